From an optimization exercise on the open Yosys and OpenROAD flow, aimed at a short achievable clock period and few clock cycles per item; shortcuts taken in it are not production practice. At most, simulation tests tie the RTL to the original design; equivalence was not proved. Runs are listed by start time; runs that overlapped did not see each other's results, and the first one shown may already differ from the original design. The series may have gaps, and a smaller design here may also do less where the tests do not look. For runs 4 to 6, 9 to 11, 14, 15 and 18, only the layout was checked, not whether the RTL still works.

**run.sh**
```bash
#!/bin/bash
# synth_recipe.tcl (not shown) runs the flow's synth.tcl, then flattens the netlist and writes it again
# the make line also repeats each setting of config.mk as NAME=value (left out here)
make -C /OpenROAD-flow-scripts/flow DESIGN_CONFIG=/design/flow/config.mk WORK_HOME=/design/flow/orfs CLKGATE_MAP_FILE= SYNTH_SCRIPT=/design/flow/synth_recipe.tcl finish
```
**config.mk**
```make
export PLATFORM = sky130hd
export DESIGN_NAME = se_framer
export DESIGN_NICKNAME = se_framer
export VERILOG_FILES = /design/flow/design.v
export SDC_FILE = /design/flow/constraint.sdc
export NUM_CORES = 4
export LEC_CHECK = 0
export CAP_MARGIN = 20
export CORE_MARGIN = 2
export CORE_UTILIZATION = 40
export PLACE_DENSITY = 0.6
export SLEW_MARGIN = 20
```
**constraint.sdc**
```tcl
create_clock -name core_clock -period 5.0 [get_ports {clk}]
set_input_delay 1.0000 -clock core_clock [delete_from_list [all_inputs] [get_ports {clk}]]
set_output_delay 1.0000 -clock core_clock [all_outputs]
set_load 0.01 [all_outputs]
```
**design.v**
```verilog
module se_crc16 (
  input  wire        clk,
  input  wire        clear,    
  input  wire        step,     
  input  wire        d,        
  output reg  [15:0] acc
);
  wire [15:0] shifted = {acc[14:0], 1'b0};
  always @(posedge clk) begin
    if (clear)
      acc <= 16'h0000;
    else if (step)
      acc <= (d != acc[15]) ? (shifted ^ 16'h8005) : shifted;
  end
endmodule
module se_framer (
  input  wire        clk,
  input  wire        rst,
  input  wire        cmd_valid,
  output wire        cmd_ready,
  input  wire [1:0]  cmd_op,
  input  wire [7:0]  cmd_len,
  input  wire [7:0]  cmd_opcode,
  input  wire [7:0]  cmd_p1,
  input  wire [15:0] cmd_p2,
  input  wire        in_valid,
  output wire        in_ready,
  input  wire [7:0]  in_data,
  input  wire        in_last,
  output wire        out_valid,
  input  wire        out_ready,
  output wire [7:0]  out_data,
  output wire        res_valid,
  input  wire        res_ready,
  output wire [2:0]  res_err,
  output wire [15:0] res_crc,
  output wire [4:0]  res_attempts
);
  localparam [1:0] OP_CRC  = 2'd0,
                   OP_SEND = 2'd1,
                   OP_RECV = 2'd2;
  localparam [2:0] E_OK     = 3'd0,
                   E_READ   = 3'd1,
                   E_LENGTH = 3'd2,
                   E_CKSUM  = 3'd3,
                   E_INV    = 3'd4,
                   E_PROTO  = 3'd5;
  localparam [7:0] MAX_PAYLOAD   = 8'd248;
  localparam [7:0] MAX_RECV      = 8'd252;
  localparam [4:0] READ_ATTEMPTS = 5'd21;
  localparam [2:0] S_IDLE   = 3'd0,
                   S_FETCH  = 3'd1,   
                   S_CRC    = 3'd2,   
                   S_EMIT   = 3'd3,   
                   S_RNEXT  = 3'd4,   
                   S_RESULT = 3'd5;
  reg [2:0]  state;
  reg [1:0]  op;
  reg [7:0]  len;
  reg [7:0]  opcode;
  reg [7:0]  p1;
  reg [15:0] p2;
  reg [8:0]  idx;        
  reg [8:0]  pos;        
  reg [7:0]  cur;        
  reg        cur_last;   
  reg [2:0]  bitcnt;
  reg        len_ok;     
  reg [7:0]  rx_lo;      
  reg [4:0]  attempts;
  reg [2:0]  err;
  wire        crc_clear = (state == S_IDLE) ||
                          (state == S_RNEXT && pos != k - 9'd1 && cur_last);
  wire        crc_step  = (state == S_CRC);
  wire [15:0] crc;
  se_crc16 u_crc (
    .clk   (clk),
    .clear (crc_clear),
    .step  (crc_step),
    .d     (cur[bitcnt]),
    .acc   (crc)
  );
  wire [8:0] plen = {1'b0, len};
  wire [8:0] k    = plen + 9'd3;      
  assign cmd_ready = (state == S_IDLE);
  reg fetch_in;   
  always @(*) begin
    fetch_in = 1'b0;
    if (state == S_FETCH) begin
      case (op)
        OP_CRC:  fetch_in = 1'b1;
        OP_SEND: fetch_in = (idx >= 9'd6) && (idx < plen + 9'd6);
        OP_RECV: fetch_in = 1'b1;
        default: fetch_in = 1'b0;
      endcase
    end
  end
  assign in_ready = fetch_in;
  assign out_valid    = (state == S_EMIT);
  assign out_data     = cur;
  assign res_valid    = (state == S_RESULT);
  assign res_err      = err;
  assign res_crc      = crc;
  assign res_attempts = attempts;
  always @(posedge clk) begin
    if (rst) begin
      state <= S_IDLE;
    end else begin
      case (state)
        S_IDLE: begin
          if (cmd_valid) begin
            op       <= cmd_op;
            len      <= cmd_len;
            opcode   <= cmd_opcode;
            p1       <= cmd_p1;
            p2       <= cmd_p2;
            idx      <= 9'd0;
            pos      <= 9'd0;
            attempts <= 5'd0;
            err      <= E_OK;
            case (cmd_op)
              OP_CRC:  state <= (cmd_len == 8'd0) ? S_RESULT : S_FETCH;
              OP_SEND: begin
                if (cmd_len > MAX_PAYLOAD) begin
                  err   <= E_INV;
                  state <= S_RESULT;
                end else begin
                  state <= S_FETCH;
                end
              end
              OP_RECV: begin
                if (cmd_len > MAX_RECV) begin
                  err   <= E_INV;
                  state <= S_RESULT;
                end else begin
                  state <= S_FETCH;
                end
              end
              default: begin
                err   <= E_PROTO;
                state <= S_RESULT;
              end
            endcase
          end
        end
        S_FETCH: begin
          bitcnt <= 3'd0;
          case (op)
            OP_CRC: begin
              if (in_valid) begin
                cur   <= in_data;
                state <= S_CRC;
              end
            end
            OP_SEND: begin
              if (idx == 9'd0) begin
                cur   <= 8'h03;                  
                state <= S_EMIT;
              end else if (idx == 9'd1) begin
                cur   <= len + 8'd7;             
                state <= S_CRC;
              end else if (idx == 9'd2) begin
                cur   <= opcode;
                state <= S_CRC;
              end else if (idx == 9'd3) begin
                cur   <= p1;
                state <= S_CRC;
              end else if (idx == 9'd4) begin
                cur   <= p2[7:0];
                state <= S_CRC;
              end else if (idx == 9'd5) begin
                cur   <= p2[15:8];
                state <= S_CRC;
              end else if (idx < plen + 9'd6) begin
                if (in_valid) begin
                  cur   <= in_data;
                  state <= S_CRC;
                end
              end else if (idx == plen + 9'd6) begin
                cur   <= crc[7:0];
                state <= S_EMIT;
              end else begin
                cur   <= crc[15:8];
                state <= S_EMIT;
              end
            end
            default: begin   
              if (in_valid) begin
                cur      <= in_data;
                cur_last <= in_last;
                if (pos == 9'd0)
                  len_ok <= ({1'b0, in_data} == k);
                if (pos < k - 9'd2)
                  state <= S_CRC;                
                else
                  state <= S_RNEXT;              
              end
            end
          endcase
        end
        S_CRC: begin
          bitcnt <= bitcnt + 3'd1;
          if (bitcnt == 3'd7) begin
            case (op)
              OP_CRC: begin
                idx <= idx + 9'd1;
                if (idx + 9'd1 == plen)
                  state <= S_RESULT;
                else
                  state <= S_FETCH;
              end
              OP_SEND: state <= S_EMIT;
              default: state <= S_RNEXT;
            endcase
          end
        end
        S_EMIT: begin
          if (out_ready) begin
            if (idx == plen + 9'd7) begin
              state <= S_RESULT;
            end else begin
              idx   <= idx + 9'd1;
              state <= S_FETCH;
            end
          end
        end
        S_RNEXT: begin
          if (pos == k - 9'd2)
            rx_lo <= cur;
          if (pos == k - 9'd1) begin
            attempts <= attempts + 5'd1;
            if (!len_ok)
              err <= E_LENGTH;
            else if ({cur, rx_lo} != crc)
              err <= E_CKSUM;
            else
              err <= E_OK;
            state <= S_RESULT;
          end else if (cur_last) begin
            attempts <= attempts + 5'd1;
            pos      <= 9'd0;
            if (attempts + 5'd1 == READ_ATTEMPTS) begin
              err   <= E_READ;
              state <= S_RESULT;
            end else begin
              state <= S_FETCH;
            end
          end else begin
            pos   <= pos + 9'd1;
            state <= S_FETCH;
          end
        end
        S_RESULT: begin
          if (res_ready)
            state <= S_IDLE;
        end
        default: state <= S_IDLE;
      endcase
    end
  end
endmodule
```
==> summary.txt, run 1 <==
status=finished clean; post-DP HPWL=15.1 mm; Layout area overhead=19.8%; initial core utilization=41.2%; Hold-fix buffers, CTS=0; drt total wl=between 15 and 20 mm; critical path arrival=between 3000 and 4000 ps; register area share after synthesis=between 40 and 50%; commonest cells in the synthesized netlist=edfxtp_1, nand2_1, nor2_1, xnor2_1, a21oi_1; Setup TNS=0 ps; antenna cells=0; Core ar.=17400 um2; Root Driver=clkbuf_16; max-slew violations=0; drt wl/cell=about 19 um; drt pass-1 iters=5; Critical Path Start Type=flop; Mean Syn Cell Area=approximately 10 um2; GRT Total Usage=21.8%; Yosys reg bits=108; I/O pin cnt=a little over 90; H-tree levels=3; RSZ-0062 raised after global routing=false; fraction of layout cells with a size suffix above 1=7.95%; Tmin final=between 4000 and 5000 ps; syn_nets=between 800 and 900; Final Hold Viols=0; post_cts resized=0; Max Buffers Root-to-Sink=2; chip width=between 100 and 150 um; vias in the first global route=5569; area of the multi-input gates=~3900 um2; TritonCTS clock tree=built; CP max FO=13; height of the die=about 140 um; PortBufs=around 90; CTS Buf Count=9; fraction of registers with async set/reset=0%; Rel. slew slack=a little under two fifths; Num Clock Sinks=roughly 110; clock-pin slew on the worst setup and hold paths=80 ps; MaxCap Viol Count=0; Post-Syn Area=just over 7000 um2; largest net degree at the start of global routing=32; Nets=just under 900; Gate Count Post-Synth=about 720; Fillers=around 1600; remaining global-route overflow=0; top-area cell type share of the netlist area=a little under two fifths; clk_skew=just under 8 ps; kind of critical path=reg2out; synth top area cells=edfxtp_1, ha_1, xnor2_1; clock latency (worst-skew pair)=370 ps; Tightest Pin Transition=924 ps; Finish-stage setup viols=0; cell type contributing the most total cell area after synthesis=edfxtp_1; initial DRC count=about 550; Final ANT Viol Nets=0; Distinct cells, synth=77; warnings from Yosys=2; Die ar.=between 15000 and 20000 um2; Synth Flop Type=edfxtp_1; most frequent cell after synthesis=edfxtp_1; Residual DRC=0; Post-synth EDFFs=~90; register area=around 3100 um2; Req. time, crit path=~4000 ps; GPL Wtd Cong=approximately 0.9; Via density=5.51; FMAX=0.211 GHz; min-delay worst type=reg2reg; Critical Path End Type=output port; initial antenna violation count=0; # rows=48; first-pass GRT wire length=approximately 31 mm; Tcrit/Tclk final=approximately 95%; post-CTS setup buffer count=0; via count=5679
-- cells in the final DEF, fill, tap and decap left out, drive strengths merged, types with 5 or more instances in the layout --
cell	n
mux2i	23
clkdlybuf4s50	92
nand2b	10
a31oi	7
nor4	14
nand2	75
and3	11
xor2	43
a211oi	6
and2	10
dfxtp	19
clkbuf	9
nand4	11
nor3	14
edfxtp	89
or3	6
xnor2	46
o21ai	39
a21oi	53
nand3	25
ha	36
inv	27
buf	10
nor2	61
o211ai	5
-- layer usage --
metal	part of all wire (%)	wire length, um	up-vias	global-route usage [%]
met4	2.5	497	0	7.03
met2	45	8870	182	33.9
met5	0	0	-	0
met1	47	9270	2696	30.6
li1	-	-	2772	-
met3	5.1	1010	29	4.17
-- final timing paths --
check,from,to,slack (ps),depth (start not counted)
setup / recovery,len[3]$_DFFE_PP_,in_ready,260,11
hold / removal,u_crc.acc[10]$_SDFFE_PP0P_,u_crc.acc[11]$_SDFFE_PP0P_,530,2
setup reg to reg,len[1]$_DFFE_PP_,state[2]$_SDFFE_PP0P_,1060,15
hold reg to reg,u_crc.acc[10]$_SDFFE_PP0P_,u_crc.acc[11]$_SDFFE_PP0P_,530,2
-- metrics by stage --
step           hold slack, ps  std cells  cell area (um2)  utilization [%]  setup slack, ps
3_5_place_dp              520       1012             8290             47.6              639
3_3_place_gp              509       1011             8270             47.5              692
4_1_cts                   531       1028             8580             49.3              202
5_1_grt                   546       1030             8600             49.4             51.0
6_report                  529       1030             8600             49.4              260
2_1_floorplan             523        716             7180                -             1420
-- area by class of cell --
| class | instances | area share, % |
|---|---|---|
| well taps | 225 | 3.27 |
| inverters | 25 | 1.09 |
| multi-input cells | 554 | 44.9 |
| flip-flops and latches | 108 | 35.5 |
| repair buffers | 102 | 11.7 |
| clock inverters | 7 | 0.844 |
| clock buffers | 9 | 2.62 |
-- logic make-up after synthesis --
family | count (synthesis) | synth area share [%]
XOR/XNOR | 93 | 12.5
multiplexers | 28 | 4.31
buffers and inverters | 54 | 3.70
AO/OA/AOI/OAI | 145 | 13.4
adder cells (fa/ha/maj) | 36 | 6.28
AND/OR/NAND/NOR | 252 | 17.3
flip-flops | 108 | 42.5
-- state kept, by name, indices dropped and copies added, names as in the netlist, 2 cells and up --
register / count
bitcnt: 3
u_crc.acc: 16
err: 3
len: 8
cur: 8
p1: 8
idx: 9
p2: 16
op: 2
rx_lo: 8
attempts: 5
opcode: 8
state: 3
pos: 9
-- worst max-delay path, stage by stage, from the launching register on --
cell and delay, ps:
edfxtp_1 680, nand3_2 170, a21o_2 230, or2_2 280, ha_1 290, nand2_1 90, nor2_1 50, a211oi_1 410
nand2_1 140, a211o_1 280, a21oi_1 170, clkdlybuf4s50_1 570
Testbench counts, summed over its fixed seeds: cycles 395,677, items 40,905.
Power of run 1 is not shown: the default activity estimate is doubtful for this run.
==> inputs of run 2 (changes only) <==
==> design.v (replaced) <==
module se_crc16 (
  input  wire [15:0] c,
  input  wire [7:0]  b,
  output reg  [15:0] n
);
  integer j;
  always @(*) begin
    n = c;
    for (j = 0; j < 8; j = j + 1)
      n = {n[14:0], 1'b0} ^ ((b[j] ^ n[15]) ? 16'h8005 : 16'h0000);
  end
endmodule
module se_sfifo #(parameter W = 8, parameter D = 4) (
  input  wire         clk,
  input  wire         clr,
  input  wire         push,
  input  wire [W-1:0] din,
  input  wire         pop,
  output wire [W-1:0] head,
  output reg  [D-1:0] vld     
);
  reg  [W*D-1:0]     ev;
  wire [D:0]         vx = {1'b0, vld};
  wire [D:0]         vp = {vld, 1'b1};
  wire [W*(D+1)-1:0] ex = {din, ev};
  integer i;
  assign head = ev[W-1:0];
  always @(posedge clk) begin
    for (i = 0; i < D; i = i + 1) begin
      if (pop) begin
        if (vx[i+1]) ev[i*W +: W] <= ex[(i+1)*W +: W];
        else if (push) ev[i*W +: W] <= din;
      end else if (push && !vld[i] && vp[i]) begin
        ev[i*W +: W] <= din;
      end
      if (clr) vld[i] <= 1'b0;
      else if (pop) vld[i] <= vx[i+1] | (push & vld[i]);
      else if (push) vld[i] <= vld[i] | vp[i];
    end
  end
endmodule
module se_framer (
  input  wire        clk,
  input  wire        rst,
  input  wire        cmd_valid,
  output wire        cmd_ready,
  input  wire [1:0]  cmd_op,
  input  wire [7:0]  cmd_len,
  input  wire [7:0]  cmd_opcode,
  input  wire [7:0]  cmd_p1,
  input  wire [15:0] cmd_p2,
  input  wire        in_valid,
  output wire        in_ready,
  input  wire [7:0]  in_data,
  input  wire        in_last,
  output wire        out_valid,
  input  wire        out_ready,
  output wire [7:0]  out_data,
  output wire        res_valid,
  input  wire        res_ready,
  output wire [2:0]  res_err,
  output wire [15:0] res_crc,
  output wire [4:0]  res_attempts
);
  localparam integer MAXF = 8;     
  localparam integer PQD  = 32;    
  localparam [1:0] K_CRC = 2'd0, K_SEND = 2'd1, K_RECV = 2'd2, K_NONE = 2'd3;
  reg        cr_q;
  reg  [4:0] nfl;         
  reg        rf_q;        
  reg        c0_v;
  reg  [1:0] c0_op;
  reg  [7:0] c0_len, c0_opc, c0_p1;
  reg [15:0] c0_p2;
  wire cmd_fire = cmd_valid & cr_q;
  assign cmd_ready = cr_q;
  always @(posedge clk) begin
    c0_op  <= cmd_op;
    c0_len <= cmd_len;
    c0_opc <= cmd_opcode;
    c0_p1  <= cmd_p1;
    c0_p2  <= cmd_p2;
    c0_v   <= cmd_fire & ~rst;
  end
  reg        c1_v;
  reg  [1:0] c1_kind;
  reg  [2:0] c1_err;
  reg        c1_snd;      
  reg  [7:0] c1_a;        
  reg        c1_a1;       
  reg  [7:0] c1_k;        
  reg  [7:0] c1_len, c1_L, c1_opc, c1_p1;
  reg [15:0] c1_p2;
  always @(posedge clk) begin
    c1_v   <= c0_v & ~rst;
    c1_len <= c0_len;
    c1_L   <= c0_len + 8'd7;
    c1_opc <= c0_opc;
    c1_p1  <= c0_p1;
    c1_p2  <= c0_p2;
    c1_k   <= c0_len + 8'd3;
    c1_a   <= (c0_op == 2'd2) ? c0_len + 8'd2 : c0_len;
    c1_a1  <= (c0_op != 2'd2) && (c0_len == 8'd1);
    c1_snd <= (c0_op == 2'd1) && (c0_len <= 8'd248);
    case (c0_op)
      2'd0: begin
        c1_kind <= (c0_len == 8'd0) ? K_NONE : K_CRC;
        c1_err  <= 3'd0;
      end
      2'd1: begin
        c1_kind <= (c0_len > 8'd248 || c0_len == 8'd0) ? K_NONE : K_SEND;
        c1_err  <= (c0_len > 8'd248) ? 3'd4 : 3'd0;
      end
      2'd2: begin
        c1_kind <= (c0_len > 8'd252) ? K_NONE : K_RECV;
        c1_err  <= (c0_len > 8'd252) ? 3'd4 : 3'd0;
      end
      default: begin
        c1_kind <= K_NONE;
        c1_err  <= 3'd5;
      end
    endcase
  end
  wire [15:0] h1, h2, h3, h4, h5;
  se_crc16 u_h1 (.c(16'h0000), .b(c1_L),        .n(h1));
  se_crc16 u_h2 (.c(h1),       .b(c1_opc),      .n(h2));
  se_crc16 u_h3 (.c(h2),       .b(c1_p1),       .n(h3));
  se_crc16 u_h4 (.c(h3),       .b(c1_p2[7:0]),  .n(h4));
  se_crc16 u_h5 (.c(h4),       .b(c1_p2[15:8]), .n(h5));
  reg        c2_v;
  reg  [1:0] c2_kind;
  reg  [2:0] c2_err;
  reg        c2_snd;
  reg  [7:0] c2_a, c2_k;
  reg        c2_a1;
  reg [15:0] c2_init;
  reg  [7:0] c2_len, c2_L, c2_opc, c2_p1;
  reg [15:0] c2_p2;
  reg        c2_p0, c2_p1f;   
  always @(posedge clk) begin
    c2_v    <= c1_v & ~rst;
    c2_kind <= c1_kind;
    c2_err  <= c1_err;
    c2_snd  <= c1_snd;
    c2_a    <= c1_a;
    c2_a1   <= c1_a1;
    c2_k    <= c1_k;
    c2_init <= c1_snd ? h5 : 16'h0000;
    c2_len  <= c1_len;
    c2_L    <= c1_L;
    c2_opc  <= c1_opc;
    c2_p1   <= c1_p1;
    c2_p2   <= c1_p2;
    c2_p0   <= (c1_len == 8'd0);
    c2_p1f  <= (c1_len == 8'd1);
  end
  localparam integer CQW = 2 + 3 + 1 + 8 + 1 + 8 + 16;
  wire [CQW-1:0] cq_h;
  wire [MAXF-1:0] cq_vld;
  wire cq_pop;
  se_sfifo #(.W(CQW), .D(MAXF)) u_cq (
    .clk(clk), .clr(rst), .push(c2_v),
    .din({c2_kind, c2_err, c2_snd, c2_a, c2_a1, c2_k, c2_init}),
    .pop(cq_pop), .head(cq_h), .vld(cq_vld)
  );
  wire [1:0]  cqh_kind = cq_h[CQW-1 -: 2];
  wire [2:0]  cqh_err  = cq_h[CQW-3 -: 3];
  wire        cqh_snd  = cq_h[CQW-6];
  wire [7:0]  cqh_a    = cq_h[CQW-7 -: 8];
  wire        cqh_a1   = cq_h[CQW-15];
  wire [7:0]  cqh_k    = cq_h[CQW-16 -: 8];
  wire [15:0] cqh_init = cq_h[15:0];
  localparam integer SQW = 8 + 8 + 8 + 8 + 16 + 2;
  wire [SQW-1:0] sq_h;
  wire [MAXF-1:0] sq_vld;
  wire sq_pop;
  se_sfifo #(.W(SQW), .D(MAXF)) u_sq (
    .clk(clk), .clr(rst), .push(c2_v & c2_snd),
    .din({c2_len, c2_L, c2_opc, c2_p1, c2_p2, c2_p0, c2_p1f}),
    .pop(sq_pop), .head(sq_h), .vld(sq_vld)
  );
  wire [7:0]  sqh_len = sq_h[SQW-1 -: 8];
  wire [7:0]  sqh_L   = sq_h[SQW-9 -: 8];
  wire [7:0]  sqh_opc = sq_h[SQW-17 -: 8];
  wire [7:0]  sqh_p1  = sq_h[SQW-25 -: 8];
  wire [15:0] sqh_p2  = sq_h[17:2];
  wire        sqh_p0  = sq_h[1];
  wire        sqh_p1f = sq_h[0];
  reg        ir_q;
  reg        ib_v;
  reg  [7:0] ib_d;
  reg        ib_l;
  assign in_ready = ir_q;
  always @(posedge clk) begin
    ib_d <= in_data;
    ib_l <= in_last;
    ib_v <= in_valid & ir_q & ~rst;
  end
  wire [8:0] iq_h;
  wire [3:0] iq_vld;
  wire       take;
  se_sfifo #(.W(9), .D(4)) u_iq (
    .clk(clk), .clr(rst), .push(ib_v), .din({ib_l, ib_d}),
    .pop(take), .head(iq_h), .vld(iq_vld)
  );
  wire [1:0] in_pend = {1'b0, ib_v} + {1'b0, ir_q};
  wire in_room = (in_pend == 2'd0) ? ~iq_vld[3] :
                 (in_pend == 2'd1) ? ~iq_vld[2] : ~iq_vld[1];
  wire in_dem  = (nfl != 5'd0) | c0_v | cmd_fire;
  always @(posedge clk)
    ir_q <= ~rst & in_room & in_dem;
  reg        ip_v;
  reg  [1:0] ip_kind;
  reg  [2:0] ip_err;
  reg        ip_snd;
  reg  [7:0] ip_rem;      
  reg        ip_rem1;
  reg  [7:0] ip_k1;       
  reg  [7:0] ip_k;
  reg [15:0] ip_init;
  reg        ip_fresh;    
  reg [15:0] crc_q;
  reg  [7:0] togo;        
  reg        t0, t1;      
  reg        first;
  reg        len_ok;
  reg  [7:0] rx_lo;
  reg  [4:0] att;
  reg        att20;
  wire       pq_full;
  wire [7:0] b  = iq_h[7:0];
  wire       bl = iq_h[8];
  wire [15:0] cbase = ip_fresh ? ip_init : crc_q;
  wire [15:0] cnext;
  se_crc16 u_crc (.c(cbase), .b(b), .n(cnext));
  wire is_recv = (ip_kind == K_RECV);
  wire is_send = (ip_kind == K_SEND);
  assign take  = ip_v & (ip_kind != K_NONE) & iq_vld[0] & ~(is_send & pq_full);
  wire done_none  = ip_v & (ip_kind == K_NONE);
  wire done_cs    = take & ~ip_kind[1] & ip_rem1;
  wire done_full  = take & is_recv & t0;
  wire done_short = take & is_recv & ~t0 & bl & att20;
  wire done       = done_none | done_cs | done_full | done_short;
  wire adv        = ~ip_v | done;
  assign cq_pop   = adv & cq_vld[0];
  reg        pr_v;
  reg  [2:0] pr_err;
  reg  [4:0] pr_att;
  reg        pr_snd;
  always @(posedge clk) begin
    pr_v   <= done & ~rst;
    pr_snd <= ip_snd;
    pr_att <= done_short ? 5'd21 : att + 5'd1;
    if (done_none)
      pr_err <= ip_err;
    else if (done_short)
      pr_err <= 3'd1;
    else if (done_full)
      pr_err <= !len_ok ? 3'd2 : ({b, rx_lo} != crc_q) ? 3'd3 : 3'd0;
    else
      pr_err <= 3'd0;
  end
  always @(posedge clk) begin
    if (done_none) begin
      crc_q <= ip_init;
    end else if (take & ~(is_recv & (t0 | t1))) begin
      crc_q    <= cnext;
      ip_fresh <= 1'b0;
    end
    if (take) begin
      ip_rem  <= ip_rem - 8'd1;
      ip_rem1 <= (ip_rem == 8'd2);
    end
    if (take & is_recv) begin
      if (first) len_ok <= (b == ip_k);
      first <= 1'b0;
      if (t1) rx_lo <= b;
      if (~t0 & bl) begin
        att      <= att + 5'd1;
        att20    <= (att == 5'd19);
        togo     <= ip_k1;
        t0       <= 1'b0;
        t1       <= 1'b0;
        first    <= 1'b1;
        ip_fresh <= 1'b1;
      end else begin
        togo <= togo - 8'd1;
        t1   <= (togo == 8'd2);
        t0   <= t1;
      end
    end
    if (adv) begin
      ip_kind  <= cqh_kind;
      ip_err   <= cqh_err;
      ip_snd   <= cqh_snd;
      ip_rem   <= cqh_a;
      ip_rem1  <= cqh_a1;
      ip_k1    <= cqh_a;
      ip_k     <= cqh_k;
      ip_init  <= cqh_init;
      ip_fresh <= 1'b1;
      togo     <= cqh_a;
      t0       <= 1'b0;
      t1       <= 1'b0;
      first    <= 1'b1;
      att      <= 5'd0;
      att20    <= 1'b0;
    end
    if (rst)
      ip_v <= 1'b0;
    else if (adv)
      ip_v <= cq_vld[0];
  end
  wire [7:0]     pq_h;
  wire [PQD-1:0] pq_vld;
  wire           pq_pop;
  assign pq_full = pq_vld[PQD-1];
  se_sfifo #(.W(8), .D(PQD)) u_pq (
    .clk(clk), .clr(rst), .push(take & is_send), .din(b),
    .pop(pq_pop), .head(pq_h), .vld(pq_vld)
  );
  wire [15:0]     sc_h;
  wire [MAXF-1:0] sc_vld;
  wire            sc_pop;
  se_sfifo #(.W(16), .D(MAXF)) u_sc (
    .clk(clk), .clr(rst), .push(pr_v & pr_snd), .din(crc_q),
    .pop(sc_pop), .head(sc_h), .vld(sc_vld)
  );
  localparam integer RQW = 3 + 16 + 5 + 1;
  wire [RQW-1:0]  rq_h;
  wire [MAXF-1:0] rq_vld;
  wire            rq_pop;
  se_sfifo #(.W(RQW), .D(MAXF)) u_rq (
    .clk(clk), .clr(rst), .push(pr_v), .din({pr_err, crc_q, pr_att, pr_snd}),
    .pop(rq_pop), .head(rq_h), .vld(rq_vld)
  );
  reg  [3:0] ph;          
  reg  [7:0] prem;
  reg        prem1;
  reg        os_v;        
  reg  [7:0] obyte;
  reg        oav;
  always @(*) begin
    case (ph)
      4'd0:    obyte = 8'h03;
      4'd1:    obyte = sqh_L;
      4'd2:    obyte = sqh_opc;
      4'd3:    obyte = sqh_p1;
      4'd4:    obyte = sqh_p2[7:0];
      4'd5:    obyte = sqh_p2[15:8];
      4'd6:    obyte = pq_h;
      4'd7:    obyte = sc_h[7:0];
      default: obyte = sc_h[15:8];
    endcase
    case (ph)
      4'd6:       oav = sq_vld[0] & pq_vld[0];
      4'd7, 4'd8: oav = sq_vld[0] & sc_vld[0];
      default:    oav = sq_vld[0];
    endcase
  end
  wire olast  = (ph == 4'd8);
  wire o_push = ~os_v & oav;
  assign pq_pop = o_push & (ph == 4'd6);
  assign sc_pop = o_push & olast;
  assign sq_pop = o_push & olast;
  always @(posedge clk) begin
    if (o_push) begin
      case (ph)
        4'd5: begin
          ph    <= sqh_p0 ? 4'd7 : 4'd6;
          prem  <= sqh_len;
          prem1 <= sqh_p1f;
        end
        4'd6: begin
          if (prem1) ph <= 4'd7;
          prem  <= prem - 8'd1;
          prem1 <= (prem == 8'd2);
        end
        4'd8:    ph <= 4'd0;
        default: ph <= ph + 4'd1;
      endcase
    end
    if (rst) ph <= 4'd0;
  end
  reg        m_v;
  reg  [7:0] m_d;
  reg        m_l;
  reg  [7:0] os_d;
  reg        os_l;
  reg        ol_q;        
  wire m_free = ~m_v | out_ready;
  always @(posedge clk) begin
    if (m_free) begin
      m_d <= os_v ? os_d : obyte;
      m_l <= os_v ? os_l : olast;
    end else if (o_push) begin
      os_d <= obyte;
      os_l <= olast;
    end
    if (rst) begin
      m_v  <= 1'b0;
      os_v <= 1'b0;
    end else if (m_free) begin
      m_v  <= os_v | o_push;
      os_v <= 1'b0;
    end else if (o_push) begin
      os_v <= 1'b1;
    end
    ol_q <= ~rst & m_v & out_ready & m_l;
  end
  assign out_valid = m_v;
  assign out_data  = m_d;
  reg  [3:0] otok;        
  reg        rs_v;
  wire rqh_snd = rq_h[0];
  wire r_push  = ~rs_v & rq_vld[0] & (~rqh_snd | (otok != 4'd0));
  assign rq_pop = r_push;
  always @(posedge clk) begin
    if (rst)
      otok <= 4'd0;
    else
      otok <= otok + {3'd0, ol_q} - {3'd0, r_push & rqh_snd};
  end
  reg             r_v;
  reg [RQW-1:1]   r_d;
  reg [RQW-1:1]   rs_d;
  wire r_free = ~r_v | res_ready;
  always @(posedge clk) begin
    if (r_free)
      r_d <= rs_v ? rs_d : rq_h[RQW-1:1];
    else if (r_push)
      rs_d <= rq_h[RQW-1:1];
    if (rst) begin
      r_v  <= 1'b0;
      rs_v <= 1'b0;
    end else if (r_free) begin
      r_v  <= rs_v | r_push;
      rs_v <= 1'b0;
    end else if (r_push) begin
      rs_v <= 1'b1;
    end
    rf_q <= ~rst & r_v & res_ready;
  end
  assign res_valid    = r_v;
  assign res_err      = r_d[RQW-1 -: 3];
  assign res_crc      = r_d[RQW-4 -: 16];
  assign res_attempts = r_d[5:1];
  wire [5:0] nfl_sum = {1'b0, nfl} + {5'd0, c0_v} + {5'd0, cr_q} + 6'd1;
  always @(posedge clk) begin
    if (rst) begin
      nfl  <= 5'd0;
      cr_q <= 1'b0;
    end else begin
      nfl  <= nfl + {4'd0, c0_v} - {4'd0, rf_q};
      cr_q <= (nfl_sum <= MAXF);
    end
  end
endmodule
==> run 2 against run 1 <==
Highest routed layer unchanged. Clock skew increased by 17 ps. Synthesized cell count rose to 6.0 times the previous value. Final cell count rose to 6.8 times the previous value. Die area grew to 9.6 times the previous value. Global-route usage shrank 6.9 points.
==> summary.txt, run 2 <==
status=finished clean; Gate Count Post-Synth=4320 (+500%); via count=35296 (+520%); remaining global-route overflow=0 (unchanged); Tightest Pin Transition=1080 ps (+155 ps); Fillers=15304 (+850%); area of the multi-input gates=20400 um2 (+430%); post-CTS setup buffer count=0 (unchanged); vias in the first global route=35605 (+540%); MaxCap Viol Count=0 (unchanged); commonest cells in the synthesized netlist=edfxtp_1, mux2_2, dfxtp_1, a21oi_1, nand2_1; register area share after synthesis=70.4% (+28 points); height of the die=428 um (+210%); kind of critical path=reg2reg; RSZ-0062 raised after global routing=false; initial antenna violation count=4 (+4); fraction of registers with async set/reset=0% (unchanged); drt wl/cell=19.8 um (+3.5%); Nets=4540 (+410%); Die ar.=184000 um2 (+860%); Final ANT Viol Nets=0 (unchanged); H-tree levels=4 (+1); initial DRC count=2886 (+430%); Setup TNS=0 ps (unchanged); Post-Syn Area=72100 um2 (+900%); most flop-heavy register=u_sq.ev; post-DP HPWL=86.8 mm (+470%); drt total wl=138 mm (+600%); Via density=5.07 (-8.0%); Largest regs=u_sq.ev: 400 flops, u_cq.ev: 304 flops, u_pq.ev: 256 flops; clk_skew=24.6 ps (+16.9 ps); critical path arrival=3970 ps (+230 ps); cell type contributing the most total cell area after synthesis=edfxtp_1; FMAX=0.280 GHz (+33%); warnings from Yosys=8 (+6); Max Buffers Root-to-Sink=3 (+1); commonest non-fill, non-tap cell in the layout=edfxtp_1; synth top area cells=edfxtp_1, mux2_2, dfxtp_1; post_cts resized=0 (unchanged); min-delay worst type=reg2reg; GPL Wtd Cong=0.827 (-8.3%); Num Clock Sinks=1795 (+1600%); most frequent cell after synthesis=edfxtp_1; TritonCTS clock tree=built; Critical Path Start Type=flop; max FFs per register=400; drt pass-1 iters=8 (+3); clock-pin slew on the worst setup and hold paths=60 ps (-20 ps); I/O pin cnt=93 (unchanged); Layout area overhead=13.6%; Rel. slew slack=27.3% (-11 points); first-pass GRT wire length=216 mm (+590%); clock latency (worst-skew pair)=800 ps (+430 ps); Residual DRC=0 (unchanged); Core ar.=179000 um2 (+930%); Hold-fix buffers, CTS=0 (unchanged); Tcrit/Tclk final=71.5% (-23 points); CTS Buf Count=183 (+174); Post-synth EDFFs=1478 (+1600%); register area=50700 um2 (+1600%); GRT Total Usage=14.9% (-6.9 points); chip width=428 um (+210%); CP max FO=67 (+54); largest net degree at the start of global routing=79 (+150%); max-slew violations=0 (unchanged); Tmin final=3570 ps (-1170 ps); Final Hold Viols=0 (unchanged); Finish-stage setup viols=0 (unchanged); Synth Flop Type=edfxtp_1; initial core utilization=40.3% (-0.90 points); Critical Path End Type=flop; # rows=155 (+220%); Yosys reg bits=1795 (+1600%); syn_nets=4415 (+450%); top-area cell type share of the netlist area=61.6% (+24 points); Mean Syn Cell Area=16.7 um2 (+66%); PortBufs=92 (unchanged); Distinct cells, synth=63 (-18%); fraction of layout cells with a size suffix above 1=35.1% (+27 points); Root Driver=clkbuf_16; commonest cells after routing, fill and taps aside=edfxtp_1, mux2_2, dfxtp_1; Req. time, crit path=5400 ps (+1400 ps)
==> run 2: critical path: stages (launching register included) <==
cell and delay [ps]:
dfxtp_1 370, inv_1 120, ha_1 470, nand2_1 500
nor4_4 400, buf_12 280, a21oi_1 70, o21ai_0 840
==> run 2: stage by stage <==
| stage | setup WS [ps] | hold WS [ps] | utilization, % | cell area (um2) | instances |
|---|---|---|---|---|---|
| after floorplan | 162 | 310 | - | 72100 | 4320 |
| after global placement | 1500 | 311 | 42.4 | 75700 | 6607 |
| after detailed placement | 1370 | 312 | 42.4 | 75800 | 6608 |
| after CTS | 1350 | 325 | 45.7 | 81800 | 6954 |
| after global routing | 1120 | 328 | 45.8 | 81900 | 6962 |
| final | 1430 | 324 | 45.8 | 81900 | 6962 |
==> run 2: area by class of cell <==
class | instances | area share [%]
multi-input combinational | 2216 | 24.9
sequential | 1795 | 62.0
tap | 2355 | 3.60
clock inverter | 72 | 0.769
timing repair buffer | 162 | 1.86
clock buffer | 274 | 6.55
inverter | 87 | 0.399
antenna | 1 | 0.00306
==> run 2: worst paths after layout <==
path	start	endpoint	slack [ps]	cells after the start
max	ph[0]$_SDFFE_PP0P_	u_pq.ev[195]$_DFFE_PP_	1430	7
max reg2reg	ph[0]$_SDFFE_PP0P_	u_pq.ev[195]$_DFFE_PP_	1430	7
min reg2reg	c1_k[2]$_DFF_P_	c2_k[2]$_DFF_P_	320	0
min	c1_k[2]$_DFF_P_	c2_k[2]$_DFF_P_	320	0
==> run 2: kinds of logic after synthesis <==
logic type,count (synthesis),share of synthesized area (%)
AOI/OAI and AO/OA,383,3.11
xor gates and xnor gates,172,2.21
adders and majority gates,38,0.691
buffers and inverters,309,1.75
DFF,1795,70.4
muxes,1240,19.3
and+or+nand+nor,383,2.50
==> run 2: metal layers <==
layer / part of all wire (%) / global-route usage, % / routed length [um]
met5: 0 / 0 / 0
met4: 2.7 / 4.92 / 3670
met2: 46 / 23.3 / 63200
met1: 47 / 21.1 / 64700
met3: 4.3 / 2.51 / 5960
Testbench counts for the RTL of run 2, summed over its fixed seeds: cycles 38,869, items 40,905.
Power of run 2 is not shown: the default activity estimate is doubtful for this run.
==> inputs of run 3 (changes only) <==
--- a/config.mk
+++ b/config.mk
@@ -6,7 +6,9 @@
 export NUM_CORES = 4
 export LEC_CHECK = 0
+export ABC_CLOCK_PERIOD_IN_PS = 1800
 export CAP_MARGIN = 20
 export CORE_MARGIN = 2
 export CORE_UTILIZATION = 40
 export PLACE_DENSITY = 0.6
+export SETUP_SLACK_MARGIN = 3.0
 export SLEW_MARGIN = 20
==> run 3 against run 2 <==
Setup slack better by 1000 ps. Sequential cell count is the same. Still clean on timing, DRC and antenna. Final cell count rose by 10%. First-iteration DRC count is 22% higher. Routed wire length grew 35%. Non-clock buffer count increased by 612. Core utilization grew 8.8 points. Sequential share of layout area down 9.9 points. Critical path depth grew 7. Critical path type unchanged.
==> summary.txt, run 3 <==
Root Driver=clkbuf_16; post-synthesis xor/xnor area fraction=2.21% (unchanged); final worst-path setup slack=2470 ps (+1040 ps); via count=40578 (+15%); Finish-stage setup viols=0 (unchanged); Worst setup startpoint=ph[1]$_SDFFE_PP0P_; CTS Buf Count=184 (+0.55%); status=finished clean; Synth Flop Type=edfxtp_1; Layout area overhead=35.4%; FMAX=0.395 GHz (+41%); syn_nets=4415 (unchanged); Cell Chain, Critical Path=inv_4, ha_4, nand3b_1, buf_4, buf_6, inv_8, and3_4, buf_6, buf_12, nand2_8, o21ai_4, buf_12, buf_6, buf_12; GPL Wtd Cong=0.813 (-1.7%); Critical Path End Type=flop; fraction of layout cells with a size suffix above 1=51.0% (+16 points); TritonCTS clock tree=built; post-synthesis compound-gate area fraction=3.11% (unchanged); Final Instance Area=97500 um2 (+19%); r2r worst-path depth=14 (+7); Max Buffers Root-to-Sink=3 (unchanged); Post-synth EDFFs=1478 (unchanged); commonest non-fill, non-tap cell in the layout=edfxtp_1; CP Buf/Inv Count=9 (+7); initial antenna violation count=2 (-2); post-DP HPWL=87.0 mm (+0.28%); Nets=5256 (+16%); area share of and/or/nand/nor cells after synthesis=2.50% (unchanged); clock latency (worst-skew pair)=850 ps (+50 ps); max-slew violations=0 (unchanged); Critical Path Start Type=flop; register area=50800 um2 (+0.12%); Tmin final=2530 ps (-1040 ps); vias in the first global route=39712 (+12%); Via density=5.28 (+4.2%); max FFs per register=400 (unchanged); Adder-Cell Fraction of Synth Area=0.691% (unchanged); PortBufs=92 (unchanged); Residual DRC=0 (unchanged); placed inst area=75800 um2 (about the same); I/O pin cnt=93 (unchanged); clk_skew=71.8 ps (+47.1 ps); Fillers=13386 (-13%); Place WS=1000 ps (-369 ps); fraction of registers with async set/reset=0% (unchanged); CP max stage cell=dfxtp_4; initial DRC count=3533 (+22%); Post-Syn Area=72100 um2 (unchanged); synth top area cells=edfxtp_1, mux2_2, dfxtp_1; drt wl/cell=24.1 um (+22%); worst setup path endpoint=u_sq.ev[98]$_DFFE_PP_; CP max FO=9 (-87%); MaxCap Viol Count=0 (unchanged); clock-pin slew on the worst setup and hold paths=60 ps (about the same); first-pass GRT wire length=257 mm (+19%); Mean Syn Cell Area=16.7 um2 (unchanged); H-tree levels=4 (unchanged); kind of critical path=reg2reg; drt total wl=185 mm (+35%); Yosys reg bits=1795 (unchanged); Critical Path Stages=14 (+7); Final ANT Viol Nets=0 (unchanged); top-area cell type share of the netlist area=61.6% (unchanged); commonest cells after routing, fill and taps aside=edfxtp_1, mux2_2, dfxtp_1; # rows=155 (unchanged); Die ar.=184000 um2 (unchanged); GRT Total Usage=18.2% (+3.3 points); Tcrit/Tclk final=50.6% (-21 points); Final Hold Viols=0 (unchanged); initial core utilization=40.3% (unchanged); Distinct cells, synth=63 (unchanged); FF-to-FF setup slack=2470 ps (+1040 ps); main combinational cell family by area after synthesis=multiplexers; Num Clock Sinks=1795 (unchanged); area of the multi-input gates=25700 um2 (+26%); worst r2r src=ph[1]$_SDFFE_PP0P_; Hold-fix buffers, CTS=0 (unchanged); cell type contributing the most total cell area after synthesis=edfxtp_1; Req. time, crit path=5560 ps (+160 ps); critical path arrival=3090 ps (-880 ps); chip width=428 um (unchanged); CP top delay family=buffers and inverters; Slowest Stage Delay on Critical Path=360 ps (-480 ps); Setup TNS=0 ps (unchanged); reg2reg end=u_sq.ev[98]$_DFFE_PP_; largest net degree at the start of global routing=73 (-7.6%); Largest regs=u_sq.ev: 400 flops, u_cq.ev: 304 flops, u_pq.ev: 256 flops; min-delay worst type=reg2reg; Core ar.=179000 um2 (unchanged); commonest cells in the synthesized netlist=edfxtp_1, mux2_2, dfxtp_1, a21oi_1, nand2_1; register area share after synthesis=70.4% (unchanged); most flop-heavy register=u_sq.ev; drt pass-1 iters=5 (-3); Rel. slew slack=16.4% (-11 points); Tightest Pin Transition=1250 ps (+172 ps); multiplexer share of the synthesized area=19.3% (unchanged); warnings from Yosys=8 (unchanged); most frequent cell after synthesis=edfxtp_1; remaining global-route overflow=0 (unchanged); Gate Count Post-Synth=4320 (unchanged); height of the die=428 um (unchanged); RSZ-0062 raised after global routing=true
-- run 3: cell counts after synthesis --
No cell type changed its count.
-- run 3: worst min-delay path by stage --
stage | start | cells after the start | end
after floorplan | c0_opc[0]$_DFF_P_ | 0 | c1_opc[0]$_DFF_P_
after global placement | c0_p2[2]$_DFF_P_ | 0 | c1_p2[2]$_DFF_P_
after detailed placement | c0_opc[2]$_DFF_P_ | 0 | c1_opc[2]$_DFF_P_
after CTS | c0_opc[2]$_DFF_P_ | 0 | c1_opc[2]$_DFF_P_
after global routing | c1_err[2]$_DFF_P_ | 0 | c2_err[2]$_DFF_P_
final | c0_p2[14]$_DFF_P_ | 0 | c1_p2[14]$_DFF_P_
-- run 3: worst register-to-register path, stage by stage (launching register included) --
cell,delay [ps]
dfxtp_4,360
inv_4,60
ha_4,130
nand3b_1,140
buf_4,180
buf_6,120
inv_8,50
and3_4,260
buf_6,140
buf_12,110
nand2_8,130
o21ai_4,170
buf_12,180
buf_6,110
buf_12,120
-- run 3: layer usage --
layer,vias up,share of wire [%],global-route usage [%]
met4,2,3.5,6.12
met1,20644,41,24.4
li1,18280,-,-
met2,1295,50,30.1
met3,357,5.3,2.90
met5,-,0.0070,0
-- run 3: logic make-up after synthesis --
family / after synthesis
AOI/OAI and AO/OA: 383
xor gates and xnor gates: 172
adders and majority gates: 38
buffers and inverters: 309
DFF: 1795
muxes: 1240
and+or+nand+nor: 383
-- run 3: repair_timing --
action,in CTS,in global routing
cloned,181,105
endpoints found under the setup margin,2740,2673
resized for setup,1033,455
pin swaps,120,128
setup buffers,284,153
-- run 3: area by class of cell --
type / instances / area share, %
Multi-Input combinational cell: 2319 / 26.3
Sequential cell: 1795 / 52.1
Inverter: 87 / 0.354
Clock inverter: 86 / 0.795
Tap cell: 2355 / 3.02
Clock buffer: 263 / 5.33
Antenna cell: 2 / 0.00513
Timing Repair Buffer: 774 / 12.1
-- run 3: stage by stage --
step	instances	util (%)	hold WS [ps]
floorplan	4320	-	310
global placement	6607	42.4	313
detailed placement	6607	42.4	312
CTS	7421	51.5	326
global route	7680	54.6	327
finish	7681	54.6	322
Power of run 3 is not shown: the default activity estimate is doubtful for this run.
==> inputs of run 4 (changes only) <==
--- a/design.v
+++ b/design.v
@@ -40,4 +40,33 @@
   end
 endmodule
+module se_cfifo #(parameter W = 8, parameter AW = 2) (
+  input  wire         clk,
+  input  wire         clr,
+  input  wire         push,
+  input  wire [W-1:0] din,
+  input  wire         pop,
+  output wire [W-1:0] head,
+  output wire         nempty,
+  output wire         full
+);
+  localparam integer D = 1 << AW;
+  reg [W*D-1:0] ev;
+  reg [AW:0]    wp, rp;
+  integer i;
+  always @(posedge clk) begin
+    for (i = 0; i < D; i = i + 1)
+      if (push && wp[AW-1:0] == i) ev[i*W +: W] <= din;
+    if (clr) begin
+      wp <= {(AW+1){1'b0}};
+      rp <= {(AW+1){1'b0}};
+    end else begin
+      if (push) wp <= wp + 1'b1;
+      if (pop)  rp <= rp + 1'b1;
+    end
+  end
+  assign head   = ev[rp[AW-1:0]*W +: W];
+  assign nempty = (wp != rp);
+  assign full   = (wp[AW-1:0] == rp[AW-1:0]) && (wp[AW] != rp[AW]);
+endmodule
 module se_framer (
   input  wire        clk,
@@ -63,9 +92,10 @@
   output wire [4:0]  res_attempts
 );
-  localparam integer MAXF = 8;     
-  localparam integer PQD  = 32;    
+  localparam integer MAXF = 4;     
+  localparam integer QAW  = 2;     
+  localparam integer PAW  = 4;     
   localparam [1:0] K_CRC = 2'd0, K_SEND = 2'd1, K_RECV = 2'd2, K_NONE = 2'd3;
   reg        cr_q;
-  reg  [4:0] nfl;         
+  reg  [3:0] nfl;         
   reg        rf_q;        
   reg        c0_v;
@@ -89,18 +119,16 @@
   reg  [7:0] c1_a;        
   reg        c1_a1;       
-  reg  [7:0] c1_k;        
-  reg  [7:0] c1_len, c1_L, c1_opc, c1_p1;
+  reg  [7:0] c1_L, c1_opc, c1_p1;
   reg [15:0] c1_p2;
+  wire c0_snd = (c0_op == 2'd1) && (c0_len <= 8'd248);
   always @(posedge clk) begin
     c1_v   <= c0_v & ~rst;
-    c1_len <= c0_len;
     c1_L   <= c0_len + 8'd7;
     c1_opc <= c0_opc;
     c1_p1  <= c0_p1;
     c1_p2  <= c0_p2;
-    c1_k   <= c0_len + 8'd3;
     c1_a   <= (c0_op == 2'd2) ? c0_len + 8'd2 : c0_len;
     c1_a1  <= (c0_op != 2'd2) && (c0_len == 8'd1);
-    c1_snd <= (c0_op == 2'd1) && (c0_len <= 8'd248);
+    c1_snd <= c0_snd;
     case (c0_op)
       2'd0: begin
@@ -128,39 +156,11 @@
   se_crc16 u_h4 (.c(h3),       .b(c1_p2[7:0]),  .n(h4));
   se_crc16 u_h5 (.c(h4),       .b(c1_p2[15:8]), .n(h5));
-  reg        c2_v;
-  reg  [1:0] c2_kind;
-  reg  [2:0] c2_err;
-  reg        c2_snd;
-  reg  [7:0] c2_a, c2_k;
-  reg        c2_a1;
-  reg [15:0] c2_init;
-  reg  [7:0] c2_len, c2_L, c2_opc, c2_p1;
-  reg [15:0] c2_p2;
-  reg        c2_p0, c2_p1f;   
-  always @(posedge clk) begin
-    c2_v    <= c1_v & ~rst;
-    c2_kind <= c1_kind;
-    c2_err  <= c1_err;
-    c2_snd  <= c1_snd;
-    c2_a    <= c1_a;
-    c2_a1   <= c1_a1;
-    c2_k    <= c1_k;
-    c2_init <= c1_snd ? h5 : 16'h0000;
-    c2_len  <= c1_len;
-    c2_L    <= c1_L;
-    c2_opc  <= c1_opc;
-    c2_p1   <= c1_p1;
-    c2_p2   <= c1_p2;
-    c2_p0   <= (c1_len == 8'd0);
-    c2_p1f  <= (c1_len == 8'd1);
-  end
-  localparam integer CQW = 2 + 3 + 1 + 8 + 1 + 8 + 16;
+  localparam integer CQW = 2 + 3 + 1 + 8 + 1 + 16;
   wire [CQW-1:0] cq_h;
-  wire [MAXF-1:0] cq_vld;
-  wire cq_pop;
-  se_sfifo #(.W(CQW), .D(MAXF)) u_cq (
-    .clk(clk), .clr(rst), .push(c2_v),
-    .din({c2_kind, c2_err, c2_snd, c2_a, c2_a1, c2_k, c2_init}),
-    .pop(cq_pop), .head(cq_h), .vld(cq_vld)
+  wire cq_ne, cq_full, cq_pop;
+  se_cfifo #(.W(CQW), .AW(QAW)) u_cq (
+    .clk(clk), .clr(rst), .push(c1_v),
+    .din({c1_kind, c1_err, c1_snd, c1_a, c1_a1, c1_snd ? h5 : 16'h0000}),
+    .pop(cq_pop), .head(cq_h), .nempty(cq_ne), .full(cq_full)
   );
   wire [1:0]  cqh_kind = cq_h[CQW-1 -: 2];
@@ -168,23 +168,17 @@
   wire        cqh_snd  = cq_h[CQW-6];
   wire [7:0]  cqh_a    = cq_h[CQW-7 -: 8];
-  wire        cqh_a1   = cq_h[CQW-15];
-  wire [7:0]  cqh_k    = cq_h[CQW-16 -: 8];
+  wire        cqh_a1   = cq_h[16];
   wire [15:0] cqh_init = cq_h[15:0];
-  localparam integer SQW = 8 + 8 + 8 + 8 + 16 + 2;
-  wire [SQW-1:0] sq_h;
-  wire [MAXF-1:0] sq_vld;
-  wire sq_pop;
-  se_sfifo #(.W(SQW), .D(MAXF)) u_sq (
-    .clk(clk), .clr(rst), .push(c2_v & c2_snd),
-    .din({c2_len, c2_L, c2_opc, c2_p1, c2_p2, c2_p0, c2_p1f}),
-    .pop(sq_pop), .head(sq_h), .vld(sq_vld)
+  wire [39:0] sq_h;
+  wire sq_ne, sq_full, sq_pop;
+  se_cfifo #(.W(40), .AW(QAW)) u_sq (
+    .clk(clk), .clr(rst), .push(c0_v & c0_snd),
+    .din({c0_len, c0_opc, c0_p1, c0_p2}),
+    .pop(sq_pop), .head(sq_h), .nempty(sq_ne), .full(sq_full)
   );
-  wire [7:0]  sqh_len = sq_h[SQW-1 -: 8];
-  wire [7:0]  sqh_L   = sq_h[SQW-9 -: 8];
-  wire [7:0]  sqh_opc = sq_h[SQW-17 -: 8];
-  wire [7:0]  sqh_p1  = sq_h[SQW-25 -: 8];
-  wire [15:0] sqh_p2  = sq_h[17:2];
-  wire        sqh_p0  = sq_h[1];
-  wire        sqh_p1f = sq_h[0];
+  wire [7:0]  sqh_len = sq_h[39:32];
+  wire [7:0]  sqh_opc = sq_h[31:24];
+  wire [7:0]  sqh_p1  = sq_h[23:16];
+  wire [15:0] sqh_p2  = sq_h[15:0];
   reg        ir_q;
   reg        ib_v;
@@ -207,5 +201,5 @@
   wire in_room = (in_pend == 2'd0) ? ~iq_vld[3] :
                  (in_pend == 2'd1) ? ~iq_vld[2] : ~iq_vld[1];
-  wire in_dem  = (nfl != 5'd0) | c0_v | cmd_fire;
+  wire in_dem  = (nfl != 4'd0) | c0_v | cmd_fire;
   always @(posedge clk)
     ir_q <= ~rst & in_room & in_dem;
@@ -217,5 +211,5 @@
   reg        ip_rem1;
   reg  [7:0] ip_k1;       
-  reg  [7:0] ip_k;
+  reg  [7:0] ip_k;        
   reg [15:0] ip_init;
   reg        ip_fresh;    
@@ -243,5 +237,5 @@
   wire done       = done_none | done_cs | done_full | done_short;
   wire adv        = ~ip_v | done;
-  assign cq_pop   = adv & cq_vld[0];
+  assign cq_pop   = adv & cq_ne;
   reg        pr_v;
   reg  [2:0] pr_err;
@@ -297,5 +291,5 @@
       ip_rem1  <= cqh_a1;
       ip_k1    <= cqh_a;
-      ip_k     <= cqh_k;
+      ip_k     <= cqh_a + 8'd1;
       ip_init  <= cqh_init;
       ip_fresh <= 1'b1;
@@ -310,134 +304,102 @@
       ip_v <= 1'b0;
     else if (adv)
-      ip_v <= cq_vld[0];
+      ip_v <= cq_ne;
   end
-  wire [7:0]     pq_h;
-  wire [PQD-1:0] pq_vld;
-  wire           pq_pop;
-  assign pq_full = pq_vld[PQD-1];
-  se_sfifo #(.W(8), .D(PQD)) u_pq (
+  wire [7:0] pq_h;
+  wire       pq_ne, pq_pop;
+  se_cfifo #(.W(8), .AW(PAW)) u_pq (
     .clk(clk), .clr(rst), .push(take & is_send), .din(b),
-    .pop(pq_pop), .head(pq_h), .vld(pq_vld)
+    .pop(pq_pop), .head(pq_h), .nempty(pq_ne), .full(pq_full)
   );
-  wire [15:0]     sc_h;
-  wire [MAXF-1:0] sc_vld;
-  wire            sc_pop;
-  se_sfifo #(.W(16), .D(MAXF)) u_sc (
+  wire [15:0] sc_h;
+  wire        sc_ne, sc_full, sc_pop;
+  se_cfifo #(.W(16), .AW(QAW)) u_sc (
     .clk(clk), .clr(rst), .push(pr_v & pr_snd), .din(crc_q),
-    .pop(sc_pop), .head(sc_h), .vld(sc_vld)
+    .pop(sc_pop), .head(sc_h), .nempty(sc_ne), .full(sc_full)
   );
   localparam integer RQW = 3 + 16 + 5 + 1;
-  wire [RQW-1:0]  rq_h;
-  wire [MAXF-1:0] rq_vld;
-  wire            rq_pop;
-  se_sfifo #(.W(RQW), .D(MAXF)) u_rq (
+  wire [RQW-1:0] rq_h;
+  wire           rq_ne, rq_full, rq_pop;
+  se_cfifo #(.W(RQW), .AW(QAW)) u_rq (
     .clk(clk), .clr(rst), .push(pr_v), .din({pr_err, crc_q, pr_att, pr_snd}),
-    .pop(rq_pop), .head(rq_h), .vld(rq_vld)
+    .pop(rq_pop), .head(rq_h), .nempty(rq_ne), .full(rq_full)
   );
-  reg  [3:0] ph;          
-  reg  [7:0] prem;
+  reg  [8:0] ph;          
+  reg  [7:0] prem;        
   reg        prem1;
-  reg        os_v;        
-  reg  [7:0] obyte;
-  reg        oav;
-  always @(*) begin
-    case (ph)
-      4'd0:    obyte = 8'h03;
-      4'd1:    obyte = sqh_L;
-      4'd2:    obyte = sqh_opc;
-      4'd3:    obyte = sqh_p1;
-      4'd4:    obyte = sqh_p2[7:0];
-      4'd5:    obyte = sqh_p2[15:8];
-      4'd6:    obyte = pq_h;
-      4'd7:    obyte = sc_h[7:0];
-      default: obyte = sc_h[15:8];
-    endcase
-    case (ph)
-      4'd6:       oav = sq_vld[0] & pq_vld[0];
-      4'd7, 4'd8: oav = sq_vld[0] & sc_vld[0];
-      default:    oav = sq_vld[0];
-    endcase
-  end
-  wire olast  = (ph == 4'd8);
-  wire o_push = ~os_v & oav;
-  assign pq_pop = o_push & (ph == 4'd6);
-  assign sc_pop = o_push & olast;
-  assign sq_pop = o_push & olast;
-  always @(posedge clk) begin
-    if (o_push) begin
-      case (ph)
-        4'd5: begin
-          ph    <= sqh_p0 ? 4'd7 : 4'd6;
-          prem  <= sqh_len;
-          prem1 <= sqh_p1f;
-        end
-        4'd6: begin
-          if (prem1) ph <= 4'd7;
-          prem  <= prem - 8'd1;
-          prem1 <= (prem == 8'd2);
-        end
-        4'd8:    ph <= 4'd0;
-        default: ph <= ph + 4'd1;
-      endcase
-    end
-    if (rst) ph <= 4'd0;
-  end
-  reg        m_v;
+  reg        m_v;         
   reg  [7:0] m_d;
-  reg        m_l;
-  reg  [7:0] os_d;
-  reg        os_l;
+  reg        m_l;         
   reg        ol_q;        
+  wire [7:0] sqh_L = sqh_len + 8'd7;
+  wire [7:0] obyte = ({8{ph[0]}} & 8'h03)        |
+                     ({8{ph[1]}} & sqh_L)        |
+                     ({8{ph[2]}} & sqh_opc)      |
+                     ({8{ph[3]}} & sqh_p1)       |
+                     ({8{ph[4]}} & sqh_p2[7:0])  |
+                     ({8{ph[5]}} & sqh_p2[15:8]) |
+                     ({8{ph[6]}} & pq_h)         |
+                     ({8{ph[7]}} & sc_h[7:0])    |
+                     ({8{ph[8]}} & sc_h[15:8]);
+  wire oav    = sq_ne & (ph[6] ? pq_ne : (ph[7] | ph[8]) ? sc_ne : 1'b1);
   wire m_free = ~m_v | out_ready;
+  wire o_push = m_free & oav;
+  wire p0     = (sqh_len == 8'd0);
+  assign pq_pop = o_push & ph[6];
+  assign sc_pop = o_push & ph[8];
+  assign sq_pop = o_push & ph[8];
   always @(posedge clk) begin
-    if (m_free) begin
-      m_d <= os_v ? os_d : obyte;
-      m_l <= os_v ? os_l : olast;
-    end else if (o_push) begin
-      os_d <= obyte;
-      os_l <= olast;
-    end
     if (rst) begin
-      m_v  <= 1'b0;
-      os_v <= 1'b0;
-    end else if (m_free) begin
-      m_v  <= os_v | o_push;
-      os_v <= 1'b0;
+      ph <= 9'd1;
     end else if (o_push) begin
-      os_v <= 1'b1;
+      ph[0] <= ph[8];
+      ph[1] <= ph[0];
+      ph[2] <= ph[1];
+      ph[3] <= ph[2];
+      ph[4] <= ph[3];
+      ph[5] <= ph[4];
+      ph[6] <= (ph[5] & ~p0) | (ph[6] & ~prem1);
+      ph[7] <= (ph[5] & p0) | (ph[6] & prem1);
+      ph[8] <= ph[7];
+    end
+    if (o_push) begin
+      if (ph[5]) begin
+        prem  <= sqh_len;
+        prem1 <= (sqh_len == 8'd1);
+      end else begin
+        prem  <= prem - 8'd1;
+        prem1 <= (prem == 8'd2);
+      end
+    end
+    if (m_free) begin
+      m_d <= obyte;
+      m_l <= ph[8];
     end
+    if (rst)
+      m_v <= 1'b0;
+    else if (m_free)
+      m_v <= o_push;
     ol_q <= ~rst & m_v & out_ready & m_l;
   end
   assign out_valid = m_v;
   assign out_data  = m_d;
-  reg  [3:0] otok;        
-  reg        rs_v;
+  reg  [2:0] otok;        
+  reg        r_v;
+  reg [RQW-1:1] r_d;
   wire rqh_snd = rq_h[0];
-  wire r_push  = ~rs_v & rq_vld[0] & (~rqh_snd | (otok != 4'd0));
+  wire r_free  = ~r_v | res_ready;
+  wire r_push  = r_free & rq_ne & (~rqh_snd | (otok != 3'd0));
   assign rq_pop = r_push;
   always @(posedge clk) begin
     if (rst)
-      otok <= 4'd0;
+      otok <= 3'd0;
     else
-      otok <= otok + {3'd0, ol_q} - {3'd0, r_push & rqh_snd};
-  end
-  reg             r_v;
-  reg [RQW-1:1]   r_d;
-  reg [RQW-1:1]   rs_d;
-  wire r_free = ~r_v | res_ready;
-  always @(posedge clk) begin
+      otok <= otok + {2'd0, ol_q} - {2'd0, r_push & rqh_snd};
     if (r_free)
-      r_d <= rs_v ? rs_d : rq_h[RQW-1:1];
-    else if (r_push)
-      rs_d <= rq_h[RQW-1:1];
-    if (rst) begin
-      r_v  <= 1'b0;
-      rs_v <= 1'b0;
-    end else if (r_free) begin
-      r_v  <= rs_v | r_push;
-      rs_v <= 1'b0;
-    end else if (r_push) begin
-      rs_v <= 1'b1;
-    end
+      r_d <= rq_h[RQW-1:1];
+    if (rst)
+      r_v <= 1'b0;
+    else if (r_free)
+      r_v <= r_push;
     rf_q <= ~rst & r_v & res_ready;
   end
@@ -446,11 +408,11 @@
   assign res_crc      = r_d[RQW-4 -: 16];
   assign res_attempts = r_d[5:1];
-  wire [5:0] nfl_sum = {1'b0, nfl} + {5'd0, c0_v} + {5'd0, cr_q} + 6'd1;
+  wire [4:0] nfl_sum = {1'b0, nfl} + {4'd0, c0_v} + {4'd0, cr_q} + 5'd1;
   always @(posedge clk) begin
     if (rst) begin
-      nfl  <= 5'd0;
+      nfl  <= 4'd0;
       cr_q <= 1'b0;
     end else begin
-      nfl  <= nfl + {4'd0, c0_v} - {4'd0, rf_q};
+      nfl  <= nfl + {3'd0, c0_v} - {3'd0, rf_q};
       cr_q <= (nfl_sum <= MAXF);
     end
==> run 4 against run 3 <==
Design area decreased by 54%. Highest routed layer is now met4. Clock skew decreased by 6.8 ps. Final cell count decreased by 52%. Synthesized area decreased by 51%. Critical path depth decreased by 2. Hold slack improved by 59 ps. First-iteration DRC count decreased by 42%. Register-to-register slack about the same. Sequential cell count decreased by 877. Via count decreased by 52%. Core utilization decreased by 3.4 points.
==> summary.txt, run 4 <==
chip width=302 um (-29%); Core ar.=88200 um2 (-51%); Adder-Cell Fraction of Synth Area=2.03% (+1.3 points); Residual DRC=0 (unchanged); drt wl/cell=23.6 um (-1.9%); CP max FO=3 (-6); Post-Syn Area=35600 um2 (-51%); FF-to-FF setup slack=2470 ps (about the same); H-tree levels=3 (-1); initial antenna violation count=3 (+1); post-synthesis compound-gate area fraction=2.78% (-0.33 points); register area share after synthesis=72.1% (+1.7 points); most frequent cell after synthesis=edfxtp_1; post-synthesis xor/xnor area fraction=5.80% (+3.6 points); max FFs per register=160 (-60%); Setup TNS=0 ps (unchanged); Synth Flop Type=edfxtp_1; Rel. slew slack=28.3% (+12 points); Post-synth EDFFs=729 (-51%); max-slew violations=0 (unchanged); reg2reg end=otok[2]$_SDFF_PP0_; Tcrit/Tclk final=50.6% (about the same); most flop-heavy register=u_sq.ev; GRT Total Usage=18.4% (+0.20 points); initial core utilization=40.4% (+0.059 points); Mean Syn Cell Area=17.4 um2 (+4.4%); Die ar.=91400 um2 (-50%); MaxCap Viol Count=0 (unchanged); clk_skew=65.0 ps (-6.75 ps); fraction of registers with async set/reset=0% (unchanged); Num Clock Sinks=918 (-49%); Worst Hold End=c1_p1[1]$_DFF_P_; Layout area overhead=26.8%; hold path cells=0 (unchanged); commonest cells after routing, fill and taps aside=edfxtp_1, buf_4, dfxtp_1; RSZ-0062 raised after global routing=true; Tmin final=2530 ps (+2.42 ps); clock latency (worst-skew pair)=680 ps (-170 ps); CTS Buf Count=94 (-49%); Via density=5.30 (+0.27%); Distinct cells, synth=66 (+4.8%); Tightest Pin Transition=1070 ps (-177 ps); initial DRC count=2041 (-42%); status=finished clean; Final ANT Viol Nets=0 (unchanged); area share of and/or/nand/nor cells after synthesis=4.76% (+2.3 points); drt pass-1 iters=5 (unchanged); hold_sp=c0_p1[1]$_DFF_P_; syn_nets=2157 (-51%); Hold-fix buffers, CTS=0 (unchanged); drt total wl=86.6 mm (-53%); # rows=109 (-30%); Root Driver=clkbuf_16; antenna cells=0 (-2); r2r worst-path depth=12 (-2); Worst setup startpoint=u_rq.rp[0]$_SDFFE_PP0P_; kind of critical path=reg2reg; Finish-stage setup viols=0 (unchanged); warnings from Yosys=8 (unchanged); vias in the first global route=19199 (-52%); Fillers=6958 (-48%); Final Hold Viols=0 (unchanged); synth top area cells=edfxtp_1, dfxtp_1, mux4_2; Nets=2528 (-52%); min-delay worst type=reg2reg; height of the die=302 um (-29%); Largest regs=u_sq.ev: 160 flops, u_pq.ev: 128 flops, u_cq.ev: 120 flops; cell type contributing the most total cell area after synthesis=edfxtp_1; post-DP HPWL=49.5 mm (-43%); I/O pin cnt=93 (unchanged); Req. time, crit path=5550 ps (about the same); commonest non-fill, non-tap cell in the layout=edfxtp_1; via count=19399 (-52%); Critical Path End Type=flop; Critical Path Start Type=flop; critical path arrival=3080 ps (about the same); GPL Wtd Cong=0.778 (-4.3%); largest net degree at the start of global routing=35 (-52%); Yosys reg bits=918 (-49%); TritonCTS clock tree=built; fraction of layout cells with a size suffix above 1=34.0% (-17 points); PortBufs=92 (unchanged); Gate Count Post-Synth=2044 (-53%); clock-pin slew on the worst setup and hold paths=60 ps (about the same); remaining global-route overflow=0 (unchanged); main combinational cell family by area after synthesis=multiplexers; commonest cells in the synthesized netlist=edfxtp_1, dfxtp_1, mux4_2, xnor2_1, nor2_1; FMAX=0.395 GHz (about the same); worst r2r src=u_rq.rp[0]$_SDFFE_PP0P_; top-area cell type share of the netlist area=61.5% (-0.12 points); multiplexer share of the synthesized area=11.0% (-8.4 points); first-pass GRT wire length=124 mm (-52%); Max Buffers Root-to-Sink=3 (unchanged)
## run 4: cell count changes in the layout (fill, tap and decap cells not counted), moves of 131 or more
cell / change
clkbuf_16: -148
buf_6: -131
dfxtp_1: -140
edfxtp_1: -749
mux4_2: +142
mux2_2: -1093
## run 4: logic make-up after synthesis
logic type,Yosys count
xor gates and xnor gates,214
DFF,918
buffers and inverters,137
adders and majority gates,56
muxes,208
and+or+nand+nor,352
AOI/OAI and AO/OA,159
## run 4: repair_timing
action,4_1_cts,5_1_grt
pin swaps,55,70
setup buffers,119,64
resized for setup,383,171
endpoints found under the setup margin,578,454
cloned,37,14
## run 4: metal layers
metal	vias to the layer above	GRT usage (%)	part of all wire [%]
met3	128	2.70	6.4
met2	636	29.5	48
met1	10046	26.3	43
li1	8589	-	-
met5	-	0	0
met4	0	5.10	2.4
## run 4: layout make-up
type / count / area [um2] / share of cell area (%)
clock buffer: 132 / 2610 / 5.77
clock inverter: 46 / 547 / 1.21
tap: 1165 / 1460 / 3.23
timing repair inverter: 3 / 43.8 / 0.0970
sequential: 918 / 25800 / 57.1
multi-input combinational: 1028 / 11200 / 24.9
timing repair buffer: 317 / 3270 / 7.24
inverter: 53 / 221 / 0.491
## run 4: worst max path at each step
stage / to / slack, ps / cells after the start
2_1_floorplan: otok[2]$_SDFF_PP0_ / 2170 / 11
3_3_place_gp: otok[2]$_SDFF_PP0_ / 1450 / 12
3_5_place_dp: otok[2]$_SDFF_PP0_ / 1450 / 12
4_1_cts: otok[2]$_SDFF_PP0_ / 2470 / 12
5_1_grt: otok[2]$_SDFF_PP0_ / 2370 / 12
6_report: otok[2]$_SDFF_PP0_ / 2470 / 12
## run 4: worst max-delay path: stages (launching register included)
cell and delay (ps):
dfxtp_4 370, mux4_2 540, nand2_2 100, o311ai_4 100
nor2_1 130, ha_1 260, inv_2 70, ha_4 120
inv_2 30, fa_2 340, xor2_2 160, xnor2_1 150
nor2_1 50
## run 4: per-stage QoR
stage / worst slack (ps) / util (%) / instance area, um2 / hold WS (ps) / std cells
floorplan: 2170 / - / 36100 / 323 / 2044
global placement: 1450 / 43.3 / 38200 / 376 / 3250
finish: 2470 / 51.2 / 45100 / 381 / 3662
CTS: 2470 / 49.4 / 43600 / 382 / 3584
global route: 2370 / 51.2 / 45100 / 403 / 3662
detailed placement: 1450 / 43.3 / 38200 / 374 / 3250
Power of run 4 is not shown: the default activity estimate is doubtful for this run.
==> inputs of run 5 (changes only) <==
--- a/config.mk
+++ b/config.mk
@@ -9,6 +9,6 @@
 export CAP_MARGIN = 20
 export CORE_MARGIN = 2
-export CORE_UTILIZATION = 40
-export PLACE_DENSITY = 0.6
+export CORE_UTILIZATION = 60
+export PLACE_DENSITY = 0.7
 export SETUP_SLACK_MARGIN = 3.0
 export SLEW_MARGIN = 20
==> run 5 against run 4 <==
Via count increased by 0.19%. Sequential cell count unchanged. Sequential share of layout area up 2.1 points. First-iteration DRC count up 5.1%. Global-route usage up 8.7 points. Fmax up 1.4%. Largest cell class unchanged. Clock-buffer cell count is 2 lower. Synthesized area is the same. Register-to-register slack improved by 40 ps. Synthesized cell count is the same. Still clean. Clock skew fell by 40 ps. Setup slack gained 36 ps.
==> summary.txt, run 5 <==
status=finished clean; CP Buf/Inv Count=2 (unchanged); Via density=6.04 (+14%); max FFs per register=160 (unchanged); GPL Wtd Cong=0.785 (+0.89%); fraction of registers with async set/reset=0% (unchanged); CP max stage cell=mux4_2; min-delay worst type=reg2reg; Req. time, crit path=5480 ps (-70 ps); Root Driver=clkbuf_16; register area share after synthesis=72.1% (unchanged); FF-to-FF setup slack=2500 ps (+40 ps); # rows=89 (-18%); warnings from Yosys=8 (unchanged); Residual DRC=0 (unchanged); most frequent cell after synthesis=edfxtp_1; commonest cells in the synthesized netlist=edfxtp_1, dfxtp_1, mux4_2, xnor2_1, nor2_1; placed cell count=2853 (-12%); Rel. slew slack=31.4% (+3.2 points); clock-pin slew on the worst setup and hold paths=70 ps (about the same); chip width=248 um (-18%); most flop-heavy register=u_sq.ev; Critical Path Start Type=flop; clock latency (worst-skew pair)=640 ps (-40 ps); Layout area overhead=22.4%; CP max FO=2 (-1); Max Buffers Root-to-Sink=3 (unchanged); post-DP HPWL=46.4 mm (-6.3%); Gate Count Post-Synth=2044 (unchanged); remaining global-route overflow=0 (unchanged); FMAX=0.401 GHz (+1.4%); Largest regs=u_sq.ev: 160 flops, u_pq.ev: 128 flops, u_cq.ev: 120 flops; first-pass GRT wire length=121 mm (-2.5%); max-slew violations=0 (unchanged); Critical Path End Type=flop; post-route core utilization=74.1% (+23 points); initial antenna violation count=1 (-2); GRT Total Usage=27.1% (+8.7 points); Cell Chain, Critical Path=mux4_2, nand2_2, o311ai_4, nor2_1, ha_1, inv_2, ha_4, inv_2, fa_2, xor2_2, xnor2_1, nor2_1; Num Clock Sinks=918 (unchanged); Mean Syn Cell Area=17.4 um2 (unchanged); Post-Syn Area=35600 um2 (unchanged); via count=19436 (+0.19%); Core ar.=58800 um2 (-33%); Tightest Pin Transition=1030 ps (-46.0 ps); vias in the first global route=19090 (-0.57%); drt total wl=83.2 mm (-3.9%); PortBufs=92 (unchanged); I/O pin cnt=93 (unchanged); Finish-stage setup viols=0 (unchanged); Synth Flop Type=edfxtp_1; height of the die=248 um (-18%); Final Non-Filler Cells=3217 (-12%); H-tree levels=3 (unchanged); synth top area cells=edfxtp_1, dfxtp_1, mux4_2; drt pass-1 iters=6 (+1); commonest non-fill, non-tap cell in the layout=edfxtp_1; Distinct cells, synth=66 (unchanged); CP top delay family=adder cells; largest net degree at the start of global routing=46 (+31%); cell type contributing the most total cell area after synthesis=edfxtp_1; top-area cell type share of the netlist area=61.5% (unchanged); antenna cells=0 (unchanged); Post-synth EDFFs=729 (unchanged); initial DRC count=2145 (+5.1%); Yosys reg bits=918 (unchanged); critical path arrival=2980 ps (-100 ps); commonest cells after routing, fill and taps aside=edfxtp_1, dfxtp_1, mux4_2; MaxCap Viol Count=0 (unchanged); Nets=2478 (-2.0%); Setup TNS=0 ps (unchanged); kind of critical path=reg2reg; RSZ-0062 raised after global routing=true; clk_skew=24.7 ps (-40.3 ps); CTS Buf Count=91 (-3.2%); drt wl/cell=25.9 um (+9.4%); Hold-fix buffers, CTS=0 (unchanged); TritonCTS clock tree=built; syn_nets=2157 (unchanged); Slowest Stage Delay on Critical Path=510 ps (-30 ps); Tcrit/Tclk final=49.9% (-0.71 points); Final ANT Viol Nets=0 (unchanged); Final Hold Viols=0 (unchanged); fraction of layout cells with a size suffix above 1=31.9% (-2.1 points); initial core utilization=60.6% (+20 points); Tmin final=2500 ps (-35.6 ps); Die ar.=61300 um2 (-33%)
-- run 5: worst paths after layout --
check / startpoint / to / cells after the start
worst max-delay path: u_rq.rp[0]$_SDFFE_PP0P_ / otok[2]$_SDFF_PP0_ / 12
worst max register to register: u_rq.rp[0]$_SDFFE_PP0P_ / otok[2]$_SDFF_PP0_ / 12
worst min register to register: ip_snd$_DFFE_PP_ / pr_snd$_DFF_P_ / 0
worst min-delay path: ip_snd$_DFFE_PP_ / pr_snd$_DFF_P_ / 0
-- run 5: stage by stage --
stage / hold slack, ps / instance area (um2) / worst slack [ps]
after global placement: 334 / 37700 / 1390
after detailed placement: 335 / 37700 / 1370
after CTS: 358 / 42600 / 2490
after floorplan: 323 / 36100 / 2170
after global routing: 376 / 43600 / 2410
final: 363 / 43600 / 2500
-- run 5: cell families (layout without fill, tap and decap cells) --
group | after synthesis | count (layout) | share of synthesized area [%]
muxes | 208 | 208 | 11.0
AOI/OAI and AO/OA | 159 | 160 | 2.78
adders and majority gates | 56 | 56 | 2.03
xor gates and xnor gates | 214 | 214 | 5.80
and+or+nand+nor | 352 | 378 | 4.76
buffers and inverters | 137 | 510 | 1.57
DFF | 918 | 918 | 72.1
-- run 5: worst reg2reg max path, cell delays in order (launching register included) --
cell and delay (ps):
dfxtp_4 350, mux4_2 510, nand2_2 100, o311ai_4 100, nor2_1 110, ha_1 250
inv_2 70, ha_4 120, inv_2 30, fa_2 340, xor2_2 170, xnor2_1 150
nor2_1 50
-- run 5: cell type report --
| type | count | area [um2] |
|---|---|---|
| flip-flops and latches | 918 | 25800 |
| fillers | 3377 | 15200 |
| multi-input cells | 1016 | 10800 |
| repair buffers | 282 | 2860 |
| clock buffers | 130 | 2590 |
| well taps | 773 | 967 |
| clock inverters | 42 | 335 |
| inverters | 53 | 224 |
| repair inverters | 3 | 38.8 |
-- run 5: per-layer routing --
layer | vias up | global-route usage (%) | share of wire [%] | wire length [um]
li1 | 8479 | - | - | -
met1 | 10017 | 38.3 | 41 | 33900
met2 | 784 | 43.8 | 49 | 41100
met3 | 156 | 4.21 | 6.3 | 5280
met4 | 0 | 8.95 | 3.5 | 2950
met5 | - | 0 | 0 | 0
-- run 5: repair_timing --
action | 4_1_cts | 5_1_grt
endpoints found under the hold margin | 0 | 0
pin swaps | 53 | 48
cloned | 28 | 12
setup endpoints to repair | 592 | 527
gates resized for setup | 353 | 110
setup buffers | 108 | 44
Power of run 5 is not shown: the default activity estimate is doubtful for this run.
==> inputs of run 6 (changes only) <==
--- a/design.v
+++ b/design.v
@@ -93,24 +93,11 @@
 );
   localparam integer MAXF = 4;     
-  localparam integer QAW  = 2;     
-  localparam integer PAW  = 4;     
+  localparam integer PQD  = 16;    
   localparam [1:0] K_CRC = 2'd0, K_SEND = 2'd1, K_RECV = 2'd2, K_NONE = 2'd3;
   reg        cr_q;
   reg  [3:0] nfl;         
   reg        rf_q;        
-  reg        c0_v;
-  reg  [1:0] c0_op;
-  reg  [7:0] c0_len, c0_opc, c0_p1;
-  reg [15:0] c0_p2;
   wire cmd_fire = cmd_valid & cr_q;
   assign cmd_ready = cr_q;
-  always @(posedge clk) begin
-    c0_op  <= cmd_op;
-    c0_len <= cmd_len;
-    c0_opc <= cmd_opcode;
-    c0_p1  <= cmd_p1;
-    c0_p2  <= cmd_p2;
-    c0_v   <= cmd_fire & ~rst;
-  end
   reg        c1_v;
   reg  [1:0] c1_kind;
@@ -119,28 +106,31 @@
   reg  [7:0] c1_a;        
   reg        c1_a1;       
-  reg  [7:0] c1_L, c1_opc, c1_p1;
+  reg  [7:0] c1_len, c1_L, c1_opc, c1_p1;
   reg [15:0] c1_p2;
-  wire c0_snd = (c0_op == 2'd1) && (c0_len <= 8'd248);
+  reg        c1_p0, c1_p1f;
   always @(posedge clk) begin
-    c1_v   <= c0_v & ~rst;
-    c1_L   <= c0_len + 8'd7;
-    c1_opc <= c0_opc;
-    c1_p1  <= c0_p1;
-    c1_p2  <= c0_p2;
-    c1_a   <= (c0_op == 2'd2) ? c0_len + 8'd2 : c0_len;
-    c1_a1  <= (c0_op != 2'd2) && (c0_len == 8'd1);
-    c1_snd <= c0_snd;
-    case (c0_op)
+    c1_v   <= cmd_fire & ~rst;
+    c1_len <= cmd_len;
+    c1_L   <= cmd_len + 8'd7;
+    c1_opc <= cmd_opcode;
+    c1_p1  <= cmd_p1;
+    c1_p2  <= cmd_p2;
+    c1_p0  <= (cmd_len == 8'd0);
+    c1_p1f <= (cmd_len == 8'd1);
+    c1_a   <= (cmd_op == 2'd2) ? cmd_len + 8'd2 : cmd_len;
+    c1_a1  <= (cmd_op != 2'd2) && (cmd_len == 8'd1);
+    c1_snd <= (cmd_op == 2'd1) && (cmd_len <= 8'd248);
+    case (cmd_op)
       2'd0: begin
-        c1_kind <= (c0_len == 8'd0) ? K_NONE : K_CRC;
+        c1_kind <= (cmd_len == 8'd0) ? K_NONE : K_CRC;
         c1_err  <= 3'd0;
       end
       2'd1: begin
-        c1_kind <= (c0_len > 8'd248 || c0_len == 8'd0) ? K_NONE : K_SEND;
-        c1_err  <= (c0_len > 8'd248) ? 3'd4 : 3'd0;
+        c1_kind <= (cmd_len > 8'd248 || cmd_len == 8'd0) ? K_NONE : K_SEND;
+        c1_err  <= (cmd_len > 8'd248) ? 3'd4 : 3'd0;
       end
       2'd2: begin
-        c1_kind <= (c0_len > 8'd252) ? K_NONE : K_RECV;
-        c1_err  <= (c0_len > 8'd252) ? 3'd4 : 3'd0;
+        c1_kind <= (cmd_len > 8'd252) ? K_NONE : K_RECV;
+        c1_err  <= (cmd_len > 8'd252) ? 3'd4 : 3'd0;
       end
       default: begin
@@ -159,26 +149,24 @@
   wire [CQW-1:0] cq_h;
   wire cq_ne, cq_full, cq_pop;
-  se_cfifo #(.W(CQW), .AW(QAW)) u_cq (
+  se_cfifo #(.W(CQW), .AW(2)) u_cq (
     .clk(clk), .clr(rst), .push(c1_v),
     .din({c1_kind, c1_err, c1_snd, c1_a, c1_a1, c1_snd ? h5 : 16'h0000}),
     .pop(cq_pop), .head(cq_h), .nempty(cq_ne), .full(cq_full)
   );
-  wire [1:0]  cqh_kind = cq_h[CQW-1 -: 2];
-  wire [2:0]  cqh_err  = cq_h[CQW-3 -: 3];
-  wire        cqh_snd  = cq_h[CQW-6];
-  wire [7:0]  cqh_a    = cq_h[CQW-7 -: 8];
-  wire        cqh_a1   = cq_h[16];
-  wire [15:0] cqh_init = cq_h[15:0];
-  wire [39:0] sq_h;
+  localparam integer SQW = 8 + 8 + 8 + 8 + 16 + 2;
+  wire [SQW-1:0] sq_h;
   wire sq_ne, sq_full, sq_pop;
-  se_cfifo #(.W(40), .AW(QAW)) u_sq (
-    .clk(clk), .clr(rst), .push(c0_v & c0_snd),
-    .din({c0_len, c0_opc, c0_p1, c0_p2}),
+  se_cfifo #(.W(SQW), .AW(2)) u_sq (
+    .clk(clk), .clr(rst), .push(c1_v & c1_snd),
+    .din({c1_len, c1_L, c1_opc, c1_p1, c1_p2, c1_p0, c1_p1f}),
     .pop(sq_pop), .head(sq_h), .nempty(sq_ne), .full(sq_full)
   );
-  wire [7:0]  sqh_len = sq_h[39:32];
-  wire [7:0]  sqh_opc = sq_h[31:24];
-  wire [7:0]  sqh_p1  = sq_h[23:16];
-  wire [15:0] sqh_p2  = sq_h[15:0];
+  wire [7:0]  sqh_len = sq_h[49:42];
+  wire [7:0]  sqh_L   = sq_h[41:34];
+  wire [7:0]  sqh_opc = sq_h[33:26];
+  wire [7:0]  sqh_p1  = sq_h[25:18];
+  wire [15:0] sqh_p2  = sq_h[17:2];
+  wire        sqh_p0  = sq_h[1];
+  wire        sqh_p1f = sq_h[0];
   reg        ir_q;
   reg        ib_v;
@@ -198,10 +186,17 @@
     .pop(take), .head(iq_h), .vld(iq_vld)
   );
-  wire [1:0] in_pend = {1'b0, ib_v} + {1'b0, ir_q};
-  wire in_room = (in_pend == 2'd0) ? ~iq_vld[3] :
-                 (in_pend == 2'd1) ? ~iq_vld[2] : ~iq_vld[1];
-  wire in_dem  = (nfl != 4'd0) | c0_v | cmd_fire;
+  wire in_room = (ib_v & ir_q)  ? ~iq_vld[1] :
+                 (ib_v | ir_q)  ? ~iq_vld[2] : ~iq_vld[3];
+  wire in_dem  = nfl[0] | c1_v | cmd_fire;
   always @(posedge clk)
     ir_q <= ~rst & in_room & in_dem;
+  reg        nx_v;
+  reg  [1:0] nx_kind;
+  reg  [2:0] nx_err;
+  reg        nx_snd;
+  reg  [7:0] nx_a;
+  reg        nx_a1;
+  reg [15:0] nx_init;
+  assign cq_pop = ~nx_v & cq_ne;
   reg        ip_v;
   reg  [1:0] ip_kind;
@@ -219,5 +214,5 @@
   reg        first;
   reg        len_ok;
-  reg  [7:0] rx_lo;
+  reg        lo_ok;       
   reg  [4:0] att;
   reg        att20;
@@ -237,5 +232,4 @@
   wire done       = done_none | done_cs | done_full | done_short;
   wire adv        = ~ip_v | done;
-  assign cq_pop   = adv & cq_ne;
   reg        pr_v;
   reg  [2:0] pr_err;
@@ -251,5 +245,5 @@
       pr_err <= 3'd1;
     else if (done_full)
-      pr_err <= !len_ok ? 3'd2 : ({b, rx_lo} != crc_q) ? 3'd3 : 3'd0;
+      pr_err <= !len_ok ? 3'd2 : (!lo_ok || b != crc_q[15:8]) ? 3'd3 : 3'd0;
     else
       pr_err <= 3'd0;
@@ -269,5 +263,5 @@
       if (first) len_ok <= (b == ip_k);
       first <= 1'b0;
-      if (t1) rx_lo <= b;
+      if (t1) lo_ok <= (b == crc_q[7:0]);
       if (~t0 & bl) begin
         att      <= att + 5'd1;
@@ -285,14 +279,14 @@
     end
     if (adv) begin
-      ip_kind  <= cqh_kind;
-      ip_err   <= cqh_err;
-      ip_snd   <= cqh_snd;
-      ip_rem   <= cqh_a;
-      ip_rem1  <= cqh_a1;
-      ip_k1    <= cqh_a;
-      ip_k     <= cqh_a + 8'd1;
-      ip_init  <= cqh_init;
+      ip_kind  <= nx_kind;
+      ip_err   <= nx_err;
+      ip_snd   <= nx_snd;
+      ip_rem   <= nx_a;
+      ip_rem1  <= nx_a1;
+      ip_k1    <= nx_a;
+      ip_k     <= nx_a + 8'd1;
+      ip_init  <= nx_init;
       ip_fresh <= 1'b1;
-      togo     <= cqh_a;
+      togo     <= nx_a;
       t0       <= 1'b0;
       t1       <= 1'b0;
@@ -301,27 +295,43 @@
       att20    <= 1'b0;
     end
-    if (rst)
+    if (cq_pop) begin
+      nx_kind <= cq_h[CQW-1 -: 2];
+      nx_err  <= cq_h[CQW-3 -: 3];
+      nx_snd  <= cq_h[CQW-6];
+      nx_a    <= cq_h[CQW-7 -: 8];
+      nx_a1   <= cq_h[16];
+      nx_init <= cq_h[15:0];
+    end
+    if (rst) begin
       ip_v <= 1'b0;
-    else if (adv)
-      ip_v <= cq_ne;
+      nx_v <= 1'b0;
+    end else begin
+      if (adv) ip_v <= nx_v;
+      if (~nx_v) nx_v <= cq_ne;
+      else if (adv) nx_v <= 1'b0;
+    end
   end
-  wire [7:0] pq_h;
-  wire       pq_ne, pq_pop;
-  se_cfifo #(.W(8), .AW(PAW)) u_pq (
+  wire [7:0]     pq_h;
+  wire [PQD-1:0] pq_vld;
+  wire           pq_pop;
+  assign pq_full = pq_vld[PQD-1];
+  se_sfifo #(.W(8), .D(PQD)) u_pq (
     .clk(clk), .clr(rst), .push(take & is_send), .din(b),
-    .pop(pq_pop), .head(pq_h), .nempty(pq_ne), .full(pq_full)
+    .pop(pq_pop), .head(pq_h), .vld(pq_vld)
   );
-  wire [15:0] sc_h;
-  wire        sc_ne, sc_full, sc_pop;
-  se_cfifo #(.W(16), .AW(QAW)) u_sc (
+  wire [15:0]     sc_h;
+  wire [MAXF-1:0] sc_vld;
+  wire            sc_pop;
+  se_sfifo #(.W(16), .D(MAXF)) u_sc (
     .clk(clk), .clr(rst), .push(pr_v & pr_snd), .din(crc_q),
-    .pop(sc_pop), .head(sc_h), .nempty(sc_ne), .full(sc_full)
+    .pop(sc_pop), .head(sc_h), .vld(sc_vld)
   );
   localparam integer RQW = 3 + 16 + 5 + 1;
-  wire [RQW-1:0] rq_h;
-  wire           rq_ne, rq_full, rq_pop;
-  se_cfifo #(.W(RQW), .AW(QAW)) u_rq (
+  wire [RQW-1:0]  rq_h;
+  wire [MAXF-1:0] rq_vld;
+  wire            rq_pop;
+  se_sfifo #(.W(RQW), .D(MAXF)) u_rq (
     .clk(clk), .clr(rst), .push(pr_v), .din({pr_err, crc_q, pr_att, pr_snd}),
-    .pop(rq_pop), .head(rq_h), .nempty(rq_ne), .full(rq_full)
+    .pop(rq_pop), .head(rq_h), .vld(rq_vld)
   );
   reg  [8:0] ph;          
@@ -332,5 +342,4 @@
   reg        m_l;         
   reg        ol_q;        
-  wire [7:0] sqh_L = sqh_len + 8'd7;
   wire [7:0] obyte = ({8{ph[0]}} & 8'h03)        |
                      ({8{ph[1]}} & sqh_L)        |
@@ -342,8 +351,7 @@
                      ({8{ph[7]}} & sc_h[7:0])    |
                      ({8{ph[8]}} & sc_h[15:8]);
-  wire oav    = sq_ne & (ph[6] ? pq_ne : (ph[7] | ph[8]) ? sc_ne : 1'b1);
+  wire oav    = sq_ne & (ph[6] ? pq_vld[0] : (ph[7] | ph[8]) ? sc_vld[0] : 1'b1);
   wire m_free = ~m_v | out_ready;
   wire o_push = m_free & oav;
-  wire p0     = (sqh_len == 8'd0);
   assign pq_pop = o_push & ph[6];
   assign sc_pop = o_push & ph[8];
@@ -359,6 +367,6 @@
       ph[4] <= ph[3];
       ph[5] <= ph[4];
-      ph[6] <= (ph[5] & ~p0) | (ph[6] & ~prem1);
-      ph[7] <= (ph[5] & p0) | (ph[6] & prem1);
+      ph[6] <= (ph[5] & ~sqh_p0) | (ph[6] & ~prem1);
+      ph[7] <= (ph[5] & sqh_p0) | (ph[6] & prem1);
       ph[8] <= ph[7];
     end
@@ -366,5 +374,5 @@
       if (ph[5]) begin
         prem  <= sqh_len;
-        prem1 <= (sqh_len == 8'd1);
+        prem1 <= sqh_p1f;
       end else begin
         prem  <= prem - 8'd1;
@@ -372,34 +380,28 @@
       end
     end
-    if (m_free) begin
-      m_d <= obyte;
-      m_l <= ph[8];
-    end
-    if (rst)
-      m_v <= 1'b0;
-    else if (m_free)
-      m_v <= o_push;
+    m_d <= ({8{m_free}} & obyte) | ({8{~m_free}} & m_d);
+    m_l <= (m_free & ph[8]) | (~m_free & m_l);
+    m_v <= ~rst & ((m_free & o_push) | ~m_free);
     ol_q <= ~rst & m_v & out_ready & m_l;
   end
   assign out_valid = m_v;
   assign out_data  = m_d;
-  reg  [2:0] otok;        
-  reg        r_v;
-  reg [RQW-1:1] r_d;
+  reg  [3:0]     otok;    
+  reg            r_v;
+  reg [RQW-1:1]  r_d;
   wire rqh_snd = rq_h[0];
   wire r_free  = ~r_v | res_ready;
-  wire r_push  = r_free & rq_ne & (~rqh_snd | (otok != 3'd0));
+  wire r_push  = r_free & rq_vld[0] & (~rqh_snd | otok[0]);
+  wire otok_dn = r_push & rqh_snd;
   assign rq_pop = r_push;
   always @(posedge clk) begin
     if (rst)
-      otok <= 3'd0;
-    else
-      otok <= otok + {2'd0, ol_q} - {2'd0, r_push & rqh_snd};
-    if (r_free)
-      r_d <= rq_h[RQW-1:1];
-    if (rst)
-      r_v <= 1'b0;
-    else if (r_free)
-      r_v <= r_push;
+      otok <= 4'd0;
+    else if (ol_q & ~otok_dn)
+      otok <= {otok[2:0], 1'b1};
+    else if (~ol_q & otok_dn)
+      otok <= {1'b0, otok[3:1]};
+    r_d <= ({(RQW-1){r_free}} & rq_h[RQW-1:1]) | ({(RQW-1){~r_free}} & r_d);
+    r_v <= ~rst & ((r_free & r_push) | ~r_free);
     rf_q <= ~rst & r_v & res_ready;
   end
@@ -408,5 +410,6 @@
   assign res_crc      = r_d[RQW-4 -: 16];
   assign res_attempts = r_d[5:1];
-  wire [4:0] nfl_sum = {1'b0, nfl} + {4'd0, c0_v} + {4'd0, cr_q} + 5'd1;
+  wire cr_next = (c1_v & cr_q) ? ~nfl[1] :
+                 (c1_v | cr_q) ? ~nfl[2] : ~nfl[3];
   always @(posedge clk) begin
     if (rst) begin
@@ -414,6 +417,9 @@
       cr_q <= 1'b0;
     end else begin
-      nfl  <= nfl + {3'd0, c0_v} - {3'd0, rf_q};
-      cr_q <= (nfl_sum <= MAXF);
+      if (c1_v & ~rf_q)
+        nfl <= {nfl[2:0], 1'b1};
+      else if (~c1_v & rf_q)
+        nfl <= {1'b0, nfl[3:1]};
+      cr_q <= cr_next;
     end
   end
==> run 6 against run 5 <==
Synthesized cell count grew 8.7%. Critical path type unchanged. Clock skew down 1.7 ps. Routed wire length up 4.2%.
==> summary.txt, run 6 <==
status=finished clean; Tmin final=2570 ps (+69.2 ps); antenna cells=0 (unchanged); RSZ-0062 raised after global routing=true; remaining global-route overflow=0 (unchanged); FMAX=0.390 GHz (-2.7%); Final ANT Viol Nets=0 (unchanged); commonest non-fill, non-tap cell in the layout=edfxtp_1; Nets=2639 (+6.5%); Residual DRC=0 (unchanged); Yosys reg bits=951 (+3.6%); max FFs per register=200 (+25%); I/O pin cnt=93 (unchanged); commonest cells in the synthesized netlist=edfxtp_1, mux2_2, dfxtp_1, xnor2_1, nor2_1; most flop-heavy register=u_sq.ev; kind of critical path=reg2reg; warnings from Yosys=8 (unchanged); worst r2r src=c1_p1[2]$_DFF_P_; Rel. slew slack=32.8% (+1.4 points); Final Hold Viols=0 (unchanged); top-area cell type share of the netlist area=63.2% (+1.7 points); Num Clock Sinks=951 (+3.6%); GRT Total Usage=26.3% (-0.79 points); clock-pin slew on the worst setup and hold paths=70 ps (about the same); reg2reg end=u_cq.ev[77]$_DFFE_PP_; Core ar.=61800 um2 (+5.2%); first-pass GRT wire length=127 mm (+5.2%); drt total wl=86.7 mm (+4.2%); TritonCTS clock tree=built; vias in the first global route=21032 (+10%); Gate Count Post-Synth=2222 (+8.7%); CP max FO=4 (+2); Root Driver=clkbuf_16; Largest regs=u_sq.ev: 200 flops, u_pq.ev: 128 flops, u_cq.ev: 120 flops; CTS Buf Count=92 (+1.1%); register area share after synthesis=71.6% (-0.46 points); fraction of layout cells with a size suffix above 1=40.2% (+8.3 points); MaxCap Viol Count=0 (unchanged); Critical Path Start Type=flop; initial core utilization=60.9% (+0.32 points); hold path cells=0 (unchanged); Post-synth EDFFs=792 (+8.6%); Synth Flop Type=edfxtp_1; Max Buffers Root-to-Sink=3 (unchanged); Critical Path End Type=flop; syn_nets=2305 (+6.9%); Post-Syn Area=37600 um2 (+5.7%); CP max stage cell=xnor3_4; post-DP HPWL=47.5 mm (+2.4%); most frequent cell after synthesis=edfxtp_1; Setup TNS=0 ps (unchanged); largest net degree at the start of global routing=53 (+15%); via count=20812 (+7.1%); Tightest Pin Transition=1010 ps (-20.3 ps); height of the die=254 um (+2.8%); r2r worst-path depth=7 (-5); chip width=254 um (+2.8%); clock latency (worst-skew pair)=640 ps (about the same); PortBufs=92 (unchanged); Distinct cells, synth=58 (-12%); fraction of registers with async set/reset=0% (unchanged); Layout area overhead=25.7%; Worst Hold End=pr_snd$_DFF_P_; Fillers=3412 (+1.0%); commonest cells after routing, fill and taps aside=edfxtp_1, mux2_2, buf_4; cell type contributing the most total cell area after synthesis=edfxtp_1; Via density=6.00 (-0.76%); GPL Wtd Cong=0.789 (+0.43%); FF-to-FF setup slack=2430 ps (-70 ps); clk_skew=23.0 ps (-1.68 ps); critical path arrival=3040 ps (+60 ps); Mean Syn Cell Area=16.9 um2 (-2.8%); hold_sp=ip_snd$_DFFE_PN_; Req. time, crit path=5470 ps (about the same); drt wl/cell=25.0 um (-3.4%); max-slew violations=0 (unchanged); Cell Chain, Critical Path=xor2_1, xnor3_4, xnor3_1, xor3_2, xnor3_2, xor2_2, nor2_2; initial DRC count=1706 (-20%); Die ar.=64800 um2 (+5.6%); H-tree levels=3 (unchanged); drt pass-1 iters=6 (unchanged); initial antenna violation count=0 (-1); Finish-stage setup viols=0 (unchanged); Slowest Stage Delay on Critical Path=510 ps (about the same); synth top area cells=edfxtp_1, dfxtp_1, mux2_2; min-delay worst type=reg2reg; # rows=91 (+2.2%); Tcrit/Tclk final=51.3% (+1.4 points)
-- run 6: cell count changes after synthesis, moves of 23 or more --
cell | previous run | this run
mux2_2 | 35 | 273
edfxtp_1 | 729 | 792
mux4_2 | 142 | 80
dfxtp_1 | 189 | 159
ha_1 | 53 | 26
a21oi_1 | 59 | 85
clkbuf_1 | 50 | 73
-- run 6: cell type report --
class                           instances  area (um2)  area share, %
Inverter                               35         144          0.304
Tap cell                              837        1050           2.21
Multi-Input combinational cell       1160       12500           26.5
Sequential cell                       951       27100           57.3
Clock inverter                         55         568           1.20
Timing Repair Buffer                  316        3440           7.28
Clock buffer                          117        2480           5.24
-- run 6: how the worst max path moves through the flow --
stage / end / slack [ps] / startpoint
finish: u_cq.ev[77]$_DFFE_PP_ / 2430 / c1_p1[2]$_DFF_P_
global route: u_cq.ev[77]$_DFFE_PP_ / 2340 / c1_L[5]$_DFF_P_
CTS: u_cq.ev[77]$_DFFE_PP_ / 2360 / c1_L[5]$_DFF_P_
detailed placement: u_sc.ev[20]$_DFFE_PP_ / 1000 / out_ready
global placement: u_sc.ev[19]$_DFFE_PP_ / 1160 / out_ready
floorplan: u_sc.ev[32]$_DFFE_PP_ / 2290 / out_ready
-- run 6: layer usage --
layer	share of wire [%]	vias to the layer above	GRT usage (%)
li1	-	9211	-
met1	41	10746	36.1
met2	51	707	44.8
met3	5.0	148	3.56
met4	2.6	0	7.04
met5	0	-	0
-- run 6: stage by stage --
step / hold WS [ps] / instances / instance area [um2] / worst slack (ps) / util [%]
2_1_floorplan: 323 / 2222 / 38800 / 2290 / -
3_3_place_gp: 336 / 3073 / 40200 / 1160 / 65.1
3_5_place_dp: 330 / 3073 / 40200 / 998 / 65.1
4_1_cts: 338 / 3412 / 46000 / 2360 / 74.4
5_1_grt: 357 / 3471 / 47300 / 2340 / 76.5
6_report: 340 / 3471 / 47300 / 2430 / 76.5
-- run 6: critical path, delay by kind of cell (launching register included) --
family	cells	cell delay (ps)
XOR/XNOR	6	1900
flip-flops	1	340
AND/OR/NAND/NOR	1	150
-- run 6: cell families (layout without fill, tap and decap cells) --
kind of cell / Yosys count / count (layout) / share of synthesized area (%)
adder cells (fa/ha/maj): 26 / 26 / 0.864
XOR/XNOR: 182 / 182 / 4.95
AO/OA/AOI/OAI: 223 / 229 / 3.56
AND/OR/NAND/NOR: 324 / 342 / 3.90
flip-flops: 951 / 951 / 71.6
buffers and inverters: 135 / 523 / 1.39
multiplexers: 381 / 381 / 13.7
-- run 6: what timing repair did --
action	4_1_cts	5_1_grt
setup buffers	139	46
resized for setup	432	169
pin swaps	73	62
hold buffers	0	0
gates cloned	28	13
setup endpoints to repair	1120	820
Power of run 6 is not shown: the default activity estimate is doubtful for this run.
==> inputs of run 7 (changes only) <==
--- a/design.v
+++ b/design.v
@@ -40,5 +40,5 @@
   end
 endmodule
-module se_cfifo #(parameter W = 8, parameter AW = 2) (
+module se_ofifo #(parameter W = 8, parameter D = 4) (
   input  wire         clk,
   input  wire         clr,
@@ -46,26 +46,31 @@
   input  wire [W-1:0] din,
   input  wire         pop,
-  output wire [W-1:0] head,
-  output wire         nempty,
-  output wire         full
+  output reg  [W-1:0] head,
+  output reg  [D-1:0] cnt     
 );
-  localparam integer D = 1 << AW;
   reg [W*D-1:0] ev;
-  reg [AW:0]    wp, rp;
+  reg [D-1:0]   wr, rd;
   integer i;
+  always @(*) begin
+    head = {W{1'b0}};
+    for (i = 0; i < D; i = i + 1)
+      head = head | ({W{rd[i]}} & ev[i*W +: W]);
+  end
   always @(posedge clk) begin
     for (i = 0; i < D; i = i + 1)
-      if (push && wp[AW-1:0] == i) ev[i*W +: W] <= din;
+      if (push && wr[i]) ev[i*W +: W] <= din;
     if (clr) begin
-      wp <= {(AW+1){1'b0}};
-      rp <= {(AW+1){1'b0}};
+      wr  <= {{(D-1){1'b0}}, 1'b1};
+      rd  <= {{(D-1){1'b0}}, 1'b1};
+      cnt <= {D{1'b0}};
     end else begin
-      if (push) wp <= wp + 1'b1;
-      if (pop)  rp <= rp + 1'b1;
+      if (push) wr <= {wr[D-2:0], wr[D-1]};
+      if (pop)  rd <= {rd[D-2:0], rd[D-1]};
+      if (push & ~pop)
+        cnt <= {cnt[D-2:0], 1'b1};
+      else if (pop & ~push)
+        cnt <= {1'b0, cnt[D-1:1]};
     end
   end
-  assign head   = ev[rp[AW-1:0]*W +: W];
-  assign nempty = (wp != rp);
-  assign full   = (wp[AW-1:0] == rp[AW-1:0]) && (wp[AW] != rp[AW]);
 endmodule
 module se_framer (
@@ -100,4 +105,9 @@
   wire cmd_fire = cmd_valid & cr_q;
   assign cmd_ready = cr_q;
+  wire [15:0] g1, g2, g3, g4;
+  se_crc16 u_g1 (.c(16'h0000), .b(cmd_opcode),   .n(g1));
+  se_crc16 u_g2 (.c(g1),       .b(cmd_p1),       .n(g2));
+  se_crc16 u_g3 (.c(g2),       .b(cmd_p2[7:0]),  .n(g3));
+  se_crc16 u_g4 (.c(g3),       .b(cmd_p2[15:8]), .n(g4));
   reg        c1_v;
   reg  [1:0] c1_kind;
@@ -109,4 +119,5 @@
   reg [15:0] c1_p2;
   reg        c1_p0, c1_p1f;
+  reg [15:0] c1_g;        
   always @(posedge clk) begin
     c1_v   <= cmd_fire & ~rst;
@@ -116,4 +127,5 @@
     c1_p1  <= cmd_p1;
     c1_p2  <= cmd_p2;
+    c1_g   <= g4;
     c1_p0  <= (cmd_len == 8'd0);
     c1_p1f <= (cmd_len == 8'd1);
@@ -140,25 +152,28 @@
     endcase
   end
-  wire [15:0] h1, h2, h3, h4, h5;
-  se_crc16 u_h1 (.c(16'h0000), .b(c1_L),        .n(h1));
-  se_crc16 u_h2 (.c(h1),       .b(c1_opc),      .n(h2));
-  se_crc16 u_h3 (.c(h2),       .b(c1_p1),       .n(h3));
-  se_crc16 u_h4 (.c(h3),       .b(c1_p2[7:0]),  .n(h4));
-  se_crc16 u_h5 (.c(h4),       .b(c1_p2[15:8]), .n(h5));
+  wire [15:0] f1, f2, f3, f4, f5;
+  se_crc16 u_f1 (.c(16'h0000), .b(c1_L),  .n(f1));
+  se_crc16 u_f2 (.c(f1),       .b(8'h00), .n(f2));
+  se_crc16 u_f3 (.c(f2),       .b(8'h00), .n(f3));
+  se_crc16 u_f4 (.c(f3),       .b(8'h00), .n(f4));
+  se_crc16 u_f5 (.c(f4),       .b(8'h00), .n(f5));
+  wire [15:0] hcrc = f5 ^ c1_g;
   localparam integer CQW = 2 + 3 + 1 + 8 + 1 + 16;
-  wire [CQW-1:0] cq_h;
-  wire cq_ne, cq_full, cq_pop;
-  se_cfifo #(.W(CQW), .AW(2)) u_cq (
+  wire [CQW-1:0]  cq_h;
+  wire [MAXF-1:0] cq_cnt;
+  wire            cq_pop;
+  se_ofifo #(.W(CQW), .D(MAXF)) u_cq (
     .clk(clk), .clr(rst), .push(c1_v),
-    .din({c1_kind, c1_err, c1_snd, c1_a, c1_a1, c1_snd ? h5 : 16'h0000}),
-    .pop(cq_pop), .head(cq_h), .nempty(cq_ne), .full(cq_full)
+    .din({c1_kind, c1_err, c1_snd, c1_a, c1_a1, c1_snd ? hcrc : 16'h0000}),
+    .pop(cq_pop), .head(cq_h), .cnt(cq_cnt)
   );
   localparam integer SQW = 8 + 8 + 8 + 8 + 16 + 2;
-  wire [SQW-1:0] sq_h;
-  wire sq_ne, sq_full, sq_pop;
-  se_cfifo #(.W(SQW), .AW(2)) u_sq (
+  wire [SQW-1:0]  sq_h;
+  wire [MAXF-1:0] sq_cnt;
+  wire            sq_pop;
+  se_ofifo #(.W(SQW), .D(MAXF)) u_sq (
     .clk(clk), .clr(rst), .push(c1_v & c1_snd),
     .din({c1_len, c1_L, c1_opc, c1_p1, c1_p2, c1_p0, c1_p1f}),
-    .pop(sq_pop), .head(sq_h), .nempty(sq_ne), .full(sq_full)
+    .pop(sq_pop), .head(sq_h), .cnt(sq_cnt)
   );
   wire [7:0]  sqh_len = sq_h[49:42];
@@ -198,5 +213,5 @@
   reg        nx_a1;
   reg [15:0] nx_init;
-  assign cq_pop = ~nx_v & cq_ne;
+  assign cq_pop = ~nx_v & cq_cnt[0];
   reg        ip_v;
   reg  [1:0] ip_kind;
@@ -308,30 +323,30 @@
     end else begin
       if (adv) ip_v <= nx_v;
-      if (~nx_v) nx_v <= cq_ne;
+      if (~nx_v) nx_v <= cq_cnt[0];
       else if (adv) nx_v <= 1'b0;
     end
   end
   wire [7:0]     pq_h;
-  wire [PQD-1:0] pq_vld;
+  wire [PQD-1:0] pq_cnt;
   wire           pq_pop;
-  assign pq_full = pq_vld[PQD-1];
-  se_sfifo #(.W(8), .D(PQD)) u_pq (
+  assign pq_full = pq_cnt[PQD-1];
+  se_ofifo #(.W(8), .D(PQD)) u_pq (
     .clk(clk), .clr(rst), .push(take & is_send), .din(b),
-    .pop(pq_pop), .head(pq_h), .vld(pq_vld)
+    .pop(pq_pop), .head(pq_h), .cnt(pq_cnt)
   );
   wire [15:0]     sc_h;
-  wire [MAXF-1:0] sc_vld;
+  wire [MAXF-1:0] sc_cnt;
   wire            sc_pop;
-  se_sfifo #(.W(16), .D(MAXF)) u_sc (
+  se_ofifo #(.W(16), .D(MAXF)) u_sc (
     .clk(clk), .clr(rst), .push(pr_v & pr_snd), .din(crc_q),
-    .pop(sc_pop), .head(sc_h), .vld(sc_vld)
+    .pop(sc_pop), .head(sc_h), .cnt(sc_cnt)
   );
   localparam integer RQW = 3 + 16 + 5 + 1;
   wire [RQW-1:0]  rq_h;
-  wire [MAXF-1:0] rq_vld;
+  wire [MAXF-1:0] rq_cnt;
   wire            rq_pop;
-  se_sfifo #(.W(RQW), .D(MAXF)) u_rq (
+  se_ofifo #(.W(RQW), .D(MAXF)) u_rq (
     .clk(clk), .clr(rst), .push(pr_v), .din({pr_err, crc_q, pr_att, pr_snd}),
-    .pop(rq_pop), .head(rq_h), .vld(rq_vld)
+    .pop(rq_pop), .head(rq_h), .cnt(rq_cnt)
   );
   reg  [8:0] ph;          
@@ -339,5 +354,5 @@
   reg        prem1;
   reg        m_v;         
-  reg  [7:0] m_d;
+  reg  [7:0] m_d, m_dh;   
   reg        m_l;         
   reg        ol_q;        
@@ -351,5 +366,5 @@
                      ({8{ph[7]}} & sc_h[7:0])    |
                      ({8{ph[8]}} & sc_h[15:8]);
-  wire oav    = sq_ne & (ph[6] ? pq_vld[0] : (ph[7] | ph[8]) ? sc_vld[0] : 1'b1);
+  wire oav    = sq_cnt[0] & (ph[6] ? pq_cnt[0] : (ph[7] | ph[8]) ? sc_cnt[0] : 1'b1);
   wire m_free = ~m_v | out_ready;
   wire o_push = m_free & oav;
@@ -380,7 +395,8 @@
       end
     end
-    m_d <= ({8{m_free}} & obyte) | ({8{~m_free}} & m_d);
-    m_l <= (m_free & ph[8]) | (~m_free & m_l);
-    m_v <= ~rst & ((m_free & o_push) | ~m_free);
+    m_d  <= m_free ? obyte : m_dh;
+    m_dh <= m_free ? obyte : m_d;
+    m_l  <= m_free ? ph[8] : m_l;
+    m_v  <= ~rst & ((m_free & o_push) | ~m_free);
     ol_q <= ~rst & m_v & out_ready & m_l;
   end
@@ -389,8 +405,8 @@
   reg  [3:0]     otok;    
   reg            r_v;
-  reg [RQW-1:1]  r_d;
+  reg [RQW-1:1]  r_d, r_dh;   
   wire rqh_snd = rq_h[0];
   wire r_free  = ~r_v | res_ready;
-  wire r_push  = r_free & rq_vld[0] & (~rqh_snd | otok[0]);
+  wire r_push  = r_free & rq_cnt[0] & (~rqh_snd | otok[0]);
   wire otok_dn = r_push & rqh_snd;
   assign rq_pop = r_push;
@@ -402,6 +418,7 @@
     else if (~ol_q & otok_dn)
       otok <= {1'b0, otok[3:1]};
-    r_d <= ({(RQW-1){r_free}} & rq_h[RQW-1:1]) | ({(RQW-1){~r_free}} & r_d);
-    r_v <= ~rst & ((r_free & r_push) | ~r_free);
+    r_d  <= r_free ? rq_h[RQW-1:1] : r_dh;
+    r_dh <= r_free ? rq_h[RQW-1:1] : r_d;
+    r_v  <= ~rst & ((r_free & r_push) | ~r_free);
     rf_q <= ~rst & r_v & res_ready;
   end
--- a/config.mk
+++ b/config.mk
@@ -6,5 +6,5 @@
 export NUM_CORES = 4
 export LEC_CHECK = 0
-export ABC_CLOCK_PERIOD_IN_PS = 1800
+export ABC_CLOCK_PERIOD_IN_PS = 900
 export CAP_MARGIN = 20
 export CORE_MARGIN = 2
==> run 7 against run 6 <==
Clock skew rose by 11 ps. Sequential cell count rose by 108. Die area rose by 3.6%. Critical path type unchanged. First-iteration DRC count up 25%. Non-clock buffer count down 58. Global-route usage is 1.1 points higher. Routed wire length up 7.0%. Synthesized area up 3.7%. Register-to-register slack improved by 340 ps. Synthesized cell count is 22% higher.
==> summary.txt, run 7 <==
drt total wl=92.8 mm (+7.0%); r2r worst-path depth=7 (unchanged); GPL Wtd Cong=0.865 (+9.7%); Critical Path Start Type=flop; Critical Path End Type=flop; warnings from Yosys=8 (unchanged); Largest regs=u_sq.ev: 200 flops, u_pq.ev: 128 flops, u_cq.ev: 120 flops; # rows=93 (+2.2%); Yosys reg bits=1059 (+11%); Finish-stage setup viols=0 (unchanged); clock-pin slew on the worst setup and hold paths=60 ps (about the same); drt wl/cell=24.0 um (-3.8%); RSZ-0062 raised after global routing=true; hold_sp=ip_snd$_DFFE_PN_; max-slew violations=0 (unchanged); clock latency (worst-skew pair)=670 ps (+30 ps); Core ar.=64300 um2 (+4.1%); Req. time, crit path=5400 ps (-70 ps); min-delay worst type=reg2reg; post-DP HPWL=55.0 mm (+16%); Synth Flop Type=edfxtp_1; Via density=6.08 (+1.5%); fraction of layout cells with a size suffix above 1=20.7% (-19 points); Die ar.=67100 um2 (+3.6%); first-pass GRT wire length=139 mm (+9.0%); hold path cells=0 (unchanged); CTS Buf Count=99 (+7.6%); FF-to-FF setup slack=2780 ps (+340 ps); Layout area overhead=19.1%; most flop-heavy register=u_sq.ev; height of the die=259 um (+1.8%); Setup TNS=0 ps (unchanged); I/O pin cnt=93 (unchanged); Nets=2993 (+13%); Hold-fix buffers, CTS=0 (unchanged); Rel. slew slack=34.5% (+1.7 points); commonest cells in the synthesized netlist=edfxtp_1, dfxtp_1, a22oi_1, nand2_1, nor2_1; reg2reg end=crc_q[1]$_DFFE_PP_; MaxCap Viol Count=0 (unchanged); kind of critical path=reg2reg; Distinct cells, synth=56 (-3.4%); Post-Syn Area=39000 um2 (+3.7%); initial DRC count=2131 (+25%); top-area cell type share of the netlist area=58.5% (-4.7 points); initial antenna violation count=2 (+2); Cell Chain, Critical Path=buf_6, mux2i_1, xor2_1, xnor2_2, xnor3_2, xnor2_1, mux2_2; clk_skew=33.7 ps (+10.7 ps); CP max FO=6 (+2); Tcrit/Tclk final=44.5% (-6.9 points); chip width=259 um (+1.8%); most frequent cell after synthesis=edfxtp_1; commonest cells after routing, fill and taps aside=edfxtp_1, a22oi_1, dfxtp_1; commonest non-fill, non-tap cell in the layout=edfxtp_1; fraction of registers with async set/reset=0% (unchanged); Worst Hold End=pr_snd$_DFF_P_; Slowest Stage Delay on Critical Path=450 ps (-60 ps); H-tree levels=3 (unchanged); max FFs per register=200 (unchanged); critical path arrival=2620 ps (-420 ps); PortBufs=92 (unchanged); vias in the first global route=23047 (+9.6%); Gate Count Post-Synth=2704 (+22%); synth top area cells=edfxtp_1, dfxtp_1, a22oi_1; Post-synth EDFFs=760 (-4.0%); worst r2r src=ip_fresh$_SDFF_PN1_; FMAX=0.450 GHz (+15%); Tmin final=2220 ps (-343 ps); Mean Syn Cell Area=14.4 um2 (-15%); drt pass-1 iters=8 (+2); Num Clock Sinks=1059 (+11%); GRT Total Usage=27.4% (+1.1 points); CP max stage cell=dfxtp_4; Final Hold Viols=0 (unchanged); Final ANT Viol Nets=0 (unchanged); Root Driver=clkbuf_16; register area share after synthesis=73.8% (+2.2 points); initial core utilization=60.6% (-0.24 points); syn_nets=2782 (+21%); via count=23481 (+13%); remaining global-route overflow=0 (unchanged); Residual DRC=0 (unchanged); largest net degree at the start of global routing=96 (+81%); status=finished clean; cell type contributing the most total cell area after synthesis=edfxtp_1; TritonCTS clock tree=built; Tightest Pin Transition=978 ps (-29.6 ps); Max Buffers Root-to-Sink=3 (unchanged)
[run 7: changes by cell type after synthesis, moves of 42 or more]
cell | previous run | this run
dfxtp_1 | 159 | 299
clkbuf_1 | 73 | 143
nor2_1 | 111 | 166
o21a_1 | 7 | 65
mux2_2 | 273 | 29
a22oi_1 | 36 | 266
nand3_1 | 20 | 62
nand2_1 | 106 | 213
mux4_2 | 80 | 0
a21oi_1 | 85 | 137
[run 7: final cells by class]
| type | count | area, um2 |
|---|---|---|
| Fill cell | 4040 | 17900 |
| Antenna cell | 2 | 5.00 |
| Timing Repair Buffer | 258 | 2560 |
| Tap cell | 855 | 1070 |
| Clock buffer | 143 | 2860 |
| Multi-Input combinational cell | 1455 | 10400 |
| Timing Repair inverter | 1 | 30.0 |
| Inverter | 41 | 216 |
| Clock inverter | 45 | 424 |
| Sequential cell | 1059 | 28900 |
[run 7: critical path: cells and delay by family (launching register included)]
kind      cells  cell delay (ps)
xor+xnor      4              950
flops         1              450
mux           2              450
buf+inv       1              120
[run 7: stage by stage]
step | setup slack (ps) | cell area (um2) | hold WS (ps) | util (%) | cells
after floorplan | 2430 | 39300 | 323 | - | 2704
after global placement | 1200 | 40900 | 338 | 63.5 | 3532
after detailed placement | 1150 | 40900 | 333 | 63.5 | 3532
final | 2780 | 46500 | 348 | 72.2 | 3859
after CTS | 2810 | 45700 | 334 | 71.1 | 3817
after global routing | 2710 | 46500 | 359 | 72.2 | 3857
[run 7: worst max path at each step]
stage / to / slack, ps / start
after floorplan: u_pq.cnt[11]$_SDFFE_PP0P_ / 2430 / out_ready
after global placement: u_sq.cnt[1]$_SDFFE_PP0P_ / 1200 / out_ready
after detailed placement: u_sq.cnt[2]$_SDFFE_PP0P_ / 1150 / out_ready
after CTS: u_sq.ev[146]$_DFFE_PP_ / 2810 / c1_snd$_DFF_P_
after global routing: crc_q[0]$_DFFE_PP_ / 2710 / ip_fresh$_SDFF_PN1_
final: crc_q[1]$_DFFE_PP_ / 2780 / ip_fresh$_SDFF_PN1_
[run 7: kinds of logic (layout without fill, tap and decap cells)]
group | count (synthesis) | after routing | share of synthesized area [%]
other cells | 0 | 2 | 0
flops | 1059 | 1059 | 73.8
compound gates | 615 | 615 | 10.9
mux | 78 | 78 | 2.09
fa+ha+maj | 21 | 21 | 0.673
xor+xnor | 180 | 180 | 4.26
buf+inv | 195 | 488 | 1.89
simple gates | 556 | 561 | 6.33
[run 7: what timing repair did]
| action | CTS | global route |
|---|---|---|
| cloned | 8 | 2 |
| gates resized for setup | 438 | 137 |
| pin swaps | 40 | 45 |
| setup buffers | 89 | 38 |
| setup endpoints to repair | 562 | 391 |
[run 7: layer usage]
metal  part of all wire [%]  vias to the layer above  GRT usage, %
met3                    6.5                      180          3.69
met4                    3.6                        0          10.4
li1                       -                    10566             -
met1                     40                    11840          37.5
met2                     50                      895          45.2
met5                      0                        -             0
Testbench counts for the RTL of run 7, summed over its fixed seeds: cycles 38,999, items 40,905.
Power of run 7 is not shown: the default activity estimate is doubtful for this run.
==> inputs of run 8 (changes only) <==
--- a/config.mk
+++ b/config.mk
@@ -6,5 +6,5 @@
 export NUM_CORES = 4
 export LEC_CHECK = 0
-export ABC_CLOCK_PERIOD_IN_PS = 900
+export ABC_CLOCK_PERIOD_IN_PS = 1800
 export CAP_MARGIN = 20
 export CORE_MARGIN = 2
==> run 8 against run 7 <==
Non-clock buffer count unchanged. Core utilization is the same. Clock-buffer cell count unchanged. Synthesized area did not move. Largest cell class unchanged. Setup slack did not move. Design area did not move. Sequential cell count is the same.
==> summary.txt, run 8 <==
RSZ-0062 raised after global routing=true; Largest regs=u_sq.ev: 200 flops, u_pq.ev: 128 flops, u_cq.ev: 120 flops; initial DRC count=2131 (unchanged); Tightest Pin Transition=978 ps (unchanged); Layout area overhead=19.1% (unchanged); post-synthesis xor/xnor area fraction=4.26% (unchanged); max-slew violations=0 (unchanged); MaxCap Viol Count=0 (unchanged); placed cell count=3532 (unchanged); # rows=93 (unchanged); Synth Flop Type=edfxtp_1; worst r2r src=ip_fresh$_SDFF_PN1_; commonest cells after routing, fill and taps aside=edfxtp_1, a22oi_1, dfxtp_1; Core ar.=64300 um2 (unchanged); Adder-Cell Fraction of Synth Area=0.673% (unchanged); largest net degree at the start of global routing=96 (unchanged); first-pass GRT wire length=139 mm (unchanged); clock latency (worst-skew pair)=670 ps (about the same); multiplexer share of the synthesized area=2.09% (unchanged); most flop-heavy register=u_sq.ev; Rel. slew slack=34.5% (unchanged); drt wl/cell=24.0 um (unchanged); commonest cells in the synthesized netlist=edfxtp_1, dfxtp_1, a22oi_1, nand2_1, nor2_1; Final ANT Viol Nets=0 (unchanged); initial core utilization=60.6% (unchanged); vias in the first global route=23047 (unchanged); FMAX=0.450 GHz (unchanged); post-DP HPWL=55.0 mm (unchanged); register area=28900 um2 (unchanged); fraction of layout cells with a size suffix above 1=20.7% (unchanged); critical path arrival=2620 ps (about the same); fraction of registers with async set/reset=0% (unchanged); H-tree levels=3 (unchanged); Critical Path Start Type=flop; Post-Syn Area=39000 um2 (unchanged); Final Non-Filler Cells=3859 (unchanged); Worst setup startpoint=ip_fresh$_SDFF_PN1_; Final Hold Viols=0 (unchanged); warnings from Yosys=8 (unchanged); Tmin final=2220 ps (unchanged); Num Clock Sinks=1059 (unchanged); CP max FO=6 (unchanged); Residual DRC=0 (unchanged); clk_skew=33.7 ps (unchanged); hold_sp=ip_snd$_DFFE_PN_; main combinational cell family by area after synthesis=compound AO/OA/AOI/OAI gates; synth top area cells=edfxtp_1, dfxtp_1, a22oi_1; area share of and/or/nand/nor cells after synthesis=6.33% (unchanged); Critical Path End Type=flop; Die ar.=67100 um2 (unchanged); Via density=6.08 (unchanged); post-synthesis compound-gate area fraction=10.9% (unchanged); chip width=259 um (unchanged); height of the die=259 um (unchanged); FF-to-FF setup slack=2780 ps (about the same); via count=23481 (unchanged); GPL Wtd Cong=0.865 (unchanged); kind of critical path=reg2reg; commonest non-fill, non-tap cell in the layout=edfxtp_1; Gate Count Post-Synth=2704 (unchanged); initial antenna violation count=2 (unchanged); status=finished clean; top-area cell type share of the netlist area=58.5% (unchanged); Root Driver=clkbuf_16; min-delay worst type=reg2reg; Setup TNS=0 ps (unchanged); remaining global-route overflow=0 (unchanged); Yosys reg bits=1059 (unchanged); Nets=2993 (unchanged); Finish-stage setup viols=0 (unchanged); Distinct cells, synth=56 (unchanged); Max Buffers Root-to-Sink=3 (unchanged); Req. time, crit path=5400 ps (about the same); r2r worst-path depth=7 (unchanged); worst setup path endpoint=crc_q[1]$_DFFE_PP_; Mean Syn Cell Area=14.4 um2 (unchanged); reg2reg end=crc_q[1]$_DFFE_PP_; max FFs per register=200 (unchanged); most frequent cell after synthesis=edfxtp_1; Fillers=4040 (unchanged); area of the multi-input gates=10400 um2 (unchanged); Post-synth EDFFs=760 (unchanged); GRT Total Usage=27.4% (unchanged); I/O pin cnt=93 (unchanged); Tcrit/Tclk final=44.5% (unchanged); drt total wl=92.8 mm (unchanged); CTS Buf Count=99 (unchanged); cell type contributing the most total cell area after synthesis=edfxtp_1; drt pass-1 iters=8 (unchanged); register area share after synthesis=73.8% (unchanged); clock-pin slew on the worst setup and hold paths=60 ps (about the same); syn_nets=2782 (unchanged); PortBufs=92 (unchanged); TritonCTS clock tree=built
-- run 8: layout make-up --
| cell class | instances | area share, % |
|---|---|---|
| Tap cell | 855 | 2.30 |
| Multi-Input combinational cell | 1455 | 22.4 |
| Antenna cell | 2 | 0.0108 |
| Clock inverter | 45 | 0.913 |
| Inverter | 41 | 0.466 |
| Sequential cell | 1059 | 62.2 |
| Timing Repair Buffer | 258 | 5.50 |
| Clock buffer | 143 | 6.15 |
| Timing Repair inverter | 1 | 0.0646 |
-- run 8: stage by stage --
stage               setup slack [ps]  util, %  hold slack [ps]  cell area [um2]
floorplan                       2430        -              323            39300
global placement                1200     63.5              338            40900
detailed placement              1150     63.5              333            40900
CTS                             2810     71.1              334            45700
global route                    2710     72.2              359            46500
finish                          2780     72.2              348            46500
-- run 8: timing repair --
action                                  in CTS  in global routing
pin swaps                                   40                 45
gates resized for setup                    438                137
hold buffers                                 0                  0
gates cloned                                 8                  2
hold endpoints to repair                     0                  0
endpoints found under the setup margin     562                391
setup buffers                               89                 38
-- run 8: worst min path at each step --
stage | endpoint | slack [ps] | depth (start not counted)
floorplan | pr_snd$_DFF_P_ | 320 | 0
global placement | pr_snd$_DFF_P_ | 340 | 0
detailed placement | pr_snd$_DFF_P_ | 330 | 0
CTS | pr_snd$_DFF_P_ | 330 | 0
global route | pr_snd$_DFF_P_ | 360 | 0
finish | pr_snd$_DFF_P_ | 350 | 0
-- run 8: per-layer routing --
metal	GRT usage [%]	routed length [um]	vias to the layer above
met1	37.5	37300	11840
met2	45.2	46000	895
met4	10.4	3360	0
met3	3.69	6070	180
li1	-	-	10566
met5	0	0	-
-- run 8: logic make-up after synthesis --
logic type	Yosys count
muxes	78
AOI/OAI and AO/OA	615
xor gates and xnor gates	180
DFF	1059
buffers and inverters	195
adders and majority gates	21
and+or+nand+nor	556
-- run 8: worst max-delay path, stage by stage (launching register included) --
cell and delay (ps):
dfxtp_4 450, buf_6 120, mux2i_1 200, xor2_1 290, xnor2_2 180, xnor3_2 340
xnor2_1 140, mux2_2 250
Power of run 8 is not shown: the default activity estimate is doubtful for this run.
==> inputs of run 9 (changes only) <==
--- a/design.v
+++ b/design.v
@@ -222,7 +222,5 @@
   reg  [7:0] ip_k1;       
   reg  [7:0] ip_k;        
-  reg [15:0] ip_init;
-  reg        ip_fresh;    
-  reg [15:0] crc_q;
+  reg [15:0] crc_q, crc_h;   
   reg  [7:0] togo;        
   reg        t0, t1;      
@@ -235,7 +233,6 @@
   wire [7:0] b  = iq_h[7:0];
   wire       bl = iq_h[8];
-  wire [15:0] cbase = ip_fresh ? ip_init : crc_q;
   wire [15:0] cnext;
-  se_crc16 u_crc (.c(cbase), .b(b), .n(cnext));
+  se_crc16 u_crc (.c(crc_q), .b(b), .n(cnext));
   wire is_recv = (ip_kind == K_RECV);
   wire is_send = (ip_kind == K_SEND);
@@ -251,24 +248,24 @@
   reg  [4:0] pr_att;
   reg        pr_snd;
+  reg [15:0] pr_crc;
+  wire restart = take & is_recv & ~t0 & bl;
+  wire c_init  = adv | restart;
+  wire c_step  = take & ~(is_recv & (t0 | t1));
+  wire [15:0] c_new = c_init ? (nx_init & {16{adv}}) : cnext;
   always @(posedge clk) begin
     pr_v   <= done & ~rst;
     pr_snd <= ip_snd;
-    pr_att <= done_short ? 5'd21 : att + 5'd1;
-    if (done_none)
+    pr_att <= (is_recv & ~t0) ? 5'd21 : att + 5'd1;
+    pr_crc <= ip_kind[1] ? crc_q : cnext;
+    if (ip_kind == K_NONE)
       pr_err <= ip_err;
-    else if (done_short)
-      pr_err <= 3'd1;
-    else if (done_full)
-      pr_err <= !len_ok ? 3'd2 : (!lo_ok || b != crc_q[15:8]) ? 3'd3 : 3'd0;
+    else if (is_recv)
+      pr_err <= ~t0 ? 3'd1 : !len_ok ? 3'd2 : (!lo_ok || b != crc_q[15:8]) ? 3'd3 : 3'd0;
     else
       pr_err <= 3'd0;
   end
   always @(posedge clk) begin
-    if (done_none) begin
-      crc_q <= ip_init;
-    end else if (take & ~(is_recv & (t0 | t1))) begin
-      crc_q    <= cnext;
-      ip_fresh <= 1'b0;
-    end
+    crc_q <= (c_init | c_step) ? c_new : crc_h;
+    crc_h <= (c_init | c_step) ? c_new : crc_q;
     if (take) begin
       ip_rem  <= ip_rem - 8'd1;
@@ -286,5 +283,4 @@
         t1       <= 1'b0;
         first    <= 1'b1;
-        ip_fresh <= 1'b1;
       end else begin
         togo <= togo - 8'd1;
@@ -301,6 +297,4 @@
       ip_k1    <= nx_a;
       ip_k     <= nx_a + 8'd1;
-      ip_init  <= nx_init;
-      ip_fresh <= 1'b1;
       togo     <= nx_a;
       t0       <= 1'b0;
@@ -339,5 +333,5 @@
   wire            sc_pop;
   se_ofifo #(.W(16), .D(MAXF)) u_sc (
-    .clk(clk), .clr(rst), .push(pr_v & pr_snd), .din(crc_q),
+    .clk(clk), .clr(rst), .push(pr_v & pr_snd), .din(pr_crc),
     .pop(sc_pop), .head(sc_h), .cnt(sc_cnt)
   );
@@ -347,5 +341,5 @@
   wire            rq_pop;
   se_ofifo #(.W(RQW), .D(MAXF)) u_rq (
-    .clk(clk), .clr(rst), .push(pr_v), .din({pr_err, crc_q, pr_att, pr_snd}),
+    .clk(clk), .clr(rst), .push(pr_v), .din({pr_err, pr_crc, pr_att, pr_snd}),
     .pop(rq_pop), .head(rq_h), .cnt(rq_cnt)
   );
==> run 9 against run 8 <==
Final cell count grew 1.7%. Core utilization grew 1.0 points. Routed wire length grew 3.2%. Clock-buffer cell count grew 5. Fmax grew 0.43%. Still clean. Hold slack gained 13 ps. Critical endpoint is now crc_h[15]$_DFF_P_.
==> summary.txt, run 9 <==
Critical Path End Type=flop; Synth Flop Type=edfxtp_1; reg2reg end=crc_h[15]$_DFF_P_; Nets=3058 (+2.2%); kind of critical path=reg2reg; Gate Count Post-Synth=2755 (+1.9%); CP max FO=3 (-3); FF-to-FF setup slack=2790 ps (about the same); MaxCap Viol Count=0 (unchanged); cell type contributing the most total cell area after synthesis=edfxtp_1; H-tree levels=3 (unchanged); fraction of layout cells with a size suffix above 1=22.3% (+1.5 points); Rel. slew slack=39.2% (+4.7 points); Largest regs=u_sq.ev: 200 flops, u_pq.ev: 128 flops, u_cq.ev: 120 flops; most frequent cell after synthesis=edfxtp_1; max-slew violations=0 (unchanged); Distinct cells, synth=54 (-3.6%); CP top delay family=XOR/XNOR gates; Via density=6.10 (+0.28%); GRT Total Usage=28.1% (+0.65 points); Mean Syn Cell Area=14.3 um2 (-1.2%); synth top area cells=edfxtp_1, dfxtp_1, a22oi_1; drt wl/cell=24.4 um (+1.5%); Final Hold Viols=0 (unchanged); commonest non-fill, non-tap cell in the layout=edfxtp_1; register area share after synthesis=73.3% (-0.51 points); commonest cells after routing, fill and taps aside=edfxtp_1, dfxtp_1, a22oi_1; largest net degree at the start of global routing=92 (-4.2%); initial core utilization=60.8% (+0.16 points); min-delay worst type=reg2reg; CP Buf/Inv Count=0 (-1); critical path arrival=2810 ps (+190 ps); via count=23944 (+2.0%); initial antenna violation count=3 (+1); CTS Buf Count=103 (+4.0%); Worst setup startpoint=u_iq.ev[5]$_DFFE_PP_; placed inst area=41200 um2 (+0.71%); post-DP HPWL=55.4 mm (+0.66%); commonest cells in the synthesized netlist=edfxtp_1, dfxtp_1, a22oi_1, nand2_1, nor2_1; Core ar.=64600 um2 (+0.36%); Die ar.=67500 um2 (+0.62%); RSZ-0062 raised after global routing=true; post-route core utilization=73.2% (+1.0 points); Yosys reg bits=1074 (+1.4%); I/O pin cnt=93 (unchanged); vias in the first global route=23707 (+2.9%); Setup TNS=0 ps (unchanged); most flop-heavy register=u_sq.ev; Post-Syn Area=39300 um2 (+0.63%); first-pass GRT wire length=142 mm (+2.7%); placed cell count=3583 (+1.4%); worst r2r src=u_iq.ev[5]$_DFFE_PP_; height of the die=260 um (+0.31%); Layout area overhead=20.4%; Critical Path Stages=6 (-1); warnings from Yosys=8 (unchanged); clock latency (worst-skew pair)=660 ps (about the same); status=finished clean; max FFs per register=200 (unchanged); Hold-fix buffers, CTS=0 (unchanged); Tmin final=2210 ps (-9.41 ps); Critical Path Start Type=flop; TritonCTS clock tree=built; Slowest Stage Delay on Critical Path=540 ps (+90 ps); Tightest Pin Transition=908 ps (-70.5 ps); Num Clock Sinks=1074 (+1.4%); Root Driver=clkbuf_16; GPL Wtd Cong=0.841 (-2.7%); clk_skew=27.0 ps (-6.73 ps); Cell Chain, Critical Path=xor2_2, xnor2_2, xnor3_2, xor3_1, o311ai_4, o21a_1; drt pass-1 iters=6 (-2); Final Instance Area=47300 um2 (+1.8%); top-area cell type share of the netlist area=55.7% (-2.8 points); initial DRC count=2364 (+11%); Residual DRC=0 (unchanged); remaining global-route overflow=0 (unchanged); antenna cells=0 (-2); drt total wl=95.7 mm (+3.2%); Post-synth EDFFs=728 (-4.2%); Max Buffers Root-to-Sink=3 (unchanged); Req. time, crit path=5600 ps (+200 ps); Final Non-Filler Cells=3924 (+1.7%); chip width=260 um (+0.31%); CP max stage cell=xnor3_2; worst setup path endpoint=crc_h[15]$_DFF_P_; # rows=93 (unchanged); Finish-stage setup viols=0 (unchanged); Final ANT Viol Nets=0 (unchanged); clock-pin slew on the worst setup and hold paths=60 ps (about the same); fraction of registers with async set/reset=0% (unchanged); Tcrit/Tclk final=44.3% (-0.19 points); syn_nets=2833 (+1.8%); FMAX=0.452 GHz (+0.43%); r2r worst-path depth=6 (-1); PortBufs=92 (unchanged)
==> run 9: final cells by class <==
type	count	area (um2)
Fill cell	3978	17300
Timing Repair Buffer	269	2710
Multi-Input combinational cell	1486	10800
Timing Repair inverter	2	25.0
Clock inverter	46	534
Clock buffer	148	2990
Inverter	44	224
Tap cell	855	1070
Sequential cell	1074	28900
==> run 9: worst min path at each step <==
stage / slack, ps / start / cells past startpoint / to
2_1_floorplan: 320 / ip_snd$_DFFE_PN_ / 0 / pr_snd$_DFF_P_
3_3_place_gp: 340 / ip_snd$_DFFE_PN_ / 0 / pr_snd$_DFF_P_
3_5_place_dp: 340 / ip_snd$_DFFE_PN_ / 0 / pr_snd$_DFF_P_
4_1_cts: 340 / ip_snd$_DFFE_PN_ / 0 / pr_snd$_DFF_P_
5_1_grt: 360 / ip_snd$_DFFE_PN_ / 0 / pr_snd$_DFF_P_
6_report: 360 / ip_snd$_DFFE_PN_ / 0 / pr_snd$_DFF_P_
==> run 9: per-layer routing <==
metal / share of wire [%] / vias to the layer above / routed length, um / global-route usage, %
met5: 0.014 / - / 13 / 0
met4: 3.5 / 2 / 3310 / 10.1
met3: 7.0 / 212 / 6700 / 5.06
met2: 49 / 990 / 46600 / 45.7
met1: 41 / 11982 / 39100 / 38.2
li1: - / 10758 / - / -
==> run 9: kinds of logic (layout without fill, tap and decap cells) <==
logic type	Yosys count	count (layout)	share of synthesized area, %
mux	74	74	2.01
simple gates	559	564	6.28
flops	1074	1074	73.3
xor+xnor	178	178	4.15
fa+ha+maj	21	21	0.669
buf+inv	200	509	1.91
compound gates	649	649	11.7
==> run 9: metrics by stage <==
step	hold slack [ps]	worst slack (ps)
after global placement	337	1390
after global routing	362	2740
after detailed placement	343	1270
after CTS	342	2790
after floorplan	323	2300
final	361	2790
==> run 9: what timing repair did <==
action,CTS,global route
setup endpoints to repair,588,373
hold endpoints to repair,0,0
setup buffers,95,36
gates cloned,13,3
resized for setup,517,114
pin swaps,55,61
Power of run 9 is not shown: the default activity estimate is doubtful for this run.
==> inputs of run 10 (changes only) <==
--- a/config.mk
+++ b/config.mk
@@ -6,8 +6,9 @@
 export NUM_CORES = 4
 export LEC_CHECK = 0
-export ABC_CLOCK_PERIOD_IN_PS = 1800
 export CAP_MARGIN = 20
 export CORE_MARGIN = 2
 export CORE_UTILIZATION = 60
+export CTS_CLUSTER_DIAMETER = 100
+export CTS_CLUSTER_SIZE = 24
 export PLACE_DENSITY = 0.7
 export SETUP_SLACK_MARGIN = 3.0
==> run 10 against run 9 <==
Still clean on timing, DRC and antenna. Routed wire length is 2.3% lower. Setup slack improved by 19 ps. Clock-buffer cell count fell by 58. Synthesized cell count unchanged. Die area unchanged. Fmax increased by 0.85%. First-iteration DRC count down 0.93%. Synthesized area unchanged. Critical path type unchanged. Critical endpoint is now u_rq.cnt[1]$_SDFFE_PP0P_. Largest cell class unchanged. Highest routed layer unchanged.
==> summary.txt, run 10 <==
Distinct cells, synth=54 (unchanged); Critical Path Start Type=flop; H-tree levels=2 (-1); Mean Syn Cell Area=14.3 um2 (unchanged); Tightest Pin Transition=1030 ps (+126 ps); Req. time, crit path=5490 ps (-110 ps); Core ar.=64600 um2 (unchanged); initial antenna violation count=2 (-1); commonest cells after routing, fill and taps aside=edfxtp_1, dfxtp_1, a22oi_1; commonest non-fill, non-tap cell in the layout=edfxtp_1; height of the die=260 um (unchanged); initial DRC count=2342 (-0.93%); remaining global-route overflow=0 (unchanged); Critical Path End Type=flop; TritonCTS clock tree=built; FMAX=0.456 GHz (+0.85%); fraction of layout cells with a size suffix above 1=19.6% (-2.6 points); Rel. slew slack=30.8% (-8.4 points); via count=23541 (-1.7%); most flop-heavy register=u_sq.ev; warnings from Yosys=8 (unchanged); drt total wl=93.6 mm (-2.3%); max FFs per register=200 (unchanged); Via density=6.13 (+0.52%); Final ANT Viol Nets=0 (unchanged); chip width=260 um (unchanged); top-area cell type share of the netlist area=55.7% (unchanged); CP max FO=4 (+1); Nets=3020 (-1.2%); Root Driver=clkbuf_16; post-DP HPWL=55.4 mm (unchanged); synth top area cells=edfxtp_1, dfxtp_1, a22oi_1; Num Clock Sinks=1074 (unchanged); Gate Count Post-Synth=2755 (unchanged); Residual DRC=0 (unchanged); status=finished clean; cell type contributing the most total cell area after synthesis=edfxtp_1; Yosys reg bits=1074 (unchanged); Synth Flop Type=edfxtp_1; first-pass GRT wire length=139 mm (-2.4%); drt pass-1 iters=6 (unchanged); Tmin final=2190 ps (-18.6 ps); GPL Wtd Cong=0.841 (unchanged); Setup TNS=0 ps (unchanged); Tcrit/Tclk final=43.9% (-0.37 points); clock-pin slew on the worst setup and hold paths=100 ps (+40 ps); commonest cells in the synthesized netlist=edfxtp_1, dfxtp_1, a22oi_1, nand2_1, nor2_1; kind of critical path=reg2reg; largest net degree at the start of global routing=92 (unchanged); MaxCap Viol Count=0 (unchanged); RSZ-0062 raised after global routing=true; PortBufs=92 (unchanged); drt wl/cell=24.4 um (about the same); fraction of registers with async set/reset=0% (unchanged); I/O pin cnt=93 (unchanged); clock latency (worst-skew pair)=650 ps (about the same); CTS Buf Count=50 (-51%); Die ar.=67500 um2 (unchanged); clk_skew=24.7 ps (-2.20 ps); GRT Total Usage=27.2% (-0.86 points); min-delay worst type=reg2reg; initial core utilization=60.8% (unchanged); Post-synth EDFFs=728 (unchanged); most frequent cell after synthesis=edfxtp_1; Largest regs=u_sq.ev: 200 flops, u_pq.ev: 128 flops, u_cq.ev: 120 flops; antenna cells=0 (unchanged); Layout area overhead=15.6%; Max Buffers Root-to-Sink=3 (unchanged); Post-Syn Area=39300 um2 (unchanged); vias in the first global route=22771 (-3.9%); register area share after synthesis=73.3% (unchanged); Finish-stage setup viols=0 (unchanged); max-slew violations=0 (unchanged); Final Hold Viols=0 (unchanged); syn_nets=2833 (unchanged); critical path arrival=2680 ps (-130 ps); # rows=93 (unchanged)
[run 10: cell count changes in the layout (fill, tap and decap cells not counted), sizes merged]
cell and delta:
clkdlybuf4s50 -1, buf +14, dlygate4sd2 +1, bufbuf +1, clkbuf -56, clkinv -24
clkinvlp -6, inv -2, dlymetal6s2s +1, bufinv -11, clkdlybuf4s15 -3
[run 10: kinds of logic (layout without fill, tap and decap cells)]
family	count (synthesis)	in the layout	share of synthesized area, %
buffers and inverters	200	423	1.91
adder cells (fa/ha/maj)	21	21	0.669
multiplexers	74	74	2.01
flip-flops	1074	1074	73.3
AO/OA/AOI/OAI	649	649	11.7
AND/OR/NAND/NOR	559	564	6.28
XOR/XNOR	178	178	4.15
[run 10: repair_timing]
| item | 4_1_cts | 5_1_grt |
|---|---|---|
| setup endpoints to repair | 587 | 373 |
| setup buffers | 87 | 55 |
| hold buffers | 0 | 0 |
| pin swaps | 55 | 59 |
| gates resized for setup | 511 | 124 |
| gates cloned | 13 | 7 |
[run 10: worst max-delay path: stages (launching register included)]
cell and delay, ps:
dfxtp_4 360, buf_12 120, a22o_1 230, a221oi_4 300, o21ai_2 110, nor2b_2 170
buf_6 130, inv_4 30, ha_4 170, mux2i_1 140, nor2_1 70, a21oi_1 140
nor2_1 50
[run 10: per-layer routing]
layer,part of all wire [%],track usage (%),wire [um]
met1,41,38.1,38300
met2,49,45.4,46200
met3,7.0,3.60,6580
met5,0.024,0,22
met4,2.7,7.14,2480
[run 10: layout make-up]
class | instances | area (um2)
multi-input combinational | 1486 | 10900
clock inverter | 3 | 41.3
fill | 4244 | 19200
tap | 855 | 1070
timing repair buffer | 284 | 2860
timing repair inverter | 2 | 22.5
sequential | 1074 | 28900
clock buffer | 90 | 1420
inverter | 44 | 220
[run 10: worst paths after layout]
path	start	endpoint	slack, ps	cells after the start
worst max-delay path	u_rq.rd[0]$_SDFFE_PP1P_	u_rq.cnt[1]$_SDFFE_PP0P_	2810	12
worst min-delay path	ip_snd$_DFFE_PN_	pr_snd$_DFF_P_	360	0
worst max register to register	u_rq.rd[0]$_SDFFE_PP1P_	u_rq.cnt[1]$_SDFFE_PP0P_	2810	12
worst min register to register	ip_snd$_DFFE_PN_	pr_snd$_DFF_P_	360	0
[run 10: through the flow]
step	cell area (um2)	hold slack, ps	utilization, %	std cells	worst slack, ps
detailed placement	41200	343	63.7	3583	1270
floorplan	39600	323	-	2755	2300
global placement	41200	337	63.7	3583	1390
global route	45400	378	70.3	3838	2720
finish	45400	363	70.3	3838	2810
CTS	44500	366	68.9	3776	2780
Power of run 10 is not shown: the default activity estimate is doubtful for this run.
==> inputs of run 11 (changes only) <==
--- a/config.mk
+++ b/config.mk
@@ -9,6 +9,6 @@
 export CORE_MARGIN = 2
 export CORE_UTILIZATION = 60
-export CTS_CLUSTER_DIAMETER = 100
-export CTS_CLUSTER_SIZE = 24
+export CTS_CLUSTER_DIAMETER = 60
+export CTS_CLUSTER_SIZE = 30
 export PLACE_DENSITY = 0.7
 export SETUP_SLACK_MARGIN = 3.0
==> run 11 against run 10 <==
Still clean. Core utilization grew 0.37 points. Global-route usage fell by 0.087 points. Via count is 0.27% lower. First-iteration DRC count fell by 3.5%. Setup slack worse by 3.8 ps. Critical path depth stayed put. Sequential cell count unchanged. Clock-buffer cell count decreased by 27. Clock skew up 3.8 ps. Fmax decreased by 0.18%. Routed wire length about the same. Non-clock buffer count down 23. Critical endpoint unchanged. Largest cell class unchanged. Highest routed layer unchanged.
==> summary.txt, run 11 <==
MaxCap Viol Count=0 (unchanged); Residual DRC=0 (unchanged); Tmin final=2200 ps (+3.85 ps); Num Clock Sinks=1074 (unchanged); vias in the first global route=22880 (+0.48%); remaining global-route overflow=0 (unchanged); worst r2r src=u_rq.rd[0]$_SDFFE_PP1P_; Critical Path Stages=12 (unchanged); Die ar.=67500 um2 (unchanged); warnings from Yosys=8 (unchanged); Post-Syn Area=39300 um2 (unchanged); Fillers=4159 (-2.0%); antenna cells=0 (unchanged); Worst path most repeated cell=nor2_1; initial core utilization=60.8% (unchanged); drt total wl=93.5 mm (about the same); height of the die=260 um (unchanged); Max Buffers Root-to-Sink=3 (unchanged); Slowest Stage Delay on Critical Path=370 ps (about the same); Setup TNS=0 ps (unchanged); commonest cells in the synthesized netlist=edfxtp_1, dfxtp_1, a22oi_1, nand2_1, nor2_1; Finish-stage setup viols=0 (unchanged); kind of critical path=reg2reg; FF-to-FF setup slack=2800 ps (about the same); drt wl/cell=24.5 um (+0.35%); Yosys reg bits=1074 (unchanged); CP top delay family=compound AO/OA/AOI/OAI gates; CP Buf/Inv Count=3 (unchanged); first-pass GRT wire length=139 mm (about the same); most frequent cell after synthesis=edfxtp_1; via count=23478 (-0.27%); cell type contributing the most total cell area after synthesis=edfxtp_1; CP max FO=4 (unchanged); top-area cell type share of the netlist area=55.7% (unchanged); Final ANT Viol Nets=0 (unchanged); Critical Path Start Type=flop; Rel. slew slack=29.7% (-1.1 points); synth top area cells=edfxtp_1, dfxtp_1, a22oi_1; commonest non-fill, non-tap cell in the layout=edfxtp_1; commonest cells after routing, fill and taps aside=edfxtp_1, dfxtp_1, a22oi_1; critical path arrival=2690 ps (about the same); Final Hold Viols=0 (unchanged); RSZ-0062 raised after global routing=true; initial antenna violation count=2 (unchanged); TritonCTS clock tree=built; Synth Flop Type=edfxtp_1; Cell Chain, Critical Path=buf_12, a22o_1, a221oi_4, o21ai_2, nor2b_2, buf_6, inv_4, ha_4, mux2i_1, nor2_1, a21oi_1, nor2_1; fraction of layout cells with a size suffix above 1=20.6% (+0.91 points); max FFs per register=200 (unchanged); hold slack=348 ps (-14.3 ps); Worst setup startpoint=u_rq.rd[0]$_SDFFE_PP1P_; reg2reg end=u_rq.cnt[1]$_SDFFE_PP0P_; r2r worst-path depth=12 (unchanged); syn_nets=2833 (unchanged); Root Driver=clkbuf_16; worst setup path endpoint=u_rq.cnt[1]$_SDFFE_PP0P_; # rows=93 (unchanged); FMAX=0.455 GHz (-0.18%); Distinct cells, synth=54 (unchanged); CP max stage cell=dfxtp_4; Critical Path End Type=flop; Req. time, crit path=5490 ps (about the same); post-route core utilization=70.7% (+0.37 points); Layout area overhead=16.2%; Post-synth EDFFs=728 (unchanged); clk_skew=28.5 ps (+3.80 ps); Core ar.=64600 um2 (unchanged); Gate Count Post-Synth=2755 (unchanged); placed cell count=3583 (unchanged); initial DRC count=2261 (-3.5%); PortBufs=92 (unchanged); largest net degree at the start of global routing=92 (unchanged); register area share after synthesis=73.3% (unchanged); drt pass-1 iters=6 (unchanged); Final Non-Filler Cells=3822 (-0.42%); status=finished clean; most flop-heavy register=u_sq.ev; Mean Syn Cell Area=14.3 um2 (unchanged); Tcrit/Tclk final=44.0% (+0.077 points); chip width=260 um (unchanged); I/O pin cnt=93 (unchanged); GRT Total Usage=27.1% (-0.087 points); max-slew violations=0 (unchanged); min-delay worst type=reg2reg; Largest regs=u_sq.ev: 200 flops, u_pq.ev: 128 flops, u_cq.ev: 120 flops; GPL Wtd Cong=0.841 (unchanged); Via density=6.14 (+0.15%); H-tree levels=2 (unchanged); post-DP HPWL=55.4 mm (unchanged); Nets=3000 (-0.66%); fraction of registers with async set/reset=0% (unchanged); clock-pin slew on the worst setup and hold paths=110 ps (about the same); clock latency (worst-skew pair)=660 ps (about the same); Tightest Pin Transition=1060 ps (+21.1 ps); CTS Buf Count=53 (+6.0%)
==> run 11: area by class of cell <==
type                    instances  area, um2  area share [%]
repair inverters                2       17.5          0.0384
well taps                     855       1070            2.34
multi-input cells            1486      10900            23.9
inverters                      44        218           0.477
clock buffers                  63       1430            3.13
flip-flops and latches       1074      28900            63.3
clock inverters                37        433           0.949
repair buffers                261       2640            5.78
==> run 11: stage by stage <==
stage / instance area [um2] / setup WS [ps]
after detailed placement: 41200 / 1270
after global placement: 41200 / 1390
after CTS: 44700 / 2780
after floorplan: 39600 / 2300
after global routing: 45600 / 2710
final: 45600 / 2800
==> run 11: worst min-delay path by stage <==
stage / cells after the start / startpoint / end
after global placement: 0 / ip_snd$_DFFE_PN_ / pr_snd$_DFF_P_
after CTS: 0 / ip_snd$_DFFE_PN_ / pr_snd$_DFF_P_
after global routing: 0 / ip_snd$_DFFE_PN_ / pr_snd$_DFF_P_
after detailed placement: 0 / ip_snd$_DFFE_PN_ / pr_snd$_DFF_P_
final: 0 / ip_snd$_DFFE_PN_ / pr_snd$_DFF_P_
after floorplan: 0 / ip_snd$_DFFE_PN_ / pr_snd$_DFF_P_
==> run 11: kinds of logic (layout without fill, tap and decap cells) <==
logic type / after synthesis / in the layout / share of synthesized area, %
flops: 1074 / 1074 / 73.3
compound gates: 649 / 649 / 11.7
fa+ha+maj: 21 / 21 / 0.669
mux: 74 / 74 / 2.01
xor+xnor: 178 / 178 / 4.15
simple gates: 559 / 564 / 6.28
buf+inv: 200 / 407 / 1.91
==> run 11: repair_timing <==
action | CTS | global route
resized for setup | 493 | 158
setup buffers | 85 | 36
setup endpoints to repair | 587 | 361
hold buffers | 0 | 0
cloned | 9 | 9
pin swaps | 50 | 72
==> run 11: metal layers <==
layer	track usage (%)	vias to the layer above	routed length, um
li1	-	10578	-
met1	37.8	11812	38600
met2	45.2	939	45800
met3	3.17	147	6300
met4	8.43	2	2740
met5	0	-	9
==> run 11: worst reg2reg max path, stage by stage (launching register included) <==
cell and delay (ps):
dfxtp_4 370, buf_12 130, a22o_1 230, a221oi_4 290, o21ai_2 110, nor2b_2 160, buf_6 130, inv_4 40
ha_4 170, mux2i_1 140, nor2_1 70, a21oi_1 140, nor2_1 60
Power of run 11 is not shown: the default activity estimate is doubtful for this run.
==> inputs of run 12 (changes only) <==
--- a/design.v
+++ b/design.v
@@ -40,4 +40,40 @@
   end
 endmodule
+module se_hfifo #(parameter W = 8, parameter D = 4) (
+  input  wire         clk,
+  input  wire         clr,
+  input  wire         push,
+  input  wire [W-1:0] din,
+  input  wire         pop,
+  output wire [W-1:0] head,
+  output reg  [D-1:0] vld     
+);
+  reg  [W-1:0]       h0, h1;  
+  reg  [W*D-1:0]     ev;      
+  wire [D:0]         vx = {1'b0, vld};
+  wire [D:0]         vp = {vld, 1'b1};
+  wire [W*(D+1)-1:0] ex = {din, ev};
+  wire               load0 = pop | (push & ~vld[0]);
+  wire [W-1:0]       n0 = (pop & vld[1]) ? ev[W +: W] : din;
+  integer i;
+  assign head = h0;
+  always @(posedge clk) begin
+    h0 <= load0 ? n0 : h1;
+    h1 <= load0 ? n0 : h0;
+    for (i = 1; i < D; i = i + 1) begin
+      if (pop) begin
+        if (vx[i+1]) ev[i*W +: W] <= ex[(i+1)*W +: W];
+        else if (push) ev[i*W +: W] <= din;
+      end else if (push && !vld[i] && vp[i]) begin
+        ev[i*W +: W] <= din;
+      end
+    end
+    for (i = 0; i < D; i = i + 1) begin
+      if (clr) vld[i] <= 1'b0;
+      else if (pop) vld[i] <= vx[i+1] | (push & vld[i]);
+      else if (push) vld[i] <= vld[i] | vp[i];
+    end
+  end
+endmodule
 module se_ofifo #(parameter W = 8, parameter D = 4) (
   input  wire         clk,
@@ -67,8 +103,8 @@
       if (push) wr <= {wr[D-2:0], wr[D-1]};
       if (pop)  rd <= {rd[D-2:0], rd[D-1]};
-      if (push & ~pop)
+      if (pop)
+        cnt <= push ? cnt : {1'b0, cnt[D-1:1]};
+      else if (push)
         cnt <= {cnt[D-2:0], 1'b1};
-      else if (pop & ~push)
-        cnt <= {1'b0, cnt[D-1:1]};
     end
   end
@@ -105,9 +141,11 @@
   wire cmd_fire = cmd_valid & cr_q;
   assign cmd_ready = cr_q;
-  wire [15:0] g1, g2, g3, g4;
-  se_crc16 u_g1 (.c(16'h0000), .b(cmd_opcode),   .n(g1));
-  se_crc16 u_g2 (.c(g1),       .b(cmd_p1),       .n(g2));
-  se_crc16 u_g3 (.c(g2),       .b(cmd_p2[7:0]),  .n(g3));
-  se_crc16 u_g4 (.c(g3),       .b(cmd_p2[15:8]), .n(g4));
+  wire [15:0] ga1, ga2, ga3, ga4, gb1, gb2;
+  se_crc16 u_ga1 (.c(16'h0000), .b(cmd_opcode),   .n(ga1));
+  se_crc16 u_ga2 (.c(ga1),      .b(cmd_p1),       .n(ga2));
+  se_crc16 u_ga3 (.c(ga2),      .b(8'h00),        .n(ga3));
+  se_crc16 u_ga4 (.c(ga3),      .b(8'h00),        .n(ga4));
+  se_crc16 u_gb1 (.c(16'h0000), .b(cmd_p2[7:0]),  .n(gb1));
+  se_crc16 u_gb2 (.c(gb1),      .b(cmd_p2[15:8]), .n(gb2));
   reg        c1_v;
   reg  [1:0] c1_kind;
@@ -119,5 +157,6 @@
   reg [15:0] c1_p2;
   reg        c1_p0, c1_p1f;
-  reg [15:0] c1_g;        
+  reg [15:0] c1_ga;       
+  reg [15:0] c1_gb;       
   always @(posedge clk) begin
     c1_v   <= cmd_fire & ~rst;
@@ -127,5 +166,6 @@
     c1_p1  <= cmd_p1;
     c1_p2  <= cmd_p2;
-    c1_g   <= g4;
+    c1_ga  <= ga4;
+    c1_gb  <= gb2;
     c1_p0  <= (cmd_len == 8'd0);
     c1_p1f <= (cmd_len == 8'd1);
@@ -158,5 +198,5 @@
   se_crc16 u_f4 (.c(f3),       .b(8'h00), .n(f4));
   se_crc16 u_f5 (.c(f4),       .b(8'h00), .n(f5));
-  wire [15:0] hcrc = f5 ^ c1_g;
+  wire [15:0] hcrc = f5 ^ c1_ga ^ c1_gb;
   localparam integer CQW = 2 + 3 + 1 + 8 + 1 + 16;
   wire [CQW-1:0]  cq_h;
@@ -194,9 +234,11 @@
     ib_v <= in_valid & ir_q & ~rst;
   end
-  wire [8:0] iq_h;
-  wire [3:0] iq_vld;
-  wire       take;
-  se_sfifo #(.W(9), .D(4)) u_iq (
-    .clk(clk), .clr(rst), .push(ib_v), .din({ib_l, ib_d}),
+  wire [15:0] ib_bb;
+  se_crc16 u_bb (.c(16'h0000), .b(ib_d), .n(ib_bb));
+  wire [24:0] iq_h;
+  wire [3:0]  iq_vld;
+  wire        take;
+  se_hfifo #(.W(25), .D(4)) u_iq (
+    .clk(clk), .clr(rst), .push(ib_v), .din({ib_l, ib_d, ib_bb}),
     .pop(take), .head(iq_h), .vld(iq_vld)
   );
@@ -231,13 +273,19 @@
   reg        att20;
   wire       pq_full;
-  wire [7:0] b  = iq_h[7:0];
-  wire       bl = iq_h[8];
-  wire [15:0] cnext;
-  se_crc16 u_crc (.c(crc_q), .b(b), .n(cnext));
-  wire is_recv = (ip_kind == K_RECV);
-  wire is_send = (ip_kind == K_SEND);
-  assign take  = ip_v & (ip_kind != K_NONE) & iq_vld[0] & ~(is_send & pq_full);
-  wire done_none  = ip_v & (ip_kind == K_NONE);
-  wire done_cs    = take & ~ip_kind[1] & ip_rem1;
+  wire [7:0]  b  = iq_h[23:16];
+  wire        bl = iq_h[24];
+  wire [15:0] bb = iq_h[15:0];
+  wire [15:0] czero;
+  se_crc16 u_crc (.c(crc_q), .b(8'h00), .n(czero));
+  wire [15:0] cnext = czero ^ bb;
+  reg ip_cs;      
+  reg ip_rv;      
+  reg ip_sd;      
+  reg ip_nn;      
+  wire is_recv = ip_rv;
+  wire is_send = ip_sd;
+  assign take  = (ip_cs | ip_rv) & iq_vld[0] & ~(ip_sd & pq_full);
+  wire done_none  = ip_nn;
+  wire done_cs    = take & ip_cs & ip_rem1;
   wire done_full  = take & is_recv & t0;
   wire done_short = take & is_recv & ~t0 & bl & att20;
@@ -312,7 +360,17 @@
       nx_init <= cq_h[15:0];
     end
+    if (adv) begin
+      ip_cs <= nx_v & ~nx_kind[1];
+      ip_rv <= nx_v & (nx_kind == K_RECV);
+      ip_sd <= nx_v & (nx_kind == K_SEND);
+      ip_nn <= nx_v & (nx_kind == K_NONE);
+    end
     if (rst) begin
-      ip_v <= 1'b0;
-      nx_v <= 1'b0;
+      ip_v  <= 1'b0;
+      nx_v  <= 1'b0;
+      ip_cs <= 1'b0;
+      ip_rv <= 1'b0;
+      ip_sd <= 1'b0;
+      ip_nn <= 1'b0;
     end else begin
       if (adv) ip_v <= nx_v;
@@ -408,8 +466,8 @@
     if (rst)
       otok <= 4'd0;
-    else if (ol_q & ~otok_dn)
+    else if (otok_dn)
+      otok <= ol_q ? otok : {1'b0, otok[3:1]};
+    else if (ol_q)
       otok <= {otok[2:0], 1'b1};
-    else if (~ol_q & otok_dn)
-      otok <= {1'b0, otok[3:1]};
     r_d  <= r_free ? rq_h[RQW-1:1] : r_dh;
     r_dh <= r_free ? rq_h[RQW-1:1] : r_d;
--- a/config.mk
+++ b/config.mk
@@ -6,9 +6,8 @@
 export NUM_CORES = 4
 export LEC_CHECK = 0
+export ABC_CLOCK_PERIOD_IN_PS = 1800
 export CAP_MARGIN = 20
 export CORE_MARGIN = 2
 export CORE_UTILIZATION = 60
-export CTS_CLUSTER_DIAMETER = 60
-export CTS_CLUSTER_SIZE = 30
 export PLACE_DENSITY = 0.7
 export SETUP_SLACK_MARGIN = 3.0
==> run 12 against run 11 <==
Sequential share of layout area fell by 1.8 points. Synthesized area rose by 8.0%. Hold slack improved by 75 ps. Critical path depth fell by 5.
==> summary.txt, run 12 <==
status=finished clean; met2 WL=48.7 mm (+6.2%); initial DRC count=2545 (+13%); Setup TNS=0 ps (unchanged); FF-to-FF setup slack=2770 ps (-30 ps); Mean Syn Cell Area=14.1 um2 (-1.1%); CP top delay family=compound AO/OA/AOI/OAI gates; PortBufs=92 (unchanged); Tcrit/Tclk final=44.5% (+0.56 points); RSZ-0062 raised after global routing=true; commonest non-fill, non-tap cell in the layout=edfxtp_1; initial core utilization=60.6% (-0.25 points); Final ANT Viol Nets=0 (unchanged); hold slack=424 ps (+75.4 ps); Max Buffers Root-to-Sink=3 (unchanged); register area share after synthesis=72.5% (-0.84 points); Largest regs=u_sq.ev: 200 flops, u_pq.ev: 128 flops, u_cq.ev: 120 flops; H-tree levels=3 (+1); drt pass-1 iters=7 (+1); critical path arrival=2790 ps (+100 ps); commonest cells in the synthesized netlist=edfxtp_1, dfxtp_1, nand2_1, a22oi_1; GRT Total Usage=27.2% (+0.049 points); TritonCTS clock tree=built; r2r worst-path depth=7 (-5); routed length on met3=7.26 mm (+15%); Critical Path End Type=flop; CTS Buf Count=112 (+110%); drt total wl=101 mm (+8.0%); Nets=3267 (+8.9%); vias in the first global route=25008 (+9.3%); # rows=97 (+4.3%); Finish-stage setup viols=0 (unchanged); initial antenna violation count=2 (unchanged); Place WS=1580 ps (+314 ps); Post-synth EDFFs=746 (+2.5%); Yosys reg bits=1162 (+8.2%); chip width=270 um (+3.9%); Die ar.=72800 um2 (+7.9%); clock latency (worst-skew pair)=680 ps (+20 ps); Distinct cells, synth=76 (+41%); via count=25682 (+9.4%); Synth Flop Type=edfxtp_1; hold path cells=0 (unchanged); commonest cells after routing, fill and taps aside=edfxtp_1, dfxtp_1, nand2_1; fraction of layout cells with a size suffix above 1=19.5% (-1.1 points); max-slew violations=0 (unchanged); WL met1=42.0 mm (+8.9%); top-area cell type share of the netlist area=52.8% (-2.8 points); height of the die=270 um (+3.9%); CP max FO=5 (+1); CP Buf/Inv Count=2 (-1); Fillers=4470 (+7.5%); post-DP HPWL=60.6 mm (+9.5%); min-delay worst type=reg2reg; Layout area overhead=18.5%; hold_sp=nx_snd$_DFFE_PP_; Cell Chain, Critical Path=buf_12, buf_4, a22o_1, a221oi_2, nand4_1, a2111o_1, o21a_1; Root Driver=clkbuf_16; Hold-fix buffers, CTS=0 (unchanged); largest net degree at the start of global routing=67 (-27%); max layer used=met4; max FFs per register=200 (unchanged); kind of critical path=reg2reg; MaxCap Viol Count=0 (unchanged); Tightest Pin Transition=1100 ps (+44.8 ps); Via density=6.06 (-1.3%); fraction of registers with async set/reset=0% (unchanged); Residual DRC=0 (unchanged); Post-Syn Area=42400 um2 (+8.0%); Critical Path Start Type=flop; CP max stage cell=a2111o_1; most frequent cell after synthesis=edfxtp_1; clk_skew=27.9 ps (-0.643 ps); Req. time, crit path=5560 ps (+70 ps); I/O pin cnt=93 (unchanged); most flop-heavy register=u_sq.ev; drt wl/cell=23.9 um (-2.5%); synth top area cells=edfxtp_1, dfxtp_1, a22oi_1; first-pass GRT wire length=151 mm (+9.0%); Rel. slew slack=26.7% (-3.0 points); post-route core utilization=71.8% (+1.1 points); cell type contributing the most total cell area after synthesis=edfxtp_1; warnings from Yosys=8 (unchanged); remaining global-route overflow=0 (unchanged); final worst-path setup slack=2770 ps (-28.1 ps); Gate Count Post-Synth=3007 (+9.1%); reg2reg end=m_d[1]$_DFF_P_; Tmin final=2230 ps (+28.1 ps); Core ar.=70000 um2 (+8.4%); syn_nets=3079 (+8.7%); Num Clock Sinks=1162 (+8.2%); Slowest Stage Delay on Critical Path=530 ps (+160 ps); Worst Hold End=ip_snd$_DFFE_PN_; Final Hold Viols=0 (unchanged); clock-pin slew on the worst setup and hold paths=60 ps (-50 ps); worst r2r src=u_pq.rd[12]$_SDFFE_PP0P_; FMAX=0.449 GHz (-1.3%); GPL Wtd Cong=0.853 (+1.4%)
## run 12: layer usage
metal  global-route usage [%]  up-vias
li1                         -    11648
met5                        0        -
met3                     4.54      159
met2                     44.6      977
met4                     8.14        0
met1                     37.7    12898
## run 12: cell families after synthesis
| kind of cell | count (synthesis) | share of synthesized area, % |
|---|---|---|
| fa+ha+maj | 15 | 0.443 |
| mux | 45 | 1.14 |
| xor+xnor | 210 | 4.76 |
| compound gates | 742 | 12.5 |
| buf+inv | 225 | 2.12 |
| flops | 1162 | 72.5 |
| simple gates | 608 | 6.59 |
## run 12: area by class of cell
type	instances	area [um2]	area share, %
flip-flops and latches	1162	30900	61.5
multi-input cells	1628	11800	23.4
repair inverters	2	27.5	0.0548
clock buffers	154	3130	6.23
diodes	2	5.00	0.00996
well taps	940	1180	2.34
repair buffers	234	2360	4.70
inverters	55	273	0.543
clock inverters	58	593	1.18
## run 12: what timing repair did
action,CTS,global route
pin swaps,40,39
gates resized for setup,407,143
cloned,10,5
endpoints found under the setup margin,753,466
setup buffers,63,37
## run 12: worst max-delay path by stage
stage	from	endpoint	slack, ps	depth (start not counted)
floorplan	cmd_p1[1]	c1_ga[0]$_DFF_P_	2740	4
global placement	out_ready	u_sq.cnt[2]$_SDFFE_PP0P_	1700	7
detailed placement	out_ready	u_sq.cnt[1]$_SDFFE_PP0P_	1580	7
CTS	r_v$_DFF_P_	res_valid	2830	1
global route	u_pq.rd[12]$_SDFFE_PP0P_	m_dh[7]$_DFF_P_	2780	7
finish	u_pq.rd[12]$_SDFFE_PP0P_	m_d[1]$_DFF_P_	2770	7
## run 12: through the flow
stage          instances  instance area, um2
5_1_grt             4233               50200
6_report            4235               50300
3_3_place_gp        3905               44200
3_5_place_dp        3906               44300
4_1_cts             4191               49300
2_1_floorplan       3007               42600
Testbench counts for the RTL of run 12, summed over its fixed seeds: cycles 38,999, items 40,905.
Power of run 12 is not shown: the default activity estimate is doubtful for this run.
==> inputs of run 13 (changes only) <==
--- a/config.mk
+++ b/config.mk
@@ -6,8 +6,9 @@
 export NUM_CORES = 4
 export LEC_CHECK = 0
-export ABC_CLOCK_PERIOD_IN_PS = 1800
 export CAP_MARGIN = 20
 export CORE_MARGIN = 2
 export CORE_UTILIZATION = 60
+export CTS_CLUSTER_DIAMETER = 100
+export CTS_CLUSTER_SIZE = 24
 export PLACE_DENSITY = 0.7
 export SETUP_SLACK_MARGIN = 3.0
==> run 13 against run 12 <==
Final cell count decreased by 3.1%. Clock skew is 8.5 ps lower. Routed wire length shrank 4.4%. Core utilization fell by 3.8 points. Still clean on timing, DRC and antenna. Highest routed layer unchanged. Design area down 5.4%. Setup slack gained 96 ps. Via count is 3.8% lower. Synthesized cell count unchanged. First-iteration DRC count shrank 6.6%. Sequential cell count stayed put. Critical path depth shrank 1. Synthesized area did not move.
==> summary.txt, run 13 <==
via count=24697 (-3.8%); Synth Flop Type=edfxtp_1; drt wl/cell=23.5 um (-1.4%); Req. time, crit path=5540 ps (-20 ps); Critical Path Start Type=flop; fraction of layout cells with a size suffix above 1=15.4% (-4.1 points); commonest non-fill, non-tap cell in the layout=edfxtp_1; commonest cells in the synthesized netlist=edfxtp_1, dfxtp_1, nand2_1, a22oi_1; Residual DRC=0 (unchanged); kind of critical path=reg2reg; worst setup path endpoint=m_d[0]$_DFF_P_; Post-Syn Area=42400 um2 (unchanged); max-slew violations=0 (unchanged); clock-pin slew on the worst setup and hold paths=90 ps (+30 ps); Yosys reg bits=1162 (unchanged); vias in the first global route=23948 (-4.2%); Distinct cells, synth=76 (unchanged); FMAX=0.469 GHz (+4.5%); Final ANT Viol Nets=0 (unchanged); GRT Total Usage=26.2% (-0.98 points); Root Driver=clkbuf_16; clock latency (worst-skew pair)=650 ps (-30 ps); I/O pin cnt=93 (unchanged); CP max FO=6 (+1); Tcrit/Tclk final=42.6% (-1.9 points); drt pass-1 iters=7 (unchanged); Num Clock Sinks=1162 (unchanged); initial antenna violation count=1 (-1); most frequent cell after synthesis=edfxtp_1; Setup TNS=0 ps (unchanged); Gate Count Post-Synth=3007 (unchanged); drt total wl=96.5 mm (-4.4%); Layout area overhead=12.2%; warnings from Yosys=8 (unchanged); Fillers=4831 (+8.1%); Final Hold Viols=0 (unchanged); max FFs per register=200 (unchanged); worst r2r src=u_pq.rd[1]$_SDFFE_PP0P_; hold_sp=ip_snd$_DFFE_PN_; post-DP HPWL=60.6 mm (unchanged); first-pass GRT wire length=146 mm (-3.4%); H-tree levels=2 (-1); register area share after synthesis=72.5% (unchanged); largest net degree at the start of global routing=67 (unchanged); r2r worst-path depth=6 (-1); fraction of registers with async set/reset=0% (unchanged); TritonCTS clock tree=built; synth top area cells=edfxtp_1, dfxtp_1, a22oi_1; cell type contributing the most total cell area after synthesis=edfxtp_1; MaxCap Viol Count=0 (unchanged); hold slack=426 ps (+1.82 ps); height of the die=270 um (unchanged); Final Instance Area=47600 um2 (-5.4%); Max Buffers Root-to-Sink=3 (unchanged); Nets=3189 (-2.4%); Final Non-Filler Cells=4103 (-3.1%); Tightest Pin Transition=1110 ps (+11.6 ps); Tmin final=2130 ps (-95.9 ps); status=finished clean; Critical Path End Type=flop; Finish-stage setup viols=0 (unchanged); # rows=97 (unchanged); most flop-heavy register=u_sq.ev; RSZ-0062 raised after global routing=true; min-delay worst type=reg2reg; initial core utilization=60.6% (unchanged); Rel. slew slack=25.9% (-0.78 points); top-area cell type share of the netlist area=52.8% (unchanged); chip width=270 um (unchanged); commonest cells after routing, fill and taps aside=edfxtp_1, dfxtp_1, nand2_1; Die ar.=72800 um2 (unchanged); syn_nets=3079 (unchanged); Largest regs=u_sq.ev: 200 flops, u_pq.ev: 128 flops, u_cq.ev: 120 flops; Worst setup startpoint=u_pq.rd[1]$_SDFFE_PP0P_; clk_skew=19.4 ps (-8.52 ps); Post-synth EDFFs=746 (unchanged); critical path arrival=2670 ps (-120 ps); placed inst area=44300 um2 (unchanged); FF-to-FF setup slack=2870 ps (+100 ps); Mean Syn Cell Area=14.1 um2 (unchanged); Core ar.=70000 um2 (unchanged); PortBufs=92 (unchanged); initial DRC count=2376 (-6.6%); GPL Wtd Cong=0.853 (unchanged); reg2reg end=m_d[0]$_DFF_P_; Via density=6.02 (-0.74%); CTS Buf Count=55 (-51%); antenna cells=0 (-2); remaining global-route overflow=0 (unchanged); placed cell count=3906 (unchanged)
run 13: what timing repair did:
action	in CTS	in global routing
setup endpoints to repair	753	334
hold buffers	0	0
resized for setup	404	81
cloned	8	1
pin swaps	41	25
setup buffers	56	29
run 13: cells by family after synthesis:
logic type,Yosys count,synth area share [%]
buffers and inverters,225,2.12
xor gates and xnor gates,210,4.76
muxes,45,1.14
AOI/OAI and AO/OA,742,12.5
adders and majority gates,15,0.443
DFF,1162,72.5
and+or+nand+nor,608,6.59
run 13: layout make-up:
type	instances	area [um2]	share of cell area (%)
clock buffers	100	1590	3.34
clock inverters	3	48.8	0.103
inverters	55	269	0.566
multi-input cells	1628	11600	24.4
flip-flops and latches	1162	30900	65.0
well taps	940	1180	2.47
repair buffers	214	1960	4.13
repair inverters	1	8.76	0.0184
run 13: through the flow:
| step | util [%] | setup slack, ps |
|---|---|---|
| after floorplan | - | 2740 |
| after global placement | 63.2 | 1700 |
| after detailed placement | 63.2 | 1580 |
| after CTS | 67.2 | 2850 |
| after global routing | 67.9 | 2840 |
| final | 67.9 | 2870 |
run 13: how the worst min path moves through the flow:
stage	endpoint	slack, ps	cells past startpoint
after CTS	pr_snd$_DFF_P_	420	0
final	pr_snd$_DFF_P_	430	0
after detailed placement	u_iq.h0[9]$_DFF_P_	410	1
after global routing	pr_snd$_DFF_P_	440	0
after global placement	ip_snd$_DFFE_PN_	410	0
after floorplan	pr_snd$_DFF_P_	320	0
run 13: metal layers:
metal	vias to the layer above	GRT usage [%]	wire length (um)
li1	11397	-	-
met1	12363	37.1	40900
met2	828	43.4	47100
met3	109	3.35	6240
met4	0	6.67	2310
met5	-	0	0
run 13: worst max-delay path, cell delays in order, from the launching register on:
cell      delay [ps]
dfxtp_4          380
clkbuf_2         160
a22o_1           240
a221oi_2         210
nand4_1          380
a2111o_1         530
o21a_1           120
Power of run 13 is not shown: the default activity estimate is doubtful for this run.
==> inputs of run 14 (changes only) <==
--- a/design.v
+++ b/design.v
@@ -110,4 +110,31 @@
   end
 endmodule
+module se_hofifo #(parameter W = 8, parameter D = 16) (
+  input  wire         clk,
+  input  wire         clr,
+  input  wire         push,
+  input  wire [W-1:0] din,
+  input  wire         pop,
+  output reg  [W-1:0] head,
+  output reg          hv,      
+  output wire         full
+);
+  wire [W-1:0] bhead;
+  wire [D-1:0] bcnt;
+  wire         bne   = bcnt[0];
+  wire         hload = pop | ~hv;
+  wire         bpush = push & ((hv & ~pop) | bne);
+  wire         bpop  = hload & bne;
+  assign full = bcnt[D-1];
+  se_ofifo #(.W(W), .D(D)) u_body (
+    .clk(clk), .clr(clr), .push(bpush), .din(din),
+    .pop(bpop), .head(bhead), .cnt(bcnt)
+  );
+  always @(posedge clk) begin
+    if (hload) head <= bne ? bhead : din;
+    if (clr) hv <= 1'b0;
+    else if (hload) hv <= bne | push;
+  end
+endmodule
 module se_framer (
   input  wire        clk,
@@ -133,9 +160,9 @@
   output wire [4:0]  res_attempts
 );
-  localparam integer MAXF = 4;     
+  localparam integer MAXF = 3;     
   localparam integer PQD  = 16;    
   localparam [1:0] K_CRC = 2'd0, K_SEND = 2'd1, K_RECV = 2'd2, K_NONE = 2'd3;
   reg        cr_q;
-  reg  [3:0] nfl;         
+  reg  [2:0] nfl;         
   reg        rf_q;        
   wire cmd_fire = cmd_valid & cr_q;
@@ -380,10 +407,9 @@
   end
   wire [7:0]     pq_h;
-  wire [PQD-1:0] pq_cnt;
+  wire           pq_ne;
   wire           pq_pop;
-  assign pq_full = pq_cnt[PQD-1];
-  se_ofifo #(.W(8), .D(PQD)) u_pq (
+  se_hofifo #(.W(8), .D(PQD)) u_pq (
     .clk(clk), .clr(rst), .push(take & is_send), .din(b),
-    .pop(pq_pop), .head(pq_h), .cnt(pq_cnt)
+    .pop(pq_pop), .head(pq_h), .hv(pq_ne), .full(pq_full)
   );
   wire [15:0]     sc_h;
@@ -418,5 +444,5 @@
                      ({8{ph[7]}} & sc_h[7:0])    |
                      ({8{ph[8]}} & sc_h[15:8]);
-  wire oav    = sq_cnt[0] & (ph[6] ? pq_cnt[0] : (ph[7] | ph[8]) ? sc_cnt[0] : 1'b1);
+  wire oav    = sq_cnt[0] & (ph[6] ? pq_ne : (ph[7] | ph[8]) ? sc_cnt[0] : 1'b1);
   wire m_free = ~m_v | out_ready;
   wire o_push = m_free & oav;
@@ -448,5 +474,5 @@
     end
     m_d  <= m_free ? obyte : m_dh;
-    m_dh <= m_free ? obyte : m_d;
+    m_dh <= m_free ? obyte : m_dh;
     m_l  <= m_free ? ph[8] : m_l;
     m_v  <= ~rst & ((m_free & o_push) | ~m_free);
@@ -455,5 +481,5 @@
   assign out_valid = m_v;
   assign out_data  = m_d;
-  reg  [3:0]     otok;    
+  reg  [2:0]     otok;    
   reg            r_v;
   reg [RQW-1:1]  r_d, r_dh;   
@@ -465,11 +491,11 @@
   always @(posedge clk) begin
     if (rst)
-      otok <= 4'd0;
+      otok <= 3'd0;
     else if (otok_dn)
-      otok <= ol_q ? otok : {1'b0, otok[3:1]};
+      otok <= ol_q ? otok : {1'b0, otok[2:1]};
     else if (ol_q)
-      otok <= {otok[2:0], 1'b1};
+      otok <= {otok[1:0], 1'b1};
     r_d  <= r_free ? rq_h[RQW-1:1] : r_dh;
-    r_dh <= r_free ? rq_h[RQW-1:1] : r_d;
+    r_dh <= r_free ? rq_h[RQW-1:1] : r_dh;
     r_v  <= ~rst & ((r_free & r_push) | ~r_free);
     rf_q <= ~rst & r_v & res_ready;
@@ -479,15 +505,15 @@
   assign res_crc      = r_d[RQW-4 -: 16];
   assign res_attempts = r_d[5:1];
-  wire cr_next = (c1_v & cr_q) ? ~nfl[1] :
-                 (c1_v | cr_q) ? ~nfl[2] : ~nfl[3];
+  wire cr_next = (c1_v & cr_q) ? ~nfl[0] :
+                 (c1_v | cr_q) ? ~nfl[1] : ~nfl[2];
   always @(posedge clk) begin
     if (rst) begin
-      nfl  <= 4'd0;
+      nfl  <= 3'd0;
       cr_q <= 1'b0;
     end else begin
       if (c1_v & ~rf_q)
-        nfl <= {nfl[2:0], 1'b1};
+        nfl <= {nfl[1:0], 1'b1};
       else if (~c1_v & rf_q)
-        nfl <= {1'b0, nfl[3:1]};
+        nfl <= {1'b0, nfl[2:1]};
       cr_q <= cr_next;
     end
==> run 14 against run 13 <==
Still clean. Synthesized cell count fell by 14%. Fmax fell by 6.6%. Clock-buffer cell count fell by 18. Non-clock buffer count fell by 21. Core utilization rose by 0.24 points. Setup slack got worse by 150 ps. Routed wire length fell by 11%. Sequential share of layout area rose by 0.11 points. Register-to-register slack got worse by 150 ps. Clock skew rose by 9.7 ps. Critical path type unchanged. Critical endpoint is now m_dh[3]$_DFFE_PP_. Highest routed layer is now met5.
==> summary.txt, run 14 <==
PortBufs=92 (unchanged); Max Buffers Root-to-Sink=3 (unchanged); CP max FO=8 (+2); kind of critical path=reg2reg; critical path arrival=2650 ps (-20 ps); Setup TNS=0 ps (unchanged); GRT met2 Usage=42.3% (-1.1 points); Post-synth EDFFs=665 (-11%); largest net degree at the start of global routing=72 (+7.5%); MaxCap Viol Count=0 (unchanged); # rows=90 (-7.2%); clk_skew=29.1 ps (+9.68 ps); CTS Buf Count=47 (-15%); GRT Total Usage=26.8% (+0.60 points); Mean Syn Cell Area=14.2 um2 (+0.71%); Critical Path End Type=flop; GPL Wtd Cong=0.904 (+5.9%); syn_nets=2664 (-13%); drt wl/cell=24.4 um (+3.8%); min-delay worst type=reg2reg; Fillers=4152 (-14%); Final Hold Viols=0 (unchanged); Critical Path Start Type=flop; Die ar.=63300 um2 (-13%); Gate Count Post-Synth=2592 (-14%); Via density=6.13 (+1.9%); status=finished clean; initial DRC count=2932 (+23%); warnings from Yosys=9 (+1); hold path cells=1 (+1); Hold-fix buffers, CTS=0 (unchanged); remaining global-route overflow=0 (unchanged); drt pass-1 iters=7 (unchanged); Residual DRC=0 (unchanged); Largest regs=u_sq.ev: 150 flops, u_pq.u_body.ev: 128 flops, u_cq.ev: 90 flops; Layout area overhead=12.0%; synth top area cells=edfxtp_1, dfxtp_1, a222oi_1; clock latency (worst-skew pair)=640 ps (about the same); top-area cell type share of the netlist area=54.3% (+1.4 points); Rel. slew slack=35.7% (+9.8 points); Distinct cells, synth=73 (-3.9%); Post-Syn Area=36800 um2 (-13%); antenna cells=0 (unchanged); FMAX=0.438 GHz (-6.6%); Finish-stage setup viols=0 (unchanged); M3 GR Usage=5.19% (+1.8 points); cell type contributing the most total cell area after synthesis=edfxtp_1; Tcrit/Tclk final=45.6% (+3.0 points); worst r2r src=u_sq.rd[0]$_SDFFE_PP1P_; RSZ-0062 raised after global routing=true; r2r worst-path depth=4 (-2); most frequent cell after synthesis=edfxtp_1; reg2reg end=m_dh[3]$_DFFE_PP_; first-pass GRT wire length=127 mm (-13%); Worst Hold End=u_iq.h0[0]$_DFF_P_; vias in the first global route=20725 (-13%); chip width=252 um (-6.7%); initial antenna violation count=3 (+2); TritonCTS clock tree=built; Tightest Pin Transition=965 ps (-147 ps); via count=21541 (-13%); max FFs per register=150 (-25%); Synth Flop Type=edfxtp_1; most flop-heavy register=u_sq.ev; Num Clock Sinks=1004 (-14%); Final ANT Viol Nets=0 (unchanged); Tmin final=2280 ps (+150 ps); height of the die=252 um (-6.7%); I/O pin cnt=93 (unchanged); register area share after synthesis=72.7% (+0.22 points); Nets=2764 (-13%); hold_sp=u_iq.h1[0]$_DFF_P_; Core ar.=60500 um2 (-14%); drt total wl=85.7 mm (-11%); fraction of registers with async set/reset=0% (unchanged); post-DP HPWL=54.3 mm (-10%); FF-to-FF setup slack=2720 ps (-150 ps); H-tree levels=2 (unchanged); commonest cells in the synthesized netlist=edfxtp_1, dfxtp_1, nand2_1, xnor2_1, a21oi_1; met1 global-route usage=37.8% (+0.63 points); global routing's busiest layer=met2; fraction of layout cells with a size suffix above 1=14.5% (-0.89 points); Req. time, crit path=5370 ps (-170 ps); commonest non-fill, non-tap cell in the layout=edfxtp_1; Yosys reg bits=1004 (-14%); Root Driver=clkbuf_16; max-slew violations=0 (unchanged); initial core utilization=60.9% (+0.32 points); commonest cells after routing, fill and taps aside=edfxtp_1, dfxtp_1, nand2_1; clock-pin slew on the worst setup and hold paths=90 ps (about the same)
[run 14: cell types whose count changed in the layout (fill, tap and decap cells not counted), sizes merged, moves of 73 or more]
cell / previous run / this run
a22oi: 195 / 31
a222oi: 1 / 121
edfxtp: 746 / 665
dfxtp: 416 / 339
inv: 41 / 116
nand2: 287 / 214
[run 14: final cells by class]
class,instances,area (um2),area share (%)
tap,782,978,2.37
clock inverter,5,35.0,0.0850
multi-input combinational,1326,9710,23.6
timing repair buffer,193,1800,4.37
timing repair inverter,2,25.0,0.0607
inverter,118,524,1.27
clock buffer,82,1310,3.17
sequential,1004,26800,65.1
[run 14: timing repair]
action	4_1_cts	5_1_grt
cloned	9	3
pin swaps	43	37
endpoints found under the hold margin	0	0
gates resized for setup	297	70
setup buffers	41	27
endpoints found under the setup margin	648	438
[run 14: worst max-delay path by stage]
stage	depth (start not counted)	endpoint	slack (ps)	startpoint
after floorplan	9	u_sq.cnt[1]$_SDFFE_PP0P_	2730	out_ready
after global placement	6	u_pq.u_body.ev[123]$_DFFE_PP_	1600	out_ready
after detailed placement	6	u_pq.u_body.ev[124]$_DFFE_PP_	1580	out_ready
after CTS	1	res_err[1]	2720	r_dh[23]$_DFFE_PN_
after global routing	1	res_err[1]	2710	r_dh[23]$_DFFE_PN_
final	4	m_dh[3]$_DFFE_PP_	2720	u_sq.rd[0]$_SDFFE_PP1P_
[run 14: stage by stage]
step           hold WS [ps]  cell area, um2  setup WS, ps  util (%)  cells
4_1_cts                 437           40700          2720      67.3   3482
3_5_place_dp            415           38500          1580      63.7   3345
6_report                440           41200          2720      68.2   3512
5_1_grt                 446           41200          2710      68.2   3512
2_1_floorplan           323           37100          2730         -   2592
3_3_place_gp            410           38500          1600      63.7   3345
[run 14: kinds of logic after synthesis]
logic type | Yosys count | share of synthesized area [%]
compound gates | 544 | 10.9
xor+xnor | 204 | 5.31
fa+ha+maj | 15 | 0.510
buf+inv | 266 | 2.85
flops | 1004 | 72.7
mux | 42 | 1.23
simple gates | 517 | 6.54
[run 14: critical path: stages, from the launching register on]
cell      delay (ps)
dfxtp_4          360
buf_12           140
a222oi_1         730
o22ai_2          240
or4_4            530
[run 14: layer usage]
layer / part of all wire (%) / vias up
met2: 47 / 920
met3: 8.8 / 118
met5: 0.015 / -
met4: 3.1 / 2
li1: - / 9840
met1: 41 / 10661
Power of run 14 is not shown: the default activity estimate is doubtful for this run.
==> inputs of run 15 (changes only) <==
--- a/design.v
+++ b/design.v
@@ -435,10 +435,13 @@
   reg        m_l;         
   reg        ol_q;        
+  reg  [7:0] hb;
+  wire [7:0] hb_next = ({8{ph[0]}} & sqh_L)        |
+                       ({8{ph[1]}} & sqh_opc)      |
+                       ({8{ph[2]}} & sqh_p1)       |
+                       ({8{ph[3]}} & sqh_p2[7:0])  |
+                       ({8{ph[4]}} & sqh_p2[15:8]);
+  wire       ph_h = ph[1] | ph[2] | ph[3] | ph[4] | ph[5];
   wire [7:0] obyte = ({8{ph[0]}} & 8'h03)        |
-                     ({8{ph[1]}} & sqh_L)        |
-                     ({8{ph[2]}} & sqh_opc)      |
-                     ({8{ph[3]}} & sqh_p1)       |
-                     ({8{ph[4]}} & sqh_p2[7:0])  |
-                     ({8{ph[5]}} & sqh_p2[15:8]) |
+                     ({8{ph_h}}  & hb)           |
                      ({8{ph[6]}} & pq_h)         |
                      ({8{ph[7]}} & sc_h[7:0])    |
@@ -464,4 +467,6 @@
       ph[8] <= ph[7];
     end
+    if (o_push)
+      hb <= hb_next;
     if (o_push) begin
       if (ph[5]) begin
@@ -474,5 +479,5 @@
     end
     m_d  <= m_free ? obyte : m_dh;
-    m_dh <= m_free ? obyte : m_dh;
+    m_dh <= m_free ? obyte : m_d;
     m_l  <= m_free ? ph[8] : m_l;
     m_v  <= ~rst & ((m_free & o_push) | ~m_free);
@@ -497,5 +502,5 @@
       otok <= {otok[1:0], 1'b1};
     r_d  <= r_free ? rq_h[RQW-1:1] : r_dh;
-    r_dh <= r_free ? rq_h[RQW-1:1] : r_dh;
+    r_dh <= r_free ? rq_h[RQW-1:1] : r_d;
     r_v  <= ~rst & ((r_free & r_push) | ~r_free);
     rf_q <= ~rst & r_v & res_ready;
==> run 15 against run 14 <==
Clock skew decreased by 7.6 ps. Critical path depth increased by 2. Setup slack improved by 140 ps. Fmax increased by 6.5%. Global-route usage decreased by 1.3 points.
==> summary.txt, run 15 <==
Post-synth EDFFs=641 (-3.6%); Req. time, crit path=5360 ps (about the same); # rows=92 (+2.2%); CP top delay family=compound AO/OA/AOI/OAI gates; I/O pin cnt=93 (unchanged); clk_skew=21.4 ps (-7.62 ps); worst r2r src=u_sq.rd[0]$_SDFFE_PP1P_; Gate Count Post-Synth=2759 (+6.4%); commonest cells after routing, fill and taps aside=edfxtp_1, dfxtp_1, nand2_1; remaining global-route overflow=0 (unchanged); syn_nets=2831 (+6.3%); PortBufs=92 (unchanged); Nets=2905 (+5.1%); CP Buf/Inv Count=3 (+2); synth top area cells=edfxtp_1, dfxtp_1, xnor2_1; cell type contributing the most total cell area after synthesis=edfxtp_1; Critical Path End Type=flop; reg2reg end=hb[6]$_DFFE_PP_; Distinct cells, synth=74 (+1.4%); Root Driver=clkbuf_16; kind of critical path=reg2reg; Worst path most repeated cell=a222oi_1; register area share after synthesis=71.6% (-1.0 points); drt total wl=85.0 mm (-0.82%); max FFs per register=150 (unchanged); critical path arrival=2500 ps (-150 ps); commonest cells in the synthesized netlist=edfxtp_1, dfxtp_1, nand2_1, a21oi_1, xnor2_1; RSZ-0062 raised after global routing=true; initial DRC count=2656 (-9.4%); hold path cells=1 (unchanged); H-tree levels=2 (unchanged); Synth Flop Type=edfxtp_1; Final ANT Viol Nets=0 (unchanged); Cell Chain, Critical Path=buf_4, buf_12, a222oi_1, inv_1, a222oi_1, o221ai_1; Tmin final=2140 ps (-139 ps); initial core utilization=60.6% (-0.31 points); min-delay worst type=reg2reg; Tcrit/Tclk final=42.8% (-2.8 points); Tightest Pin Transition=1030 ps (+68.5 ps); clock latency (worst-skew pair)=640 ps (about the same); Slowest Stage Delay on Critical Path=490 ps (-240 ps); Worst Hold End=u_iq.h0[6]$_DFF_P_; Layout area overhead=11.3%; drt pass-1 iters=9 (+2); warnings from Yosys=9 (unchanged); Num Clock Sinks=1044 (+4.0%); MaxCap Viol Count=0 (unchanged); Max Buffers Root-to-Sink=3 (unchanged); most flop-heavy register=u_sq.ev; CTS Buf Count=49 (+4.3%); Largest regs=u_sq.ev: 150 flops, u_pq.u_body.ev: 128 flops, u_cq.ev: 90 flops; Yosys reg bits=1044 (+4.0%); Final Hold Viols=0 (unchanged); TritonCTS clock tree=built; r2r worst-path depth=6 (+2); Core ar.=63000 um2 (+4.1%); clock-pin slew on the worst setup and hold paths=90 ps (about the same); Post-Syn Area=38100 um2 (+3.6%); first-pass GRT wire length=128 mm (+0.93%); GRT Total Usage=25.5% (-1.3 points); FF-to-FF setup slack=2860 ps (+140 ps); Critical Path Start Type=flop; initial antenna violation count=3 (unchanged); chip width=256 um (+1.8%); Setup TNS=0 ps (unchanged); Mean Syn Cell Area=13.8 um2 (-2.7%); Fillers=4399 (+5.9%); hold_sp=u_iq.h1[6]$_DFF_P_; FMAX=0.467 GHz (+6.5%); Finish-stage setup viols=0 (unchanged); top-area cell type share of the netlist area=50.5% (-3.8 points); via count=22427 (+4.1%); fraction of layout cells with a size suffix above 1=13.6% (-0.86 points); Via density=6.03 (-1.7%); largest net degree at the start of global routing=74 (+2.8%); commonest non-fill, non-tap cell in the layout=edfxtp_1; drt wl/cell=22.9 um (-6.3%); CP max stage cell=a222oi_1; Residual DRC=0 (unchanged); height of the die=256 um (+1.8%); post-DP HPWL=55.4 mm (+2.0%); vias in the first global route=21631 (+4.4%); Die ar.=65600 um2 (+3.5%); fraction of registers with async set/reset=0% (unchanged); most frequent cell after synthesis=edfxtp_1; Rel. slew slack=31.0% (-4.6 points); status=finished clean; CP max FO=13 (+5); max-slew violations=0 (unchanged); GPL Wtd Cong=0.915 (+1.2%)
## run 15: changes by cell type after synthesis, sizes merged, moves of 8 or more
cell	previous run	this run
a21oi	132	159
a222oi	121	105
a22oi	31	55
buf	40	50
dfxtp	339	403
edfxtp	665	641
mux2i	17	25
nand2	214	200
nand3	50	67
nor2	108	135
o211ai	2	11
o21a	45	95
o221ai	0	8
o22ai	25	1
## run 15: final cells by class
type / instances / area [um2] / area share, %
antenna: 1 / 2.50 / 0.00590
timing repair inverter: 2 / 12.5 / 0.0295
tap: 846 / 1060 / 2.49
sequential: 1044 / 27400 / 64.6
clock inverter: 5 / 56.3 / 0.133
clock buffer: 85 / 1360 / 3.21
multi-input combinational: 1433 / 10100 / 23.8
inverter: 117 / 514 / 1.21
timing repair buffer: 186 / 1890 / 4.45
## run 15: worst max path at each step
stage / cells after the start / start / end
final: 6 / u_sq.rd[0]$_SDFFE_PP1P_ / hb[6]$_DFFE_PP_
after CTS: 1 / cr_q$_SDFF_PP0_ / cmd_ready
after global placement: 8 / out_ready / u_sc.cnt[0]$_SDFFE_PP0P_
after detailed placement: 8 / out_ready / u_sc.cnt[0]$_SDFFE_PP0P_
after global routing: 5 / u_sq.rd[0]$_SDFFE_PP1P_ / hb[0]$_DFFE_PP_
after floorplan: 8 / out_ready / u_pq.u_body.ev[0]$_DFFE_PP_
## run 15: per-stage QoR
step,area (um2),instances,worst slack [ps],util [%],hold slack (ps)
finish,42400,3719,2860,67.4,433
global route,42400,3718,2810,67.4,450
CTS,42100,3698,2840,66.9,432
detailed placement,39800,3561,1270,63.2,410
global placement,39800,3561,1480,63.2,409
floorplan,38300,2759,2680,-,323
## run 15: repair_timing
item	CTS	global route
pin swaps	21	19
hold buffers	0	0
setup buffers	41	19
endpoints found under the setup margin	638	488
cloned	6	1
resized for setup	335	71
## run 15: cells by family (layout without fill, tap and decap cells)
logic type / count (synthesis) / after routing / share of synthesized area [%]
AO/OA/AOI/OAI: 621 / 621 / 11.9
XOR/XNOR: 211 / 211 / 5.23
adder cells (fa/ha/maj): 15 / 15 / 0.492
buffers and inverters: 282 / 395 / 2.91
flip-flops: 1044 / 1044 / 71.6
multiplexers: 50 / 50 / 1.39
other: 0 / 1 / 0
AND/OR/NAND/NOR: 536 / 536 / 6.46
## run 15: routing by layer
| metal | up-vias | wire (um) | track usage (%) |
|---|---|---|---|
| li1 | 10307 | - | - |
| met1 | 11135 | 35800 | 36.2 |
| met2 | 855 | 40500 | 41.3 |
| met3 | 130 | 6070 | 3.32 |
| met4 | 0 | 2660 | 8.35 |
| met5 | - | 0 | 0 |
Power of run 15 is not shown: the default activity estimate is doubtful for this run.
==> inputs of run 16 (changes only) <==
--- a/design.v
+++ b/design.v
@@ -40,40 +40,4 @@
   end
 endmodule
-module se_hfifo #(parameter W = 8, parameter D = 4) (
-  input  wire         clk,
-  input  wire         clr,
-  input  wire         push,
-  input  wire [W-1:0] din,
-  input  wire         pop,
-  output wire [W-1:0] head,
-  output reg  [D-1:0] vld     
-);
-  reg  [W-1:0]       h0, h1;  
-  reg  [W*D-1:0]     ev;      
-  wire [D:0]         vx = {1'b0, vld};
-  wire [D:0]         vp = {vld, 1'b1};
-  wire [W*(D+1)-1:0] ex = {din, ev};
-  wire               load0 = pop | (push & ~vld[0]);
-  wire [W-1:0]       n0 = (pop & vld[1]) ? ev[W +: W] : din;
-  integer i;
-  assign head = h0;
-  always @(posedge clk) begin
-    h0 <= load0 ? n0 : h1;
-    h1 <= load0 ? n0 : h0;
-    for (i = 1; i < D; i = i + 1) begin
-      if (pop) begin
-        if (vx[i+1]) ev[i*W +: W] <= ex[(i+1)*W +: W];
-        else if (push) ev[i*W +: W] <= din;
-      end else if (push && !vld[i] && vp[i]) begin
-        ev[i*W +: W] <= din;
-      end
-    end
-    for (i = 0; i < D; i = i + 1) begin
-      if (clr) vld[i] <= 1'b0;
-      else if (pop) vld[i] <= vx[i+1] | (push & vld[i]);
-      else if (push) vld[i] <= vld[i] | vp[i];
-    end
-  end
-endmodule
 module se_ofifo #(parameter W = 8, parameter D = 4) (
   input  wire         clk,
@@ -266,5 +230,5 @@
   wire [3:0]  iq_vld;
   wire        take;
-  se_hfifo #(.W(25), .D(4)) u_iq (
+  se_sfifo #(.W(25), .D(4)) u_iq (
     .clk(clk), .clr(rst), .push(ib_v), .din({ib_l, ib_d, ib_bb}),
     .pop(take), .head(iq_h), .vld(iq_vld)
@@ -291,5 +255,5 @@
   reg  [7:0] ip_k1;       
   reg  [7:0] ip_k;        
-  reg [15:0] crc_q, crc_h;   
+  reg [15:0] crc_q;       
   reg  [7:0] togo;        
   reg        t0, t1;      
@@ -341,6 +305,5 @@
   end
   always @(posedge clk) begin
-    crc_q <= (c_init | c_step) ? c_new : crc_h;
-    crc_h <= (c_init | c_step) ? c_new : crc_q;
+    crc_q <= (c_init | c_step) ? c_new : crc_q;
     if (take) begin
       ip_rem  <= ip_rem - 8'd1;
@@ -432,5 +395,5 @@
   reg        prem1;
   reg        m_v;         
-  reg  [7:0] m_d, m_dh;   
+  reg  [7:0] m_d;
   reg        m_l;         
   reg        ol_q;        
@@ -478,6 +441,5 @@
       end
     end
-    m_d  <= m_free ? obyte : m_dh;
-    m_dh <= m_free ? obyte : m_d;
+    m_d  <= m_free ? obyte : m_d;
     m_l  <= m_free ? ph[8] : m_l;
     m_v  <= ~rst & ((m_free & o_push) | ~m_free);
@@ -488,5 +450,5 @@
   reg  [2:0]     otok;    
   reg            r_v;
-  reg [RQW-1:1]  r_d, r_dh;   
+  reg [RQW-1:1]  r_d;
   wire rqh_snd = rq_h[0];
   wire r_free  = ~r_v | res_ready;
@@ -501,6 +463,5 @@
     else if (ol_q)
       otok <= {otok[1:0], 1'b1};
-    r_d  <= r_free ? rq_h[RQW-1:1] : r_dh;
-    r_dh <= r_free ? rq_h[RQW-1:1] : r_d;
+    r_d  <= r_free ? rq_h[RQW-1:1] : r_d;
     r_v  <= ~rst & ((r_free & r_push) | ~r_free);
     rf_q <= ~rst & r_v & res_ready;
==> run 16 against run 15 <==
Still clean on timing, DRC and antenna. First-iteration DRC count grew 1.3%. Synthesized area down 6.6%. Sequential cell count down 80. Final cell count shrank 9.5%. Core utilization increased by 0.68 points. Global-route usage increased by 0.46 points. Design area shrank 5.5%. Via count fell by 7.8%. Highest routed layer unchanged. Setup slack worse by 11 ps. Clock-buffer cell count is 3 lower. Clock skew rose by 6.6 ps. Fmax down 0.51%.
==> summary.txt, run 16 <==
Req. time, crit path=5350 ps (about the same); Max Buffers Root-to-Sink=3 (unchanged); CP max FO=5 (-8); RSZ-0062 raised after global routing=true; height of the die=248 um (-3.3%); max FFs per register=150 (unchanged); kind of critical path=reg2reg; initial antenna violation count=0 (-3); clock-pin slew on the worst setup and hold paths=90 ps (about the same); top-area cell type share of the netlist area=59.6% (+9.1 points); drt pass-1 iters=14 (+5); synth top area cells=edfxtp_1, dfxtp_1, a222oi_1; Layout area overhead=12.6%; Rel. slew slack=34.4% (+3.4 points); worst setup path endpoint=hb[2]$_DFFE_PP_; I/O pin cnt=93 (unchanged); syn_nets=2490 (-12%); MaxCap Viol Count=0 (unchanged); M3 GR Usage=5.02% (+1.7 points); initial core utilization=60.5% (-0.096 points); most flop-heavy register=u_sq.ev; status=finished clean; Worst setup startpoint=u_sq.rd[0]$_SDFFE_PP1P_; first-pass GRT wire length=119 mm (-7.0%); Final Hold Viols=0 (unchanged); Fillers=4032 (-8.3%); H-tree levels=2 (unchanged); worst r2r src=u_sq.rd[0]$_SDFFE_PP1P_; vias in the first global route=19702 (-8.9%); multiplexer share of the synthesized area=1.63% (+0.23 points); Adder-Cell Fraction of Synth Area=0.527% (+0.035 points); remaining global-route overflow=0 (unchanged); FMAX=0.464 GHz (-0.51%); Final ANT Viol Nets=0 (unchanged); TritonCTS clock tree=built; main combinational cell family by area after synthesis=compound AO/OA/AOI/OAI gates; met1 global-route usage=37.4% (+1.2 points); warnings from Yosys=9 (unchanged); global routing's busiest layer=met2; CTS Buf Count=46 (-6.1%); Root Driver=clkbuf_16; critical path arrival=2500 ps (about the same); Gate Count Post-Synth=2418 (-12%); post-synthesis compound-gate area fraction=9.85% (-2.0 points); Synth Flop Type=edfxtp_1; Mean Syn Cell Area=14.7 um2 (+6.6%); most frequent cell after synthesis=edfxtp_1; Hold-fix buffers, CTS=0 (unchanged); area of the multi-input gates=8890 um2 (-12%); Post-synth EDFFs=707 (+10%); drt wl/cell=24.0 um (+5.1%); Yosys reg bits=964 (-7.7%); PortBufs=92 (unchanged); r2r worst-path depth=5 (-1); commonest cells in the synthesized netlist=edfxtp_1, dfxtp_1, nand2_1, a21oi_1, xnor2_1; largest net degree at the start of global routing=58 (-22%); Critical Path End Type=flop; post-synthesis xor/xnor area fraction=5.38% (+0.15 points); fraction of registers with async set/reset=0% (unchanged); area share of and/or/nand/nor cells after synthesis=5.74% (-0.72 points); Distinct cells, synth=67 (-9.5%); # rows=89 (-3.3%); Tcrit/Tclk final=43.1% (+0.22 points); GRT met2 Usage=40.1% (-1.2 points); clock latency (worst-skew pair)=620 ps (-20 ps); Critical Path Start Type=flop; Tightest Pin Transition=982 ps (-50.9 ps); register area=26400 um2 (-3.6%); FF-to-FF setup slack=2850 ps (about the same); Post-Syn Area=35600 um2 (-6.6%); cell type contributing the most total cell area after synthesis=edfxtp_1; register area share after synthesis=74.1% (+2.4 points); GRT Total Usage=26.0% (+0.46 points); Setup TNS=0 ps (unchanged); max-slew violations=0 (unchanged); Residual DRC=0 (unchanged); Largest regs=u_sq.ev: 150 flops, u_pq.u_body.ev: 128 flops, u_cq.ev: 90 flops; Tmin final=2150 ps (+11.1 ps); chip width=248 um (-3.3%); reg2reg end=hb[2]$_DFFE_PP_; Num Clock Sinks=964 (-7.7%); fraction of layout cells with a size suffix above 1=15.6% (+2.0 points); via count=20683 (-7.8%); post-DP HPWL=51.9 mm (-6.2%); commonest cells after routing, fill and taps aside=edfxtp_1, dfxtp_1, nand2_1; commonest non-fill, non-tap cell in the layout=edfxtp_1; antenna cells=0 (-1); GPL Wtd Cong=0.961 (+5.1%); Finish-stage setup viols=0 (unchanged); clk_skew=28.0 ps (+6.57 ps); initial DRC count=2690 (+1.3%); Die ar.=61300 um2 (-6.5%); Via density=6.15 (+1.9%); drt total wl=80.9 mm (-4.9%); Core ar.=58900 um2 (-6.4%); Nets=2626 (-9.6%); min-delay worst type=reg2reg
run 16: through the flow:
step / instances / worst slack [ps] / cell area (um2) / utilization, % / hold slack, ps
6_report: 3365 / 2850 / 40100 / 68.1 / 349
5_1_grt: 3365 / 2770 / 40100 / 68.1 / 360
4_1_cts: 3322 / 2810 / 39500 / 67.0 / 350
3_5_place_dp: 3187 / 1490 / 37500 / 63.7 / 329
3_3_place_gp: 3186 / 1510 / 37500 / 63.7 / 332
2_1_floorplan: 2418 / 2710 / 35900 / - / 323
run 16: routing by layer:
metal  share of wire (%)  vias up  wire (um)
met5                   0        -          0
met4                 3.3        0       2630
met3                 8.1      137       6550
met2                  47      912      37800
met1                  42    10267      33900
li1                    -     9367          -
run 16: critical path: stages (launching register included):
cell and delay [ps]:
dfxtp_4 370, buf_12 140, a222oi_1 620, inv_1 110, a222oi_1 430, o221ai_1 210
run 16: worst min path at each step:
stage                                start              to  slack, ps  cells after the start
final                     ip_snd$_DFFE_PN_  pr_snd$_DFF_P_        350                      0
after global routing      ip_snd$_DFFE_PN_  pr_snd$_DFF_P_        360                      0
after CTS                 ip_snd$_DFFE_PN_  pr_snd$_DFF_P_        350                      0
after detailed placement  ip_snd$_DFFE_PN_  pr_snd$_DFF_P_        330                      0
after global placement    ip_snd$_DFFE_PN_  pr_snd$_DFF_P_        330                      0
after floorplan           ip_snd$_DFFE_PN_  pr_snd$_DFF_P_        320                      0
run 16: what timing repair did:
action	in CTS	in global routing
gates cloned	5	5
setup buffers	44	38
resized for setup	292	65
pin swaps	40	29
endpoints found under the setup margin	599	385
run 16: kinds of logic after synthesis:
| group | after synthesis |
|---|---|
| xor gates and xnor gates | 208 |
| and+or+nand+nor | 448 |
| AOI/OAI and AO/OA | 471 |
| buffers and inverters | 259 |
| DFF | 964 |
| muxes | 53 |
| adders and majority gates | 15 |
run 16: layout make-up:
cell class / instances / area share, %
multi-input combinational: 1198 / 22.2
clock inverter: 4 / 0.134
sequential: 964 / 65.9
tap: 773 / 2.41
clock buffer: 82 / 3.21
inverter: 132 / 1.50
timing repair inverter: 3 / 0.0717
timing repair buffer: 209 / 4.61
Testbench counts for the RTL of run 16, summed over its fixed seeds: cycles 38,987, items 40,905.
Power of run 16 is not shown: the default activity estimate is doubtful for this run.
==> inputs of run 17 (changes only) <==
--- a/config.mk
+++ b/config.mk
@@ -8,8 +8,8 @@
 export CAP_MARGIN = 20
 export CORE_MARGIN = 2
-export CORE_UTILIZATION = 60
+export CORE_UTILIZATION = 75
 export CTS_CLUSTER_DIAMETER = 100
 export CTS_CLUSTER_SIZE = 24
-export PLACE_DENSITY = 0.7
+export PLACE_DENSITY = 0.85
 export SETUP_SLACK_MARGIN = 3.0
 export SLEW_MARGIN = 20
==> run 17 against run 16 <==
Core utilization up 17 points. Routed wire length up 6.3%. Register-to-register slack worse by 70 ps. Hold slack better by 43 ps. Sequential cell count stayed put. Via count increased by 6.8%. Critical path depth down 4.
==> summary.txt, run 17 <==
status=finished clean; initial core utilization=76.2% (+16 points); most frequent cell after synthesis=edfxtp_1; Nets=2620 (-0.23%); kind of critical path=reg2out; register area=26400 um2 (about the same); drt total wl=86.0 mm (+6.3%); CP Buf/Inv Count=1 (-1); register area share after synthesis=74.1% (unchanged); hold slack=391 ps (+42.5 ps); CP top delay family=flip-flops; Via density=6.92 (+13%); drt pass-1 iters=10 (-4); Cell Chain, Critical Path=buf_2; clock latency (worst-skew pair)=640 ps (+20 ps); FF-to-FF setup slack=2780 ps (-70 ps); Post-synth EDFFs=707 (unchanged); H-tree levels=2 (unchanged); Max Buffers Root-to-Sink=3 (unchanged); post-route core utilization=85.4% (+17 points); post-DP HPWL=50.5 mm (-2.6%); max-slew violations=0 (unchanged); Critical Path Start Type=flop; fraction of layout cells with a size suffix above 1=15.7% (+0.12 points); Residual DRC=0 (unchanged); Synth Flop Type=edfxtp_1; commonest cells in the synthesized netlist=edfxtp_1, dfxtp_1, nand2_1, a21oi_1, xnor2_1; chip width=222 um (-10%); Finish-stage setup viols=0 (unchanged); PortBufs=92 (unchanged); FMAX=0.449 GHz (-3.4%); height of the die=222 um (-10%); Slowest Stage Delay on Critical Path=440 ps (-180 ps); TritonCTS clock tree=built; Post-Syn Area=35600 um2 (unchanged); max FFs per register=150 (unchanged); Yosys reg bits=964 (unchanged); Final Non-Filler Cells=3192 (-5.1%); commonest non-fill, non-tap cell in the layout=edfxtp_1; commonest cells after routing, fill and taps aside=edfxtp_1, dfxtp_1, nand2_1; initial DRC count=3916 (+46%); Tmin final=2230 ps (+75.8 ps); Largest regs=u_sq.ev: 150 flops, u_pq.u_body.ev: 128 flops, u_cq.ev: 90 flops; antenna cells=0 (unchanged); vias in the first global route=21098 (+7.1%); first-pass GRT wire length=125 mm (+4.3%); via count=22098 (+6.8%); area of the multi-input gates=8900 um2 (+0.13%); Gate Count Post-Synth=2418 (unchanged); Setup TNS=0 ps (unchanged); Final Hold Viols=0 (unchanged); placed cell count=3016 (-5.4%); fraction of registers with async set/reset=0% (unchanged); warnings from Yosys=9 (unchanged); cell type contributing the most total cell area after synthesis=edfxtp_1; critical path arrival=1230 ps (-1270 ps); Fillers=2047 (-49%); CP max stage cell=edfxtp_1; clock-pin slew on the worst setup and hold paths=90 ps (about the same); min-delay worst type=reg2reg; GRT Total Usage=33.5% (+7.6 points); Root Driver=clkbuf_16; Critical Path End Type=output port; CP max FO=1 (-4); drt wl/cell=26.9 um (+12%); largest net degree at the start of global routing=65 (+12%); MaxCap Viol Count=0 (unchanged); synth top area cells=edfxtp_1, dfxtp_1, a222oi_1; I/O pin cnt=93 (unchanged); Core ar.=46800 um2 (-21%); initial antenna violation count=0 (unchanged); Tightest Pin Transition=976 ps (-6.61 ps); syn_nets=2490 (unchanged); Layout area overhead=12.1%; Die ar.=49200 um2 (-20%); CTS Buf Count=46 (unchanged); Tcrit/Tclk final=44.6% (+1.5 points); Final ANT Viol Nets=0 (unchanged); clk_skew=31.1 ps (+3.11 ps); Distinct cells, synth=67 (unchanged); remaining global-route overflow=0 (unchanged); Rel. slew slack=35.0% (+0.53 points); RSZ-0062 raised after global routing=true; top-area cell type share of the netlist area=59.6% (unchanged); Mean Syn Cell Area=14.7 um2 (unchanged); Hold-fix buffers, CTS=0 (unchanged); Req. time, crit path=4000 ps (-1350 ps); # rows=79 (-11%); Num Clock Sinks=964 (unchanged); GPL Wtd Cong=0.920 (-4.3%); most flop-heavy register=u_sq.ev
==> run 17: cell counts after synthesis <==
Identical to the previous run, type by type.
==> run 17: logic make-up after synthesis <==
family                     share of synthesized area (%)
AOI/OAI and AO/OA                                   9.85
xor gates and xnor gates                            5.38
adders and majority gates                          0.527
buffers and inverters                               2.82
DFF                                                 74.1
muxes                                               1.63
and+or+nand+nor                                     5.74
==> run 17: routing by layer <==
layer	track usage [%]	vias to the layer above	part of all wire (%)
li1	-	9342	-
met1	46.8	10847	36
met2	53.8	1659	48
met3	5.86	250	12
met4	13.2	0	4.6
met5	0	-	0
==> run 17: worst paths after layout <==
kind	start	endpoint	cells past startpoint
max	m_d[4]$_DFFE_PP_	out_data[4]	1
min	ip_snd$_DFFE_PN_	pr_snd$_DFF_P_	0
max reg2reg	u_sq.rd[0]$_SDFFE_PP1P_	hb[1]$_DFFE_PP_	6
min reg2reg	ip_snd$_DFFE_PN_	pr_snd$_DFF_P_	0
==> run 17: worst register-to-register path: cells and delay by family (launching register included) <==
family,cells,cell delay [ps]
AO/OA/AOI/OAI,3,1180
flip-flops,1,380
buffers and inverters,3,380
==> run 17: layout make-up <==
| type | instances | area share (%) |
|---|---|---|
| clock buffer | 81 | 3.21 |
| timing repair buffer | 204 | 4.72 |
| inverter | 132 | 1.45 |
| clock inverter | 4 | 0.135 |
| timing repair inverter | 3 | 0.0721 |
| tap | 607 | 1.90 |
| multi-input combinational | 1197 | 22.3 |
| sequential | 964 | 66.2 |
==> run 17: metrics by stage <==
stage	cell area [um2]	worst slack, ps
floorplan	35900	2710
global placement	37300	1450
detailed placement	37300	1460
CTS	39300	2760
global route	39900	2740
finish	39900	2770
==> run 17: what timing repair did <==
item | 4_1_cts | 5_1_grt
cloned | 8 | 3
pin swaps | 32 | 34
gates resized for setup | 278 | 75
hold endpoints to repair | 0 | 0
endpoints found under the setup margin | 579 | 409
setup buffers | 42 | 38
Power of run 17 is not shown: the default activity estimate is doubtful for this run.
==> inputs of run 18 (changes only) <==
--- a/design.v
+++ b/design.v
@@ -125,5 +125,5 @@
 );
   localparam integer MAXF = 3;     
-  localparam integer PQD  = 16;    
+  localparam integer PQD  = 32;    
   localparam [1:0] K_CRC = 2'd0, K_SEND = 2'd1, K_RECV = 2'd2, K_NONE = 2'd3;
   reg        cr_q;
--- a/config.mk
+++ b/config.mk
@@ -8,8 +8,8 @@
 export CAP_MARGIN = 20
 export CORE_MARGIN = 2
-export CORE_UTILIZATION = 75
+export CORE_UTILIZATION = 60
 export CTS_CLUSTER_DIAMETER = 100
 export CTS_CLUSTER_SIZE = 24
-export PLACE_DENSITY = 0.85
+export PLACE_DENSITY = 0.7
 export SETUP_SLACK_MARGIN = 3.0
 export SLEW_MARGIN = 20
==> run 18 against run 17 <==
Still clean. Clock-buffer cell count up 14. Sequential cell count up 176. Die area up 46%. Hold slack worse by 34 ps. Setup slack worse by 8.8 ps. Register-to-register slack better by 70 ps. Design area up 19%. Final cell count up 24%. Core utilization down 17 points. Critical endpoint is now res_err[0]. Largest cell class unchanged.
==> summary.txt, run 18 <==
status=finished clean; TritonCTS clock tree=built; register area share after synthesis=74.5% (+0.45 points); first-pass GRT wire length=154 mm (+24%); hold_sp=ip_snd$_DFFE_PN_; Residual DRC=0 (unchanged); CP top delay family=flip-flops; final worst-path setup slack=2760 ps (-8.80 ps); initial core utilization=60.8% (-15 points); Rel. slew slack=35.5% (+0.53 points); Finish-stage setup viols=0 (unchanged); CP max FO=1 (unchanged); I/O pin cnt=93 (unchanged); Mean Syn Cell Area=14.5 um2 (-1.5%); worst r2r src=u_sq.rd[1]$_SDFFE_PP0P_; drt pass-1 iters=9 (-1); drt total wl=106 mm (+24%); remaining global-route overflow=0 (unchanged); initial DRC count=3809 (-2.7%); Num Clock Sinks=1140 (+18%); FMAX=0.447 GHz (-0.39%); fraction of registers with async set/reset=0% (unchanged); Critical Path Stages=1 (unchanged); Core ar.=68800 um2 (+47%); fraction of layout cells with a size suffix above 1=16.3% (+0.57 points); Final Hold Viols=0 (unchanged); Die ar.=71900 um2 (+46%); r2r worst-path depth=6 (unchanged); antenna cells=0 (unchanged); kind of critical path=reg2out; Final ANT Viol Nets=0 (unchanged); Distinct cells, synth=65 (-3.0%); PortBufs=92 (unchanged); Cell Chain, Critical Path=buf_2; via count=25034 (+13%); Tmin final=2240 ps (+8.80 ps); Via density=6.31 (-8.8%); most flop-heavy register=u_pq.u_body.ev; FF-to-FF setup slack=2850 ps (+70 ps); RSZ-0062 raised after global routing=true; Post-synth EDFFs=835 (+18%); syn_nets=2956 (+19%); max-slew violations=0 (unchanged); Yosys reg bits=1140 (+18%); Post-Syn Area=41900 um2 (+18%); Critical Path End Type=output port; synth top area cells=edfxtp_1, dfxtp_1, a222oi_1; Req. time, crit path=4000 ps (about the same); Tcrit/Tclk final=44.7% (+0.18 points); Nets=3063 (+17%); Setup TNS=0 ps (unchanged); Largest regs=u_pq.u_body.ev: 256 flops, u_sq.ev: 150 flops, u_cq.ev: 90 flops; min-delay worst type=reg2reg; CP max stage cell=edfxtp_1; max FFs per register=256 (+71%); Critical Path Start Type=flop; top-area cell type share of the netlist area=59.9% (+0.30 points); # rows=96 (+22%); GPL Wtd Cong=0.955 (+3.8%); reg2reg end=hb[4]$_DFFE_PP_; largest net degree at the start of global routing=74 (+14%); Worst Hold End=pr_snd$_DFF_P_; height of the die=268 um (+21%); Synth Flop Type=edfxtp_1; commonest non-fill, non-tap cell in the layout=edfxtp_1; post-DP HPWL=66.6 mm (+32%); Layout area overhead=13.2%; commonest cells after routing, fill and taps aside=edfxtp_1, dfxtp_1, nand2_1; clk_skew=34.2 ps (+3.11 ps); Final Instance Area=47400 um2 (+19%); most frequent cell after synthesis=edfxtp_1; cell type contributing the most total cell area after synthesis=edfxtp_1; Fillers=4684 (+130%); critical path arrival=1240 ps (about the same); hold path cells=0 (unchanged); Tightest Pin Transition=968 ps (-8.00 ps); warnings from Yosys=9 (unchanged); Root Driver=clkbuf_16; post-route core utilization=68.8% (-17 points); vias in the first global route=23716 (+12%); Max Buffers Root-to-Sink=3 (unchanged); MaxCap Viol Count=0 (unchanged); Place WS=1400 ps (-65.3 ps); Slowest Stage Delay on Critical Path=430 ps (about the same); CTS Buf Count=53 (+15%); GRT Total Usage=29.3% (-4.3 points); drt wl/cell=26.8 um (-0.42%); CP Buf/Inv Count=1 (unchanged); Gate Count Post-Synth=2884 (+19%); initial antenna violation count=1 (+1); clock latency (worst-skew pair)=660 ps (+20 ps); chip width=268 um (+21%); H-tree levels=2 (unchanged); placed inst area=44000 um2 (+18%); commonest cells in the synthesized netlist=edfxtp_1, dfxtp_1, nand2_1, a21oi_1, inv_1; clock-pin slew on the worst setup and hold paths=100 ps (about the same)
run 18: cell types whose count changed after synthesis, moves of 15 or more:
| cell | change |
|---|---|
| edfxtp_1 | +128 |
| a22oi_1 | +94 |
| nand2_1 | +82 |
| a21oi_1 | +53 |
| dfxtp_1 | +48 |
| nand3_1 | +23 |
| nand4_1 | +23 |
| clkbuf_1 | +22 |
| a221oi_1 | -15 |
| a22o_1 | -15 |
run 18: through the flow:
step / instances / hold WS (ps)
3_3_place_gp: 3780 / 331
5_1_grt: 3966 / 366
3_5_place_dp: 3780 / 337
2_1_floorplan: 2884 / 323
4_1_cts: 3930 / 359
6_report: 3966 / 357
run 18: kinds of logic (layout without fill, tap and decap cells):
kind of cell / after synthesis / count (layout) / share of synthesized area [%]
AO/OA/AOI/OAI: 584 / 584 / 10.0
AND/OR/NAND/NOR: 583 / 586 / 6.35
flip-flops: 1140 / 1140 / 74.5
buffers and inverters: 307 / 455 / 2.88
XOR/XNOR: 203 / 203 / 4.42
multiplexers: 52 / 52 / 1.36
adder cells (fa/ha/maj): 15 / 15 / 0.448
run 18: layout make-up:
type | instances | area (um2) | share of cell area, %
Timing Repair Buffer | 207 | 2080 | 4.39
Timing Repair inverter | 3 | 23.8 | 0.0502
Multi-Input combinational cell | 1440 | 10600 | 22.3
Sequential cell | 1140 | 31300 | 66.0
Tap cell | 931 | 1160 | 2.46
Clock buffer | 95 | 1480 | 3.13
Inverter | 146 | 713 | 1.51
Clock inverter | 4 | 57.6 | 0.122
run 18: layer usage:
metal	track usage (%)	vias up	part of all wire, %
li1	-	11060	-
met1	42.0	12519	40
met2	46.9	1291	48
met3	4.87	164	9.4
met4	8.02	0	2.9
met5	0	-	0
run 18: worst max path at each step:
stage,to,slack [ps],start
global route,res_err[0],2710,r_d[22]$_DFFE_PN_
finish,res_err[0],2760,r_d[22]$_DFFE_PN_
CTS,res_err[0],2710,r_d[22]$_DFFE_PN_
floorplan,u_pq.u_body.ev[0]$_DFFE_PP_,2710,out_ready
detailed placement,u_pq.u_body.ev[159]$_DFFE_PP_,1400,out_ready
global placement,u_pq.u_body.ev[8]$_DFFE_PP_,1460,out_ready
run 18: worst reg2reg max path, delay by kind of cell, from the launching register on:
kind	cells	cell delay (ps)
DFF	1	360
buffers and inverters	3	410
AOI/OAI and AO/OA	3	1110
run 18: repair_timing:
action,4_1_cts,5_1_grt
endpoints found under the setup margin,853,485
gates cloned,11,5
pin swaps,40,26
gates resized for setup,323,94
hold buffers,0,0
setup buffers,40,31
Power of run 18 is not shown: the default activity estimate is doubtful for this run.
==> inputs of run 19 (changes only) <==
--- a/design.v
+++ b/design.v
@@ -125,5 +125,5 @@
 );
   localparam integer MAXF = 3;     
-  localparam integer PQD  = 32;    
+  localparam integer PQD  = 16;    
   localparam [1:0] K_CRC = 2'd0, K_SEND = 2'd1, K_RECV = 2'd2, K_NONE = 2'd3;
   reg        cr_q;
--- a/config.mk
+++ b/config.mk
@@ -9,6 +9,7 @@
 export CORE_MARGIN = 2
 export CORE_UTILIZATION = 60
+export CTS_BUF_LIST = sky130_fd_sc_hd__clkbuf_8 sky130_fd_sc_hd__clkbuf_16
 export CTS_CLUSTER_DIAMETER = 100
-export CTS_CLUSTER_SIZE = 24
+export CTS_CLUSTER_SIZE = 16
 export PLACE_DENSITY = 0.7
 export SETUP_SLACK_MARGIN = 3.0
==> run 19 against run 18 <==
Critical path depth up 4. Sequential share of layout area shrank 1.1 points. Fmax rose by 3.7%. Design area shrank 14%. Sequential cell count fell by 176. Setup slack better by 80 ps. Final cell count decreased by 14%. Highest routed layer unchanged.
==> summary.txt, run 19 <==
status=finished clean; CP top delay family=compound AO/OA/AOI/OAI gates; RSZ-0062 raised after global routing=true; MaxCap Viol Count=0 (unchanged); top-area cell type share of the netlist area=59.6% (-0.30 points); most flop-heavy register=u_sq.ev; chip width=248 um (-7.6%); placed cell count=3187 (-16%); FMAX=0.464 GHz (+3.7%); GPL Wtd Cong=0.961 (+0.63%); critical path arrival=2490 ps (+1250 ps); Mean Syn Cell Area=14.7 um2 (+1.5%); clock latency (worst-skew pair)=620 ps (-40 ps); hold path cells=0 (unchanged); Nets=2643 (-14%); Final Non-Filler Cells=3401 (-14%); commonest non-fill, non-tap cell in the layout=edfxtp_1; Layout area overhead=14.4%; Req. time, crit path=5330 ps (+1330 ps); Finish-stage setup viols=0 (unchanged); Worst path most repeated cell=a222oi_1; initial DRC count=2811 (-26%); Post-Syn Area=35600 um2 (-15%); largest net degree at the start of global routing=58 (-22%); drt wl/cell=24.0 um (-11%); Critical Path Start Type=flop; Largest regs=u_sq.ev: 150 flops, u_pq.u_body.ev: 128 flops, u_cq.ev: 90 flops; max-slew violations=0 (unchanged); Tcrit/Tclk final=43.1% (-1.6 points); H-tree levels=3 (+1); CP Buf/Inv Count=2 (+1); drt pass-1 iters=7 (-2); Rel. slew slack=39.5% (+4.0 points); Final Hold Viols=0 (unchanged); final worst-path setup slack=2840 ps (+80.2 ps); Num Clock Sinks=964 (-15%); Root Driver=clkbuf_16; min-delay worst type=reg2reg; Yosys reg bits=964 (-15%); Place WS=1490 ps (+92.0 ps); fraction of layout cells with a size suffix above 1=16.2% (-0.10 points); Die ar.=61300 um2 (-15%); Max Buffers Root-to-Sink=3 (unchanged); cell type contributing the most total cell area after synthesis=edfxtp_1; vias in the first global route=19979 (-16%); Distinct cells, synth=67 (+3.1%); kind of critical path=reg2reg; TritonCTS clock tree=built; clk_skew=17.4 ps (-16.9 ps); Gate Count Post-Synth=2418 (-16%); commonest cells in the synthesized netlist=edfxtp_1, dfxtp_1, nand2_1, a21oi_1, xnor2_1; CTS Buf Count=70 (+32%); synth top area cells=edfxtp_1, dfxtp_1, a222oi_1; Setup TNS=0 ps (unchanged); Tightest Pin Transition=907 ps (-60.9 ps); r2r worst-path depth=5 (-1); Final Instance Area=40700 um2 (-14%); register area share after synthesis=74.1% (-0.45 points); Via density=6.17 (-2.3%); Fillers=4000 (-15%); PortBufs=92 (unchanged); placed inst area=37500 um2 (-15%); syn_nets=2490 (-16%); antenna cells=0 (unchanged); I/O pin cnt=93 (unchanged); drt total wl=81.6 mm (-23%); CP max stage cell=a222oi_1; commonest cells after routing, fill and taps aside=edfxtp_1, dfxtp_1, nand2_1; Residual DRC=0 (unchanged); Core ar.=58900 um2 (-14%); Slowest Stage Delay on Critical Path=610 ps (+180 ps); initial antenna violation count=0 (-1); GRT Total Usage=26.6% (-2.7 points); # rows=89 (-7.3%); register area=26400 um2 (-15%); area of the multi-input gates=8870 um2 (-16%); CP max FO=5 (+4); Critical Path End Type=flop; Tmin final=2160 ps (-80.2 ps); Synth Flop Type=edfxtp_1; height of the die=248 um (-7.6%); fraction of registers with async set/reset=0% (unchanged); warnings from Yosys=9 (unchanged); max FFs per register=150 (-41%); post-DP HPWL=51.9 mm (-22%); Critical Path Stages=5 (+4); initial core utilization=60.5% (-0.35 points); Cell Chain, Critical Path=buf_12, a222oi_1, inv_1, a222oi_1, o221ai_1; remaining global-route overflow=0 (unchanged); most frequent cell after synthesis=edfxtp_1; first-pass GRT wire length=122 mm (-21%); Post-synth EDFFs=707 (-15%); clock-pin slew on the worst setup and hold paths=70 ps (-30 ps); via count=20971 (-16%); Final ANT Viol Nets=0 (unchanged)
-- run 19: worst paths after layout --
check / start / endpoint / slack [ps]
max: u_sq.rd[0]$_SDFFE_PP1P_ / hb[2]$_DFFE_PP_ / 2840
min: ip_snd$_DFFE_PN_ / pr_snd$_DFF_P_ / 340
max reg2reg: u_sq.rd[0]$_SDFFE_PP1P_ / hb[2]$_DFFE_PP_ / 2840
min reg2reg: ip_snd$_DFFE_PN_ / pr_snd$_DFF_P_ / 340
-- run 19: worst register-to-register path: stages, from the launching register on --
cell,delay [ps]
dfxtp_4,370
buf_12,140
a222oi_1,620
inv_1,110
a222oi_1,440
o221ai_1,200
-- run 19: per-layer routing --
layer  up-vias  share of wire, %  GRT usage [%]
li1       9427                 -              -
met1     10478                42           39.1
met2       944                47           41.5
met3       122               7.9           4.02
met4         0               2.7           7.98
met5         -                 0              0
-- run 19: logic make-up (layout without fill, tap and decap cells) --
kind of cell | Yosys count | after routing | synth area share (%)
AO/OA/AOI/OAI | 471 | 471 | 9.85
XOR/XNOR | 208 | 208 | 5.38
adder cells (fa/ha/maj) | 15 | 15 | 0.527
buffers and inverters | 259 | 467 | 2.82
flip-flops | 964 | 964 | 74.1
multiplexers | 53 | 53 | 1.63
AND/OR/NAND/NOR | 448 | 450 | 5.74
-- run 19: what timing repair did --
action	in CTS	in global routing
pin swaps	42	26
endpoints found under the hold margin	0	0
hold buffers	0	0
gates cloned	4	4
setup buffers	51	26
gates resized for setup	294	62
setup endpoints to repair	599	440
-- run 19: cell type report --
cell class                 instances  area share (%)
tap                              773            2.37
multi-input combinational       1197            21.8
clock inverter                    58           0.740
timing repair inverter             3          0.0706
timing repair buffer             203            4.36
clock buffer                      71            4.36
sequential                       964            64.9
inverter                         132            1.44
-- run 19: metrics by stage --
step	hold WS [ps]	utilization (%)
CTS	345	68.4
floorplan	323	-
global placement	332	63.7
finish	344	69.2
global route	354	69.2
detailed placement	329	63.7
Testbench counts for the RTL of run 19, summed over its fixed seeds: cycles 38,987, items 40,905.
Power of run 19 is not shown: the default activity estimate is doubtful for this run.

-- static timing again, ports no longer ideal --
No port has a modelled driver above. Below, the same layouts with a new extraction and two added sets of constraints.
Step 1 (the two cells are an assumption about what drives the block):
set clk [get_ports {clk}]
set_driving_cell -lib_cell sky130_fd_sc_hd__clkbuf_16 $clk
set_driving_cell -lib_cell sky130_fd_sc_hd__buf_2 [delete_from_list [all_inputs] $clk]
Step 2 moves the port delays by t, midway between the first and last clock arrival at a register: inputs arrive t later, outputs are due t later. That takes back most of the time a late clock gives input paths.
Three values: no drivers, after step 1, after step 2; two values: the first two.
| run | t, ns | setup slack, ns | worst setup path after step 2 | worst register clock-pin slew, ns | pins driven straight from the clock port |
|---|---|---|---|---|---|
| run 1 | 0.410 | 0.260 / 0.214 / 0.624 | register to output | 0.08 / 0.08 | 1 |
| run 2 | 0.871 | 1.427 / 1.427 / 1.427 | register to register | 0.06 / 0.06 | 1 |
| run 3 | 0.900 | 2.471 / 2.471 / 2.267 | input to register | 0.07 / 0.07 | 1 |
| run 4 | 0.708 | 2.468 / 2.468 / 2.052 | input to register | 0.07 / 0.07 | 1 |
| run 5 | 0.692 | 2.504 / 2.504 / 1.972 | input to register | 0.07 / 0.07 | 1 |
| run 6 | 0.696 | 2.435 / 2.435 / 2.063 | input to register | 0.07 / 0.07 | 1 |
| run 7 | 0.712 | 2.777 / 2.777 / 2.308 | input to register | 0.07 / 0.07 | 1 |
| run 8 | 0.712 | 2.777 / 2.777 / 2.308 | input to register | 0.07 / 0.07 | 1 |
| run 9 | 0.708 | 2.787 / 2.787 / 2.169 | input to register | 0.07 / 0.07 | 1 |
| run 10 | 0.696 | 2.805 / 2.805 / 2.203 | input to register | 0.10 / 0.10 | 1 |
| run 11 | 0.704 | 2.802 / 2.795 / 2.282 | input to register | 0.11 / 0.11 | 1 |
| run 12 | 0.736 | 2.774 / 2.774 / 2.351 | input to register | 0.07 / 0.07 | 1 |
| run 13 | 0.708 | 2.869 / 2.810 / 2.380 | input to register | 0.10 / 0.10 | 1 |
| run 14 | 0.680 | 2.719 / 2.718 / 2.373 | input to register | 0.10 / 0.10 | 1 |
| run 15 | 0.689 | 2.858 / 2.812 / 2.336 | input to register | 0.10 / 0.10 | 1 |
| run 16 | 0.671 | 2.847 / 2.805 / 2.362 | input to register | 0.10 / 0.10 | 1 |
| run 17 | 0.678 | 2.771 / 2.714 / 2.328 | input to register | 0.10 / 0.10 | 1 |
| run 18 | 0.716 | 2.763 / 2.695 / 2.383 | input to register | 0.10 / 0.10 | 1 |
| run 19 | 0.671 | 2.843 / 2.797 / 2.343 | input to register | 0.08 / 0.08 | 1 |
After both steps setup and hold are still met in every run listed. The setup slack of run 9, which loses most, moves by 0.000 ns with the drivers and by -0.618 ns with both steps.
